Background: an optimization exercise with open tools, aiming at small area and a short achievable clock period. Do not read the settings as production practice. Only simulation tests tie the RTL to the original design; equivalence was not proved. Order is by start time. A run may have started before the one above it ended, and the first run may already hold edits. Not every run is shown, and edits may drop behaviour that the tests do not exercise. Power and IR drop assume default switching activity.

File: flow/run.sh
#!/bin/bash
# synth_recipe.tcl (not shown) runs the flow's synth.tcl, then flattens the netlist and writes it again
# the make line also repeats each setting of config.mk as NAME=value (left out here)
make -C /OpenROAD-flow-scripts/flow DESIGN_CONFIG=/design/flow/config.mk WORK_HOME=/design/flow/orfs CLKGATE_MAP_FILE= SYNTH_SCRIPT=/design/flow/synth_recipe.tcl finish
File: flow/config.mk
export PLATFORM = sky130hd
export DESIGN_NAME = mbcore
export DESIGN_NICKNAME = mbcore
export VERILOG_FILES = /design/flow/design.v
export SDC_FILE = /design/flow/constraint.sdc
export NUM_CORES = 4
export LEC_CHECK = 0
export CAP_MARGIN = 20
export CORE_MARGIN = 2
export CORE_UTILIZATION = 40
export PLACE_DENSITY = 0.6
export SLEW_MARGIN = 20
File: flow/constraint.sdc
create_clock -name core_clock -period 17.0 [get_ports {clk}]
set_input_delay 3.4000 -clock core_clock [delete_from_list [all_inputs] [get_ports {clk}]]
set_output_delay 3.4000 -clock core_clock [all_outputs]
set_load 0.01 [all_outputs]
File: flow/design.v
module mbcore (
    input  wire        clk,
    input  wire        rst,             
    input  wire        host_valid,
    input  wire        host_write,
    input  wire [5:0]  host_addr,
    input  wire [31:0] host_wdata,
    output reg  [31:0] host_rdata,
    input  wire        tick,
    input  wire        link_mode,
    output reg         link_req,
    output reg  [1:0]  link_op,         
    output reg  [31:0] link_wdata,
    input  wire        link_ack,
    input  wire        link_err,
    input  wire [31:0] link_code,
    input  wire [31:0] link_rdata,
    output wire [31:0] pay_addr,
    input  wire [31:0] pay_rdata,
    input  wire [4:0]  img_addr,
    output reg  [31:0] img_data,
    output reg         ev_valid,
    output reg         ev_kind,
    output reg  [31:0] ev_data
);
    localparam [15:0] CKS_POLY_P2P = 16'hA517;
    localparam [15:0] CKS_ACC0_P2P = 16'hFFF8;
    localparam [15:0] CKS_POLY_SH  = 16'hC37B;
    localparam [15:0] CKS_ACC0_SH  = 16'hC387;
    localparam [31:0] KSC_MUL      = 32'h6F646573;
    localparam [31:0] LOAD_BASE    = 32'h02000000;
    localparam [31:0] PROBE        = 32'hFA57B007;
    localparam [31:0] P_KEY_P2P    = 32'h20796220;
    localparam [31:0] P_KEY_SH     = 32'h43202F2F;
    localparam [31:0] P_IMAGE_LEN  = 32'd128;
    localparam [31:0] P_ACK_WAIT_TICKS = 32'd3;
    localparam [5:0] A_CMD = 6'h00, A_OPA = 6'h01, A_OPB = 6'h02, A_RESULT = 6'h03,
                     A_CMDSTAT = 6'h04, A_CKS_ACC = 6'h05, A_CKS_POLY = 6'h06,
                     A_CKS_HH = 6'h07, A_CKS_HL = 6'h08, A_CKS_CTL = 6'h09,
                     A_KSC_SEED = 6'h0A, A_KSC_KEY = 6'h0B, A_KSC_CTL = 6'h0C,
                     A_SEQ_STAT = 6'h0D, A_SEQ_LEN = 6'h0E, A_SEQ_BASE = 6'h0F,
                     A_SEQ_ATT = 6'h10, A_SEQ_WCNT = 6'h11, A_SEQ_LASTW = 6'h12,
                     A_SEQ_TERR = 6'h13, A_SEQ_WAIT = 6'h14;
    localparam [3:0] E_OK = 4'd0, E_ILLEGAL_OP = 4'd1, E_RSVD_BITS = 4'd2,
                     E_NOT_INIT = 4'd3, E_SEQ_BUSY = 4'd4;
    localparam [2:0] S_IDLE = 3'd0, S_SEND = 3'd1, S_ACK = 3'd2, S_SIZE = 3'd3,
                     S_STREAM = 3'd4, S_DONE = 3'd5, S_FAILED = 3'd6;
    localparam [1:0] SUB_CHECK = 2'd0, SUB_BULK = 2'd1;
    localparam [1:0] SUB_PROBE_W = 2'd0, SUB_PROBE_R = 2'd1, SUB_WAIT = 2'd2;
    localparam [2:0] C_NONE = 3'd0, C_OK = 3'd1, C_PRECOND = 3'd2, C_TIMEOUT = 3'd3,
                     C_TRANSPORT = 3'd4;
    localparam [1:0] OP_SEND_BULK = 2'd0, OP_WRITE_WORD = 2'd1, OP_READ_WORD = 2'd2;
    reg [31:0] opa, opb, result;
    reg [3:0]  cmd_err, cmd_op;
    reg [15:0] cks_acc, cks_poly;
    reg [31:0] cks_hh, cks_hl;
    reg        cks_v, cks_mode;
    reg [31:0] ksc_seed, ksc_key;
    reg        ksc_v, ksc_mode;
    reg [2:0]  seq_state;
    reg [1:0]  seq_sub;
    reg [2:0]  seq_code;
    reg        seq_vmatch;
    reg [31:0] seq_len, seq_base;
    reg [4:0]  seq_att;
    reg [31:0] seq_wcnt, seq_lastw, seq_terr, seq_wait;
    wire seq_busy = (seq_state == S_SEND) || (seq_state == S_ACK) ||
                    (seq_state == S_SIZE) || (seq_state == S_STREAM);
    always @* begin
        case (host_addr)
            A_OPA:      host_rdata = opa;
            A_OPB:      host_rdata = opb;
            A_RESULT:   host_rdata = result;
            A_CMDSTAT:  host_rdata = {24'd0, cmd_op, cmd_err};
            A_CKS_ACC:  host_rdata = {16'd0, cks_acc};
            A_CKS_POLY: host_rdata = {16'd0, cks_poly};
            A_CKS_HH:   host_rdata = cks_hh;
            A_CKS_HL:   host_rdata = cks_hl;
            A_CKS_CTL:  host_rdata = {30'd0, cks_mode, cks_v};
            A_KSC_SEED: host_rdata = ksc_seed;
            A_KSC_KEY:  host_rdata = ksc_key;
            A_KSC_CTL:  host_rdata = {30'd0, ksc_mode, ksc_v};
            A_SEQ_STAT: host_rdata = {19'd0, seq_busy, seq_vmatch, seq_code, 3'd0, seq_sub, seq_state};
            A_SEQ_LEN:  host_rdata = seq_len;
            A_SEQ_BASE: host_rdata = seq_base;
            A_SEQ_ATT:  host_rdata = {27'd0, seq_att};
            A_SEQ_WCNT: host_rdata = seq_wcnt;
            A_SEQ_LASTW: host_rdata = seq_lastw;
            A_SEQ_TERR: host_rdata = seq_terr;
            A_SEQ_WAIT: host_rdata = seq_wait;
            default:    host_rdata = 32'd0;
        endcase
    end
    wire        cmd_wr   = host_valid && host_write && (host_addr == A_CMD);
    wire [3:0]  c_op     = host_wdata[3:0];
    wire        c_mode   = host_wdata[4];
    reg  [3:0]  c_err;
    always @* begin
        if (c_op == 4'd0 || c_op > 4'd6)
            c_err = E_ILLEGAL_OP;
        else if (host_wdata[31:5] != 27'd0)
            c_err = E_RSVD_BITS;
        else if (c_mode && c_op != 4'd1 && c_op != 4'd4)
            c_err = E_RSVD_BITS;
        else if ((c_op == 4'd2 || c_op == 4'd3) && !cks_v)
            c_err = E_NOT_INIT;
        else if (c_op == 4'd5 && !ksc_v)
            c_err = E_NOT_INIT;
        else if (c_op == 4'd6 && seq_busy)
            c_err = E_SEQ_BUSY;
        else
            c_err = E_OK;
    end
    wire do_cmd = cmd_wr && (c_err == E_OK);
    wire [31:0] crc_composed = ({16'hFFFF, 16'd0} | ({24'd0, cks_hl[7:0]} << 8)) + cks_hh;
    wire [31:0] crc_word = (c_op == 4'd3) ? crc_composed : opa;
    reg [15:0] fold_a;
    reg [31:0] fold_w;
    reg        fold_fb;
    integer    i;
    always @* begin
        fold_a = cks_acc;
        fold_w = crc_word;
        for (i = 0; i < 32; i = i + 1) begin
            fold_fb = fold_a[0] ^ fold_w[0];
            fold_a  = fold_a >> 1;
            fold_w  = fold_w >> 1;
            if (fold_fb)
                fold_a = fold_a ^ cks_poly;
        end
    end
    wire [31:0] ksc_next   = ksc_seed * KSC_MUL + 32'd1;
    wire [31:0] ksc_off    = ~(opb + LOAD_BASE) + 32'd1;
    wire [31:0] ksc_masked = ksc_next ^ opa ^ ksc_off ^ ksc_key;
    wire [33:0] seq_bytes_sent = {seq_wcnt, 2'b00};
    wire        seq_more       = seq_bytes_sent < {2'b00, seq_len};
    wire [31:0] seq_expected   = LOAD_BASE + seq_len - 32'd4;
    assign pay_addr = seq_base + {seq_wcnt[29:0], 2'b00};
    always @* begin
        link_req   = 1'b0;
        link_op    = OP_WRITE_WORD;
        link_wdata = 32'd0;
        case (seq_state)
            S_SEND: if (seq_sub == SUB_BULK) begin
                link_req   = 1'b1;
                link_op    = OP_SEND_BULK;
                link_wdata = P_IMAGE_LEN;
            end
            S_ACK: if (seq_sub == SUB_PROBE_W) begin
                link_req   = 1'b1;
                link_op    = OP_WRITE_WORD;
                link_wdata = PROBE;
            end else if (seq_sub == SUB_PROBE_R) begin
                link_req   = 1'b1;
                link_op    = OP_READ_WORD;
            end
            S_SIZE: begin
                link_req   = 1'b1;
                link_op    = OP_WRITE_WORD;
                link_wdata = {2'b00, seq_len[31:2]};
            end
            S_STREAM: if (seq_more) begin
                link_req   = 1'b1;
                link_op    = OP_WRITE_WORD;
                link_wdata = pay_rdata;
            end
            default: ;
        endcase
    end
    wire link_done = link_req && link_ack;
    always @(posedge clk) begin
        if (rst) begin
            opa <= 32'd0; opb <= 32'd0; result <= 32'd0;
            cmd_err <= 4'd0; cmd_op <= 4'd0;
            cks_acc <= 16'd0; cks_poly <= 16'd0; cks_hh <= 32'd0; cks_hl <= 32'd0;
            cks_v <= 1'b0; cks_mode <= 1'b0;
            ksc_seed <= 32'd0; ksc_key <= 32'd0; ksc_v <= 1'b0; ksc_mode <= 1'b0;
            seq_state <= S_IDLE; seq_sub <= 2'd0; seq_code <= C_NONE; seq_vmatch <= 1'b0;
            seq_len <= 32'd0; seq_base <= 32'd0; seq_att <= 5'd0;
            seq_wcnt <= 32'd0; seq_lastw <= 32'd0; seq_terr <= 32'd0; seq_wait <= 32'd0;
            ev_valid <= 1'b0; ev_kind <= 1'b0; ev_data <= 32'd0;
        end else begin
            ev_valid <= 1'b0;
            if (host_valid && host_write && host_addr == A_OPA) opa <= host_wdata;
            if (host_valid && host_write && host_addr == A_OPB) opb <= host_wdata;
            if (cmd_wr) begin
                cmd_err <= c_err;
                cmd_op  <= c_op;
            end
            if (do_cmd) begin
                case (c_op)
                    4'd1: begin  
                        cks_poly <= c_mode ? CKS_POLY_P2P : CKS_POLY_SH;
                        cks_acc  <= c_mode ? CKS_ACC0_P2P : CKS_ACC0_SH;
                        cks_hh   <= opa;
                        cks_hl   <= opb;
                        cks_mode <= c_mode;
                        cks_v    <= 1'b1;
                    end
                    4'd2, 4'd3: begin  
                        cks_acc <= fold_a;
                        result  <= {16'd0, fold_a};
                    end
                    4'd4: begin  
                        ksc_seed <= opa;
                        ksc_key  <= c_mode ? P_KEY_P2P : P_KEY_SH;
                        ksc_mode <= c_mode;
                        ksc_v    <= 1'b1;
                    end
                    4'd5: begin  
                        ksc_seed <= ksc_next;
                        result   <= ksc_masked;
                    end
                    4'd6: begin  
                        seq_len    <= opa;
                        seq_base   <= opb;
                        seq_att    <= 5'd0;
                        seq_wcnt   <= 32'd0;
                        seq_lastw  <= 32'd0;
                        seq_terr   <= 32'd0;
                        seq_wait   <= 32'd0;
                        seq_code   <= C_NONE;
                        seq_vmatch <= 1'b0;
                        seq_state  <= S_SEND;
                        seq_sub    <= SUB_CHECK;
                    end
                    default: ;
                endcase
            end
            case (seq_state)
                S_SEND: begin
                    if (seq_sub == SUB_CHECK) begin
                        if (link_mode) begin
                            seq_state <= S_FAILED;
                            seq_code  <= C_PRECOND;
                            seq_sub   <= 2'd0;
                        end else begin
                            seq_sub <= SUB_BULK;
                        end
                    end else if (link_done) begin
                        seq_state <= S_ACK;
                        seq_sub   <= SUB_PROBE_W;
                    end
                end
                S_ACK: begin
                    case (seq_sub)
                        SUB_PROBE_W: if (link_done) begin
                            if (link_err) begin
                                seq_terr  <= link_code;
                                seq_state <= S_FAILED;
                                seq_code  <= C_TRANSPORT;
                                seq_sub   <= 2'd0;
                            end else begin
                                seq_sub <= SUB_PROBE_R;
                            end
                        end
                        SUB_PROBE_R: if (link_done) begin
                            if (link_err) begin
                                seq_terr  <= link_code;
                                seq_state <= S_FAILED;
                                seq_code  <= C_TRANSPORT;
                                seq_sub   <= 2'd0;
                            end else begin
                                seq_att <= seq_att + 5'd1;
                                if (link_rdata == PROBE) begin
                                    seq_state <= S_SIZE;
                                    seq_sub   <= 2'd0;
                                end else begin
                                    seq_sub  <= SUB_WAIT;
                                    seq_wait <= P_ACK_WAIT_TICKS;
                                end
                            end
                        end
                        SUB_WAIT: begin
                            if (seq_wait == 32'd0) begin
                                if (seq_att < 5'd16) begin
                                    seq_sub <= SUB_PROBE_W;
                                end else begin
                                    seq_state <= S_FAILED;
                                    seq_code  <= C_TIMEOUT;
                                    seq_sub   <= 2'd0;
                                end
                            end else if (tick) begin
                                seq_wait <= seq_wait - 32'd1;
                            end
                        end
                        default: ;
                    endcase
                end
                S_SIZE: if (link_done) begin
                    if (link_err) begin
                        seq_terr  <= link_code;
                        seq_state <= S_FAILED;
                        seq_code  <= C_TRANSPORT;
                    end else begin
                        seq_state <= S_STREAM;
                    end
                end
                S_STREAM: begin
                    if (seq_more) begin
                        if (link_done) begin
                            if (link_err) begin
                                seq_terr  <= link_code;
                                seq_state <= S_FAILED;
                                seq_code  <= C_TRANSPORT;
                            end else begin
                                seq_lastw <= pay_rdata;
                                seq_wcnt  <= seq_wcnt + 32'd1;
                                ev_valid  <= 1'b1;
                                ev_kind   <= 1'b0;
                                ev_data   <= pay_rdata;
                            end
                        end
                    end else begin
                        if (seq_wcnt != 32'd0 && seq_lastw == seq_expected) begin
                            seq_vmatch <= 1'b1;
                            ev_valid   <= 1'b1;
                            ev_kind    <= 1'b1;
                            ev_data    <= seq_lastw;
                        end
                        seq_state <= S_DONE;
                        seq_code  <= C_OK;
                    end
                end
                default: ;
            endcase
        end
    end
    always @* begin
        case (img_addr)
            5'd0: img_data = 32'hDF21ACCD;
            5'd1: img_data = 32'h7AB381FF;
            5'd2: img_data = 32'h677F492C;
            5'd3: img_data = 32'h8D64B06C;
            5'd4: img_data = 32'h4E0CD47D;
            5'd5: img_data = 32'hFB85CCCB;
            5'd6: img_data = 32'hF9A3F02F;
            5'd7: img_data = 32'h4ADBCDCA;
            5'd8: img_data = 32'hDF6E6274;
            5'd9: img_data = 32'hC9AD9B24;
            5'd10: img_data = 32'hCE517C19;
            5'd11: img_data = 32'h35153EE0;
            5'd12: img_data = 32'hFA2C7A3A;
            5'd13: img_data = 32'hAA2562DF;
            5'd14: img_data = 32'hF7358AD1;
            5'd15: img_data = 32'h933063E4;
            5'd16: img_data = 32'h6CF363DF;
            5'd17: img_data = 32'h6C4B6EB4;
            5'd18: img_data = 32'h3ADA6B61;
            5'd19: img_data = 32'hCBE23B3C;
            5'd20: img_data = 32'hF81FACB4;
            5'd21: img_data = 32'hB41AB262;
            5'd22: img_data = 32'h4C4D9ED1;
            5'd23: img_data = 32'h870A7665;
            5'd24: img_data = 32'h1AC594A8;
            5'd25: img_data = 32'hC1D38B08;
            5'd26: img_data = 32'h90050224;
            5'd27: img_data = 32'h924478C2;
            5'd28: img_data = 32'hC241405D;
            5'd29: img_data = 32'h4BFF3D7D;
            5'd30: img_data = 32'h024B4379;
            5'd31: img_data = 32'h513D67A8;
        endcase
    end
endmodule
==> impl_metrics.json, run 1 <==
{
  "synth.distinct_cells": 112,
  "power_frac_seq_pct": 40.2,
  "crit_cells": 36,
  "rows": 123,
  "async_flop_share_pct": 0,
  "r2r-end": "result[7]",
  "tns_ns": 0,
  "synth_top_area_cell": "dfxtp_1",
  "fin_crit_sh_pct": 92.3,
  "rsz0062_at_grt": "no",
  "cts_tree": "done",
  "die_h_um": 340,
  "num-fill-cells": 11200,
  "ys_top_cells_by_area": "dfxtp_1 (20%), fa_1 (8.5%), ha_1 (8.2%)",
  "ctsResizeCount": 0,
  "fmaxAchievable_mhz": 63.7,
  "grt_max_degree": 90,
  "synth-seq-area-share_pct": 20.4,
  "core_mm2": 0.112,
  "ant_nets": 0,
  "clockBufferDepth": 3,
  "avgRoutedWirePerCell_um": 25.4,
  "ctsRootBufferMaster": "clkbuf_16",
  "clkPwrFrac_pct": 48.6,
  "multiInputGateArea_mm2": 0.0328,
  "worst_path_max_delay_cell": "clkdlybuf4s50_1",
  "synth_comb_area_leader": "compound AO/OA/AOI/OAI gates",
  "antenna_found_initial": 5,
  "synth_compound_area_share_pct": 20.5,
  "vdd.ir_drop.worst_v": 0.0000751,
  "hold_viol": 0,
  "utilization_pct": 46.0,
  "synth_top_area_share_pct": 20.4,
  "synthFlopType": "dfxtp_1",
  "critPathCaptureType": "register",
  "start_util_pct": 40.2,
  "setup_viol": 0,
  "p_int_mw": 2.01,
  "synthAdderAreaFrac_pct": 16.7,
  "overflow": 0,
  "start_kind": "input pin",
  "synth_edf_count": 0,
  "drc_errors": 0,
  "die_width_um": 340,
  "wl_mm": 190,
  "cp_slowest_stage_delay_ns": 0.77,
  "hold_path_class": "register to register",
  "synth_most_common_cell": "nand2_1",
  "p_sw_mw": 0.730,
  "insertion_delay_ns": 0.65,
  "grt_use_total_pct": 31.9,
  "crit_type": "input pin to register",
  "final-seq-area_mm2": 0.00924,
  "path_max_fanout": 19,
  "syn_area_per_cell_um2": 7.74,
  "ctsHoldBuffers": 0,
  "outcome": "timing/DRC/antenna clean",
  "drt_iter0_drc": 5507,
  "place_congestion": 1.02,
  "ys_ff_latch": 461,
  "worst_pin_slew_ns": 1.25,
  "port_buffers": 311,
  "die_area_mm2": 0.116,
  "reg2reg_depth": 35,
  "first_global_vias": 42300,
  "synth_xor_area_share_pct": 13.6,
  "synth_nets": 6469,
  "h-tree-depth": 2,
  "relSlewSlack_pct": 16.9,
  "required_ns": 17.56,
  "synth.area.mux_share_pct": 2.17,
  "power.density_mw_per_mm2": 53.1,
  "synthSimpleGateAreaFrac_pct": 19.3,
  "critPathBufInv": 1,
  "cpMostUsedCell": "xnor2_4",
  "fin_nets": 6556,
  "worst_hold_slack_ns": 0.453,
  "numClockSinks": 461,
  "worstReg2RegStart": "cks_poly[8]",
  "cts_buffers": 54,
  "syn_inst": 5834,
  "clk_pin_slew_ns": 0.06,
  "syn2layout_area_growth_pct": 14.4,
  "viasPerCell": 5.98,
  "path_delay_family": "XOR/XNOR gates",
  "first_pass_iters": 6,
  "switching_share_pct": 26.6,
  "syn-cell-area_mm2": 0.0451,
  "holdPathStages": 2,
  "grt_pass1_wl_mm": 281,
  "synth_top_cells_by_count": "nand2_1 (895), a21oi_1 (568), dfxtp_1 (461)",
  "dpl.hpwl_mm": 145,
  "drv_slew": 0,
  "p_leak_nw": 20.2,
  "combPwrFrac_pct": 11.3,
  "io_pins": 312,
  "drive_gt1_share_pct": 6.35,
  "worstSetupStartpoint": "host_wdata[1]",
  "skew_ns": 0.0306,
  "reg2reg_slack_ns": 4.44,
  "maxCapViolCount": 0,
  "finalWorstPathRequiredPeriod_ns": 15.70,
  "cts_setup_buffers": 0,
  "yosysWarnings": 1,
  "cp_data_arrival_time_ns": 16.25,
  "setup.worst_path.end": "result[7]",
  "vias": 44600
}
cells by family (layout without fill, tap and decap cells):
| logic type | Yosys count | after routing |
|---|---|---|
| flops | 461 | 461 |
| mux | 86 | 86 |
| fa+ha+maj | 488 | 488 |
| other cells | 0 | 4 |
| buf+inv | 856 | 987 |
| compound gates | 1427 | 1427 |
| xor+xnor | 604 | 604 |
| simple gates | 1912 | 1912 |
per-stage QoR:
stage / worst slack [ns] / total power [mW] / area, µm² / cells
after floorplan: 3.62 / 1.28 / 45100 / 5834
after global placement: 1.13 / 1.43 / 49600 / 7365
after detailed placement: 0.835 / 1.43 / 49600 / 7365
after CTS: 1.46 / 2.74 / 51600 / 7465
after global routing: 0.375 / 2.81 / 51600 / 7466
final: 1.30 / 2.74 / 51600 / 7469
power groups by stage:
stage,clock network (mW),registers [mW],logic [mW]
after floorplan,0,1.11,0.172
after global placement,0,1.12,0.303
after detailed placement,0,1.12,0.302
after CTS,1.34,1.10,0.303
after global routing,1.38,1.10,0.328
final,1.33,1.10,0.309
placed cells by master, fill, tap and decap left out, types with 22 or more instances in the layout:
cell | netlist | layout
dfxtp_1 | 461 | 458
clkbuf_16 | 0 | 55
a22oi_1 | 109 | 109
o21bai_1 | 37 | 37
or3_1 | 60 | 60
ha_1 | 296 | 296
mux2i_1 | 58 | 58
nand2_1 | 895 | 892
nor4_1 | 46 | 42
and2_1 | 35 | 34
xnor2_1 | 420 | 420
a211oi_1 | 39 | 39
o21a_1 | 35 | 35
xor2_1 | 121 | 121
xnor3_1 | 35 | 35
clkdlybuf4s50_1 | 0 | 308
a31oi_1 | 43 | 43
nor3_1 | 98 | 93
a311oi_1 | 22 | 22
a22o_1 | 49 | 49
a221oi_1 | 59 | 59
nand3_1 | 184 | 182
and3_1 | 48 | 47
or2_2 | 34 | 34
o211ai_1 | 54 | 54
fa_1 | 192 | 192
a222oi_1 | 28 | 28
nor2_1 | 335 | 324
buf_4 | 8 | 118
nand2b_1 | 23 | 23
nand4_1 | 34 | 34
inv_1 | 456 | 455
a21oi_1 | 568 | 567
o21ai_0 | 188 | 186
final cells by class:
cell class                      instances  share of cell area, %
Multi-Input combinational cell       4517                   63.5
Sequential cell                       461                   17.9
Timing Repair Buffer                  429                   7.74
Tap cell                             1500                   3.64
Inverter                              458                   3.33
Clock buffer                           71                   3.05
Clock inverter                         29                  0.839
Antenna cell                            4                 0.0194
worst min-delay path by stage:
stage / from / end / slack, ns
detailed placement: cks_hl[31] / cks_hl[31] / 0.44
CTS: ev_data[13] / ev_data[13] / 0.45
floorplan: cmd_err[1] / cmd_err[1] / 0.43
global placement: cks_hl[31] / cks_hl[31] / 0.44
global route: cks_hl[12] / cks_hl[12] / 0.47
finish: ev_data[1] / ev_data[1] / 0.45
worst reg2reg max path: cells and delay by family (launching register included):
kind / cells / cell delay (ns)
buffers and inverters: 2 / 1.15
AND/OR/NAND/NOR: 7 / 2.43
flip-flops: 1 / 0.45
XOR/XNOR: 13 / 5.05
AO/OA/AOI/OAI: 13 / 3.38
layer usage:
layer	part of all wire [%]	routed length [µm]	track usage, %	vias to the layer above
li1	-	-	-	20300
met1	40	75600	41.5	21500
met2	45	85400	50.7	2288
met3	8.5	16200	4.87	486
met4	6.6	12400	17.1	0
met5	0	0	0	-
==> run 2, diff against run 1 <==
==> flow/design.v (replaced) <==
module mbcore (
    input  wire        clk,
    input  wire        rst,             
    input  wire        host_valid,
    input  wire        host_write,
    input  wire [5:0]  host_addr,
    input  wire [31:0] host_wdata,
    output reg  [31:0] host_rdata,
    input  wire        tick,
    input  wire        link_mode,
    output wire        link_req,
    output wire [1:0]  link_op,         
    output wire [31:0] link_wdata,
    input  wire        link_ack,
    input  wire        link_err,
    input  wire [31:0] link_code,
    input  wire [31:0] link_rdata,
    output wire [31:0] pay_addr,
    input  wire [31:0] pay_rdata,
    input  wire [4:0]  img_addr,
    output reg  [31:0] img_data,
    output reg         ev_valid,
    output wire        ev_kind,
    output wire [31:0] ev_data
);
    localparam [15:0] CKS_POLY_P2P = 16'hA517;
    localparam [15:0] CKS_ACC0_P2P = 16'hFFF8;
    localparam [15:0] CKS_POLY_SH  = 16'hC37B;
    localparam [15:0] CKS_ACC0_SH  = 16'hC387;
    localparam [31:0] KSC_MUL      = 32'h6F646573;
    localparam [31:0] LOAD_BASE    = 32'h02000000;
    localparam [31:0] PROBE        = 32'hFA57B007;
    localparam [31:0] P_KEY_P2P    = 32'h20796220;
    localparam [31:0] P_KEY_SH     = 32'h43202F2F;
    localparam [31:0] P_IMAGE_LEN  = 32'd128;
    localparam [2:0] S_IDLE = 3'd0, S_SEND = 3'd1, S_ACK = 3'd2, S_SIZE = 3'd3,
                     S_STREAM = 3'd4, S_DONE = 3'd5, S_FAILED = 3'd6;
    function [15:0] crc_p2p(input [31:0] r);
        begin
            crc_p2p[0]  = ^(r & 32'h9362B61E);
            crc_p2p[1]  = ^(r & 32'hB5A7DA22);
            crc_p2p[2]  = ^(r & 32'hF82D025A);
            crc_p2p[3]  = ^(r & 32'h6338B2AA);
            crc_p2p[4]  = ^(r & 32'hC6716555);
            crc_p2p[5]  = ^(r & 32'h1F807CB4);
            crc_p2p[6]  = ^(r & 32'h3F00F968);
            crc_p2p[7]  = ^(r & 32'h7E01F2D1);
            crc_p2p[8]  = ^(r & 32'hFC03E5A2);
            crc_p2p[9]  = ^(r & 32'h6B657D5B);
            crc_p2p[10] = ^(r & 32'hD6CAFAB6);
            crc_p2p[11] = ^(r & 32'h3EF74373);
            crc_p2p[12] = ^(r & 32'h7DEE86E6);
            crc_p2p[13] = ^(r & 32'hFBDD0DCC);
            crc_p2p[14] = ^(r & 32'h64D8AD87);
            crc_p2p[15] = ^(r & 32'hC9B15B0F);
        end
    endfunction
    function [15:0] crc_sh(input [31:0] r);
        begin
            crc_sh[0]  = ^(r & 32'hAE65F177);
            crc_sh[1]  = ^(r & 32'hF2AE1399);
            crc_sh[2]  = ^(r & 32'h4B39D644);
            crc_sh[3]  = ^(r & 32'h9673AC88);
            crc_sh[4]  = ^(r & 32'h8282A867);
            crc_sh[5]  = ^(r & 32'hAB60A1B8);
            crc_sh[6]  = ^(r & 32'hF8A4B206);
            crc_sh[7]  = ^(r & 32'h5F2C957A);
            crc_sh[8]  = ^(r & 32'hBE592AF5);
            crc_sh[9]  = ^(r & 32'hD2D7A49C);
            crc_sh[10] = ^(r & 32'h0BCAB84E);
            crc_sh[11] = ^(r & 32'h1795709C);
            crc_sh[12] = ^(r & 32'h2F2AE139);
            crc_sh[13] = ^(r & 32'h5E55C273);
            crc_sh[14] = ^(r & 32'hBCAB84E6);
            crc_sh[15] = ^(r & 32'hD732F8BB);
        end
    endfunction
    reg [31:0] opa, opb;
    reg [31:0] result;               
    reg        res_v;
    reg [3:0]  cmd_op;               
    reg [2:0]  cmd_err;
    reg        cmd_v;
    reg [15:0] cks_acc;              
    reg [31:0] cks_hh, cks_hl;       
    reg        cks_v, cks_mode;
    reg [31:0] ksc_seed;             
    reg        ksc_v, ksc_mode;
    reg [2:0]  seq_state;
    reg [1:0]  seq_sub;
    reg [1:0]  seq_x;                
    reg [31:0] seq_len, seq_base;    
    reg [4:0]  seq_att;
    reg [30:0] seq_wcnt;
    reg        seq_nz;               
    reg [31:0] seq_lastw;
    reg [31:0] seq_terr;             
    reg [1:0]  seq_wait;             
    wire st_idle   = (seq_state == S_IDLE);
    wire st_send   = (seq_state == S_SEND);
    wire st_ack    = (seq_state == S_ACK);
    wire st_size   = (seq_state == S_SIZE);
    wire st_stream = (seq_state == S_STREAM);
    wire st_done   = (seq_state == S_DONE);
    wire st_failed = (seq_state == S_FAILED);
    wire seq_busy  = st_send | st_ack | st_size | st_stream;
    wire [2:0]  seq_code   = st_failed ? {~seq_x[1], seq_x[1], seq_x[0]} : {2'b00, st_done};
    wire        seq_vmatch = st_done & seq_x[0];
    wire        terr_v     = st_failed & ~seq_x[1];
    wire [15:0] cks_poly = cks_mode ? CKS_POLY_P2P : CKS_POLY_SH;
    wire [31:0] ksc_key  = ksc_mode ? P_KEY_P2P : P_KEY_SH;
    always @* begin
        case (host_addr)
            6'h01: host_rdata = opa;
            6'h02: host_rdata = opb;
            6'h03: host_rdata = res_v ? result : 32'd0;
            6'h04: host_rdata = cmd_v ? {24'd0, cmd_op, 1'b0, cmd_err} : 32'd0;
            6'h05: host_rdata = cks_v ? {16'd0, cks_acc} : 32'd0;
            6'h06: host_rdata = cks_v ? {16'd0, cks_poly} : 32'd0;
            6'h07: host_rdata = cks_v ? cks_hh : 32'd0;
            6'h08: host_rdata = cks_v ? cks_hl : 32'd0;
            6'h09: host_rdata = {30'd0, cks_mode & cks_v, cks_v};
            6'h0A: host_rdata = ksc_v ? ksc_seed : 32'd0;
            6'h0B: host_rdata = ksc_v ? ksc_key : 32'd0;
            6'h0C: host_rdata = {30'd0, ksc_mode & ksc_v, ksc_v};
            6'h0D: host_rdata = {19'd0, seq_busy, seq_vmatch, seq_code, 3'd0, seq_sub, seq_state};
            6'h0E: host_rdata = st_idle ? 32'd0 : seq_len;
            6'h0F: host_rdata = st_idle ? 32'd0 : seq_base;
            6'h10: host_rdata = {27'd0, seq_att};
            6'h11: host_rdata = {1'b0, seq_wcnt};
            6'h12: host_rdata = seq_nz ? seq_lastw : 32'd0;
            6'h13: host_rdata = terr_v ? seq_terr : 32'd0;
            6'h14: host_rdata = {30'd0, seq_wait};
            default: host_rdata = 32'd0;
        endcase
    end
    wire        cmd_wr = host_valid && host_write && (host_addr == 6'h00);
    wire [3:0]  c_op   = host_wdata[3:0];
    wire        c_mode = host_wdata[4];
    reg  [2:0]  c_err;
    always @* begin
        if (c_op == 4'd0 || c_op > 4'd6)
            c_err = 3'd1;
        else if (host_wdata[31:5] != 27'd0)
            c_err = 3'd2;
        else if (c_mode && c_op != 4'd1 && c_op != 4'd4)
            c_err = 3'd2;
        else if ((c_op == 4'd2 || c_op == 4'd3) && !cks_v)
            c_err = 3'd3;
        else if (c_op == 4'd5 && !ksc_v)
            c_err = 3'd3;
        else if (c_op == 4'd6 && seq_busy)
            c_err = 3'd4;
        else
            c_err = 3'd0;
    end
    wire do_cmd = cmd_wr && (c_err == 3'd0);
    wire [31:0] crc_composed = {16'hFFFF, cks_hl[7:0], 8'h00} + cks_hh;
    wire [31:0] crc_r = (c_op[0] ? crc_composed : opa) ^ {16'd0, cks_acc};
    wire [15:0] crc_new = cks_mode ? crc_p2p(crc_r) : crc_sh(crc_r);
    wire [31:0] ksc_next   = ksc_seed * KSC_MUL + 32'd1;
    wire [31:0] ksc_masked = ksc_next ^ opa ^ ~(opb + (LOAD_BASE - 32'd1)) ^ ksc_key;
    wire        seq_more     = {seq_wcnt, 2'b00} < {1'b0, seq_len};
    wire [31:0] seq_expected = LOAD_BASE + seq_len - 32'd4;
    assign pay_addr = seq_base + {seq_wcnt[29:0], 2'b00};
    assign link_req = (st_send & seq_sub[0]) | (st_ack & ~seq_sub[1]) | st_size |
                      (st_stream & seq_more);
    assign link_op  = st_send ? 2'd0 : (st_ack & seq_sub[0]) ? 2'd2 : 2'd1;
    assign link_wdata = st_stream ? pay_rdata :
                        st_size   ? {2'b00, seq_len[31:2]} :
                        st_send   ? P_IMAGE_LEN :
                        seq_sub[0] ? 32'd0 : PROBE;
    wire link_done = link_req & link_ack;
    assign ev_kind = st_done;
    assign ev_data = seq_lastw;
    always @(posedge clk) begin
        if (rst) begin
            opa <= 32'd0; opb <= 32'd0;
            res_v <= 1'b0; cmd_v <= 1'b0; cks_v <= 1'b0; ksc_v <= 1'b0;
            seq_state <= S_IDLE; seq_sub <= 2'd0;
            seq_att <= 5'd0; seq_wcnt <= 31'd0; seq_nz <= 1'b0; seq_wait <= 2'd0;
            ev_valid <= 1'b0;
        end else begin
            ev_valid <= 1'b0;
            if (host_valid && host_write && host_addr == 6'h01) opa <= host_wdata;
            if (host_valid && host_write && host_addr == 6'h02) opb <= host_wdata;
            if (cmd_wr) begin
                cmd_v   <= 1'b1;
                cmd_err <= c_err;
                cmd_op  <= c_op;
            end
            if (do_cmd) begin
                case (c_op)
                    4'd1: begin  
                        cks_acc  <= c_mode ? CKS_ACC0_P2P : CKS_ACC0_SH;
                        cks_hh   <= opa;
                        cks_hl   <= opb;
                        cks_mode <= c_mode;
                        cks_v    <= 1'b1;
                    end
                    4'd2, 4'd3: begin  
                        cks_acc <= crc_new;
                        result  <= {16'd0, crc_new};
                        res_v   <= 1'b1;
                    end
                    4'd4: begin  
                        ksc_seed <= opa;
                        ksc_mode <= c_mode;
                        ksc_v    <= 1'b1;
                    end
                    4'd5: begin  
                        ksc_seed <= ksc_next;
                        result   <= ksc_masked;
                        res_v    <= 1'b1;
                    end
                    4'd6: begin  
                        seq_len   <= opa;
                        seq_base  <= opb;
                        seq_att   <= 5'd0;
                        seq_wcnt  <= 31'd0;
                        seq_nz    <= 1'b0;
                        seq_state <= S_SEND;
                        seq_sub   <= 2'd0;
                    end
                    default: ;
                endcase
            end
            case (seq_state)
                S_SEND: begin
                    if (!seq_sub[0]) begin
                        if (link_mode) begin
                            seq_state <= S_FAILED;
                            seq_x     <= 2'b10;      
                        end else begin
                            seq_sub <= 2'd1;
                        end
                    end else if (link_ack) begin
                        seq_state <= S_ACK;
                        seq_sub   <= 2'd0;
                    end
                end
                S_ACK: begin
                    if (seq_sub[1]) begin
                        if (seq_wait == 2'd0) begin
                            if (!seq_att[4]) begin
                                seq_sub <= 2'd0;
                            end else begin
                                seq_state <= S_FAILED;
                                seq_x     <= 2'b11;    
                                seq_sub   <= 2'd0;
                            end
                        end else if (tick) begin
                            seq_wait <= seq_wait - 2'd1;
                        end
                    end else if (link_ack) begin
                        if (link_err) begin
                            seq_terr  <= link_code;
                            seq_state <= S_FAILED;
                            seq_x     <= 2'b00;        
                            seq_sub   <= 2'd0;
                        end else if (!seq_sub[0]) begin
                            seq_sub <= 2'd1;
                        end else begin
                            seq_att <= seq_att + 5'd1;
                            if (link_rdata == PROBE) begin
                                seq_state <= S_SIZE;
                                seq_sub   <= 2'd0;
                            end else begin
                                seq_sub  <= 2'd2;
                                seq_wait <= 2'd3;
                            end
                        end
                    end
                end
                S_SIZE: if (link_ack) begin
                    if (link_err) begin
                        seq_terr  <= link_code;
                        seq_state <= S_FAILED;
                        seq_x     <= 2'b00;
                    end else begin
                        seq_state <= S_STREAM;
                    end
                end
                S_STREAM: begin
                    if (seq_more) begin
                        if (link_ack) begin
                            if (link_err) begin
                                seq_terr  <= link_code;
                                seq_state <= S_FAILED;
                                seq_x     <= 2'b00;
                            end else begin
                                seq_lastw <= pay_rdata;
                                seq_wcnt  <= seq_wcnt + 31'd1;
                                seq_nz    <= 1'b1;
                                ev_valid  <= 1'b1;
                            end
                        end
                    end else begin
                        if (seq_nz && seq_lastw == seq_expected) begin
                            seq_x[0] <= 1'b1;
                            ev_valid <= 1'b1;
                        end else begin
                            seq_x[0] <= 1'b0;
                        end
                        seq_state <= S_DONE;
                    end
                end
                default: ;
            endcase
        end
    end
    always @* begin
        case (img_addr)
            5'd0: img_data = 32'hDF21ACCD;
            5'd1: img_data = 32'h7AB381FF;
            5'd2: img_data = 32'h677F492C;
            5'd3: img_data = 32'h8D64B06C;
            5'd4: img_data = 32'h4E0CD47D;
            5'd5: img_data = 32'hFB85CCCB;
            5'd6: img_data = 32'hF9A3F02F;
            5'd7: img_data = 32'h4ADBCDCA;
            5'd8: img_data = 32'hDF6E6274;
            5'd9: img_data = 32'hC9AD9B24;
            5'd10: img_data = 32'hCE517C19;
            5'd11: img_data = 32'h35153EE0;
            5'd12: img_data = 32'hFA2C7A3A;
            5'd13: img_data = 32'hAA2562DF;
            5'd14: img_data = 32'hF7358AD1;
            5'd15: img_data = 32'h933063E4;
            5'd16: img_data = 32'h6CF363DF;
            5'd17: img_data = 32'h6C4B6EB4;
            5'd18: img_data = 32'h3ADA6B61;
            5'd19: img_data = 32'hCBE23B3C;
            5'd20: img_data = 32'hF81FACB4;
            5'd21: img_data = 32'hB41AB262;
            5'd22: img_data = 32'h4C4D9ED1;
            5'd23: img_data = 32'h870A7665;
            5'd24: img_data = 32'h1AC594A8;
            5'd25: img_data = 32'hC1D38B08;
            5'd26: img_data = 32'h90050224;
            5'd27: img_data = 32'h924478C2;
            5'd28: img_data = 32'hC241405D;
            5'd29: img_data = 32'h4BFF3D7D;
            5'd30: img_data = 32'h024B4379;
            5'd31: img_data = 32'h513D67A8;
        endcase
    end
endmodule
==> run 2 against run 1 <==
Against the previous run: register-to-register slack gained 4.4 ns; critical path depth is 30 lower; combinational power grew 95%; first-iteration DRC count shrank 28%; clock power fell by 21%; clock-buffer cell count is 20 lower; sequential share of layout area is 7.7 points higher; worst setup slack better by 5.0 ns; global-route usage fell by 2.6 points; synthesized cell count down 34%.
==> impl_metrics.json, run 2 <==
{
  "outcome": "timing/DRC/antenna clean",
  "critPathCaptureType": "output pin",
  "setup_viol": 0,
  "wl_mm": 139,
  "fin_nets": 4738,
  "worst_pin_slew_ns": 1.20,
  "insertion_delay_ns": 0.58,
  "synth_top_area_share_pct": 23.6,
  "viasPerCell": 5.90,
  "core_mm2": 0.0896,
  "clk_pin_slew_ns": 0.07,
  "synthFlopType": "edfxtp_1",
  "synth.distinct_cells": 110,
  "syn_inst": 3855,
  "rows": 110,
  "synth_most_common_cell": "inv_1",
  "p_leak_nw": 17.0,
  "layout_commonest_cell": "inv_1",
  "cp_data_arrival_time_ns": 7.31,
  "numClockSinks": 396,
  "drc_errors": 0,
  "synth-seq-area-share_pct": 29.9,
  "ys_ff_latch": 396,
  "hold_end": "res_v",
  "first_pass_iters": 6,
  "final-seq-area_mm2": 0.0108,
  "required_ns": 13.60,
  "antenna_found_initial": 4,
  "total_power_mw": 2.71,
  "dpl.hpwl_mm": 109,
  "power_frac_seq_pct": 39.1,
  "worst_hold_slack_ns": 0.459,
  "place_ws_ns": 6.54,
  "skew_ns": 0.0197,
  "tns_ns": 0,
  "syn-cell-area_mm2": 0.0360,
  "start_kind": "input pin",
  "cts_setup_buffers": 0,
  "h-tree-depth": 2,
  "crit_type": "input pin to output pin",
  "vias": 31400,
  "io_pins": 312,
  "drv_slew": 0,
  "die_width_um": 304,
  "layout_common_cells": "inv_1 (406), nand2_1 (398), xnor2_1 (345), clkdlybuf4s50_1 (307), ha_1 (289)",
  "cts_buffers": 41,
  "clkPwrFrac_pct": 38.7,
  "overflow": 0,
  "syn2layout_area_growth_pct": 16.8,
  "cp_slowest_stage_delay_ns": 0.87,
  "path_cells": "clkdlybuf4s50_1 -> nor4_1 -> and2_2 -> a222oi_1 -> o21ai_0 -> clkdlybuf4s50_1",
  "cts_tree": "done",
  "num-fill-cells": 8577,
  "layout_setup_ws_ns": 6.29,
  "worst_path_max_delay_cell": "and2_2",
  "synth_edf_count": 283,
  "drt_iter0_drc": 3952,
  "power.density_mw_per_mm2": 64.3,
  "holdPathStages": 1,
  "syn_area_per_cell_um2": 9.35,
  "first_global_vias": 30200,
  "cpMostUsedCell": "clkdlybuf4s50_1",
  "fin_crit_sh_pct": 63.0,
  "path_max_fanout": 31,
  "grt_max_degree": 88,
  "start_util_pct": 40.2,
  "fmaxAchievable_mhz": 93.4,
  "relSlewSlack_pct": 19.8,
  "yosysWarnings": 1,
  "place_congestion": 0.964,
  "synth_top_area_cell": "edfxtp_1",
  "synth_top_cells_by_count": "inv_1 (408), nand2_1 (398), xnor2_1 (345)",
  "vdd.ir_drop.worst_v": 0.0000830,
  "reg2reg_slack_ns": 8.85,
  "avgRoutedWirePerCell_um": 26.1,
  "port_buffers": 311,
  "reg2reg_depth": 25,
  "grt_use_total_pct": 29.2,
  "hold_start": "res_v",
  "die_area_mm2": 0.0925,
  "ys_top_cells_by_area": "edfxtp_1 (24%), fa_1 (11%), ha_1 (10%)",
  "rsz0062_at_grt": "no",
  "finalWorstPathRequiredPeriod_ns": 10.71,
  "grt_pass1_wl_mm": 203,
  "hold_viol": 0,
  "ctsHoldBuffers": 0,
  "synth_nets": 4483,
  "ctsRootBufferMaster": "clkbuf_16",
  "p_sw_mw": 0.784,
  "clockBufferDepth": 3,
  "maxCapViolCount": 0,
  "async_flop_share_pct": 0,
  "drive_gt1_share_pct": 5.77,
  "p_int_mw": 1.92,
  "combPwrFrac_pct": 22.3,
  "die_h_um": 304,
  "ant_nets": 0,
  "multiInputGateArea_mm2": 0.0231,
  "switching_share_pct": 29.0,
  "r2r-end": "result[30]",
  "hold_path_class": "register to register",
  "worstReg2RegStart": "ksc_seed[2]",
  "ctsResizeCount": 0
}
## run 2: changes by cell type in the layout (fill, tap and decap cells not counted), sizes merged, moves of 110 or more
cell	change
nand2	-498
dfxtp	-348
a21oi	-334
edfxtp	+283
nor2	-150
nand3	-110
## run 2: worst max path at each step
stage                        startpoint              to  depth (start not counted)
after floorplan           host_wdata[0]       cks_hh[0]                         10
after global placement     host_addr[0]  host_rdata[14]                          6
after detailed placement   host_addr[0]  host_rdata[14]                          6
after CTS                  host_addr[0]  host_rdata[14]                          6
after global routing       host_addr[0]  host_rdata[14]                          6
final                      host_addr[0]  host_rdata[14]                          6
## run 2: cell type report
type                            count  share of cell area (%)
Multi-Input combinational cell   2873                    54.9
Sequential cell                   396                    25.6
Timing Repair Buffer              389                    8.75
Inverter                          409                    3.65
Tap cell                         1176                    3.50
Clock buffer                       51                    2.68
Clock inverter                     22                   0.898
Antenna cell                        1                 0.00595
## run 2: per-stage QoR
| step | instances | instance area (µm²) | utilization (%) |
|---|---|---|---|
| CTS | 5316 | 42100 | 46.9 |
| finish | 5317 | 42100 | 46.9 |
| global route | 5316 | 42100 | 46.9 |
| global placement | 5243 | 40600 | 45.3 |
| floorplan | 3855 | 36000 | - |
| detailed placement | 5243 | 40600 | 45.3 |
## run 2: cell families after synthesis
group	after synthesis	share of synthesized area, %
AOI/OAI and AO/OA	890	16.5
xor gates and xnor gates	495	12.8
adders and majority gates	481	20.7
buffers and inverters	586	6.26
DFF	396	29.9
muxes	34	1.06
and+or+nand+nor	973	12.8
## run 2: routing by layer
| metal | vias up | track usage [%] | routed length, µm |
|---|---|---|---|
| met4 | 2 | 9.61 | 4960 |
| met1 | 15400 | 42.0 | 59600 |
| met5 | - | 0 | 13 |
| met2 | 1676 | 44.4 | 60300 |
| met3 | 256 | 5.06 | 13800 |
| li1 | 14100 | - | - |
## run 2: worst max-delay path, delay by kind of cell
kind	cells	cell delay (ns)
and+or+nand+nor	2	1.67
buffers and inverters	2	1.24
AOI/OAI and AO/OA	2	0.97
## run 2: power groups by stage
stage | Clock, mW | Sequential (mW) | Combinational (mW)
finish | 1.05 | 1.06 | 0.602
global route | 1.08 | 1.06 | 0.637
CTS | 1.05 | 1.06 | 0.593
detailed placement | 0 | 1.08 | 0.588
global placement | 0 | 1.08 | 0.588
floorplan | 0 | 1.07 | 0.328
==> run 3, diff against run 2 <==
--- a/flow/design.v
+++ b/flow/design.v
@@ -94,4 +94,5 @@
     reg [30:0] seq_wcnt;
     reg        seq_nz;               
+    reg        seq_past;             
     reg [31:0] seq_lastw;
     reg [31:0] seq_terr;             
@@ -159,8 +160,12 @@
     wire [31:0] crc_r = (c_op[0] ? crc_composed : opa) ^ {16'd0, cks_acc};
     wire [15:0] crc_new = cks_mode ? crc_p2p(crc_r) : crc_sh(crc_r);
-    wire [31:0] ksc_next   = ksc_seed * KSC_MUL + 32'd1;
+    wire [31:0] ksc_next;
+    ksc_mul u_mul (.a(ksc_seed), .p(ksc_next));    
     wire [31:0] ksc_masked = ksc_next ^ opa ^ ~(opb + (LOAD_BASE - 32'd1)) ^ ksc_key;
-    wire        seq_more     = {seq_wcnt, 2'b00} < {1'b0, seq_len};
-    wire [31:0] seq_expected = LOAD_BASE + seq_len - 32'd4;
+    wire        seq_at_q     = (seq_wcnt == {1'b0, seq_len[31:2]});
+    wire        seq_more     = !seq_past && !(seq_at_q && seq_len[1:0] == 2'b00);
+    wire [31:0] vm_k   = LOAD_BASE - 32'd4;
+    wire [31:0] vm_gen = (seq_len & vm_k) | ((seq_len | vm_k) & ~seq_lastw);
+    wire        seq_vm = ((seq_len ^ vm_k ^ seq_lastw) == {vm_gen[30:0], 1'b0});
     assign pay_addr = seq_base + {seq_wcnt[29:0], 2'b00};
     assign link_req = (st_send & seq_sub[0]) | (st_ack & ~seq_sub[1]) | st_size |
@@ -179,5 +184,5 @@
             res_v <= 1'b0; cmd_v <= 1'b0; cks_v <= 1'b0; ksc_v <= 1'b0;
             seq_state <= S_IDLE; seq_sub <= 2'd0;
-            seq_att <= 5'd0; seq_wcnt <= 31'd0; seq_nz <= 1'b0; seq_wait <= 2'd0;
+            seq_att <= 5'd0; seq_wcnt <= 31'd0; seq_nz <= 1'b0; seq_past <= 1'b0; seq_wait <= 2'd0;
             ev_valid <= 1'b0;
         end else begin
@@ -220,4 +225,5 @@
                         seq_wcnt  <= 31'd0;
                         seq_nz    <= 1'b0;
+                        seq_past  <= 1'b0;
                         seq_state <= S_SEND;
                         seq_sub   <= 2'd0;
@@ -292,4 +298,5 @@
                                 seq_lastw <= pay_rdata;
                                 seq_wcnt  <= seq_wcnt + 31'd1;
+                                seq_past  <= seq_at_q;
                                 seq_nz    <= 1'b1;
                                 ev_valid  <= 1'b1;
@@ -297,5 +304,5 @@
                         end
                     end else begin
-                        if (seq_nz && seq_lastw == seq_expected) begin
+                        if (seq_nz && seq_vm) begin
                             seq_x[0] <= 1'b1;
                             ev_valid <= 1'b1;
@@ -347,2 +354,357 @@
     end
 endmodule
+module ksc_mul (
+    input  wire [31:0] a,
+    output wire [31:0] p
+);
+    wire s0 = a[21] ^ a[17] ^ a[14];
+    wire c0 = (a[21] & a[17]) | (a[21] & a[14]) | (a[17] & a[14]);
+    wire s1 = a[22] ^ a[18] ^ a[15];
+    wire c1 = (a[22] & a[18]) | (a[22] & a[15]) | (a[18] & a[15]);
+    wire s2 = a[21] ^ a[12] ^ a[8];
+    wire c2 = (a[21] & a[12]) | (a[21] & a[8]) | (a[12] & a[8]);
+    wire s3 = a[23] ^ a[19] ^ a[16];
+    wire c3 = (a[23] & a[19]) | (a[23] & a[16]) | (a[19] & a[16]);
+    wire s4 = a[22] ^ a[13] ^ a[9];
+    wire c4 = (a[22] & a[13]) | (a[22] & a[9]) | (a[13] & a[9]);
+    wire s5 = a[24] ^ a[20] ^ a[17];
+    wire c5 = (a[24] & a[20]) | (a[24] & a[17]) | (a[20] & a[17]);
+    wire s6 = a[23] ^ a[14] ^ a[10];
+    wire c6 = (a[23] & a[14]) | (a[23] & a[10]) | (a[14] & a[10]);
+    wire s7 = a[25] ^ a[21] ^ a[18];
+    wire c7 = (a[25] & a[21]) | (a[25] & a[18]) | (a[21] & a[18]);
+    wire s8 = a[24] ^ a[15] ^ a[11];
+    wire c8 = (a[24] & a[15]) | (a[24] & a[11]) | (a[15] & a[11]);
+    wire s9 = a[26] ^ a[22] ^ a[19];
+    wire c9 = (a[26] & a[22]) | (a[26] & a[19]) | (a[22] & a[19]);
+    wire s10 = a[25] ^ a[16] ^ a[12];
+    wire c10 = (a[25] & a[16]) | (a[25] & a[12]) | (a[16] & a[12]);
+    wire s11 = a[27] ^ a[23] ^ a[20];
+    wire c11 = (a[27] & a[23]) | (a[27] & a[20]) | (a[23] & a[20]);
+    wire s12 = a[26] ^ a[17] ^ a[13];
+    wire c12 = (a[26] & a[17]) | (a[26] & a[13]) | (a[17] & a[13]);
+    wire s13 = a[28] ^ a[24] ^ a[21];
+    wire c13 = (a[28] & a[24]) | (a[28] & a[21]) | (a[24] & a[21]);
+    wire s14 = a[19] ^ a[15] ^ a[7];
+    wire c14 = (a[19] & a[15]) | (a[19] & a[7]) | (a[15] & a[7]);
+    wire s15 = a[27] ^ a[18] ^ a[14];
+    wire c15 = (a[27] & a[18]) | (a[27] & a[14]) | (a[18] & a[14]);
+    wire s16 = a[29] ^ a[25] ^ a[22];
+    wire c16 = (a[29] & a[25]) | (a[29] & a[22]) | (a[25] & a[22]);
+    wire s17 = a[20] ^ a[16] ^ a[8];
+    wire c17 = (a[20] & a[16]) | (a[20] & a[8]) | (a[16] & a[8]);
+    wire s18 = a[28] ^ a[19] ^ a[15];
+    wire c18 = (a[28] & a[19]) | (a[28] & a[15]) | (a[19] & a[15]);
+    wire s19 = a[30] ^ a[26] ^ a[23];
+    wire c19 = (a[30] & a[26]) | (a[30] & a[23]) | (a[26] & a[23]);
+    wire s20 = a[21] ^ a[17] ^ a[9];
+    wire c20 = (a[21] & a[17]) | (a[21] & a[9]) | (a[17] & a[9]);
+    wire s21 = a[29] ^ a[20] ^ a[16];
+    wire s22 = a[31] ^ a[27] ^ a[24];
+    wire s23 = a[22] ^ a[18] ^ a[10];
+    wire hs0 = a[8] ^ a[3];
+    wire s24 = a[11] ^ a[2] ^ 1'b1;
+    wire c24 = (a[11] & a[2]) | (a[11] & 1'b1) | (a[2] & 1'b1);
+    wire s25 = a[14] ^ a[10] ^ a[7];
+    wire c25 = (a[14] & a[10]) | (a[14] & a[7]) | (a[10] & a[7]);
+    wire s26 = a[13] ^ a[4] ^ a[0];
+    wire c26 = (a[13] & a[4]) | (a[13] & a[0]) | (a[4] & a[0]);
+    wire hs1 = a[15] ^ a[11];
+    wire hc1 = a[15] | a[11];
+    wire s27 = a[14] ^ a[5] ^ a[1];
+    wire c27 = (a[14] & a[5]) | (a[14] & a[1]) | (a[5] & a[1]);
+    wire s28 = a[16] ^ a[12] ^ a[9];
+    wire c28 = (a[16] & a[12]) | (a[16] & a[9]) | (a[12] & a[9]);
+    wire s29 = a[15] ^ a[6] ^ a[2];
+    wire c29 = (a[15] & a[6]) | (a[15] & a[2]) | (a[6] & a[2]);
+    wire s30 = a[17] ^ a[13] ^ a[10];
+    wire c30 = (a[17] & a[13]) | (a[17] & a[10]) | (a[13] & a[10]);
+    wire s31 = a[16] ^ a[7] ^ a[3];
+    wire c31 = (a[16] & a[7]) | (a[16] & a[3]) | (a[7] & a[3]);
+    wire s32 = a[18] ^ a[14] ^ a[11];
+    wire c32 = (a[18] & a[14]) | (a[18] & a[11]) | (a[14] & a[11]);
+    wire hs2 = a[9] ^ a[5];
+    wire hc2 = a[9] | a[5];
+    wire s33 = a[17] ^ a[8] ^ a[4];
+    wire c33 = (a[17] & a[8]) | (a[17] & a[4]) | (a[8] & a[4]);
+    wire s34 = a[19] ^ a[15] ^ a[12];
+    wire c34 = (a[19] & a[15]) | (a[19] & a[12]) | (a[15] & a[12]);
+    wire s35 = a[10] ^ a[6] ^ a[1];
+    wire c35 = (a[10] & a[6]) | (a[10] & ~a[1]) | (a[6] & ~a[1]);
+    wire s36 = a[18] ^ a[9] ^ a[5];
+    wire c36 = (a[18] & a[9]) | (a[18] & a[5]) | (a[9] & a[5]);
+    wire s37 = a[20] ^ a[16] ^ a[13];
+    wire c37 = (a[20] & a[16]) | (a[20] & a[13]) | (a[16] & a[13]);
+    wire s38 = a[11] ^ a[7] ^ a[2];
+    wire c38 = (a[11] & a[7]) | (a[11] & ~a[2]) | (a[7] & ~a[2]);
+    wire s39 = a[19] ^ a[10] ^ a[6];
+    wire c39 = (a[19] & a[10]) | (a[19] & a[6]) | (a[10] & a[6]);
+    wire s40 = s0 ^ a[12] ^ a[8];
+    wire c40 = (s0 & a[12]) | (s0 & a[8]) | (a[12] & a[8]);
+    wire s41 = a[0] ^ a[3] ^ 1'b1;
+    wire c41 = (~a[0] & a[3]) | (~a[0] & 1'b1) | (a[3] & 1'b1);
+    wire s42 = a[20] ^ a[11] ^ a[7];
+    wire c42 = (a[20] & a[11]) | (a[20] & a[7]) | (a[11] & a[7]);
+    wire s43 = c0 ^ s1 ^ a[13];
+    wire c43 = (c0 & s1) | (c0 & a[13]) | (s1 & a[13]);
+    wire s44 = a[9] ^ a[1] ^ a[4];
+    wire c44 = (a[9] & a[1]) | (a[9] & ~a[4]) | (a[1] & ~a[4]);
+    wire s45 = c1 ^ s3 ^ a[14];
+    wire c45 = (c1 & s3) | (c1 & a[14]) | (s3 & a[14]);
+    wire s46 = a[10] ^ a[2] ^ a[0];
+    wire c46 = (a[10] & a[2]) | (a[10] & a[0]) | (a[2] & a[0]);
+    wire s47 = s2 ^ a[5] ^ 1'b1;
+    wire c47 = (s2 & a[5]) | (s2 & 1'b1) | (a[5] & 1'b1);
+    wire s48 = c3 ^ s5 ^ a[15];
+    wire c48 = (c3 & s5) | (c3 & a[15]) | (s5 & a[15]);
+    wire s49 = a[11] ^ a[3] ^ a[1];
+    wire c49 = (a[11] & a[3]) | (a[11] & a[1]) | (a[3] & a[1]);
+    wire s50 = c2 ^ s4 ^ a[6];
+    wire c50 = (c2 & s4) | (c2 & a[6]) | (s4 & a[6]);
+    wire s51 = c5 ^ s7 ^ a[16];
+    wire c51 = (c5 & s7) | (c5 & a[16]) | (s7 & a[16]);
+    wire s52 = a[12] ^ a[4] ^ a[2];
+    wire c52 = (a[12] & a[4]) | (a[12] & a[2]) | (a[4] & a[2]);
+    wire s53 = c4 ^ s6 ^ a[7];
+    wire c53 = (c4 & s6) | (c4 & a[7]) | (s6 & a[7]);
+    wire s54 = c7 ^ s9 ^ a[17];
+    wire c54 = (c7 & s9) | (c7 & a[17]) | (s9 & a[17]);
+    wire s55 = a[13] ^ a[5] ^ a[3];
+    wire c55 = (a[13] & a[5]) | (a[13] & a[3]) | (a[5] & a[3]);
+    wire s56 = c6 ^ s8 ^ a[8];
+    wire c56 = (c6 & s8) | (c6 & a[8]) | (s8 & a[8]);
+    wire s57 = c9 ^ s11 ^ a[18];
+    wire c57 = (c9 & s11) | (c9 & a[18]) | (s11 & a[18]);
+    wire s58 = a[14] ^ a[6] ^ a[4];
+    wire c58 = (a[14] & a[6]) | (a[14] & a[4]) | (a[6] & a[4]);
+    wire s59 = c8 ^ s10 ^ a[9];
+    wire c59 = (c8 & s10) | (c8 & a[9]) | (s10 & a[9]);
+    wire s60 = c10 ^ s12 ^ a[10];
+    wire c60 = (c10 & s12) | (c10 & a[10]) | (s12 & a[10]);
+    wire s61 = c11 ^ s13 ^ s14;
+    wire c61 = (c11 & s13) | (c11 & s14) | (s13 & s14);
+    wire s62 = a[5] ^ a[0] ^ 1'b1;
+    wire c62 = (a[5] & a[0]) | (a[5] & ~1'b1) | (a[0] & ~1'b1);
+    wire s63 = c13 ^ c14 ^ s16;
+    wire c63 = (c13 & c14) | (c13 & s16) | (c14 & s16);
+    wire s64 = s17 ^ a[6] ^ a[1];
+    wire c64 = (s17 & a[6]) | (s17 & a[1]) | (a[6] & a[1]);
+    wire s65 = c12 ^ s15 ^ a[11];
+    wire c65 = (c12 & s15) | (c12 & a[11]) | (s15 & a[11]);
+    wire s66 = c16 ^ c17 ^ s19;
+    wire c66 = (c16 & c17) | (c16 & s19) | (c17 & s19);
+    wire s67 = s20 ^ a[7] ^ a[2];
+    wire c67 = (s20 & a[7]) | (s20 & a[2]) | (a[7] & a[2]);
+    wire s68 = c15 ^ s18 ^ a[12];
+    wire c68 = (c15 & s18) | (c15 & a[12]) | (s18 & a[12]);
+    wire s69 = c18 ^ s21 ^ hs0;
+    wire s70 = c19 ^ c20 ^ s22;
+    wire s71 = s23 ^ a[13] ^ a[0];
+    wire hs3 = a[5] ^ 1'b1;
+    wire hc3 = a[5] & 1'b1;
+    wire hs4 = a[8] ^ a[4];
+    wire hc4 = a[8] | a[4];
+    wire s72 = a[9] ^ a[5] ^ a[2];
+    wire c72 = (a[9] & a[5]) | (a[9] & a[2]) | (a[5] & a[2]);
+    wire hs5 = a[7] ^ 1'b1;
+    wire hc5 = a[7] & 1'b1;
+    wire s73 = a[10] ^ a[6] ^ a[3];
+    wire c73 = (a[10] & a[6]) | (a[10] & a[3]) | (a[6] & a[3]);
+    wire hs6 = a[1] ^ a[8];
+    wire hc6 = ~a[1] & a[8];
+    wire s74 = a[11] ^ a[7] ^ a[4];
+    wire c74 = (a[11] & a[7]) | (a[11] & a[4]) | (a[7] & a[4]);
+    wire s75 = a[2] ^ a[9] ^ a[0];
+    wire c75 = (~a[2] & a[9]) | (~a[2] & a[0]) | (a[9] & a[0]);
+    wire s76 = a[12] ^ a[8] ^ a[5];
+    wire c76 = (a[12] & a[8]) | (a[12] & a[5]) | (a[8] & a[5]);
+    wire s77 = a[3] ^ a[10] ^ a[1];
+    wire c77 = (~a[3] & a[10]) | (~a[3] & a[1]) | (a[10] & a[1]);
+    wire s78 = a[13] ^ a[9] ^ a[6];
+    wire c78 = (a[13] & a[9]) | (a[13] & a[6]) | (a[9] & a[6]);
+    wire s79 = a[4] ^ a[0] ^ s24;
+    wire c79 = (a[4] & a[0]) | (a[4] & ~s24) | (a[0] & ~s24);
+    wire s80 = s25 ^ a[5] ^ a[1];
+    wire c80 = (s25 & a[5]) | (s25 & a[1]) | (a[5] & a[1]);
+    wire s81 = c24 ^ a[12] ^ a[3];
+    wire c81 = (c24 & a[12]) | (c24 & a[3]) | (a[12] & a[3]);
+    wire s82 = c25 ^ a[8] ^ a[6];
+    wire c82 = (c25 & a[8]) | (c25 & a[6]) | (a[8] & a[6]);
+    wire s83 = a[2] ^ s26 ^ hs1;
+    wire c83 = (~a[2] & s26) | (~a[2] & hs1) | (s26 & hs1);
+    wire s84 = hc1 ^ s28 ^ a[7];
+    wire c84 = (hc1 & s28) | (hc1 & a[7]) | (s28 & a[7]);
+    wire s85 = a[3] ^ c26 ^ s27;
+    wire c85 = (~a[3] & c26) | (~a[3] & s27) | (c26 & s27);
+    wire s86 = c28 ^ s30 ^ a[8];
+    wire c86 = (c28 & s30) | (c28 & a[8]) | (s30 & a[8]);
+    wire s87 = a[4] ^ c27 ^ s29;
+    wire c87 = (~a[4] & c27) | (~a[4] & s29) | (c27 & s29);
+    wire s88 = c29 ^ s31 ^ hs2;
+    wire c88 = (c29 & s31) | (c29 & hs2) | (s31 & hs2);
+    wire s89 = c30 ^ s32 ^ a[0];
+    wire c89 = (c30 & s32) | (c30 & ~a[0]) | (s32 & ~a[0]);
+    wire s90 = c32 ^ hc2 ^ s34;
+    wire c90 = (c32 & hc2) | (c32 & s34) | (hc2 & s34);
+    wire s91 = c31 ^ s33 ^ s35;
+    wire c91 = (c31 & s33) | (c31 & s35) | (s33 & s35);
+    wire s92 = c34 ^ c35 ^ s37;
+    wire c92 = (c34 & c35) | (c34 & s37) | (c35 & s37);
+    wire s93 = c33 ^ s36 ^ s38;
+    wire c93 = (c33 & s36) | (c33 & s38) | (s36 & s38);
+    wire s94 = c37 ^ c38 ^ s40;
+    wire c94 = (c37 & c38) | (c37 & s40) | (c38 & s40);
+    wire s95 = s41 ^ c36 ^ s39;
+    wire c95 = (~s41 & c36) | (~s41 & s39) | (c36 & s39);
+    wire s96 = c39 ^ c41 ^ s42;
+    wire c96 = (c39 & c41) | (c39 & s42) | (c41 & s42);
+    wire s97 = c40 ^ s43 ^ s44;
+    wire c97 = (c40 & s43) | (c40 & ~s44) | (s43 & ~s44);
+    wire s98 = c43 ^ c44 ^ s45;
+    wire c98 = (c43 & c44) | (c43 & s45) | (c44 & s45);
+    wire s99 = s46 ^ c42 ^ s47;
+    wire c99 = (~s46 & c42) | (~s46 & s47) | (c42 & s47);
+    wire s100 = c45 ^ c46 ^ s48;
+    wire c100 = (c45 & c46) | (c45 & s48) | (c46 & s48);
+    wire s101 = s49 ^ c47 ^ s50;
+    wire c101 = (~s49 & c47) | (~s49 & s50) | (c47 & s50);
+    wire s102 = c48 ^ c49 ^ s51;
+    wire c102 = (c48 & c49) | (c48 & s51) | (c49 & s51);
+    wire s103 = s52 ^ c50 ^ s53;
+    wire c103 = (~s52 & c50) | (~s52 & s53) | (c50 & s53);
+    wire s104 = c51 ^ c52 ^ s54;
+    wire c104 = (c51 & c52) | (c51 & s54) | (c52 & s54);
+    wire s105 = s55 ^ c53 ^ s56;
+    wire c105 = (~s55 & c53) | (~s55 & s56) | (c53 & s56);
+    wire s106 = c54 ^ c55 ^ s57;
+    wire c106 = (c54 & c55) | (c54 & s57) | (c55 & s57);
+    wire s107 = s58 ^ c56 ^ s59;
+    wire c107 = (~s58 & c56) | (~s58 & s59) | (c56 & s59);
+    wire s108 = c57 ^ c58 ^ s61;
+    wire c108 = (c57 & c58) | (c57 & s61) | (c58 & s61);
+    wire s109 = c59 ^ s60 ^ s62;
+    wire c109 = (c59 & s60) | (c59 & s62) | (s60 & s62);
+    wire s110 = c61 ^ c62 ^ s63;
+    wire c110 = (c61 & c62) | (c61 & s63) | (c62 & s63);
+    wire s111 = s64 ^ c60 ^ s65;
+    wire c111 = (~s64 & c60) | (~s64 & s65) | (c60 & s65);
+    wire s112 = c63 ^ c64 ^ s66;
+    wire c112 = (c63 & c64) | (c63 & s66) | (c64 & s66);
+    wire s113 = s67 ^ c65 ^ s68;
+    wire c113 = (~s67 & c65) | (~s67 & s68) | (c65 & s68);
+    wire s114 = c66 ^ c67 ^ s70;
+    wire s115 = s71 ^ c68 ^ s69;
+    wire hs7 = a[4] ^ a[0];
+    wire hc7 = a[4] | a[0];
+    wire hs8 = a[5] ^ a[1];
+    wire hc8 = a[5] | a[1];
+    wire hs9 = a[6] ^ a[2];
+    wire hc9 = a[6] | a[2];
+    wire s116 = a[7] ^ a[3] ^ a[0];
+    wire c116 = (a[7] & a[3]) | (a[7] & a[0]) | (a[3] & a[0]);
+    wire s117 = hc3 ^ hs4 ^ a[6];
+    wire c117 = (hc3 & hs4) | (hc3 & a[6]) | (hs4 & a[6]);
+    wire s118 = hc4 ^ s72 ^ a[0];
+    wire c118 = (hc4 & s72) | (hc4 & a[0]) | (s72 & a[0]);
+    wire s119 = c72 ^ s73 ^ hs6;
+    wire c119 = (c72 & s73) | (c72 & hs6) | (s73 & hs6);
+    wire s120 = c73 ^ s74 ^ s75;
+    wire c120 = (c73 & s74) | (c73 & s75) | (s74 & s75);
+    wire s121 = c74 ^ s76 ^ s77;
+    wire c121 = (c74 & s76) | (c74 & s77) | (s76 & s77);
+    wire s122 = c76 ^ s78 ^ c77;
+    wire c122 = (c76 & s78) | (c76 & ~c77) | (s78 & ~c77);
+    wire s123 = c78 ^ c79 ^ s80;
+    wire c123 = (c78 & c79) | (c78 & s80) | (c79 & s80);
+    wire s124 = c80 ^ s82 ^ s83;
+    wire c124 = (c80 & s82) | (c80 & s83) | (s82 & s83);
+    wire s125 = c82 ^ s84 ^ s85;
+    wire c125 = (c82 & s84) | (c82 & s85) | (s84 & s85);
+    wire s126 = c84 ^ s86 ^ s87;
+    wire c126 = (c84 & s86) | (c84 & s87) | (s86 & s87);
+    wire s127 = c87 ^ s88 ^ s89;
+    wire c127 = (c87 & s88) | (c87 & s89) | (s88 & s89);
+    wire s128 = c89 ^ s90 ^ c88;
+    wire c128 = (c89 & s90) | (c89 & ~c88) | (s90 & ~c88);
+    wire s129 = c90 ^ s92 ^ c91;
+    wire c129 = (c90 & s92) | (c90 & ~c91) | (s92 & ~c91);
+    wire s130 = c92 ^ s94 ^ s95;
+    wire c130 = (c92 & s94) | (c92 & s95) | (s94 & s95);
+    wire s131 = c95 ^ s96 ^ s97;
+    wire c131 = (c95 & s96) | (c95 & s97) | (s96 & s97);
+    wire s132 = c97 ^ s98 ^ s99;
+    wire c132 = (c97 & s98) | (c97 & s99) | (s98 & s99);
+    wire s133 = c98 ^ s100 ^ s101;
+    wire c133 = (c98 & s100) | (c98 & s101) | (s100 & s101);
+    wire s134 = c100 ^ s102 ^ s103;
+    wire c134 = (c100 & s102) | (c100 & s103) | (s102 & s103);
+    wire s135 = c102 ^ s104 ^ s105;
+    wire c135 = (c102 & s104) | (c102 & s105) | (s104 & s105);
+    wire s136 = c104 ^ s106 ^ s107;
+    wire c136 = (c104 & s106) | (c104 & s107) | (s106 & s107);
+    wire s137 = c106 ^ s108 ^ c107;
+    wire c137 = (c106 & s108) | (c106 & ~c107) | (s108 & ~c107);
+    wire s138 = c108 ^ s110 ^ s111;
+    wire c138 = (c108 & s110) | (c108 & s111) | (s110 & s111);
+    wire s139 = c110 ^ s112 ^ s113;
+    wire c139 = (c110 & s112) | (c110 & s113) | (s112 & s113);
+    wire s140 = c112 ^ s114 ^ s115;
+    wire hs10 = hs7 ^ a[2];
+    wire hc10 = hs7 & a[2];
+    wire s141 = hc7 ^ hs8 ^ a[3];
+    wire c141 = (~hc7 & hs8) | (~hc7 & a[3]) | (hs8 & a[3]);
+    wire s142 = hc8 ^ hs9 ^ a[4];
+    wire c142 = (~hc8 & hs9) | (~hc8 & a[4]) | (hs9 & a[4]);
+    wire s143 = hc9 ^ s116 ^ hs3;
+    wire c143 = (hc9 & s116) | (hc9 & ~hs3) | (s116 & ~hs3);
+    wire s144 = c116 ^ a[1] ^ s117;
+    wire c144 = (c116 & a[1]) | (c116 & ~s117) | (a[1] & ~s117);
+    wire s145 = s118 ^ c117 ^ hs5;
+    wire c145 = (~s118 & c117) | (~s118 & hs5) | (c117 & hs5);
+    wire s146 = c118 ^ s119 ^ hc5;
+    wire c146 = (c118 & s119) | (c118 & ~hc5) | (s119 & ~hc5);
+    wire s147 = c119 ^ s120 ^ hc6;
+    wire c147 = (c119 & s120) | (c119 & ~hc6) | (s120 & ~hc6);
+    wire s148 = c120 ^ s121 ^ c75;
+    wire c148 = (c120 & s121) | (c120 & ~c75) | (s121 & ~c75);
+    wire s149 = c121 ^ s122 ^ s79;
+    wire c149 = (~c121 & s122) | (~c121 & s79) | (s122 & s79);
+    wire s150 = c122 ^ s123 ^ s81;
+    wire c150 = (c122 & s123) | (c122 & ~s81) | (s123 & ~s81);
+    wire s151 = c123 ^ s124 ^ c81;
+    wire c151 = (c123 & s124) | (c123 & ~c81) | (s124 & ~c81);
+    wire s152 = c124 ^ s125 ^ c83;
+    wire c152 = (c124 & s125) | (c124 & ~c83) | (s125 & ~c83);
+    wire s153 = c125 ^ s126 ^ c85;
+    wire c153 = (c125 & s126) | (c125 & ~c85) | (s126 & ~c85);
+    wire s154 = c126 ^ c86 ^ s127;
+    wire c154 = (c126 & c86) | (c126 & ~s127) | (c86 & ~s127);
+    wire s155 = c127 ^ s128 ^ s91;
+    wire c155 = (c127 & s128) | (c127 & s91) | (s128 & s91);
+    wire s156 = c128 ^ s129 ^ s93;
+    wire c156 = (~c128 & s129) | (~c128 & s93) | (s129 & s93);
+    wire s157 = c129 ^ s130 ^ c93;
+    wire c157 = (c129 & s130) | (c129 & ~c93) | (s130 & ~c93);
+    wire s158 = c130 ^ c94 ^ s131;
+    wire c158 = (c130 & c94) | (c130 & ~s131) | (c94 & ~s131);
+    wire s159 = s132 ^ c131 ^ c96;
+    wire c159 = (~s132 & c131) | (~s132 & c96) | (c131 & c96);
+    wire s160 = c132 ^ s133 ^ c99;
+    wire c160 = (c132 & s133) | (c132 & ~c99) | (s133 & ~c99);
+    wire s161 = c133 ^ s134 ^ c101;
+    wire c161 = (c133 & s134) | (c133 & ~c101) | (s134 & ~c101);
+    wire s162 = c134 ^ s135 ^ c103;
+    wire c162 = (c134 & s135) | (c134 & ~c103) | (s135 & ~c103);
+    wire s163 = c135 ^ s136 ^ c105;
+    wire c163 = (c135 & s136) | (c135 & ~c105) | (s136 & ~c105);
+    wire s164 = c136 ^ s137 ^ s109;
+    wire c164 = (~c136 & s137) | (~c136 & s109) | (s137 & s109);
+    wire s165 = c137 ^ s138 ^ c109;
+    wire c165 = (c137 & s138) | (c137 & ~c109) | (s138 & ~c109);
+    wire s166 = c138 ^ s139 ^ c111;
+    wire c166 = (c138 & s139) | (c138 & ~c111) | (s139 & ~c111);
+    wire s167 = c139 ^ s140 ^ c113;
+    wire [31:0] r0 = {~c166, ~c165, c164, ~c163, ~c162, ~c161, ~c160, c159, ~c158, ~c157, c156, c155, ~c154, ~c153, ~c152, ~c151, ~c150, c149, ~c148, ~c147, ~c146, c145, ~c144, ~c143, c142, c141, hc10, hs10, ~a[3], ~a[2], ~a[1], ~a[0]};
+    wire [31:0] r1 = {s167, s166, s165, ~s164, s163, s162, s161, s160, ~s159, s158, s157, ~s156, s155, s154, s153, s152, s151, s150, ~s149, s148, s147, s146, ~s145, s144, s143, ~s142, ~s141, 1'b1, a[1], a[0], 1'b1, 1'b0};
+    assign p = r0 + r1;
+endmodule
==> flow/flow/run.sh (new file) <==
#!/bin/bash
# The standard ORFS layout (standard.sh, standard synthesis unchanged) with two knobs:
# every port still gets a buffer, but a buf_1 cell instead of the default delay-buffer cell,
# and repair_timing aims for a setup margin of SETUP_MARGIN ns.
set -euo pipefail
SETUP_MARGIN=${SETUP_MARGIN:-8}
bash standard.sh finish \
  "BUFFER_PORTS_ARGS=-buffer_cell sky130_fd_sc_hd__buf_1" \
  "SETUP_SLACK_MARGIN=$SETUP_MARGIN" > layout_make.log 2>&1
==> flow/standard.sh (new file) <==
#!/bin/bash
# synth_recipe.tcl (not shown) runs the flow's synth.tcl, then flattens the netlist and writes it again
# the make line also repeats each setting of config.mk as NAME=value (left out here)
make -C /OpenROAD-flow-scripts/flow DESIGN_CONFIG=/design/flow/config.mk WORK_HOME=/design/flow/orfs CLKGATE_MAP_FILE= SYNTH_SCRIPT=/design/flow/synth_recipe.tcl "${@:-finish}"
--- a/flow/config.mk
+++ b/flow/config.mk
@@ -8,5 +8,5 @@
 export CAP_MARGIN = 20
 export CORE_MARGIN = 2
-export CORE_UTILIZATION = 40
+export CORE_UTILIZATION = 45
 export PLACE_DENSITY = 0.6
 export SLEW_MARGIN = 20
removed: flow/run.sh
==> run 3 against run 2 <==
Against the previous run: still clean; die area fell by 20%; clock skew fell by 0.0027 ns; sequential share of layout area rose by 4.3 points; combinational power fell by 57%; sequential power barely moved; final cell count fell by 12%; wire length fell by 8.4%; largest cell class unchanged; largest power group unchanged; highest routed layer is now met4.
==> impl_metrics.json, run 3 <==
{
  "outcome": "timing/DRC/antenna clean",
  "relSlewSlack_pct": 24.7,
  "hold_viol": 0,
  "dpl.cell_count": 4616,
  "grt_use_total_pct": 33.4,
  "die_width_um": 272,
  "rows": 98,
  "synth_top_area_share_pct": 26.3,
  "die_h_um": 272,
  "skew_ns": 0.0171,
  "synthSimpleGateAreaFrac_pct": 13.6,
  "synth_comb_area_leader": "compound AO/OA/AOI/OAI gates",
  "place_congestion": 1.01,
  "switching_share_pct": 26.4,
  "layout_setup_ws_ns": 8.02,
  "combPwrFrac_pct": 11.3,
  "viasPerCell": 6.13,
  "overflow": 0,
  "tns_ns": 0,
  "rsz0062_at_grt": "yes",
  "synthAdderAreaFrac_pct": 14.8,
  "drive_gt1_share_pct": 6.18,
  "p_sw_mw": 0.599,
  "synth_compound_area_share_pct": 17.3,
  "place_ws_ns": 7.60,
  "fmaxAchievable_mhz": 111,
  "die_area_mm2": 0.0740,
  "hold_path_class": "register to register",
  "power.density_mw_per_mm2": 62.8,
  "wl_mm": 127,
  "synth_edf_count": 283,
  "synthFlopType": "edfxtp_1",
  "fin_crit_sh_pct": 52.8,
  "ant_nets": 0,
  "syn_inst": 3473,
  "path_max_fanout": 23,
  "yosysWarnings": 1,
  "worst_pin_slew_ns": 1.13,
  "ys_ff_latch": 397,
  "synth_top_area_cell": "edfxtp_1",
  "syn2layout_area_growth_pct": 11.8,
  "synth.area.mux_share_pct": 1.29,
  "synth_nets": 3907,
  "required_ns": 13.60,
  "clkPwrFrac_pct": 43.1,
  "total_power_mw": 2.27,
  "vdd.ir_drop.worst_v": 0.0000676,
  "clockBufferDepth": 3,
  "ys_top_cells_by_area": "edfxtp_1 (26%), fa_1 (9.7%), xnor2_1 (9.6%)",
  "h-tree-depth": 2,
  "start_util_pct": 45.4,
  "clk_pin_slew_ns": 0.06,
  "drv_slew": 0,
  "drc_errors": 0,
  "avgRoutedWirePerCell_um": 27.0,
  "antenna_found_initial": 3,
  "fin_nets": 4149,
  "cts_tree": "done",
  "syn_area_per_cell_um2": 9.31,
  "synth_top_cells_by_count": "nand2_1 (381), xnor2_1 (355), edfxtp_1 (283)",
  "synth.distinct_cells": 97,
  "synth-seq-area-share_pct": 33.4,
  "io_pins": 312,
  "layout_common_cells": "nand2_1 (380), xnor2_1 (355), buf_1 (302), edfxtp_1 (283), inv_1 (268)",
  "cts_buffers": 46,
  "async_flop_share_pct": 0,
  "layout_commonest_cell": "nand2_1",
  "start_kind": "input pin",
  "grt_max_degree": 85,
  "critPathCaptureType": "output pin",
  "first_global_vias": 26700,
  "dpl.hpwl_mm": 98.4,
  "first_pass_iters": 9,
  "core_mm2": 0.0712,
  "setup_viol": 0,
  "drt_iter0_drc": 4343,
  "maxCapViolCount": 0,
  "syn-cell-area_mm2": 0.0323,
  "numClockSinks": 397,
  "cp_data_arrival_time_ns": 5.58,
  "crit_type": "input pin to output pin",
  "power_frac_seq_pct": 45.6,
  "stdcell_count": 4703,
  "grt_pass1_wl_mm": 183,
  "worst_hold_slack_ns": 0.456,
  "vias": 28800,
  "synth_xor_area_share_pct": 14.1,
  "synth_most_common_cell": "nand2_1",
  "finalWorstPathRequiredPeriod_ns": 8.98,
  "p_leak_nw": 13.9,
  "port_buffers": 311,
  "p_int_mw": 1.67,
  "ctsRootBufferMaster": "clkbuf_16",
  "insertion_delay_ns": 0.60
}
## run 3: changes by cell type after synthesis, moves of 16 or more
cell	before	now
o21ai_0	191	139
nand2_1	398	381
a21oi_1	232	267
nor2_1	190	206
ha_1	289	130
inv_1	408	270
a22oi_1	90	74
xor2_1	124	141
a31oi_1	43	20
fa_1	192	157
## run 3: through the flow
stage	util [%]	cell area [µm²]
after floorplan	-	32300
after global placement	48.5	34600
after CTS	50.6	36100
after global routing	50.7	36100
final	50.7	36100
after detailed placement	48.5	34600
## run 3: critical path: stages
cell and delay [ns]:
buf_1 0.07, buf_4 0.28, inv_1 0.28, ha_2 0.59
nor2b_1 0.21, a211oi_1 0.07, a311oi_1 0.40, a21oi_1 0.09
buf_1 0.17
## run 3: repair_timing
action                     in CTS  in global routing
hold buffers                    0                  0
pin swaps                       0                  2
cloned                          0                  0
setup endpoints to repair      53                 38
setup buffers                   0                  1
resized for setup              14                 22
## run 3: kinds of logic (layout without fill, tap and decap cells)
group	after synthesis	in the layout
adder cells (fa/ha/maj)	287	287
other	0	1
AO/OA/AOI/OAI	837	837
XOR/XNOR	506	506
AND/OR/NAND/NOR	941	941
buffers and inverters	466	745
flip-flops	397	397
multiplexers	39	39
## run 3: cell type report
cell class	count	area, µm²
antenna	1	2.50
clock buffer	58	1220
clock inverter	27	213
fill	6789	35100
inverter	273	1030
multi-input combinational	2610	19900
sequential	397	10800
tap	950	1190
timing repair buffer	387	1790
## run 3: path summary, 6_finish.rpt
| path | startpoint | end | slack (ns) | depth (start not counted) |
|---|---|---|---|---|
| worst max-delay path | img_addr[1] | img_data[13] | 8.02 | 9 |
| worst min-delay path | cmd_v | cmd_v | 0.46 | 2 |
| worst max register to register | ksc_seed[14] | result[30] | 10.29 | 17 |
| worst min register to register | cmd_v | cmd_v | 0.46 | 2 |
## run 3: power by group through the flow
stage / Combinational (mW) / Clock [mW] / Sequential (mW)
4_1_cts: 0.250 / 0.983 / 1.03
3_3_place_gp: 0.249 / 0 / 1.05
5_1_grt: 0.273 / 1.02 / 1.03
6_report: 0.256 / 0.978 / 1.03
3_5_place_dp: 0.248 / 0 / 1.05
2_1_floorplan: 0.168 / 0 / 1.05
## run 3: metal layers
metal	vias up	track usage (%)	share of wire [%]
li1	12800	-	-
met1	14100	47.4	41
met2	1758	51.6	44
met3	231	5.53	11
met4	0	11.9	4.0
met5	-	0	0
==> run 4, diff against run 3 <==
--- a/flow/config.mk
+++ b/flow/config.mk
@@ -8,5 +8,7 @@
 export CAP_MARGIN = 20
 export CORE_MARGIN = 2
-export CORE_UTILIZATION = 45
+export CORE_UTILIZATION = 40
+export CTS_CLUSTER_DIAMETER = 100
+export CTS_CLUSTER_SIZE = 20
 export PLACE_DENSITY = 0.6
 export SLEW_MARGIN = 20
==> run 4 against run 3 <==
Against the previous run: highest routed layer is now met5; non-clock buffer count is 21 higher; worst setup slack worse by 0.011 ns; sequential share of layout area grew 0.23 points; core utilization is 6.1 points lower; clock-buffer cell count fell by 16; worst hold slack better by 0.017 ns; register-to-register slack better by 0.06 ns; clock skew increased by 0.029 ns; total power fell by 13%; die area is 12% higher; still clean on timing, DRC and antenna; sequential power hardly changed.
==> impl_metrics.json, run 4 <==
{
  "synth.distinct_cells": 97,
  "synth_xor_area_share_pct": 14.1,
  "required_ns": 13.60,
  "maxCapViolCount": 0,
  "clkPwrFrac_pct": 34.7,
  "syn-cell-area_mm2": 0.0323,
  "cp_slowest_stage_delay_ns": 0.69,
  "cts_buffers": 25,
  "rows": 104,
  "grt_pass1_wl_mm": 188,
  "synth_compound_area_share_pct": 17.3,
  "hold_path_class": "register to register",
  "die_area_mm2": 0.0831,
  "synthSimpleGateAreaFrac_pct": 13.6,
  "grt_use_total_pct": 30.9,
  "fmaxAchievable_mhz": 111,
  "start_kind": "input pin",
  "insertion_delay_ns": 0.61,
  "overflow": 0,
  "vias": 28900,
  "grt_max_degree": 85,
  "outcome": "timing/DRC/antenna clean",
  "avgRoutedWirePerCell_um": 27.5,
  "syn2layout_area_growth_pct": 11.0,
  "multiInputGateArea_mm2": 0.0199,
  "synthFlopType": "edfxtp_1",
  "design_area_mm2": 0.0359,
  "synth_top_area_cell": "edfxtp_1",
  "h-tree-depth": 1,
  "critPathCaptureType": "output pin",
  "clockBufferDepth": 3,
  "switching_share_pct": 27.0,
  "first_pass_iters": 10,
  "worst_path_max_delay_cell": "nor4_4",
  "path_max_fanout": 9,
  "start_util_pct": 40.3,
  "ant_nets": 0,
  "ys_ff_latch": 397,
  "synth_edf_count": 283,
  "synth-seq-area-share_pct": 33.4,
  "port_buffers": 311,
  "layout_commonest_cell": "nand2_1",
  "drive_gt1_share_pct": 5.92,
  "synth_top_cells_by_count": "nand2_1 (381), xnor2_1 (355), edfxtp_1 (283)",
  "cts_tree": "done",
  "numClockSinks": 397,
  "hold_viol": 0,
  "finalWorstPathRequiredPeriod_ns": 8.99,
  "drc_errors": 0,
  "antenna_found_initial": 6,
  "p_int_mw": 1.44,
  "layout_common_cells": "nand2_1 (380), xnor2_1 (355), buf_1 (302), edfxtp_1 (283), inv_1 (268)",
  "dpl.hpwl_mm": 101,
  "drt_iter0_drc": 4553,
  "ys_top_cells_by_area": "edfxtp_1 (26%), fa_1 (9.7%), xnor2_1 (9.6%)",
  "synth_nets": 3907,
  "cp_data_arrival_time_ns": 5.59,
  "power_frac_seq_pct": 52.1,
  "setup_viol": 0,
  "synth_most_common_cell": "nand2_1",
  "worst_pin_slew_ns": 1.15,
  "dpl_cell_area_mm2": 0.0349,
  "path_cells": "buf_2 -> nor4_4 -> and4b_1 -> a22oi_1 -> nand4_1 -> a21oi_1 -> o21ai_0 -> buf_1",
  "num-fill-cells": 7832,
  "combPwrFrac_pct": 13.2,
  "crit_type": "input pin to output pin",
  "vdd.ir_drop.worst_v": 0.0000830,
  "die_width_um": 288,
  "synthAdderAreaFrac_pct": 14.8,
  "core_mm2": 0.0803,
  "place_congestion": 1.00,
  "synth_comb_area_leader": "compound AO/OA/AOI/OAI gates",
  "ctsRootBufferMaster": "clkbuf_16",
  "synth.area.mux_share_pct": 1.29,
  "fin_nets": 4150,
  "clk_pin_slew_ns": 0.09,
  "drv_slew": 0,
  "p_leak_nw": 13.7,
  "io_pins": 312,
  "total_power_mw": 1.98,
  "yosysWarnings": 1,
  "async_flop_share_pct": 0,
  "ctsHoldBuffers": 0,
  "viasPerCell": 6.02,
  "rsz0062_at_grt": "yes",
  "die_h_um": 288,
  "power.density_mw_per_mm2": 55.2,
  "fin_crit_sh_pct": 52.9,
  "final-seq-area_mm2": 0.0108,
  "relSlewSlack_pct": 23.0,
  "first_global_vias": 26700,
  "tns_ns": 0,
  "p_sw_mw": 0.535,
  "skew_ns": 0.0464,
  "synth_top_area_share_pct": 26.3,
  "wl_mm": 132,
  "syn_area_per_cell_um2": 9.31,
  "syn_inst": 3473
}
-- run 4: cell types whose count changed in the layout (fill, tap and decap cells not counted), moves of 2 or more --
cell        previous run  this run
a221oi_1              24        20
buf_4                 68        88
a221oi_2               1         5
clkinvlp_4             2         0
nor2b_4                0         2
clkbuf_8               2         0
clkbuf_1              10        15
clkbuf_16             46        27
o21ai_1                5         7
clkinv_1              10         2
o21ai_0              136       134
buf_12                 0         2
clkinv_2              11         1
-- run 4: routing by layer --
metal | vias to the layer above | track usage, % | share of wire [%] | wire (µm)
li1 | 12700 | - | - | -
met1 | 14100 | 43.4 | 40 | 53000
met2 | 1805 | 46.7 | 43 | 57300
met3 | 254 | 5.51 | 11 | 15000
met4 | 10 | 13.0 | 4.9 | 6420
met5 | - | 0 | 0.055 | 73
-- run 4: stage by stage --
stage               setup WS (ns)  cells  hold slack (ns)  util [%]
floorplan                    8.25   3473            0.421         -
global placement             7.43   4743            0.438      43.4
detailed placement           7.36   4743            0.445      43.4
CTS                          8.01   4792            0.464      44.5
global route                 7.88   4795            0.507      44.7
finish                       8.01   4796            0.472      44.7
-- run 4: cells by family after synthesis --
group	count (synthesis)
AO/OA/AOI/OAI	837
AND/OR/NAND/NOR	941
buffers and inverters	466
flip-flops	397
adder cells (fa/ha/maj)	287
XOR/XNOR	506
multiplexers	39
-- run 4: path summary, 6_finish.rpt --
kind / start / to / slack (ns) / depth (start not counted)
max reg2reg: ksc_seed[16] / result[30] / 10.35 / 19
max: host_addr[1] / host_rdata[5] / 8.01 / 8
min reg2reg: cmd_v / cmd_v / 0.47 / 2
min: cmd_v / cmd_v / 0.47 / 2
-- run 4: repair_timing --
action	CTS	global route
setup buffers	2	3
gates cloned	1	0
pin swaps	2	3
endpoints found under the setup margin	52	28
resized for setup	15	23
-- run 4: layout make-up --
cell class | instances | share of cell area [%]
multi-input combinational | 2611 | 55.6
sequential | 397 | 30.1
timing repair buffer | 408 | 5.49
tap | 1060 | 3.70
inverter | 273 | 2.87
clock buffer | 42 | 2.04
clock inverter | 4 | 0.209
antenna | 1 | 0.00698
-- run 4: critical path: cells and delay by family --
kind / cells / cell delay (ns)
AOI/OAI and AO/OA: 3 / 0.48
buffers and inverters: 2 / 0.36
and+or+nand+nor: 3 / 1.36
-- run 4: power groups by stage --
| stage | Sequential, mW | Clock (mW) | Combinational [mW] |
|---|---|---|---|
| global placement | 1.05 | 0 | 0.252 |
| detailed placement | 1.05 | 0 | 0.252 |
| global route | 1.03 | 0.719 | 0.278 |
| CTS | 1.03 | 0.689 | 0.255 |
| finish | 1.03 | 0.688 | 0.260 |
| floorplan | 1.05 | 0 | 0.168 |
==> run 5, diff against run 4 <==
==> flow/flow/run.sh (replaced) <==
#!/bin/bash
# Layout: the standard ORFS flow (standard.sh, standard synthesis unchanged), with
#  - the synthesized netlist's combinational logic re-mapped by Yosys/ABC with an
#    area-aware script (flow/remap.ys, flow/finish.ys); registers untouched;
#  - every port still buffered, with a buf_1 cell;
#  - repair_timing aiming for a setup margin of SETUP_MARGIN ns.
# Each tool's output goes to its own log in this folder.
set -euo pipefail
SETUP_MARGIN=${SETUP_MARGIN:-8}
KNOBS=("BUFFER_PORTS_ARGS=-buffer_cell sky130_fd_sc_hd__buf_1" "SETUP_SLACK_MARGIN=$SETUP_MARGIN")
RES=orfs/results/${FLOW_PLATFORM}/mbcore/base
LIB=${FLOW_HOME}/platforms/${FLOW_PLATFORM}/lib/sky130_fd_sc_hd__tt_025C_1v80.lib

bash standard.sh "$PWD/$RES/1_2_yosys.v" "${KNOBS[@]}" > synth_make.log 2>&1

cp "$RES/1_2_yosys.v" standard_1_2_yosys.v
sed -e "s#@LIB@#$LIB#g" -e "s#@IN@#$PWD/standard_1_2_yosys.v#" -e "s#@TMP@#$PWD/remap_tmp.v#" flow/remap.ys > remap_run.ys
sed -e "s#@LIB@#$LIB#g" -e "s#@TMP@#$PWD/remap_tmp.v#" -e "s#@OUT@#$PWD/remap_out.v#" flow/finish.ys > finish_run.ys
yosys -s remap_run.ys > remap_yosys.log 2>&1
yosys -s finish_run.ys > finish_yosys.log 2>&1
cp remap_out.v "$RES/1_2_yosys.v"
touch "$RES/1_2_yosys.v" "$RES/1_2_yosys.sdc"

bash standard.sh finish "${KNOBS[@]}" > layout_make.log 2>&1
==> flow/flow/finish.ys (new file) <==
# Second half of the re-map: read the re-mapped top back against the cell
# library and finish it as ORFS's synthesis does (tie cells, split nets).
read_liberty -lib @LIB@
read_verilog @TMP@
hierarchy -top mbcore
check
setundef -zero
hilomap -singleton -hicell sky130_fd_sc_hd__conb_1 HI -locell sky130_fd_sc_hd__conb_1 LO
splitnets
opt_clean -purge
insbuf -buf sky130_fd_sc_hd__buf_4 A X
check -assert
stat -liberty @LIB@
write_verilog -noattr -nohex -nodec @OUT@
==> flow/flow/remap.ys (new file) <==
# Re-map the standard synthesis's combinational logic with Yosys's default ABC
# script (area-aware) instead of ORFS's speed script.  Flip-flops, adder cells and
# tie cells are kept as they are (black boxes), so every register keeps its
# name and cell type.
read_liberty -ignore_miss_func @LIB@
blackbox sky130_fd_sc_hd__dfxtp_1 sky130_fd_sc_hd__edfxtp_1 sky130_fd_sc_hd__fa_1 sky130_fd_sc_hd__ha_1 sky130_fd_sc_hd__conb_1
read_verilog @IN@
hierarchy -top mbcore
flatten
opt_clean
abc -liberty @LIB@ -dont_use sky130_fd_sc_hd__lpflow_bleeder_1 -dont_use sky130_fd_sc_hd__lpflow_clkbufkapwr_1 -dont_use sky130_fd_sc_hd__lpflow_clkbufkapwr_16 -dont_use sky130_fd_sc_hd__lpflow_clkbufkapwr_2 -dont_use sky130_fd_sc_hd__lpflow_clkbufkapwr_4 -dont_use sky130_fd_sc_hd__lpflow_clkbufkapwr_8 -dont_use sky130_fd_sc_hd__lpflow_clkinvkapwr_1 -dont_use sky130_fd_sc_hd__lpflow_clkinvkapwr_16 -dont_use sky130_fd_sc_hd__lpflow_clkinvkapwr_2 -dont_use sky130_fd_sc_hd__lpflow_clkinvkapwr_4 -dont_use sky130_fd_sc_hd__lpflow_clkinvkapwr_8 -dont_use sky130_fd_sc_hd__lpflow_decapkapwr_12 -dont_use sky130_fd_sc_hd__lpflow_decapkapwr_3 -dont_use sky130_fd_sc_hd__lpflow_decapkapwr_4 -dont_use sky130_fd_sc_hd__lpflow_decapkapwr_6 -dont_use sky130_fd_sc_hd__lpflow_decapkapwr_8 -dont_use sky130_fd_sc_hd__lpflow_inputiso0n_1 -dont_use sky130_fd_sc_hd__lpflow_inputiso0p_1 -dont_use sky130_fd_sc_hd__lpflow_inputiso1n_1 -dont_use sky130_fd_sc_hd__lpflow_inputiso1p_1 -dont_use sky130_fd_sc_hd__lpflow_inputisolatch_1 -dont_use sky130_fd_sc_hd__lpflow_isobufsrc_1 -dont_use sky130_fd_sc_hd__lpflow_isobufsrc_16 -dont_use sky130_fd_sc_hd__lpflow_isobufsrc_2 -dont_use sky130_fd_sc_hd__lpflow_isobufsrc_4 -dont_use sky130_fd_sc_hd__lpflow_isobufsrc_8 -dont_use sky130_fd_sc_hd__lpflow_isobufsrckapwr_16 -dont_use sky130_fd_sc_hd__lpflow_lsbuf_lh_hl_isowell_tap_1 -dont_use sky130_fd_sc_hd__lpflow_lsbuf_lh_hl_isowell_tap_2 -dont_use sky130_fd_sc_hd__lpflow_lsbuf_lh_hl_isowell_tap_4 -dont_use sky130_fd_sc_hd__lpflow_lsbuf_lh_isowell_4 -dont_use sky130_fd_sc_hd__lpflow_lsbuf_lh_isowell_tap_1 -dont_use sky130_fd_sc_hd__lpflow_lsbuf_lh_isowell_tap_2 -dont_use sky130_fd_sc_hd__lpflow_lsbuf_lh_isowell_tap_4 -dont_use sky130_fd_sc_hd__probe_p_8 -dont_use sky130_fd_sc_hd__probec_p_8 
opt_clean
select mbcore
write_verilog -noattr -nohex -nodec -selected @TMP@
==> run 5 against run 4 <==
Against the previous run: non-clock buffer count decreased by 13; die area decreased by 2.4%; critical path depth unchanged; worst hold slack improved by 0.021 ns; wire length decreased by 1.9%; sequential share of layout area increased by 0.99 points; first-iteration DRC count decreased by 20%; synthesized area decreased by 2.4%; fmax increased by 0.80%; register-to-register slack got worse by 0.90 ns.
==> impl_metrics.json, run 5 <==
{
  "drv_slew": 0,
  "layout_commonest_cell": "nand2_1",
  "required_ns": 13.60,
  "avgRoutedWirePerCell_um": 27.9,
  "utilization_pct": 44.7,
  "power.density_mw_per_mm2": 59.7,
  "synth_nets": 3734,
  "die_area_mm2": 0.0811,
  "fin_crit_sh_pct": 52.5,
  "rsz0062_at_grt": "yes",
  "dpl.cell_count": 4569,
  "worst_hold_slack_ns": 0.493,
  "total_power_mw": 2.07,
  "worst_path_max_delay_cell": "a222oi_1",
  "viasPerCell": 5.95,
  "numClockSinks": 397,
  "combPwrFrac_pct": 14.3,
  "yosysWarnings": 1,
  "grt_use_total_pct": 30.9,
  "p_sw_mw": 0.586,
  "path_max_fanout": 32,
  "critPathCaptureType": "output pin",
  "crit_type": "input pin to output pin",
  "syn_inst": 3300,
  "power_frac_seq_pct": 49.8,
  "fmaxAchievable_mhz": 112,
  "path_delay_family": "compound AO/OA/AOI/OAI gates",
  "h-tree-depth": 1,
  "ctsRootBufferMaster": "clkbuf_16",
  "drive_gt1_share_pct": 5.19,
  "port_buffers": 311,
  "ant_nets": 0,
  "stdcell_count": 4629,
  "clk_pin_slew_ns": 0.09,
  "grt_max_degree": 87,
  "syn_area_per_cell_um2": 9.56,
  "insertion_delay_ns": 0.62,
  "cp_slowest_stage_delay_ns": 0.62,
  "dpl.hpwl_mm": 102,
  "hold_path_class": "register to register",
  "p_leak_nw": 11.9,
  "overflow": 0,
  "switching_share_pct": 28.3,
  "setup_viol": 0,
  "ctsHoldBuffers": 0,
  "place_congestion": 0.990,
  "drt_iter0_drc": 3627,
  "tns_ns": 0,
  "skew_ns": 0.0267,
  "cts_buffers": 29,
  "path_cells": "buf_4 -> nand2b_1 -> nor2_2 -> buf_4 -> a222oi_1 -> o21ai_0 -> or3_1 -> buf_1",
  "rows": 102,
  "clkPwrFrac_pct": 35.9,
  "cp_data_arrival_time_ns": 5.52,
  "outcome": "timing/DRC/antenna clean",
  "antenna_found_initial": 12,
  "drc_errors": 0,
  "critPathBufInv": 3,
  "cts_tree": "done",
  "relSlewSlack_pct": 15.7,
  "cpMostUsedCell": "buf_4",
  "fin_nets": 3999,
  "clockBufferDepth": 3,
  "wl_mm": 129,
  "die_width_um": 285,
  "io_pins": 312,
  "hold_viol": 0,
  "p_int_mw": 1.49,
  "first_pass_iters": 9,
  "syn2layout_area_growth_pct": 10.1,
  "maxCapViolCount": 0,
  "layout_common_cells": "nand2_1 (384), xnor2_1 (325), buf_1 (301), edfxtp_1 (283), clkinv_1 (278)",
  "start_kind": "input pin",
  "vdd.ir_drop.worst_v": 0.0000770,
  "grt_pass1_wl_mm": 185,
  "vias": 27600,
  "finalWorstPathRequiredPeriod_ns": 8.92,
  "die_h_um": 285,
  "worst_pin_slew_ns": 1.25,
  "first_global_vias": 26100,
  "core_mm2": 0.0777,
  "start_util_pct": 40.6,
  "syn-cell-area_mm2": 0.0315
}
[run 5: stage by stage]
stage	instance area, µm²	worst slack (ns)
finish	34700	8.08
floorplan	31600	8.00
detailed placement	33500	7.20
global route	34700	7.90
global placement	33500	7.19
CTS	34600	7.96
[run 5: cell type report]
| type | instances | area, µm² |
|---|---|---|
| inverter | 280 | 1060 |
| clock inverter | 13 | 176 |
| multi-input combinational | 2462 | 18800 |
| fill | 7634 | 43000 |
| timing repair buffer | 395 | 1860 |
| antenna | 3 | 7.51 |
| tap | 1040 | 1300 |
| clock buffer | 39 | 763 |
| sequential | 397 | 10800 |
[run 5: final timing paths]
| check | startpoint | to | slack, ns | cells after the start |
|---|---|---|---|---|
| worst max register to register | ksc_seed[3] | result[30] | 9.45 | 18 |
| worst min register to register | seq_past | seq_past | 0.49 | 2 |
| worst min-delay path | seq_past | seq_past | 0.49 | 2 |
| worst max-delay path | host_addr[2] | host_rdata[2] | 8.08 | 8 |
[run 5: metal layers]
layer | GRT usage (%) | wire, µm | vias up
li1 | - | - | 12200
met1 | 41.9 | 51600 | 13400
met2 | 47.5 | 56800 | 1647
met3 | 8.42 | 15100 | 289
met4 | 11.0 | 5560 | 18
met5 | 0 | 117 | -
[run 5: timing repair]
action	CTS	global route
resized for setup	30	27
pin swaps	3	4
setup endpoints to repair	59	44
setup buffers	5	0
hold endpoints to repair	0	0
[run 5: worst min-delay path: stages, from the launching register on]
cell     delay, ns
dfxtp_1       0.35
a21oi_1       0.05
nor2_1        0.07
[run 5: power by group through the flow]
| stage | Clock [mW] | Combinational [mW] | Sequential [mW] |
|---|---|---|---|
| 2_1_floorplan | 0 | 0.191 | 1.05 |
| 3_3_place_gp | 0 | 0.290 | 1.05 |
| 3_5_place_dp | 0 | 0.289 | 1.05 |
| 4_1_cts | 0.750 | 0.291 | 1.03 |
| 5_1_grt | 0.779 | 0.319 | 1.03 |
| 6_report | 0.745 | 0.297 | 1.03 |
==> run 6, diff against run 5 <==
--- a/flow/flow/run.sh
+++ b/flow/flow/run.sh
@@ -2,5 +2,5 @@
 # Layout: the standard ORFS flow (standard.sh, standard synthesis unchanged), with
 #  - the synthesized netlist's combinational logic re-mapped by Yosys/ABC with an
-#    area-aware script (flow/remap.ys, flow/finish.ys); registers untouched;
+#    area-aware script (flow/remap.ys, flow/remap.abc, flow/finish.ys); registers untouched;
 #  - every port still buffered, with a buf_1 cell;
 #  - repair_timing aiming for a setup margin of SETUP_MARGIN ns.
@@ -15,5 +15,5 @@
 
 cp "$RES/1_2_yosys.v" standard_1_2_yosys.v
-sed -e "s#@LIB@#$LIB#g" -e "s#@IN@#$PWD/standard_1_2_yosys.v#" -e "s#@TMP@#$PWD/remap_tmp.v#" flow/remap.ys > remap_run.ys
+sed -e "s#@LIB@#$LIB#g" -e "s#@IN@#$PWD/standard_1_2_yosys.v#" -e "s#@TMP@#$PWD/remap_tmp.v#" -e "s#@ABC@#$PWD/flow/remap.abc#" flow/remap.ys > remap_run.ys
 sed -e "s#@LIB@#$LIB#g" -e "s#@TMP@#$PWD/remap_tmp.v#" -e "s#@OUT@#$PWD/remap_out.v#" flow/finish.ys > finish_run.ys
 yosys -s remap_run.ys > remap_yosys.log 2>&1
==> flow/flow/remap.abc (new file) <==
strash; &get -n; &fraig -x; &put; scorr; dc2; strash; &get -n; &dch -f; &nf -R 1000; &put; topo; stime
==> flow/flow/remap.ys (replaced) <==
# Re-map the standard synthesis's combinational logic (half adders included) with an
# area-aware ABC script (flow/remap.abc) instead of ORFS's speed script.  Flip-flops,
# full-adder cells and tie cells are kept as they are (black boxes), so every register keeps its
# name and cell type.
read_liberty -ignore_miss_func @LIB@
blackbox sky130_fd_sc_hd__dfxtp_1 sky130_fd_sc_hd__edfxtp_1 sky130_fd_sc_hd__fa_1 sky130_fd_sc_hd__conb_1
read_verilog @IN@
hierarchy -top mbcore
flatten
opt_clean
abc -liberty @LIB@ -dont_use sky130_fd_sc_hd__lpflow_bleeder_1 -dont_use sky130_fd_sc_hd__lpflow_clkbufkapwr_1 -dont_use sky130_fd_sc_hd__lpflow_clkbufkapwr_16 -dont_use sky130_fd_sc_hd__lpflow_clkbufkapwr_2 -dont_use sky130_fd_sc_hd__lpflow_clkbufkapwr_4 -dont_use sky130_fd_sc_hd__lpflow_clkbufkapwr_8 -dont_use sky130_fd_sc_hd__lpflow_clkinvkapwr_1 -dont_use sky130_fd_sc_hd__lpflow_clkinvkapwr_16 -dont_use sky130_fd_sc_hd__lpflow_clkinvkapwr_2 -dont_use sky130_fd_sc_hd__lpflow_clkinvkapwr_4 -dont_use sky130_fd_sc_hd__lpflow_clkinvkapwr_8 -dont_use sky130_fd_sc_hd__lpflow_decapkapwr_12 -dont_use sky130_fd_sc_hd__lpflow_decapkapwr_3 -dont_use sky130_fd_sc_hd__lpflow_decapkapwr_4 -dont_use sky130_fd_sc_hd__lpflow_decapkapwr_6 -dont_use sky130_fd_sc_hd__lpflow_decapkapwr_8 -dont_use sky130_fd_sc_hd__lpflow_inputiso0n_1 -dont_use sky130_fd_sc_hd__lpflow_inputiso0p_1 -dont_use sky130_fd_sc_hd__lpflow_inputiso1n_1 -dont_use sky130_fd_sc_hd__lpflow_inputiso1p_1 -dont_use sky130_fd_sc_hd__lpflow_inputisolatch_1 -dont_use sky130_fd_sc_hd__lpflow_isobufsrc_1 -dont_use sky130_fd_sc_hd__lpflow_isobufsrc_16 -dont_use sky130_fd_sc_hd__lpflow_isobufsrc_2 -dont_use sky130_fd_sc_hd__lpflow_isobufsrc_4 -dont_use sky130_fd_sc_hd__lpflow_isobufsrc_8 -dont_use sky130_fd_sc_hd__lpflow_isobufsrckapwr_16 -dont_use sky130_fd_sc_hd__lpflow_lsbuf_lh_hl_isowell_tap_1 -dont_use sky130_fd_sc_hd__lpflow_lsbuf_lh_hl_isowell_tap_2 -dont_use sky130_fd_sc_hd__lpflow_lsbuf_lh_hl_isowell_tap_4 -dont_use sky130_fd_sc_hd__lpflow_lsbuf_lh_isowell_4 -dont_use sky130_fd_sc_hd__lpflow_lsbuf_lh_isowell_tap_1 -dont_use sky130_fd_sc_hd__lpflow_lsbuf_lh_isowell_tap_2 -dont_use sky130_fd_sc_hd__lpflow_lsbuf_lh_isowell_tap_4 -dont_use sky130_fd_sc_hd__probe_p_8 -dont_use sky130_fd_sc_hd__probec_p_8  -script @ABC@
opt_clean
select mbcore
write_verilog -noattr -nohex -nodec -selected @TMP@
==> run 6 against run 5 <==
Against the previous run: largest cell class unchanged; still clean on timing, DRC and antenna; via count is 1.1% lower; critical path depth is 1 higher; wire length down 3.0%; critical endpoint is now host_rdata[21]; clock skew rose by 0.0033 ns; critical path type unchanged; final cell count fell by 0.32%.
==> impl_metrics.json, run 6 <==
{
  "outcome": "timing/DRC/antenna clean",
  "die_area_mm2": 0.0789,
  "clockBufferDepth": 3,
  "drive_gt1_share_pct": 4.64,
  "grt_pass1_wl_mm": 178,
  "dr_wl_met2_mm": 55.2,
  "skew_ns": 0.0300,
  "yosysWarnings": 1,
  "path_max_fanout": 33,
  "setup.worst_path.end": "host_rdata[21]",
  "setup_viol": 0,
  "reg2reg_depth": 24,
  "grt_use_total_pct": 30.9,
  "avgRoutedWirePerCell_um": 27.2,
  "syn-cell-area_mm2": 0.0307,
  "drt_iter0_drc": 3782,
  "die_h_um": 281,
  "combPwrFrac_pct": 13.6,
  "viasPerCell": 5.90,
  "holdPathStages": 2,
  "maxCapViolCount": 0,
  "fin_crit_sh_pct": 53.7,
  "reg2reg_slack_ns": 9.49,
  "vias": 27200,
  "insertion_delay_ns": 0.60,
  "worstReg2RegStart": "ksc_seed[2]",
  "p_int_mw": 1.40,
  "clk_pin_slew_ns": 0.09,
  "hold_path_class": "register to register",
  "switching_share_pct": 27.0,
  "r2r-end": "result[31]",
  "cp_data_arrival_time_ns": 5.72,
  "syn_inst": 3294,
  "h-tree-depth": 1,
  "path_cells": "buf_1 -> nand2b_1 -> nor3_2 -> and3_1 -> buf_6 -> a222oi_1 -> o311a_1 -> nand3_2 -> buf_6",
  "place_congestion": 0.989,
  "path_delay_family": "compound AO/OA/AOI/OAI gates",
  "finalWorstPathRequiredPeriod_ns": 9.12,
  "fin_nets": 3863,
  "layout_commonest_cell": "nand2_1",
  "start_util_pct": 40.4,
  "worst_hold_slack_ns": 0.484,
  "antenna_found_initial": 11,
  "syn_area_per_cell_um2": 9.31,
  "dpl_cell_area_mm2": 0.0326,
  "cpMostUsedCell": "buf_6",
  "drv_slew": 0,
  "ant_nets": 0,
  "met3_length_mm": 13.0,
  "clkPwrFrac_pct": 32.6,
  "worst_pin_slew_ns": 1.16,
  "vdd.ir_drop.worst_v": 0.0000689,
  "drc_errors": 0,
  "ctsRootBufferMaster": "clkbuf_16",
  "crit_cells": 9,
  "numClockSinks": 397,
  "tns_ns": 0,
  "power.density_mw_per_mm2": 56.9,
  "p_leak_nw": 10.8,
  "rows": 101,
  "syn2layout_area_growth_pct": 9.92,
  "utilization_pct": 44.4,
  "die_width_um": 281,
  "layout_common_cells": "nand2_1 (403), xnor2_1 (399), buf_1 (304), edfxtp_1 (283), a21oi_1 (233)",
  "synth_nets": 3598,
  "critPathCaptureType": "output pin",
  "overflow": 0,
  "cp_slowest_stage_delay_ns": 0.66,
  "p_sw_mw": 0.518,
  "grt_max_degree": 95,
  "relSlewSlack_pct": 22.0,
  "power_frac_seq_pct": 53.8,
  "rsz0062_at_grt": "yes",
  "top_layer": "met5",
  "wl_mm": 125,
  "start_kind": "input pin",
  "cts_tree": "done",
  "wirelength_met1_mm": 52.4,
  "hold_viol": 0,
  "cts_buffers": 24,
  "crit_type": "input pin to output pin",
  "first_global_vias": 24900,
  "port_buffers": 311,
  "worst_path_max_delay_cell": "a222oi_1",
  "worstSetupStartpoint": "host_addr[5]",
  "design_area_mm2": 0.0337,
  "num-fill-cells": 7474,
  "dpl.hpwl_mm": 96.8,
  "critPathBufInv": 3,
  "core_mm2": 0.0759,
  "first_pass_iters": 8,
  "required_ns": 13.60,
  "io_pins": 312,
  "fmaxAchievable_mhz": 110
}
-- run 6: cell count changes in the layout (fill, tap and decap cells not counted), sizes merged, moves of 12 or more --
cell,previous run,this run
a21o,32,12
a222oi,47,59
clkinv,282,207
ha,130,0
nand2,385,405
nand2b,15,57
nor2,172,239
nor2b,24,55
nor3,43,62
o21bai,18,2
xnor2,325,399
-- run 6: power groups by stage --
| stage | Combinational [mW] | Sequential (mW) | Clock (mW) |
|---|---|---|---|
| 5_1_grt | 0.278 | 1.03 | 0.656 |
| 3_3_place_gp | 0.253 | 1.05 | 0 |
| 4_1_cts | 0.255 | 1.03 | 0.626 |
| 6_report | 0.260 | 1.03 | 0.626 |
| 2_1_floorplan | 0.170 | 1.05 | 0 |
| 3_5_place_dp | 0.252 | 1.05 | 0 |
-- run 6: worst min-delay path by stage --
stage / start / to / slack, ns
finish: cmd_v / cmd_v / 0.48
global route: seq_past / seq_past / 0.53
CTS: seq_past / seq_past / 0.49
detailed placement: cmd_v / cmd_v / 0.46
global placement: seq_past / seq_past / 0.45
floorplan: seq_nz / seq_nz / 0.43
-- run 6: per-layer routing --
metal | track usage [%] | vias to the layer above
met5 | 0 | -
met4 | 9.78 | 8
met3 | 5.50 | 215
met2 | 47.7 | 1570
met1 | 43.9 | 13400
li1 | - | 12100
-- run 6: what timing repair did --
action / in CTS / in global routing
setup buffers: 7 / 8
gates cloned: 3 / 0
setup endpoints to repair: 33 / 32
hold buffers: 0 / 0
pin swaps: 6 / 3
resized for setup: 36 / 14
-- run 6: stage by stage --
| step | total power, mW | std cells | worst slack [ns] |
|---|---|---|---|
| final | 1.92 | 4614 | 7.88 |
| after global routing | 1.96 | 4610 | 7.90 |
| after CTS | 1.91 | 4598 | 7.88 |
| after detailed placement | 1.31 | 4544 | 7.35 |
| after global placement | 1.31 | 4544 | 7.39 |
| after floorplan | 1.22 | 3294 | 8.01 |
-- run 6: worst reg2reg max path, stage by stage (launching register included) --
cell	delay, ns
edfxtp_1	0.34
buf_4	0.31
clkinv_1	0.54
fa_1	0.73
fa_1	0.44
fa_1	0.47
xor2_1	0.21
nor3_1	0.26
nor2_1	0.08
o311ai_0	0.28
nand2_1	0.10
or3_1	0.37
o21a_1	0.24
nand2b_1	0.18
o32ai_1	0.47
and2_0	0.28
nor2b_1	0.16
nor3_1	0.09
nand2b_1	0.18
o22ai_1	0.25
nand3_1	0.17
o41ai_1	0.53
xnor2_1	0.27
o21ai_0	0.25
a21oi_1	0.06
-- run 6: layout make-up --
class	count	area [µm²]	share of cell area (%)
Clock buffer	41	664	1.97
Timing Repair Buffer	400	1990	5.90
Inverter	205	769	2.28
Multi-Input combinational cell	2531	18200	53.9
Antenna cell	7	17.5	0.0519
Sequential cell	397	10800	32.0
Tap cell	1030	1290	3.82
Clock inverter	3	43.8	0.130
==> run 7, diff against run 6 <==
--- a/flow/flow/run.sh
+++ b/flow/flow/run.sh
@@ -7,5 +7,5 @@
 # Each tool's output goes to its own log in this folder.
 set -euo pipefail
-SETUP_MARGIN=${SETUP_MARGIN:-8}
+SETUP_MARGIN=${SETUP_MARGIN:-8.5}
 KNOBS=("BUFFER_PORTS_ARGS=-buffer_cell sky130_fd_sc_hd__buf_1" "SETUP_SLACK_MARGIN=$SETUP_MARGIN")
 RES=orfs/results/${FLOW_PLATFORM}/mbcore/base
==> run 7 against run 6 <==
Against the previous run: wire length grew 2.5%; global-route usage grew 0.41 points; synthesized area is the same; design area grew 3.5%; fmax grew 2.6%; via count grew 2.6%; combinational power grew 5%; register-to-register slack lost 0.07 ns; clock skew grew 0.00073 ns; core utilization grew 1.6 points; total power shrank 0.12%; first-iteration DRC count grew 9.4%; largest cell class unchanged.
==> impl_metrics.json, run 7 <==
{
  "outcome": "timing/DRC/antenna clean",
  "start_kind": "input pin",
  "drv_slew": 0,
  "start_util_pct": 40.4,
  "io_pins": 312,
  "hold_viol": 0,
  "num-fill-cells": 7430,
  "syn_area_per_cell_um2": 9.31,
  "power_frac_seq_pct": 53.8,
  "clk_pin_slew_ns": 0.09,
  "synth_nets": 3598,
  "first_global_vias": 25500,
  "p_sw_mw": 0.521,
  "p_leak_nw": 11.5,
  "relSlewSlack_pct": 22.6,
  "core_mm2": 0.0759,
  "fin_crit_sh_pct": 52.3,
  "syn-cell-area_mm2": 0.0307,
  "die_area_mm2": 0.0789,
  "fmaxAchievable_mhz": 112,
  "insertion_delay_ns": 0.60,
  "final-seq-area_mm2": 0.0108,
  "rows": 101,
  "path_max_fanout": 5,
  "skew_ns": 0.0307,
  "overflow": 0,
  "grt_use_total_pct": 31.4,
  "switching_share_pct": 27.2,
  "power.density_mw_per_mm2": 54.9,
  "layout_common_cells": "xnor2_1 (399), nand2_1 (399), edfxtp_1 (283), buf_1 (277), a21oi_1 (233)",
  "combPwrFrac_pct": 14.2,
  "syn2layout_area_growth_pct": 13.8,
  "multiInputGateArea_mm2": 0.0184,
  "grt_pass1_wl_mm": 180,
  "cts_buffers": 23,
  "ant_nets": 0,
  "reg2reg_slack_ns": 9.42,
  "clockBufferDepth": 3,
  "drt_iter0_drc": 4138,
  "drive_gt1_share_pct": 8.33,
  "place_congestion": 0.985,
  "drc_errors": 0,
  "dpl.hpwl_mm": 96.3,
  "grt_max_degree": 79,
  "required_ns": 13.60,
  "cp_data_arrival_time_ns": 5.50,
  "fin_nets": 3936,
  "viasPerCell": 5.97,
  "syn_inst": 3294,
  "finalWorstPathRequiredPeriod_ns": 8.90,
  "place_ws_ns": 7.25,
  "critPathCaptureType": "output pin",
  "numClockSinks": 397,
  "p_int_mw": 1.39,
  "hold_path_class": "register to register",
  "layout_setup_ws_ns": 8.10,
  "avgRoutedWirePerCell_um": 27.4,
  "cts_tree": "done",
  "antenna_found_initial": 9,
  "vias": 28000,
  "die_h_um": 281,
  "vdd.ir_drop.worst_v": 0.0000862,
  "yosysWarnings": 1,
  "maxCapViolCount": 0,
  "rsz0062_at_grt": "yes",
  "port_buffers": 311,
  "wl_mm": 128,
  "ctsRootBufferMaster": "clkbuf_16",
  "h-tree-depth": 1,
  "clkPwrFrac_pct": 32.0,
  "crit_type": "input pin to output pin",
  "worst_pin_slew_ns": 1.15,
  "first_pass_iters": 7,
  "die_width_um": 281,
  "ctsHoldBuffers": 0,
  "setup_viol": 0,
  "tns_ns": 0
}
-- run 7: changes by cell type in the layout (fill, tap and decap cells not counted), sizes merged, moves of 2 or more --
cell,previous run,this run
nor2,239,241
diode,7,4
buf,394,452
clkinv,207,205
clkbuf,45,59
-- run 7: area by class of cell --
type	instances	share of cell area, %
clock inverters	2	0.0394
flip-flops and latches	397	30.9
repair buffers	472	8.55
well taps	1030	3.69
inverters	205	2.22
multi-input cells	2533	52.8
clock buffers	40	1.83
diodes	4	0.0287
-- run 7: path summary, 6_finish.rpt --
kind	cells after the start	from	to
setup / recovery	9	host_addr[1]	host_rdata[21]
hold reg to reg	2	cmd_v	cmd_v
hold / removal	2	cmd_v	cmd_v
setup reg to reg	25	ksc_seed[0]	result[31]
-- run 7: what timing repair did --
action                                 in CTS  in global routing
gates resized for setup                    91                118
gates cloned                                7                  5
setup endpoints to repair                  56                 51
endpoints found under the hold margin       0                  0
setup buffers                              32                 46
pin swaps                                  18                 43
-- run 7: critical path, stage by stage --
cell,delay (ns)
buf_12,0.10
nor2b_4,0.13
nand2_4,0.10
nor3_4,0.07
buf_12,0.14
a222oi_1,0.77
o311a_1,0.44
nand3_2,0.18
buf_6,0.17
-- run 7: stage by stage --
step	utilization, %	hold WS [ns]	cells	total power [mW]	area (µm²)
after floorplan	-	0.431	3294	1.22	30800
after global placement	43.0	0.450	4547	1.31	32600
after detailed placement	43.0	0.462	4547	1.31	32600
after CTS	44.8	0.488	4628	1.90	34100
after global routing	46.0	0.509	4680	1.96	34900
final	46.0	0.481	4683	1.92	34900
-- run 7: power by group through the flow --
stage / Clock, mW / Sequential [mW] / Combinational (mW)
floorplan: 0 / 1.05 / 0.170
global placement: 0 / 1.05 / 0.253
global route: 0.638 / 1.03 / 0.291
detailed placement: 0 / 1.05 / 0.253
CTS: 0.611 / 1.03 / 0.261
finish: 0.612 / 1.03 / 0.272
-- run 7: layer usage --
layer  track usage, %  up-vias  part of all wire, %
met4             14.1        6                  5.6
met1             43.7    13500                   40
met5                0        -                0.026
met2             47.3     1844                   43
li1                 -    12300                    -
met3             5.67      313                   11
==> run 8, diff against run 7 <==
--- a/flow/design.v
+++ b/flow/design.v
@@ -111,28 +111,48 @@
     wire [15:0] cks_poly = cks_mode ? CKS_POLY_P2P : CKS_POLY_SH;
     wire [31:0] ksc_key  = ksc_mode ? P_KEY_P2P : P_KEY_SH;
+    wire       a_hi  = (host_addr[5:4] == 2'b00);
+    wire       a_1x  = (host_addr[5:4] == 2'b01);
+    wire [3:0] a_lo  = host_addr[3:0];
+    wire r_opa  = a_hi & (a_lo == 4'h1);
+    wire r_opb  = a_hi & (a_lo == 4'h2);
+    wire r_res  = a_hi & (a_lo == 4'h3) & res_v;
+    wire r_cst  = a_hi & (a_lo == 4'h4) & cmd_v;
+    wire r_acc  = a_hi & (a_lo == 4'h5) & cks_v;
+    wire r_poly = a_hi & (a_lo == 4'h6) & cks_v;
+    wire r_hh   = a_hi & (a_lo == 4'h7) & cks_v;
+    wire r_hl   = a_hi & (a_lo == 4'h8) & cks_v;
+    wire r_cctl = a_hi & (a_lo == 4'h9);
+    wire r_seed = a_hi & (a_lo == 4'hA) & ksc_v;
+    wire r_key  = a_hi & (a_lo == 4'hB) & ksc_v;
+    wire r_kctl = a_hi & (a_lo == 4'hC);
+    wire r_stat = a_hi & (a_lo == 4'hD);
+    wire r_len  = a_hi & (a_lo == 4'hE) & ~st_idle;
+    wire r_base = a_hi & (a_lo == 4'hF) & ~st_idle;
+    wire r_att  = a_1x & (a_lo == 4'h0);
+    wire r_wcnt = a_1x & (a_lo == 4'h1);
+    wire r_last = a_1x & (a_lo == 4'h2) & seq_nz;
+    wire r_terr = a_1x & (a_lo == 4'h3) & terr_v;
+    wire r_wait = a_1x & (a_lo == 4'h4);
     always @* begin
-        case (host_addr)
-            6'h01: host_rdata = opa;
-            6'h02: host_rdata = opb;
-            6'h03: host_rdata = res_v ? result : 32'd0;
-            6'h04: host_rdata = cmd_v ? {24'd0, cmd_op, 1'b0, cmd_err} : 32'd0;
-            6'h05: host_rdata = cks_v ? {16'd0, cks_acc} : 32'd0;
-            6'h06: host_rdata = cks_v ? {16'd0, cks_poly} : 32'd0;
-            6'h07: host_rdata = cks_v ? cks_hh : 32'd0;
-            6'h08: host_rdata = cks_v ? cks_hl : 32'd0;
-            6'h09: host_rdata = {30'd0, cks_mode & cks_v, cks_v};
-            6'h0A: host_rdata = ksc_v ? ksc_seed : 32'd0;
-            6'h0B: host_rdata = ksc_v ? ksc_key : 32'd0;
-            6'h0C: host_rdata = {30'd0, ksc_mode & ksc_v, ksc_v};
-            6'h0D: host_rdata = {19'd0, seq_busy, seq_vmatch, seq_code, 3'd0, seq_sub, seq_state};
-            6'h0E: host_rdata = st_idle ? 32'd0 : seq_len;
-            6'h0F: host_rdata = st_idle ? 32'd0 : seq_base;
-            6'h10: host_rdata = {27'd0, seq_att};
-            6'h11: host_rdata = {1'b0, seq_wcnt};
-            6'h12: host_rdata = seq_nz ? seq_lastw : 32'd0;
-            6'h13: host_rdata = terr_v ? seq_terr : 32'd0;
-            6'h14: host_rdata = {30'd0, seq_wait};
-            default: host_rdata = 32'd0;
-        endcase
+        host_rdata = ({32{r_opa}}  & opa)
+                   | ({32{r_opb}}  & opb)
+                   | ({32{r_res}}  & result)
+                   | ({32{r_cst}}  & {24'd0, cmd_op, 1'b0, cmd_err})
+                   | ({32{r_acc}}  & {16'd0, cks_acc})
+                   | ({32{r_poly}} & {16'd0, cks_poly})
+                   | ({32{r_hh}}   & cks_hh)
+                   | ({32{r_hl}}   & cks_hl)
+                   | ({32{r_cctl}} & {30'd0, cks_mode & cks_v, cks_v})
+                   | ({32{r_seed}} & ksc_seed)
+                   | ({32{r_key}}  & ksc_key)
+                   | ({32{r_kctl}} & {30'd0, ksc_mode & ksc_v, ksc_v})
+                   | ({32{r_stat}} & {19'd0, seq_busy, seq_vmatch, seq_code, 3'd0, seq_sub, seq_state})
+                   | ({32{r_len}}  & seq_len)
+                   | ({32{r_base}} & seq_base)
+                   | ({32{r_att}}  & {27'd0, seq_att})
+                   | ({32{r_wcnt}} & {1'b0, seq_wcnt})
+                   | ({32{r_last}} & seq_lastw)
+                   | ({32{r_terr}} & seq_terr)
+                   | ({32{r_wait}} & {30'd0, seq_wait});
     end
     wire        cmd_wr = host_valid && host_write && (host_addr == 6'h00);
@@ -157,5 +177,24 @@
     end
     wire do_cmd = cmd_wr && (c_err == 3'd0);
-    wire [31:0] crc_composed = {16'hFFFF, cks_hl[7:0], 8'h00} + cks_hh;
+    wire [8:0]  crc_mc;
+    wire [7:0]  crc_ms;
+    assign crc_mc[0] = 1'b0;
+    wire [16:0] crc_bc;
+    wire [15:0] crc_bs;
+    assign crc_bc[0] = 1'b1;
+    genvar g;
+    generate
+        for (g = 0; g < 8; g = g + 1) begin : g_mid
+            assign crc_ms[g]     = cks_hl[g] ^ cks_hh[8 + g] ^ crc_mc[g];
+            assign crc_mc[g + 1] = (cks_hl[g] & cks_hh[8 + g]) | (cks_hl[g] & crc_mc[g]) |
+                                   (cks_hh[8 + g] & crc_mc[g]);
+        end
+        for (g = 0; g < 16; g = g + 1) begin : g_top
+            assign crc_bs[g]     = ~cks_hh[16 + g] ^ crc_bc[g];
+            assign crc_bc[g + 1] = ~cks_hh[16 + g] & crc_bc[g];
+        end
+    endgenerate
+    wire [15:0] crc_top = crc_mc[8] ? cks_hh[31:16] : ~crc_bs;
+    wire [31:0] crc_composed = {crc_top, crc_ms, cks_hh[7:0]};
     wire [31:0] crc_r = (c_op[0] ? crc_composed : opa) ^ {16'd0, cks_acc};
     wire [15:0] crc_new = cks_mode ? crc_p2p(crc_r) : crc_sh(crc_r);
==> run 8 against run 7 <==
Against the previous run: register-to-register slack worse by 0.34 ns; sequential share of layout area grew 0.19 points; clock power up 3%; final cell count is 3.0% lower; synthesized area is 1.2% lower; still clean; core utilization is 0.47 points higher; worst hold slack worse by 0.012 ns; via count down 2.4%; non-clock buffer count is 14 lower.
==> impl_metrics.json, run 8 <==
{
  "outcome": "timing/DRC/antenna clean",
  "critPathCaptureType": "output pin",
  "setup_viol": 0,
  "finalWorstPathRequiredPeriod_ns": 8.73,
  "ctsHoldBuffers": 0,
  "cp_slowest_stage_delay_ns": 0.41,
  "layout_commonest_cell": "xnor2_1",
  "drive_gt1_share_pct": 9.25,
  "fin_nets": 3861,
  "insertion_delay_ns": 0.59,
  "h-tree-depth": 1,
  "tns_ns": 0,
  "wl_mm": 124,
  "drv_slew": 0,
  "cts_tree": "done",
  "skew_ns": 0.0351,
  "syn_area_per_cell_um2": 9.39,
  "die_h_um": 279,
  "synth_nets": 3538,
  "rows": 100,
  "drt_iter0_drc": 4024,
  "core_mm2": 0.0747,
  "layout_common_cells": "xnor2_1 (385), nor2_1 (329), edfxtp_1 (283), nand2_1 (280), buf_1 (268)",
  "ant_nets": 0,
  "power.density_mw_per_mm2": 57.3,
  "avgRoutedWirePerCell_um": 27.3,
  "drc_errors": 0,
  "required_ns": 13.60,
  "reg2reg_depth": 26,
  "syn2layout_area_growth_pct": 14.4,
  "relSlewSlack_pct": 29.8,
  "worst_pin_slew_ns": 1.03,
  "grt_max_degree": 77,
  "grt_pass1_wl_mm": 176,
  "clk_pin_slew_ns": 0.09,
  "die_width_um": 279,
  "worst_hold_slack_ns": 0.468,
  "grt_use_total_pct": 30.6,
  "io_pins": 312,
  "hold_viol": 0,
  "overflow": 0,
  "start_util_pct": 40.6,
  "holdPathStages": 1,
  "ctsRootBufferMaster": "clkbuf_16",
  "crit_type": "input pin to output pin",
  "start_kind": "input pin",
  "syn_inst": 3228,
  "fmaxAchievable_mhz": 114,
  "p_leak_nw": 12.0,
  "worstReg2RegStart": "cks_hl[0]",
  "vias": 27300,
  "cts_buffers": 24,
  "reg2reg_slack_ns": 9.08,
  "fin_crit_sh_pct": 51.4,
  "antenna_found_initial": 11,
  "hold_end": "cmd_v",
  "vdd.ir_drop.worst_v": 0.0000719,
  "num-fill-cells": 7172,
  "path_cells": "buf_8 -> nand2b_4 -> or3_4 -> nor3_4 -> buf_6 -> buf_12 -> nand2_4 -> nand2_1 -> a221oi_2 -> and3_1 -> nand4_1 -> buf_2",
  "yosysWarnings": 1,
  "hold_start": "cmd_v",
  "clockBufferDepth": 3,
  "first_pass_iters": 12,
  "hold_path_class": "register to register",
  "place_congestion": 0.994,
  "first_global_vias": 25100,
  "cp_data_arrival_time_ns": 5.33,
  "viasPerCell": 6.01,
  "r2r-end": "result[2]",
  "worst_path_max_delay_cell": "or3_4",
  "rsz0062_at_grt": "yes",
  "path_max_fanout": 6,
  "syn-cell-area_mm2": 0.0303,
  "maxCapViolCount": 0,
  "numClockSinks": 397,
  "port_buffers": 311,
  "die_area_mm2": 0.0780,
  "dpl.hpwl_mm": 93.3
}
-- run 8: where the power goes --
group,switching (mW),internal (mW),total (mW)
Combinational,0.195,0.129,0.324
Sequential,0.00182,1.03,1.03
Clock,0.349,0.279,0.628
Total,0.546,1.44,1.99
-- run 8: area by class of cell --
cell class | count | area, µm² | share of cell area [%]
Antenna cell | 3 | 7.51 | 0.0216
Clock buffer | 41 | 686 | 1.98
Clock inverter | 3 | 28.8 | 0.0830
Inverter | 187 | 706 | 2.03
Multi-Input combinational cell | 2483 | 18300 | 52.7
Sequential cell | 397 | 10800 | 31.1
Tap cell | 969 | 1210 | 3.49
Timing Repair Buffer | 458 | 2980 | 8.60
-- run 8: metal layers --
metal	GRT usage [%]	wire [µm]	up-vias
li1	-	-	12000
met1	42.1	49100	13300
met2	48.0	55300	1679
met3	5.17	13000	316
met4	12.3	6360	16
met5	0	115	-
-- run 8: through the flow --
stage	cells	cell area, µm²	setup slack (ns)	util (%)	total power, mW
after global routing	4538	34700	8.26	46.4	2.04
after CTS	4514	34100	8.34	45.6	1.98
after global placement	4416	32200	7.71	43.0	1.36
after floorplan	3228	30400	8.35	-	1.27
after detailed placement	4416	32200	7.74	43.0	1.36
final	4541	34700	8.27	46.4	1.99
-- run 8: worst max path at each step --
stage	depth (start not counted)	start	slack, ns	endpoint
finish	12	host_addr[5]	8.27	host_rdata[8]
floorplan	9	host_addr[5]	8.35	host_rdata[8]
global route	12	host_addr[5]	8.26	host_rdata[8]
global placement	7	host_addr[1]	7.71	host_rdata[1]
detailed placement	7	host_addr[1]	7.74	host_rdata[1]
CTS	11	host_addr[5]	8.34	host_rdata[26]
-- run 8: worst max-delay path: cells and delay by family --
kind            cells  cell delay (ns)
compound gates      1             0.04
simple gates        7             1.29
buf+inv             4             0.58
-- run 8: what timing repair did --
item / in CTS / in global routing
setup buffers: 46 / 20
endpoints found under the setup margin: 50 / 56
resized for setup: 168 / 100
pin swaps: 47 / 34
cloned: 8 / 4
endpoints found under the hold margin: 0 / 0
==> run 9, diff against run 8 <==
--- a/flow/flow/run.sh
+++ b/flow/flow/run.sh
@@ -7,5 +7,5 @@
 # Each tool's output goes to its own log in this folder.
 set -euo pipefail
-SETUP_MARGIN=${SETUP_MARGIN:-8.5}
+SETUP_MARGIN=${SETUP_MARGIN:-8}
 KNOBS=("BUFFER_PORTS_ARGS=-buffer_cell sky130_fd_sc_hd__buf_1" "SETUP_SLACK_MARGIN=$SETUP_MARGIN")
 RES=orfs/results/${FLOW_PLATFORM}/mbcore/base
==> run 9 against run 8 <==
Against the previous run: still clean on timing, DRC and antenna; worst setup slack worse by 0.20 ns; design area is 5.0% lower; via count is 3.0% lower; worst hold slack better by 0.019 ns; synthesized area stayed put; critical path type unchanged; critical endpoint unchanged; largest power group unchanged.
==> impl_metrics.json, run 9 <==
{
  "avgRoutedWirePerCell_um": 26.9,
  "grt_use_total_pct": 30.2,
  "drc_errors": 0,
  "start_util_pct": 40.6,
  "cts_tree": "done",
  "dpl.hpwl_mm": 94.2,
  "first_global_vias": 24900,
  "ctsHoldBuffers": 0,
  "worstSetupStartpoint": "host_addr[1]",
  "relSlewSlack_pct": 21.6,
  "vdd.ir_drop.worst_v": 0.0000478,
  "skew_ns": 0.0294,
  "ctsRootBufferMaster": "clkbuf_16",
  "ant_nets": 0,
  "critPathBufInv": 3,
  "path_max_fanout": 36,
  "power.density_mw_per_mm2": 60.0,
  "antenna_found_initial": 8,
  "syn-cell-area_mm2": 0.0303,
  "p_leak_nw": 11.1,
  "io_pins": 312,
  "numClockSinks": 397,
  "synth_nets": 3538,
  "hold_path_class": "register to register",
  "wl_mm": 120,
  "critPathCaptureType": "output pin",
  "fin_crit_sh_pct": 52.5,
  "overflow": 0,
  "insertion_delay_ns": 0.60,
  "layout_commonest_cell": "xnor2_1",
  "port_buffers": 311,
  "cp_slowest_stage_delay_ns": 0.44,
  "setup_viol": 0,
  "fin_nets": 3788,
  "tns_ns": 0,
  "yosysWarnings": 1,
  "hold_viol": 0,
  "cp_data_arrival_time_ns": 5.53,
  "h-tree-depth": 1,
  "first_pass_iters": 10,
  "drive_gt1_share_pct": 4.03,
  "fmaxAchievable_mhz": 112,
  "vias": 26500,
  "core_mm2": 0.0747,
  "layout_setup_ws_ns": 8.07,
  "maxCapViolCount": 0,
  "place_ws_ns": 7.86,
  "grt_pass1_wl_mm": 174,
  "worstReg2RegStart": "cks_hl[0]",
  "drv_slew": 0,
  "crit_type": "input pin to output pin",
  "required_ns": 13.60,
  "viasPerCell": 5.92,
  "path_delay_family": "simple AND/OR/NAND/NOR gates",
  "rows": 100,
  "grt_max_degree": 77,
  "rsz0062_at_grt": "yes",
  "syn_inst": 3228,
  "drt_iter0_drc": 3876,
  "syn_area_per_cell_um2": 9.39,
  "path_cells": "buf_2 -> nand2b_4 -> nor2_2 -> buf_4 -> a222oi_1 -> nand2_1 -> a221oi_1 -> and3_1 -> nand4_1 -> buf_1",
  "die_area_mm2": 0.0780,
  "hold_start": "cmd_v",
  "layout_common_cells": "xnor2_1 (385), nor2_1 (339), buf_1 (304), nand2_1 (288), edfxtp_1 (283)",
  "die_width_um": 279,
  "clockBufferDepth": 3,
  "die_h_um": 279,
  "syn2layout_area_growth_pct": 8.77,
  "finalWorstPathRequiredPeriod_ns": 8.93,
  "worst_pin_slew_ns": 1.16,
  "cts_buffers": 24,
  "outcome": "timing/DRC/antenna clean",
  "worst_path_max_delay_cell": "a222oi_1",
  "clk_pin_slew_ns": 0.09,
  "place_congestion": 0.982,
  "start_kind": "input pin"
}
-- run 9: cell types whose count changed in the layout (fill, tap and decap cells not counted), sizes merged --
| cell | change |
|---|---|
| clkbuf | -5 |
| diode | -1 |
| inv | -1 |
| bufbuf | -2 |
| clkinvlp | -1 |
| buf | -65 |
| clkinv | +1 |
| nor2 | -1 |
-- run 9: worst paths after layout --
kind                        end  depth (start not counted)  slack (ns)
hold reg to reg           cmd_v                          1        0.49
hold / removal            cmd_v                          1        0.49
setup reg to reg      result[2]                         26        9.23
setup / recovery  host_rdata[8]                         10        8.07
-- run 9: stage by stage --
| step | power (mW) | std cells | cell area [µm²] | utilization (%) | hold WS [ns] |
|---|---|---|---|---|---|
| final | 1.98 | 4466 | 33000 | 44.1 | 0.487 |
| after global routing | 2.03 | 4464 | 33000 | 44.1 | 0.511 |
| after CTS | 1.97 | 4463 | 32900 | 44.0 | 0.485 |
| after detailed placement | 1.36 | 4419 | 32200 | 43.0 | 0.463 |
| after global placement | 1.36 | 4419 | 32200 | 43.0 | 0.449 |
| after floorplan | 1.27 | 3228 | 30400 | - | 0.422 |
-- run 9: cell type report --
| cell class | instances | area, µm² |
|---|---|---|
| fillers | 7293 | 41700 |
| multi-input cells | 2482 | 17800 |
| flip-flops and latches | 397 | 10800 |
| repair buffers | 386 | 1760 |
| well taps | 969 | 1210 |
| inverters | 187 | 702 |
| clock buffers | 41 | 696 |
| clock inverters | 2 | 27.5 |
| diodes | 2 | 5.00 |
-- run 9: timing repair --
action,in CTS,in global routing
setup buffers,1,0
pin swaps,0,1
gates resized for setup,5,15
setup endpoints to repair,12,23
-- run 9: worst reg2reg max path: stages (launching register included) --
cell and delay, ns:
edfxtp_1 0.50, nand2_1 0.12, fa_1 0.23, fa_1 0.22, fa_1 0.19, fa_1 0.18, fa_1 0.18, fa_1 0.19
clkinv_1 0.08, fa_1 0.41, or3_1 0.39, or3_1 0.40, or3_1 0.41, or4_1 0.52, or4_1 0.55, nor3_1 0.26
o21ai_0 0.14, o21ai_0 0.11, buf_4 0.21, xor2_1 0.53, xnor2_1 0.35, xnor2_1 0.26, xnor2_1 0.54, o21ai_0 0.17
a21o_1 0.17, o21ai_0 0.11, o21ai_0 0.11
-- run 9: power by group --
| group | internal [mW] | switching [mW] |
|---|---|---|
| Sequential | 1.03 | 0.00179 |
| Combinational | 0.121 | 0.187 |
| Clock | 0.283 | 0.353 |
-- run 9: per-layer routing --
| metal | track usage [%] | vias up | share of wire, % | routed length [µm] |
|---|---|---|---|---|
| li1 | - | 11800 | - | - |
| met5 | 0 | - | 0.079 | 95 |
| met1 | 42.3 | 12900 | 41 | 49200 |
| met3 | 5.02 | 238 | 10 | 12000 |
| met2 | 46.7 | 1518 | 45 | 53700 |
| met4 | 11.5 | 14 | 4.3 | 5220 |
==> run 10, diff against run 9 <==
--- a/flow/flow/run.sh
+++ b/flow/flow/run.sh
@@ -7,5 +7,5 @@
 # Each tool's output goes to its own log in this folder.
 set -euo pipefail
-SETUP_MARGIN=${SETUP_MARGIN:-8}
+SETUP_MARGIN=${SETUP_MARGIN:-7.5}
 KNOBS=("BUFFER_PORTS_ARGS=-buffer_cell sky130_fd_sc_hd__buf_1" "SETUP_SLACK_MARGIN=$SETUP_MARGIN")
 RES=orfs/results/${FLOW_PLATFORM}/mbcore/base
==> run 10 against run 9 <==
Against the previous run: still clean; sequential share of layout area up 0.12 points; core utilization fell by 0.17 points; worst setup slack got worse by 0.51 ns; sequential power about the same; die area stayed put; first-iteration DRC count increased by 2.3%; clock skew up 0.0098 ns; via count is 0.73% higher; wire length is 0.68% lower; worst hold slack worse by 0.020 ns; register-to-register slack lost 0.14 ns; combinational power about the same; highest routed layer unchanged.
==> impl_metrics.json, run 10 <==
{
  "hold_end": "cmd_v",
  "cts_setup_buffers": 0,
  "fin_crit_sh_pct": 55.5,
  "layout_commonest_cell": "xnor2_1",
  "worstReg2RegStart": "cks_hl[0]",
  "grt_use_total_pct": 29.9,
  "drive_gt1_share_pct": 3.55,
  "overflow": 0,
  "first_global_vias": 25000,
  "design_area_mm2": 0.0328,
  "viasPerCell": 5.97,
  "vdd.ir_drop.worst_v": 0.0000772,
  "finalWorstPathRequiredPeriod_ns": 9.44,
  "ctsHoldBuffers": 0,
  "path_max_fanout": 10,
  "antenna_found_initial": 10,
  "die_area_mm2": 0.0780,
  "insertion_delay_ns": 0.60,
  "syn2layout_area_growth_pct": 8.35,
  "synth_nets": 3538,
  "tns_ns": 0,
  "reg2reg_slack_ns": 9.09,
  "cts_buffers": 23,
  "rsz0062_at_grt": "no",
  "syn_inst": 3228,
  "syn_area_per_cell_um2": 9.39,
  "hold_start": "cmd_v",
  "wl_mm": 119,
  "h-tree-depth": 1,
  "clk_pin_slew_ns": 0.09,
  "avgRoutedWirePerCell_um": 26.8,
  "grt_max_degree": 76,
  "ant_nets": 0,
  "hold_viol": 0,
  "r2r-end": "result[13]",
  "drv_slew": 0,
  "core_mm2": 0.0747,
  "clockBufferDepth": 3,
  "holdPathStages": 1,
  "dpl.hpwl_mm": 93.7,
  "skew_ns": 0.0392,
  "ctsResizeCount": 0,
  "critPathCaptureType": "output pin",
  "first_pass_iters": 10,
  "ctsRootBufferMaster": "clkbuf_16",
  "reg2reg_depth": 25,
  "required_ns": 13.60,
  "cp_data_arrival_time_ns": 6.04,
  "start_kind": "input pin",
  "layout_common_cells": "xnor2_1 (385), nor2_1 (340), buf_1 (308), nand2_1 (290), edfxtp_1 (283)",
  "p_leak_nw": 11.0,
  "setup_viol": 0,
  "maxCapViolCount": 0,
  "die_h_um": 279,
  "place_congestion": 1.01,
  "start_util_pct": 40.6,
  "drc_errors": 0,
  "relSlewSlack_pct": 27.8,
  "fin_nets": 3786,
  "syn-cell-area_mm2": 0.0303,
  "port_buffers": 311,
  "io_pins": 312,
  "dpl_cell_area_mm2": 0.0322,
  "yosysWarnings": 1,
  "drt_iter0_drc": 3967,
  "outcome": "timing/DRC/antenna clean",
  "die_width_um": 279,
  "vias": 26700,
  "hold_path_class": "register to register",
  "cts_tree": "done",
  "power.density_mw_per_mm2": 59.3,
  "crit_type": "input pin to output pin",
  "worst_pin_slew_ns": 1.07,
  "rows": 100,
  "fmaxAchievable_mhz": 106,
  "grt_pass1_wl_mm": 173,
  "numClockSinks": 397,
  "worst_hold_slack_ns": 0.467
}
==> run 10: worst max path at each step <==
stage / start / endpoint / slack, ns
6_report: host_addr[0] / host_rdata[9] / 7.56
5_1_grt: host_addr[0] / host_rdata[9] / 7.54
4_1_cts: host_addr[0] / host_rdata[9] / 7.67
3_5_place_dp: host_addr[0] / host_rdata[9] / 7.69
3_3_place_gp: host_addr[1] / host_rdata[1] / 7.71
2_1_floorplan: host_addr[5] / host_rdata[3] / 7.64
==> run 10: where the power goes <==
part	switching [mW]	total [mW]	leakage [nW]	internal (mW)
clock	0.346	0.609	0.315	0.263
combinational	0.185	0.306	6.93	0.120
sequential	0.00172	1.03	3.79	1.03
==> run 10: per-stage QoR <==
step / total power [mW] / worst slack, ns / utilization, % / instances
finish: 1.95 / 7.56 / 44.0 / 4464
global route: 2.00 / 7.54 / 44.0 / 4463
CTS: 1.94 / 7.67 / 44.0 / 4462
detailed placement: 1.36 / 7.69 / 43.1 / 4420
global placement: 1.35 / 7.71 / 43.0 / 4419
floorplan: 1.27 / 7.64 / - / 3228
==> run 10: worst max-delay path, stage by stage <==
cell and delay (ns):
buf_1 0.34, nand2_1 0.41, nor4_2 0.79, buf_4 0.32, a222oi_1 0.12, and4_1 0.24, nand4_1 0.22, buf_1 0.19
==> run 10: final cells by class <==
type	instances	area [µm²]
clock inverter	1	8.76
timing repair buffer	385	1750
tap	969	1210
sequential	397	10800
clock buffer	41	653
antenna	2	5.00
multi-input combinational	2482	17700
inverter	187	702
fill	7382	41900
==> run 10: per-layer routing <==
metal  vias to the layer above  share of wire, %  track usage [%]
met4                        18               3.8             10.3
met5                         -              0.10                0
met1                     13000                41             42.1
met2                      1614                45             46.7
met3                       220               9.9             4.92
li1                      11800                 -                -

[separate check: timing with driven ports]
No port has a modelled driver above. Below, the same layouts with a new extraction and two added sets of constraints.
Step 1 (the two cells are an assumption about what drives the block):
set clk [get_ports {clk}]
set_driving_cell -lib_cell sky130_fd_sc_hd__clkbuf_16 $clk
set_driving_cell -lib_cell sky130_fd_sc_hd__buf_2 [delete_from_list [all_inputs] $clk]
Step 2 adds t to the input delays and takes it off the output delays; t is the mean of the earliest and latest rising clock arrival at the registers after step 1. Input paths then give back, and output paths get back, about the clock's delay inside the block.
Three values: no drivers, after step 1, after step 2; two values: the first two.
run | shift t [ns] | setup slack, ns | worst setup path after step 2 | worst register clock-pin slew, ns
run 1 | 0.702 | 1.304 / 1.285 / 0.583 | input to register | 0.07 / 0.07
run 2 | 0.626 | 6.289 / 6.256 / 6.256 | input to output | 0.07 / 0.07
run 3 | 0.652 | 8.016 / 7.993 / 7.993 | input to output | 0.07 / 0.07
run 4 | 0.657 | 8.005 / 7.979 / 7.979 | input to output | 0.10 / 0.10
run 5 | 0.665 | 8.077 / 8.040 / 8.040 | input to output | 0.09 / 0.09
run 6 | 0.649 | 7.876 / 7.841 / 7.841 | input to output | 0.10 / 0.10
run 7 | 0.645 | 8.103 / 8.046 / 8.046 | input to output | 0.11 / 0.11
run 8 | 0.641 | 8.266 / 8.222 / 8.222 | input to output | 0.10 / 0.10
run 9 | 0.638 | 8.069 / 8.047 / 8.047 | input to output | 0.10 / 0.10
run 10 | 0.641 | 7.561 / 7.529 / 7.529 | input to output | 0.10 / 0.10
After both steps every run listed still meets setup and hold. The setup slack of run 1, which loses most, moves by -0.019 ns with the drivers and by -0.721 ns with both steps.
